Context: an optimization exercise on an open-source flow, tuned for small area, a short achievable clock period and few clock cycles. The choices shown serve that exercise and are no tape-out recipe. Where RTL was checked, it was by simulation tests only, not by an equivalence proof against the original. Runs are listed by start time; runs that overlapped did not see each other's results, and the first one shown may already differ from the original design. Not every run is shown, and edits may drop behaviour that the tests do not exercise. No functional check of the RTL was part of runs 7, 8, 10, 11, 13, 14 and 18. No activity file was given, so power comes from the tool's default toggle rates.

### flow/design.v
module dec9 (
    input  wire       clk,
    input  wire       rst,
    input  wire       req_valid,
    output wire       req_ready,
    input  wire [7:0] req_p,
    input  wire [7:0] req_s,
    input  wire       in_valid,
    output wire       in_ready,
    input  wire [7:0] in_data,
    output wire       out_valid,
    input  wire       out_ready,
    output wire [7:0] out_char,
    output wire       out_last,
    output wire [3:0] out_fault,
    output wire [1:0] out_status,
    output wire       out_sign,
    output wire [6:0] out_intg,
    output wire [6:0] out_frac,
    output wire [3:0] out_len
);
    localparam [3:0] F_NONE        = 4'd0;
    localparam [3:0] F_BADNUMBER   = 4'd1;
    localparam [3:0] F_BADPARAM    = 4'd3;
    localparam [3:0] F_EMPTYDIGITS = 4'd7;
    localparam [3:0] F_GROUPRANGE  = 4'd8;
    localparam [1:0] ST_OK        = 2'd0;
    localparam [1:0] ST_TRUNCATED = 2'd1;
    localparam [1:0] ST_OVERFLOW  = 2'd2;
    localparam [31:0] GMAX = 32'd999999999;
    localparam [2:0] S_IDLE  = 3'd0;
    localparam [2:0] S_SETUP = 3'd1;
    localparam [2:0] S_READ  = 3'd2;
    localparam [2:0] S_CHECK = 3'd3;
    localparam [2:0] S_SIGN  = 3'd4;
    localparam [2:0] S_CONV  = 3'd5;
    localparam [2:0] S_EMIT  = 3'd6;
    localparam [2:0] S_FAULT = 3'd7;
    localparam [2:0] K_IP   = 3'd0;   
    localparam [2:0] K_IF   = 3'd1;   
    localparam [2:0] K_FF   = 3'd2;   
    localparam [2:0] K_FP   = 3'd3;   
    localparam [2:0] K_NONE = 3'd4;   
    function [2:0] dig2bytes(input [3:0] d);
        case (d)
            4'd0:    dig2bytes = 3'd0;
            4'd1:    dig2bytes = 3'd1;
            4'd2:    dig2bytes = 3'd1;
            4'd3:    dig2bytes = 3'd2;
            4'd4:    dig2bytes = 3'd2;
            4'd5:    dig2bytes = 3'd3;
            4'd6:    dig2bytes = 3'd3;
            default: dig2bytes = 3'd4;
        endcase
    endfunction
    function [31:0] pow10(input [3:0] k);
        case (k)
            4'd0:    pow10 = 32'd1;
            4'd1:    pow10 = 32'd10;
            4'd2:    pow10 = 32'd100;
            4'd3:    pow10 = 32'd1000;
            4'd4:    pow10 = 32'd10000;
            4'd5:    pow10 = 32'd100000;
            4'd6:    pow10 = 32'd1000000;
            4'd7:    pow10 = 32'd10000000;
            4'd8:    pow10 = 32'd100000000;
            default: pow10 = 32'd1000000000;
        endcase
    endfunction
    reg  [2:0]  state;
    reg  [7:0]  p_r, s_r;
    reg  [7:0]  bytes_left;    
    reg  [7:0]  skip_left;     
    reg         n_ip;          
    reg  [3:0]  n_if;          
    reg  [3:0]  n_ff;          
    reg         n_fp;          
    reg  [3:0]  intg0x_r;      
    reg  [3:0]  frac0x_r;      
    reg         first_byte;    
    reg  [1:0]  fbyte;         
    reg  [23:0] acc;           
    reg  [3:0]  fault_r;
    reg  [1:0]  status_r;
    reg         sign_r;
    reg  [6:0]  intg_r;
    reg  [6:0]  frac_r;
    reg  [3:0]  len_r;
    reg         range_err;     
    reg  [31:0] dig [0:8];
    reg  [3:0]  gi;            
    reg  [5:0]  conv_cnt;
    reg  [31:0] bin_sh;
    reg  [35:0] bcd;
    reg  [3:0]  dk;            
    wire [7:0] ip_digits = p_r - s_r;
    wire [7:0] intg0     = ip_digits / 8'd9;
    wire [3:0] intg0x    = ip_digits % 8'd9;
    wire [7:0] frac0     = s_r / 8'd9;
    wire [3:0] frac0x    = s_r % 8'd9;
    wire [7:0] intg1     = intg0 + (intg0x != 4'd0 ? 8'd1 : 8'd0);
    wire [7:0] frac1     = frac0 + (frac0x != 4'd0 ? 8'd1 : 8'd0);
    wire [7:0] lsize     = {intg0[5:0], 2'b00} + dig2bytes(intg0x)
                         + {frac0[5:0], 2'b00} + dig2bytes(frac0x);
    wire       bad_param = (p_r == 8'd0) || (s_r > p_r);
    wire       overflow  = intg1 > 8'd9;
    wire       truncate  = !overflow && (intg1 + frac1 > 8'd9);
    wire [7:0] ovf_skip  = dig2bytes(intg0x) + {intg0[5:0] - 6'd9, 2'b00};
    wire [7:0] trunc_ff  = 8'd9 - intg1;
    wire [2:0] kind = n_ip           ? K_IP :
                      (n_if != 4'd0) ? K_IF :
                      (n_ff != 4'd0) ? K_FF :
                      n_fp           ? K_FP : K_NONE;
    wire [2:0] fwidth = (kind == K_IP) ? dig2bytes(intg0x_r) :
                        (kind == K_FP) ? dig2bytes(frac0x_r) : 3'd4;
    wire       take_byte  = (state == S_READ) && in_valid && (bytes_left != 8'd0);
    wire       neg        = first_byte ? ~in_data[7] : sign_r;
    wire [7:0] byte_in    = first_byte ? (in_data ^ 8'h80) : in_data;
    wire       in_field   = (skip_left == 8'd0) && (kind != K_NONE) && (fault_r == F_NONE);
    wire       field_done = in_field && ({1'b0, fbyte} == fwidth - 3'd1);
    wire [31:0] raw       = {acc, byte_in};
    wire [31:0] fval      = (fwidth == 3'd1) ? (raw ^ {24'd0, {8{neg}}}) :
                            (fwidth == 3'd2) ? (raw ^ {16'd0, {16{neg}}}) :
                            (fwidth == 3'd3) ? ({{8{raw[23]}}, raw[23:0]} ^ {32{neg}}) :
                                               (raw ^ {32{neg}});
    wire       fbad       = (kind == K_IP) ? (fval >= pow10(intg0x_r + 4'd1)) : (fval > GMAX);
    wire [31:0] fp_group  = fval * pow10(4'd9 - frac0x_r);
    wire [31:0] group     = (kind == K_FP) ? fp_group : fval;
    wire       elide      = (len_r == 4'd0) && (fval == 32'd0) && ((kind == K_IP) || (kind == K_IF));
    wire [3:0] cur_digit = bcd[35:32];
    wire       last_grp  = (gi == len_r - 4'd1);
    assign req_ready  = (state == S_IDLE);
    assign in_ready   = (state == S_READ) && (bytes_left != 8'd0);
    assign out_valid  = (state == S_SIGN) || (state == S_EMIT) || (state == S_FAULT);
    assign out_char   = (state == S_SIGN)  ? 8'h2D :
                        (state == S_EMIT)  ? ((dk == 4'd9) ? 8'h2E : {4'h3, cur_digit}) :
                        8'h00;
    assign out_last   = (state == S_FAULT) || ((state == S_EMIT) && (dk == 4'd8) && last_grp);
    assign out_fault  = fault_r;
    assign out_status = status_r;
    assign out_sign   = sign_r;
    assign out_intg   = intg_r;
    assign out_frac   = frac_r;
    assign out_len    = len_r;
    wire beat = out_valid && out_ready;
    reg [35:0] bcd_adj;
    integer j;
    always @(*) begin
        bcd_adj = bcd;
        for (j = 0; j < 9; j = j + 1)
            if (bcd[4*j +: 4] >= 4'd5)
                bcd_adj[4*j +: 4] = bcd[4*j +: 4] + 4'd3;
    end
    always @(posedge clk) begin
        if (rst) begin
            state <= S_IDLE;
        end else begin
            case (state)
            S_IDLE: begin
                if (req_valid) begin
                    p_r   <= req_p;
                    s_r   <= req_s;
                    state <= S_SETUP;
                end
            end
            S_SETUP: begin
                fault_r    <= F_NONE;
                len_r      <= 4'd0;
                range_err  <= 1'b0;
                first_byte <= 1'b1;
                fbyte      <= 2'd0;
                acc        <= 24'd0;
                if (bad_param) begin
                    fault_r <= F_BADPARAM;
                    state   <= S_FAULT;
                end else begin
                    bytes_left <= lsize;
                    state      <= S_READ;
                    if (overflow) begin
                        skip_left <= ovf_skip;
                        n_ip      <= 1'b0;
                        n_if      <= 4'd9;
                        n_ff      <= 4'd0;
                        n_fp      <= 1'b0;
                        intg0x_r  <= 4'd0;
                        frac0x_r  <= 4'd0;
                        status_r  <= ST_OVERFLOW;
                        intg_r    <= 7'd81;
                        frac_r    <= 7'd0;
                    end else if (truncate) begin
                        skip_left <= 8'd0;
                        n_ip      <= (intg0x != 4'd0);
                        n_if      <= intg0[3:0];
                        n_ff      <= trunc_ff[3:0];
                        n_fp      <= 1'b0;
                        intg0x_r  <= intg0x;
                        frac0x_r  <= 4'd0;
                        status_r  <= ST_TRUNCATED;
                        intg_r    <= intg0[6:0] * 7'd9 + {3'd0, intg0x};
                        frac_r    <= trunc_ff[6:0] * 7'd9;
                    end else begin
                        skip_left <= 8'd0;
                        n_ip      <= (intg0x != 4'd0);
                        n_if      <= intg0[3:0];
                        n_ff      <= frac0[3:0];
                        n_fp      <= (frac0x != 4'd0);
                        intg0x_r  <= intg0x;
                        frac0x_r  <= frac0x;
                        status_r  <= ST_OK;
                        intg_r    <= intg0[6:0] * 7'd9 + {3'd0, intg0x};
                        frac_r    <= frac0[6:0] * 7'd9 + {3'd0, frac0x};
                    end
                end
            end
            S_READ: begin
                if (bytes_left == 8'd0) begin
                    if (fault_r != F_NONE)
                        state <= S_FAULT;
                    else
                        state <= S_CHECK;
                end else if (take_byte) begin
                    bytes_left <= bytes_left - 8'd1;
                    first_byte <= 1'b0;
                    if (first_byte)
                        sign_r <= ~in_data[7];
                    if (skip_left != 8'd0) begin
                        skip_left <= skip_left - 8'd1;
                    end else if (in_field) begin
                        if (field_done) begin
                            fbyte <= 2'd0;
                            acc   <= 24'd0;
                            case (kind)
                                K_IP: n_ip <= 1'b0;
                                K_IF: n_if <= n_if - 4'd1;
                                K_FF: n_ff <= n_ff - 4'd1;
                                default: n_fp <= 1'b0;
                            endcase
                            if (fbad) begin
                                fault_r <= F_BADNUMBER;
                            end else if (elide) begin
                                intg_r <= intg_r - ((kind == K_IP) ? {3'd0, intg0x_r} : 7'd9);
                            end else begin
                                dig[len_r] <= group;
                                len_r      <= len_r + 4'd1;
                                if (group > GMAX)
                                    range_err <= 1'b1;
                            end
                        end else begin
                            fbyte <= fbyte + 2'd1;
                            acc   <= {acc[15:0], byte_in};
                        end
                    end
                end
            end
            S_CHECK: begin
                gi <= 4'd0;
                if (len_r == 4'd0) begin
                    fault_r <= F_EMPTYDIGITS;
                    state   <= S_FAULT;
                end else if (range_err) begin
                    fault_r <= F_GROUPRANGE;
                    state   <= S_FAULT;
                end else begin
                    bin_sh   <= dig[0];
                    bcd      <= 36'd0;
                    conv_cnt <= 6'd0;
                    state    <= sign_r ? S_SIGN : S_CONV;
                end
            end
            S_SIGN: begin
                if (out_ready)
                    state <= S_CONV;
            end
            S_CONV: begin
                bcd      <= {bcd_adj[34:0], bin_sh[31]};
                bin_sh   <= {bin_sh[30:0], 1'b0};
                conv_cnt <= conv_cnt + 6'd1;
                if (conv_cnt == 6'd31) begin
                    dk    <= 4'd0;
                    state <= S_EMIT;
                end
            end
            S_EMIT: begin
                if (beat) begin
                    if (dk == 4'd8 && last_grp) begin
                        state <= S_IDLE;
                    end else if (dk == 4'd9) begin
                        gi       <= gi + 4'd1;
                        bin_sh   <= dig[gi + 4'd1];
                        bcd      <= 36'd0;
                        conv_cnt <= 6'd0;
                        state    <= S_CONV;
                    end else begin
                        dk  <= dk + 4'd1;
                        if (dk != 4'd8)
                            bcd <= {bcd[31:0], 4'd0};
                    end
                end
            end
            S_FAULT: begin
                if (out_ready)
                    state <= S_IDLE;
            end
            default: state <= S_IDLE;
            endcase
        end
    end
endmodule
### flow/run.sh
#!/bin/bash
# synth_recipe.tcl (not shown) runs the flow's synth.tcl, then flattens the netlist and writes it again
# the make line also repeats each setting of config.mk as NAME=value (left out here)
make -C /OpenROAD-flow-scripts/flow DESIGN_CONFIG=/design/flow/config.mk WORK_HOME=/design/flow/orfs CLKGATE_MAP_FILE= SYNTH_SCRIPT=/design/flow/synth_recipe.tcl finish
### flow/config.mk
export PLATFORM = sky130hd
export DESIGN_NAME = dec9
export DESIGN_NICKNAME = dec9
export VERILOG_FILES = /design/flow/design.v
export SDC_FILE = /design/flow/constraint.sdc
export NUM_CORES = 4
export LEC_CHECK = 0
export CAP_MARGIN = 20
export CORE_MARGIN = 2
export CORE_UTILIZATION = 40
export SLEW_MARGIN = 20
### flow/constraint.sdc
create_clock -name core_clock -period 12.0 [get_ports {clk}]
set_input_delay 2.4000 -clock core_clock [delete_from_list [all_inputs] [get_ports {clk}]]
set_output_delay 2.4000 -clock core_clock [all_outputs]
set_load 0.01 [all_outputs]
==> impl_metrics.env, run 1 <==
export IMPL_status="timing/DRC/antenna clean"
export IMPL_syn_to_final_growth_pct=10.99
export IMPL_coreArea_um2=103800
export IMPL_dp_hpwl_mm=89.30
export IMPL_yosys_warnings=1
export IMPL_cp_slowest_stage_delay_ns=0.57
export IMPL_nFillCells=9617
export IMPL_rsz0062_at_grt="no"
export IMPL_avgRoutedWirePerCell_um=21.83
export IMPL_min_period_ns=11.47
export IMPL_grt_util_all_layers_pct=22.42
export IMPL_grt_overflow_total=0
export IMPL_reg2reg_from="frac0x_r[1]"
export IMPL_io_pins=66
export IMPL_drc=0
export IMPL_yosys_cell_types_count=107
export IMPL_fin_crit_sh_pct=95.56
export IMPL_fmax_mhz=87.21
export IMPL_cts_root_buffer="clkbuf_16"
export IMPL_crit_required_ns=12.36
export IMPL_cts_path_max_buffers=3
export IMPL_gp_congestion=0.9358
export IMPL_dieArea_um2=107500
export IMPL_drv_cap=0
export IMPL_slew_violations=0
export IMPL_layout_nets=4784
export IMPL_drive_above_1_share_pct=9.033
export IMPL_grt_pass1_wl_mm=184.8
export IMPL_crit_start="frac0x_r[1]"
export IMPL_grt_pass1_vias=30890
export IMPL_startpoint_type="register"
export IMPL_worst_pin_slew_ns=1.087
export IMPL_arrival_ns=11.83
export IMPL_seq_area_um2=14260
export IMPL_antenna_found_initial=4
export IMPL_final_antenna_net_count=0
export IMPL_drt_iter0_drc=2877
export IMPL_clock_latency_ns=0.60
export IMPL_start_util_pct=40.43
export IMPL_antenna_cells=0
export IMPL_endpoint_kind="register"
export IMPL_cts_buffers=47
export IMPL_cts_sinks=476
export IMPL_holdWs_ns=0.5758
export IMPL_finalClockSkew_ns=0.01710
export IMPL_via_per_inst=5.503
export IMPL_ys_async_sr_fraction_pct=0
export IMPL_hold_start="dig[8][28]"
export IMPL_crit_path_frequent_cell="xnor2_1"
export IMPL_synth_edf_count=473
export IMPL_die_h_um=327.9
export IMPL_tritoncts="built"
export IMPL_multi_input_area_um2=25010
export IMPL_die_x_um=327.9
export IMPL_cpMaxStageDelayCell="a2111o_4"
export IMPL_seq_area_frac_synth_pct=33.99
export IMPL_hold_viol_final=0
export IMPL_cts_max_level=2
export IMPL_netlist_instances=3970
export IMPL_num_vias=30140
export IMPL_crit_type="reg2reg"
export IMPL_hold_path_class="reg2reg"
export IMPL_io_buffers=63
export IMPL_grt_max_degree=66
export IMPL_synth_area_per_cell_um2=10.57
export IMPL_ys_seq_elements=476
export IMPL_wl_mm=119.5
export IMPL_relSlewSlack_pct=27.55
export IMPL_setup_viol=0
export IMPL_crit_path_max_fanout=9
export IMPL_synth_area_um2=41970
export IMPL_drt_pass1_iter_count=8
export IMPL_clk_pin_slew_ns=0.07
export IMPL_synth_ff_type="edfxtp_1"
export IMPL_fin_setup_tns_ns=0
export IMPL_num_rows=118
## what timing repair did
action	CTS	global route
setup buffers	0	0
hold buffers	0	0
hold endpoints to repair	0	0
setup endpoints to repair	0	1
gates resized for setup	0	1
## cells in the mapped netlist, types with 15 or more instances
master / number / share of area (%)
o22ai_1: 17 / 0.25
mux4_2: 64 / 3.4
o21a_1: 15 / 0.27
nor3_1: 49 / 0.58
nor2_1: 275 / 2.5
fa_1: 419 / 20
edfxtp_1: 473 / 34
a222oi_1: 32 / 0.76
and3_1: 22 / 0.33
and2_1: 56 / 0.83
xor2_1: 54 / 1.1
clkbuf_1: 133 / 1.2
a211oi_1: 21 / 0.38
nand2b_1: 33 / 0.49
xnor2_1: 143 / 3.0
a21o_1: 29 / 0.52
ha_1: 276 / 8.2
nand2_1: 479 / 4.3
o21ai_0: 153 / 1.8
nor2b_1: 46 / 0.69
nand3_1: 48 / 0.57
a31oi_1: 20 / 0.30
buf_2: 15 / 0.18
mux2i_1: 47 / 1.1
inv_1: 579 / 5.2
nor3b_1: 22 / 0.39
a21oi_1: 164 / 2.0
o31ai_1: 15 / 0.27
## logic make-up (layout without fill, tap and decap cells)
family                     after synthesis  count (layout)  share of synthesized area, %
AOI/OAI and AO/OA                      609             609                         9.749
xor gates and xnor gates               205             205                         4.451
adders and majority gates              699             699                         28.31
buffers and inverters                  764             889                         6.932
DFF                                    476             476                         33.99
muxes                                  116             116                         4.696
other                                    1               2                      0.008935
and+or+nand+nor                       1100            1100                         11.87
## layout make-up
cell class / instances / share of cell area, %
flip-flops and latches: 476 / 30.62
clock buffers: 58 / 2.659
well taps: 1380 / 3.707
inverters: 596 / 4.803
clock inverters: 27 / 0.6527
repair buffers: 208 / 3.868
multi-input cells: 2731 / 53.69
## cells in the final DEF (no fill, tap or decap), types with 47 or more instances in the layout
master and n:
nor3_1 49, nand2_1 479, buf_4 139, o21ai_0 147
nor2_1 270, nand3_1 47, and2_1 51, edfxtp_1 473
a21oi_1 161, xnor2_1 138, fa_1 419, xor2_1 49
inv_1 579, clkbuf_16 48, clkdlybuf4s50_1 63, mux2i_1 47
ha_1 275, mux4_2 64
## metal layers
metal | vias up | track usage [%] | wire, um
met5 | - | 0 | 28
met4 | 4 | 6.432 | 3594
met3 | 190 | 3.744 | 9446
met2 | 1140 | 35.82 | 54950
met1 | 15190 | 31.44 | 51500
li1 | 13610 | - | -
## state kept, by name (all words and copies together) (netlist names), 7 cells and up
register and count:
acc 24, bcd 36, bin_sh 32, bytes_left 8, dig 288, frac_r 7, intg_r 7, p_r 8
s_r 8, skip_left 8
## path summary, 6_finish.rpt
check | endpoint | slack (ns) | depth (start not counted)
setup / recovery | range_err | 0.53 | 35
setup reg to reg | range_err | 0.53 | 35
hold / removal | bin_sh[28] | 0.58 | 2
hold reg to reg | bin_sh[28] | 0.58 | 2
## through the flow
step	utilization, %	cells	setup slack (ns)	cell area (um^2)
detailed placement	43.32	5389	0.1880	44970
finish	44.88	5476	0.5333	46580
global placement	43.32	5389	0.1894	44970
CTS	44.81	5474	0.5553	46510
global route	44.88	5476	0.09122	46580
floorplan	-	3971	0.7936	41970
## worst max-delay path: cells and delay by family, from the launching register on
| family | cells | cell delay (ns) |
|---|---|---|
| xor+xnor | 11 | 2.19 |
| simple gates | 4 | 1.03 |
| flops | 1 | 0.49 |
| fa+ha+maj | 10 | 4.53 |
| compound gates | 4 | 1.63 |
| buf+inv | 5 | 1.05 |
| mux | 1 | 0.28 |
Testbench counts, summed over its fixed seeds: cycles 421,097.
Power of run 1 is not shown: default switching activity piles up to over one toggle a cycle in this logic, so the estimate is an artifact.
==> run 2, diff against run 1 <==
==> flow/design.v (replaced) <==
module dec9 (
    input  wire       clk,
    input  wire       rst,
    input  wire       req_valid,
    output wire       req_ready,
    input  wire [7:0] req_p,
    input  wire [7:0] req_s,
    input  wire       in_valid,
    output wire       in_ready,
    input  wire [7:0] in_data,
    output wire       out_valid,
    input  wire       out_ready,
    output wire [7:0] out_char,
    output wire       out_last,
    output wire [3:0] out_fault,
    output wire [1:0] out_status,
    output wire       out_sign,
    output wire [6:0] out_intg,
    output wire [6:0] out_frac,
    output wire [3:0] out_len
);
    localparam [3:0] F_NONE        = 4'd0;
    localparam [3:0] F_BADNUMBER   = 4'd1;
    localparam [3:0] F_BADPARAM    = 4'd3;
    localparam [3:0] F_EMPTYDIGITS = 4'd7;
    localparam [3:0] F_GROUPRANGE  = 4'd8;
    localparam [1:0] ST_OK        = 2'd0;
    localparam [1:0] ST_TRUNCATED = 2'd1;
    localparam [1:0] ST_OVERFLOW  = 2'd2;
    localparam [31:0] GMAX = 32'd999999999;
    localparam DEPTH = 9;               
    localparam [1:0] P_IDLE  = 2'd0;
    localparam [1:0] P_SETUP = 2'd1;
    localparam [1:0] P_READ  = 2'd2;
    localparam [1:0] P_FIN   = 2'd3;
    localparam [2:0] K_IP   = 3'd0;   
    localparam [2:0] K_IF   = 3'd1;   
    localparam [2:0] K_FF   = 3'd2;   
    localparam [2:0] K_FP   = 3'd3;   
    localparam [2:0] K_NONE = 3'd4;   
    localparam [2:0] E_IDLE  = 3'd0;
    localparam [2:0] E_WAIT  = 3'd1;   
    localparam [2:0] E_SIGN  = 3'd2;
    localparam [2:0] E_DIG   = 3'd3;
    localparam [2:0] E_DOT   = 3'd4;
    localparam [2:0] E_FAULT = 3'd5;
    function [2:0] dig2bytes(input [3:0] d);
        case (d)
            4'd0:    dig2bytes = 3'd0;
            4'd1:    dig2bytes = 3'd1;
            4'd2:    dig2bytes = 3'd1;
            4'd3:    dig2bytes = 3'd2;
            4'd4:    dig2bytes = 3'd2;
            4'd5:    dig2bytes = 3'd3;
            4'd6:    dig2bytes = 3'd3;
            default: dig2bytes = 3'd4;
        endcase
    endfunction
    function [31:0] pow10(input [3:0] k);
        case (k)
            4'd0:    pow10 = 32'd1;
            4'd1:    pow10 = 32'd10;
            4'd2:    pow10 = 32'd100;
            4'd3:    pow10 = 32'd1000;
            4'd4:    pow10 = 32'd10000;
            4'd5:    pow10 = 32'd100000;
            4'd6:    pow10 = 32'd1000000;
            4'd7:    pow10 = 32'd10000000;
            4'd8:    pow10 = 32'd100000000;
            default: pow10 = 32'd1000000000;
        endcase
    endfunction
    function [35:0] dab(input [35:0] b, input bit_in);
        integer i;
        reg [35:0] t;
        begin
            t = b;
            for (i = 0; i < 9; i = i + 1)
                if (b[4*i +: 4] >= 4'd5)
                    t[4*i +: 4] = b[4*i +: 4] + 4'd3;
            dab = {t[34:0], bit_in};
        end
    endfunction
    reg  [29:0] mem [0:DEPTH-1];
    reg  [3:0]  wp;           
    reg  [3:0]  wp_c;         
    reg  [3:0]  rp;           
    reg  [3:0]  used;         
    reg  [3:0]  avail;        
    wire fifo_full = (used == DEPTH);
    reg  [1:0]  pstate;
    reg  [7:0]  d_r, s_r;      
    reg         bad_r;
    reg  [7:0]  p_left;        
    reg  [7:0]  skip_left;     
    reg         n_ip;
    reg  [3:0]  n_if;
    reg  [3:0]  n_ff;
    reg         n_fp;
    reg  [3:0]  intg0x_r;
    reg  [3:0]  frac0x_r;
    reg         first_byte;
    reg  [1:0]  fbyte;
    reg  [31:0] fr;            
    reg         scaling;
    reg  [3:0]  sc_k;
    reg         b_v;           
    reg  [7:0]  b;
    reg  [3:0]  fault_r;
    reg  [1:0]  status_r;
    reg         sign_r;
    reg  [6:0]  intg_r;
    reg  [6:0]  frac_r;
    reg  [3:0]  len_r;
    reg         range_err;
    reg         q_v;
    reg  [3:0]  q_fault;
    reg  [1:0]  q_status;
    reg         q_sign;
    reg  [6:0]  q_intg;
    reg  [6:0]  q_frac;
    reg  [3:0]  q_len;
    wire [13:0] dm    = {6'd0, d_r} * 14'd57;
    wire [13:0] sm    = {6'd0, s_r} * 14'd57;
    wire [4:0]  intg0 = dm[13:9];
    wire [4:0]  frac0 = sm[13:9];
    wire [7:0]  intg0x8 = d_r - {intg0, 3'b000} - {3'd0, intg0};
    wire [7:0]  frac0x8 = s_r - {frac0, 3'b000} - {3'd0, frac0};
    wire [3:0]  intg0x = intg0x8[3:0];
    wire [3:0]  frac0x = frac0x8[3:0];
    wire [5:0]  intg1 = {1'b0, intg0} + (intg0x != 4'd0 ? 6'd1 : 6'd0);
    wire [5:0]  frac1 = {1'b0, frac0} + (frac0x != 4'd0 ? 6'd1 : 6'd0);
    wire [7:0]  lsize = {1'b0, intg0, 2'b00} + {5'd0, dig2bytes(intg0x)}
                      + {1'b0, frac0, 2'b00} + {5'd0, dig2bytes(frac0x)};
    wire        overflow = intg1 > 6'd9;
    wire        truncate = !overflow && (intg1 + frac1 > 6'd9);
    wire [7:0]  ovf_skip = {5'd0, dig2bytes(intg0x)} + {1'b0, intg0 - 5'd9, 2'b00};
    wire [3:0]  trunc_ff = 4'd9 - intg1[3:0];
    wire [2:0] kind = n_ip           ? K_IP :
                      (n_if != 4'd0) ? K_IF :
                      (n_ff != 4'd0) ? K_FF :
                      n_fp           ? K_FP : K_NONE;
    wire [2:0] fwidth = (kind == K_IP) ? dig2bytes(intg0x_r) :
                        (kind == K_FP) ? dig2bytes(frac0x_r) : 3'd4;
    wire       neg        = first_byte ? ~b[7] : sign_r;
    wire [7:0] byte_in    = first_byte ? (b ^ 8'h80) : b;
    wire       in_field   = (skip_left == 8'd0) && (kind != K_NONE) && (fault_r == F_NONE);
    wire       field_done = in_field && ({1'b0, fbyte} == fwidth - 3'd1);
    wire [31:0] raw       = {fr[23:0], byte_in};
    wire [31:0] fval      = (fwidth == 3'd1) ? (raw ^ {24'd0, {8{neg}}}) :
                            (fwidth == 3'd2) ? (raw ^ {16'd0, {16{neg}}}) :
                            (fwidth == 3'd3) ? ({{8{raw[23]}}, raw[23:0]} ^ {32{neg}}) :
                                               (raw ^ {32{neg}});
    wire       fbad       = (kind == K_IP) ? (fval >= pow10(intg0x_r + 4'd1)) : (fval > GMAX);
    wire       elide      = (len_r == 4'd0) && (fval == 32'd0) && ((kind == K_IP) || (kind == K_IF));
    wire       s1_stall   = b_v && field_done && (kind != K_FP) && fifo_full;
    wire       s1_go      = b_v && !s1_stall;
    wire       sc_push    = scaling && (sc_k == 4'd0) && !fifo_full;
    wire       b_push     = s1_go && field_done && !fbad && !elide && (kind != K_FP);
    wire       push       = b_push || sc_push;
    wire [29:0] push_data = scaling ? fr[29:0] : fval[29:0];
    wire       take_byte  = in_valid && in_ready;
    wire       parse_done = (pstate == P_READ) && (p_left == 8'd0) && !b_v && !scaling;
    wire [3:0] fin_fault  = bad_r                  ? F_BADPARAM :
                            (fault_r != F_NONE)    ? fault_r :
                            (len_r == 4'd0)        ? F_EMPTYDIGITS :
                            range_err              ? F_GROUPRANGE : F_NONE;
    assign req_ready = (pstate == P_IDLE);
    assign in_ready  = (pstate == P_READ) && (p_left != 8'd0) && !s1_stall;
    reg  [2:0]  es;
    reg  [3:0]  f_fault;
    reg  [1:0]  f_status;
    reg         f_sign;
    reg  [6:0]  f_intg;
    reg  [6:0]  f_frac;
    reg  [3:0]  f_len;
    reg  [3:0]  gleft;         
    reg  [3:0]  dk;
    reg  [35:0] em;            
    reg         c_full;
    reg  [3:0]  c_cnt;
    reg  [23:0] cbin;
    reg  [35:0] cbcd;
    wire        c_done = c_full && (c_cnt == 4'd0);
    wire beat     = (es == E_SIGN || es == E_DIG || es == E_DOT || es == E_FAULT) && out_ready;
    wire rec_end  = beat && ((es == E_FAULT) || ((es == E_DIG) && (dk == 4'd8) && (gleft == 4'd1)));
    wire start_rec = ((es == E_IDLE) || rec_end) && q_v;
    wire need_grp = (es == E_WAIT) ||
                    (beat && ((es == E_SIGN) || (es == E_DOT))) ||
                    (start_rec && (q_fault == F_NONE) && !q_sign);
    wire em_take  = need_grp && c_done;
    wire pop      = (!c_full || em_take) && (avail != 4'd0);
    wire q_v_next_busy = q_v && !start_rec;
    wire finish = ((pstate == P_FIN) || parse_done) && !q_v_next_busy;
    assign out_valid  = (es == E_SIGN) || (es == E_DIG) || (es == E_DOT) || (es == E_FAULT);
    assign out_char   = (es == E_SIGN) ? 8'h2D :
                        (es == E_DOT)  ? 8'h2E :
                        (es == E_DIG)  ? {4'h3, em[35:32]} : 8'h00;
    assign out_last   = (es == E_FAULT) || ((es == E_DIG) && (dk == 4'd8) && (gleft == 4'd1));
    assign out_fault  = f_fault;
    assign out_status = f_status;
    assign out_sign   = f_sign;
    assign out_intg   = f_intg;
    assign out_frac   = f_frac;
    assign out_len    = f_len;
    wire rollback = finish && (fin_fault != F_NONE);
    wire commit   = finish && (fin_fault == F_NONE);
    function [3:0] inc9(input [3:0] p);
        inc9 = (p == DEPTH - 1) ? 4'd0 : p + 4'd1;
    endfunction
    always @(posedge clk) begin
        if (push)
            mem[wp] <= push_data;
    end
    always @(posedge clk) begin
        if (rst) begin
            wp    <= 4'd0;
            wp_c  <= 4'd0;
            rp    <= 4'd0;
            used  <= 4'd0;
            avail <= 4'd0;
        end else begin
            if (rollback)
                wp <= wp_c;
            else if (push)
                wp <= inc9(wp);
            if (commit)
                wp_c <= wp;
            if (pop)
                rp <= inc9(rp);
            used  <= used + (push ? 4'd1 : 4'd0) - (pop ? 4'd1 : 4'd0)
                          - (rollback ? len_r : 4'd0);
            avail <= avail + (commit ? len_r : 4'd0) - (pop ? 4'd1 : 4'd0);
        end
    end
    always @(posedge clk) begin
        if (rst) begin
            pstate  <= P_IDLE;
            b_v     <= 1'b0;
            scaling <= 1'b0;
            q_v     <= 1'b0;
        end else begin
            if (start_rec)
                q_v <= 1'b0;
            if (take_byte) begin
                b      <= in_data;
                b_v    <= 1'b1;
                p_left <= p_left - 8'd1;
            end else if (s1_go) begin
                b_v    <= 1'b0;
            end
            case (pstate)
            P_IDLE: begin
                if (req_valid) begin
                    d_r    <= req_p - req_s;
                    s_r    <= req_s;
                    bad_r  <= (req_p == 8'd0) || (req_s > req_p);
                    pstate <= P_SETUP;
                end
            end
            P_SETUP: begin
                fault_r    <= F_NONE;
                len_r      <= 4'd0;
                range_err  <= 1'b0;
                first_byte <= 1'b1;
                fbyte      <= 2'd0;
                fr         <= 32'd0;
                if (bad_r) begin
                    pstate <= P_FIN;
                end else begin
                    p_left <= lsize;
                    pstate <= P_READ;
                    if (overflow) begin
                        skip_left <= ovf_skip;
                        n_ip      <= 1'b0;
                        n_if      <= 4'd9;
                        n_ff      <= 4'd0;
                        n_fp      <= 1'b0;
                        intg0x_r  <= 4'd0;
                        frac0x_r  <= 4'd0;
                        status_r  <= ST_OVERFLOW;
                        intg_r    <= 7'd81;
                        frac_r    <= 7'd0;
                    end else if (truncate) begin
                        skip_left <= 8'd0;
                        n_ip      <= (intg0x != 4'd0);
                        n_if      <= intg0[3:0];
                        n_ff      <= trunc_ff;
                        n_fp      <= 1'b0;
                        intg0x_r  <= intg0x;
                        frac0x_r  <= 4'd0;
                        status_r  <= ST_TRUNCATED;
                        intg_r    <= d_r[6:0];
                        frac_r    <= {trunc_ff, 3'b000} + {3'd0, trunc_ff};
                    end else begin
                        skip_left <= 8'd0;
                        n_ip      <= (intg0x != 4'd0);
                        n_if      <= intg0[3:0];
                        n_ff      <= frac0[3:0];
                        n_fp      <= (frac0x != 4'd0);
                        intg0x_r  <= intg0x;
                        frac0x_r  <= frac0x;
                        status_r  <= ST_OK;
                        intg_r    <= d_r[6:0];
                        frac_r    <= s_r[6:0];
                    end
                end
            end
            P_READ: begin
                if (scaling) begin
                    if (sc_k != 4'd0) begin
                        fr   <= {fr[28:0], 3'b000} + {fr[30:0], 1'b0};
                        sc_k <= sc_k - 4'd1;
                    end else if (!fifo_full) begin
                        scaling <= 1'b0;
                        len_r   <= len_r + 4'd1;
                        if (fr > GMAX)
                            range_err <= 1'b1;
                    end
                end else if (s1_go) begin
                    first_byte <= 1'b0;
                    if (first_byte)
                        sign_r <= ~b[7];
                    if (skip_left != 8'd0) begin
                        skip_left <= skip_left - 8'd1;
                    end else if (in_field) begin
                        if (field_done) begin
                            fbyte <= 2'd0;
                            fr    <= 32'd0;
                            case (kind)
                                K_IP: n_ip <= 1'b0;
                                K_IF: n_if <= n_if - 4'd1;
                                K_FF: n_ff <= n_ff - 4'd1;
                                default: n_fp <= 1'b0;
                            endcase
                            if (fbad) begin
                                fault_r <= F_BADNUMBER;
                            end else if (kind == K_FP) begin
                                fr      <= fval;
                                scaling <= 1'b1;
                                sc_k    <= 4'd9 - frac0x_r;
                            end else if (elide) begin
                                intg_r <= intg_r - ((kind == K_IP) ? {3'd0, intg0x_r} : 7'd9);
                            end else begin
                                len_r <= len_r + 4'd1;
                            end
                        end else begin
                            fbyte <= fbyte + 2'd1;
                            fr    <= {fr[23:0], byte_in};
                        end
                    end
                end
                if (parse_done)
                    pstate <= P_FIN;
                if (finish)
                    pstate <= P_IDLE;
            end
            P_FIN: begin
                if (finish)
                    pstate <= P_IDLE;
            end
            default: pstate <= P_IDLE;
            endcase
            if (finish) begin
                q_v      <= 1'b1;
                q_fault  <= fin_fault;
                q_status <= status_r;
                q_sign   <= sign_r;
                q_intg   <= intg_r;
                q_frac   <= frac_r;
                q_len    <= len_r;
            end
        end
    end
    wire [29:0] rd = mem[rp];
    wire [35:0] c0 = dab(dab(dab({33'd0, rd[29:27]}, rd[26]), rd[25]), rd[24]);
    wire [35:0] c3 = dab(dab(dab(cbcd, cbin[23]), cbin[22]), cbin[21]);
    always @(posedge clk) begin
        if (rst) begin
            c_full <= 1'b0;
        end else begin
            if (pop) begin
                c_full <= 1'b1;
                c_cnt  <= 4'd8;
                cbcd   <= c0;
                cbin   <= rd[23:0];
            end else begin
                if (em_take)
                    c_full <= 1'b0;
                if (c_full && c_cnt != 4'd0) begin
                    cbcd  <= c3;
                    cbin  <= {cbin[20:0], 3'b000};
                    c_cnt <= c_cnt - 4'd1;
                end
            end
        end
    end
    always @(posedge clk) begin
        if (rst) begin
            es <= E_IDLE;
        end else begin
            if (em_take) begin
                em <= cbcd;
                dk <= 4'd0;
            end
            if (start_rec) begin
                f_fault  <= q_fault;
                f_status <= q_status;
                f_sign   <= q_sign;
                f_intg   <= q_intg;
                f_frac   <= q_frac;
                f_len    <= q_len;
                gleft    <= q_len;
                if (q_fault != F_NONE)
                    es <= E_FAULT;
                else if (q_sign)
                    es <= E_SIGN;
                else
                    es <= c_done ? E_DIG : E_WAIT;
            end else if (rec_end) begin
                es <= E_IDLE;
            end else begin
                case (es)
                E_WAIT: if (c_done) es <= E_DIG;
                E_SIGN, E_DOT: if (out_ready) es <= c_done ? E_DIG : E_WAIT;
                E_DIG: if (out_ready) begin
                    if (dk == 4'd8) begin
                        gleft <= gleft - 4'd1;
                        es    <= E_DOT;
                    end else begin
                        dk <= dk + 4'd1;
                        em <= {em[31:0], 4'd0};
                    end
                end
                default: ;
                endcase
            end
        end
    end
endmodule
==> run 2 against run 1 <==
  * Still clean on timing, DRC and antenna
  * Clock-buffer cell count rose by 22
  * Register-to-register slack improved by 2.6 ns
  * Fmax up 30%
  * Utilization is 0.18 points higher
  * Flip-flop and latch count increased by 106
  * Wire length down 33%
  * Setup slack improved by 2.6 ns
  * Cell area fell by 18%
  * Hold slack worse by 0.16 ns
  * First-iteration DRC count is 44% lower
  * Global-route usage down 4.3 points
  * Clock skew is 0.013 ns higher
  * Critical path type unchanged
==> impl_metrics.env, run 2 <==
export IMPL_drive_above_1_share_pct=8.841
export IMPL_drt_pass1_iter_count=6
export IMPL_reg_top3="mem: 270 flops, cbcd: 36 flops, em: 36 flops"
export IMPL_cts_root_buffer="clkbuf_16"
export IMPL_wl_mm=80.45
export IMPL_cp_slowest_stage_delay_ns=0.69
export IMPL_startpoint_type="register"
export IMPL_hold_viol_final=0
export IMPL_largest_reg_flops=270
export IMPL_die_h_um=297.5
export IMPL_min_delay_path_depth=0
export IMPL_num_rows=107
export IMPL_endpoint_kind="register"
export IMPL_grt_util_met2_pct=31.59
export IMPL_final_area_um2=38420
export IMPL_cts_buffers=66
export IMPL_gp_congestion=0.8708
export IMPL_io_pins=66
export IMPL_fmax_mhz=113.3
export IMPL_cts_resized_gates=0
export IMPL_grt_use_met1_pct=23.75
export IMPL_setup_viol=0
export IMPL_crit_required_ns=12.35
export IMPL_r2r_end="n_ff[1]"
export IMPL_rsz0062_at_grt="no"
export IMPL_yosysMostFrequentCell="edfxtp_1"
export IMPL_ys_seq_elements=582
export IMPL_antenna_found_initial=0
export IMPL_layout_nets=3327
export IMPL_cts_sinks=582
export IMPL_synth_edf_count=549
export IMPL_placed_area_um2=36330
export IMPL_path_buf_inv=4
export IMPL_netlist_instances=2956
export IMPL_yosys_warnings=1
export IMPL_rr_worst_depth=35
export IMPL_grt_util_met3_pct=2.279
export IMPL_io_buffers=63
export IMPL_final_cell_mix="edfxtp_1, ha_1, nor2_1"
export IMPL_cts_max_level=3
export IMPL_avgRoutedWirePerCell_um=19.16
export IMPL_netlist_area_leader_share_pct=47.83
export IMPL_grt_util_all_layers_pct=18.07
export IMPL_arrival_ns=9.18
export IMPL_postCtsHoldBufs=0
export IMPL_hold_path_class="reg2reg"
export IMPL_drv_cap=0
export IMPL_fin_setup_tns_ns=0
export IMPL_die_x_um=297.5
export IMPL_postCtsSetupRepairBufs=0
export IMPL_worst_pin_slew_ns=1.133
export IMPL_cts_path_max_buffers=3
export IMPL_synth_area_per_cell_um2=11.66
export IMPL_hold_start="q_intg[3]"
export IMPL_dieArea_um2=88530
export IMPL_dp_hpwl_mm=55.92
export IMPL_antenna_cells=0
export IMPL_layout_commonest_cell="edfxtp_1"
export IMPL_clock_latency_ns=0.62
export IMPL_grt_pass1_wl_mm=128.5
export IMPL_tritoncts="built"
export IMPL_status="timing/DRC/antenna clean"
export IMPL_grt_pass1_vias=23150
export IMPL_coreArea_um2=85280
export IMPL_grt_max_degree=70
export IMPL_grt_most_used_layer="met2"
export IMPL_reg2reg_from="d_r[1]"
export IMPL_start_util_pct=40.41
export IMPL_num_vias=23020
export IMPL_relSlewSlack_pct=23.46
export IMPL_min_period_ns=8.829
export IMPL_drt_iter0_drc=1619
export IMPL_synth_top_area_cell="edfxtp_1"
export IMPL_syn_to_final_growth_pct=11.49
export IMPL_cpMaxStageDelayCell="xnor2_1"
export IMPL_final_antenna_net_count=0
export IMPL_yosys_cell_types_count=94
export IMPL_fin_crit_sh_pct=73.57
export IMPL_seq_area_frac_synth_pct=49.75
export IMPL_holdPathEnd="f_intg[3]"
export IMPL_grt_overflow_total=0
export IMPL_crit_type="reg2reg"
export IMPL_drc=0
export IMPL_synth_area_um2=34470
export IMPL_synth_commonest_cells="edfxtp_1, ha_1, nor2_1"
export IMPL_crit_path_max_fanout=15
export IMPL_clk_pin_slew_ns=0.06
export IMPL_slew_violations=0
export IMPL_via_per_inst=5.484
export IMPL_crit_family="adder cells"
export IMPL_regMostFlops="mem"
export IMPL_ys_async_sr_fraction_pct=0
export IMPL_finalClockSkew_ns=0.03029
export IMPL_reg2reg_slack_ns=3.17
export IMPL_synth_ff_type="edfxtp_1"
export IMPL_synthTopCellsByArea="edfxtp_1, ha_1, mux4_2"
-- run 2: cell types whose count changed in the layout (fill, tap and decap cells not counted), sizes merged, moves of 33 or more --
cell / previous run / this run
mux2: 4 / 39
inv: 588 / 213
xnor2: 148 / 115
nor2: 276 / 219
buf: 145 / 29
edfxtp: 473 / 549
nand2: 480 / 207
fa: 419 / 35
mux2i: 48 / 113
-- run 2: worst max-delay path by stage --
stage	endpoint	cells after the start	from	slack [ns]
final	n_ff[1]	35	d_r[1]	3.17
after global routing	n_ff[1]	35	d_r[1]	2.41
after CTS	n_ff[1]	35	d_r[1]	3.22
after detailed placement	n_ff[1]	35	d_r[1]	3.24
after global placement	n_ff[1]	35	d_r[1]	3.44
after floorplan	frac_r[6]	37	d_r[1]	4.31
-- run 2: routing by layer --
layer	part of all wire, %	up-vias
li1	-	11020
met1	45	11450
met2	50	459
met3	3.8	97
met4	1.8	0
met5	0	-
-- run 2: worst register-to-register path: cells and delay by family, from the launching register on --
kind | cells | cell delay [ns]
fa+ha+maj | 8 | 2.81
compound gates | 9 | 1.52
xor+xnor | 5 | 1.41
simple gates | 7 | 1.27
mux | 2 | 0.58
flops | 1 | 0.52
buf+inv | 4 | 0.47
-- run 2: logic make-up (layout without fill, tap and decap cells) --
family          after synthesis  count (layout)  synth area share, %
other cells                   1               2              0.01088
xor+xnor                    176             176                4.516
simple gates                767             767                10.99
buf+inv                     322             419                3.656
compound gates              602             602                11.17
flops                       582             582                49.75
fa+ha+maj                   294             294                11.44
mux                         212             212                8.477
-- run 2: cell type report --
type | instances | area [um^2]
multi-input cells | 2053 | 16130
repair buffers | 91 | 835.8
clock inverters | 38 | 364.1
fillers | 7722 | 46860
clock buffers | 80 | 1725
well taps | 1144 | 1431
flip-flops and latches | 582 | 17150
inverters | 210 | 788.3
-- run 2: through the flow --
stage | utilization (%) | hold slack (ns) | setup slack (ns) | std cells
floorplan | - | 0.4003 | 4.308 | 2957
global placement | 42.59 | 0.4070 | 3.444 | 4080
detailed placement | 42.60 | 0.4045 | 3.238 | 4080
CTS | 45.05 | 0.4174 | 3.217 | 4198
finish | 45.06 | 0.4170 | 3.171 | 4198
global route | 45.06 | 0.4196 | 2.405 | 4198
Testbench counts for the RTL of run 2, summed over its fixed seeds: cycles 91,599.
Power of run 2 is left out for the same reason.
==> run 3, diff against run 2 <==
==> flow/design.v (replaced) <==
module dec9 (
    input  wire       clk,
    input  wire       rst,
    input  wire       req_valid,
    output wire       req_ready,
    input  wire [7:0] req_p,
    input  wire [7:0] req_s,
    input  wire       in_valid,
    output wire       in_ready,
    input  wire [7:0] in_data,
    output wire       out_valid,
    input  wire       out_ready,
    output wire [7:0] out_char,
    output wire       out_last,
    output wire [3:0] out_fault,
    output wire [1:0] out_status,
    output wire       out_sign,
    output wire [6:0] out_intg,
    output wire [6:0] out_frac,
    output wire [3:0] out_len
);
    localparam [3:0] F_NONE        = 4'd0;
    localparam [3:0] F_BADNUMBER   = 4'd1;
    localparam [3:0] F_BADPARAM    = 4'd3;
    localparam [3:0] F_EMPTYDIGITS = 4'd7;
    localparam [3:0] F_GROUPRANGE  = 4'd8;
    localparam [1:0] ST_OK        = 2'd0;
    localparam [1:0] ST_TRUNCATED = 2'd1;
    localparam [1:0] ST_OVERFLOW  = 2'd2;
    localparam [31:0] GMAX = 32'd999999999;
    localparam DEPTH = 9;               
    localparam [1:0] P_IDLE = 2'd0;
    localparam [1:0] P_S1   = 2'd1;     
    localparam [1:0] P_S2   = 2'd2;     
    localparam [1:0] P_READ = 2'd3;
    localparam [2:0] K_IP   = 3'd0;   
    localparam [2:0] K_IF   = 3'd1;   
    localparam [2:0] K_FF   = 3'd2;   
    localparam [2:0] K_FP   = 3'd3;   
    localparam [2:0] K_NONE = 3'd4;   
    localparam [1:0] NX_REC = 2'd0;   
    localparam [1:0] NX_GRP = 2'd1;   
    localparam [1:0] NX_DOT = 2'd2;   
    function [2:0] dig2bytes(input [3:0] d);
        case (d)
            4'd0:    dig2bytes = 3'd0;
            4'd1:    dig2bytes = 3'd1;
            4'd2:    dig2bytes = 3'd1;
            4'd3:    dig2bytes = 3'd2;
            4'd4:    dig2bytes = 3'd2;
            4'd5:    dig2bytes = 3'd3;
            4'd6:    dig2bytes = 3'd3;
            default: dig2bytes = 3'd4;
        endcase
    endfunction
    function [31:0] pow10(input [3:0] k);
        case (k)
            4'd0:    pow10 = 32'd1;
            4'd1:    pow10 = 32'd10;
            4'd2:    pow10 = 32'd100;
            4'd3:    pow10 = 32'd1000;
            4'd4:    pow10 = 32'd10000;
            4'd5:    pow10 = 32'd100000;
            4'd6:    pow10 = 32'd1000000;
            4'd7:    pow10 = 32'd10000000;
            4'd8:    pow10 = 32'd100000000;
            default: pow10 = 32'd1000000000;
        endcase
    endfunction
    function [35:0] dab(input [35:0] b, input bit_in);
        integer i;
        reg [35:0] t;
        begin
            t = b;
            for (i = 0; i < 9; i = i + 1)
                if (b[4*i +: 4] >= 4'd5)
                    t[4*i +: 4] = b[4*i +: 4] + 4'd3;
            dab = {t[34:0], bit_in};
        end
    endfunction
    function [3:0] inc9(input [3:0] p);
        inc9 = (p == DEPTH - 1) ? 4'd0 : p + 4'd1;
    endfunction
    reg  [29:0] mem [0:DEPTH-1];
    reg  [3:0]  wp;           
    reg  [3:0]  wp_c;         
    reg  [3:0]  rp;           
    reg  [3:0]  used;         
    reg  [3:0]  avail;        
    reg         rq_v;
    reg  [7:0]  p_r, s_r;
    assign req_ready = !rq_v;
    reg  [1:0]  pstate;
    reg         bad_r;
    reg         in_rdy;        
    reg  [7:0]  p_left;        
    reg  [7:0]  skip_left;     
    reg         n_ip;
    reg  [3:0]  n_if;
    reg  [3:0]  n_ff;
    reg         n_fp;
    reg  [3:0]  intg0x_r;
    reg  [3:0]  frac0x_r;
    reg         first_byte;
    reg  [1:0]  fbyte;
    reg  [31:0] fr;            
    reg         c_gt, c_eq;    
    reg         c_z;           
    reg         scaling;
    reg  [3:0]  sc_k;
    reg         b_v;           
    reg  [7:0]  b;
    reg  [3:0]  fault_r;
    reg  [1:0]  status_r;
    reg         sign_r;
    reg  [6:0]  intg_r;
    reg  [6:0]  frac_r;
    reg  [3:0]  len_r;
    reg         range_err;
    reg         q_v;
    reg  [3:0]  q_fault;
    reg  [1:0]  q_status;
    reg         q_sign;
    reg  [6:0]  q_intg;
    reg  [6:0]  q_frac;
    reg  [3:0]  q_len;
    wire [7:0]  d_w   = p_r - s_r;
    wire [13:0] dm    = {6'd0, d_w} * 14'd57;      
    wire [13:0] sm    = {6'd0, s_r} * 14'd57;
    wire [4:0]  i0_w  = dm[13:9];
    wire [4:0]  f0_w  = sm[13:9];
    wire [7:0]  i0x_w = d_w - {i0_w, 3'b000} - {3'd0, i0_w};
    wire [7:0]  f0x_w = s_r - {f0_w, 3'b000} - {3'd0, f0_w};
    wire [4:0]  intg0 = skip_left[4:0];
    wire [4:0]  frac0 = p_left[4:0];
    wire [5:0]  intg1 = {1'b0, intg0} + (intg0x_r != 4'd0 ? 6'd1 : 6'd0);
    wire [5:0]  frac1 = {1'b0, frac0} + (frac0x_r != 4'd0 ? 6'd1 : 6'd0);
    wire [7:0]  lsize = {1'b0, intg0, 2'b00} + {5'd0, dig2bytes(intg0x_r)}
                      + {1'b0, frac0, 2'b00} + {5'd0, dig2bytes(frac0x_r)};
    wire        overflow = intg1 > 6'd9;
    wire        truncate = !overflow && (intg1 + frac1 > 6'd9);
    wire [7:0]  ovf_skip = {5'd0, dig2bytes(intg0x_r)} + {1'b0, intg0 - 5'd9, 2'b00};
    wire [3:0]  trunc_ff = 4'd9 - intg1[3:0];
    wire [2:0] kind = n_ip           ? K_IP :
                      (n_if != 4'd0) ? K_IF :
                      (n_ff != 4'd0) ? K_FF :
                      n_fp           ? K_FP : K_NONE;
    wire [2:0] fwidth = (kind == K_IP) ? dig2bytes(intg0x_r) :
                        (kind == K_FP) ? dig2bytes(frac0x_r) : 3'd4;
    wire [31:0] bound = (kind == K_IP) ? pow10(intg0x_r + 4'd1) : pow10(4'd9);
    wire [1:0]  bj    = fwidth[1:0] - 2'd1 - fbyte;     
    wire [7:0]  tb    = bound[{bj, 3'b000} +: 8];
    wire        above_zero = (fwidth == 3'd4) ||
                             ((bound >> {fwidth[1:0], 3'b000}) == 32'd0);
    wire       neg        = first_byte ? ~b[7] : sign_r;
    wire [7:0] x          = b ^ {first_byte, 7'd0} ^ {8{neg}};    
    wire       fstart     = (fbyte == 2'd0);
    wire       fill       = (fwidth == 3'd3) && x[7];
    wire       gt_in      = fstart ? fill : c_gt;
    wire       eq_in      = fstart ? (above_zero && !fill) : c_eq;
    wire       z_in       = fstart ? 1'b1 : c_z;
    wire       gt_out     = gt_in || (eq_in && (x > tb));
    wire       eq_out     = eq_in && (x == tb);
    wire       z_out      = z_in && (x == 8'd0);
    wire       in_field   = (skip_left == 8'd0) && (kind != K_NONE) && (fault_r == F_NONE);
    wire       field_end  = ({1'b0, fbyte} == fwidth - 3'd1);
    wire       fbad       = gt_out || eq_out;
    wire       elide      = (len_r == 4'd0) && z_out && ((kind == K_IP) || (kind == K_IF));
    wire [31:0] fval      = {fr[23:0], x};
    wire       s1_field   = b_v && (pstate == P_READ) && (skip_left == 8'd0) && in_field;
    wire       b_push     = s1_field && field_end && !fbad && !elide && (kind != K_FP);
    wire       sc_push    = scaling && (sc_k == 4'd0) && (used != DEPTH);
    wire       push       = b_push || sc_push;
    wire [29:0] push_data = scaling ? fr[29:0] : fval[29:0];
    wire       take_byte  = in_valid && in_rdy;
    wire       parse_done = (pstate == P_READ) && (p_left == 8'd0) && !b_v && !scaling;
    wire [3:0] fin_fault  = bad_r                  ? F_BADPARAM :
                            (fault_r != F_NONE)    ? fault_r :
                            (len_r == 4'd0)        ? F_EMPTYDIGITS :
                            range_err              ? F_GROUPRANGE : F_NONE;
    wire       finish     = parse_done && !q_v;
    wire       rollback   = finish && (fin_fault != F_NONE);
    wire       commit     = finish && (fin_fault == F_NONE);
    assign in_ready = in_rdy;
    reg         ov, ol, oc5, oc4;    
    reg  [39:0] em;            
    reg  [3:0]  nleft;         
    reg  [3:0]  gleft;         
    reg  [1:0]  nx;
    reg  [3:0]  f_fault;
    reg  [1:0]  f_status;
    reg         f_sign;
    reg  [6:0]  f_intg;
    reg  [6:0]  f_frac;
    reg  [3:0]  f_len;
    reg         c_full;
    reg         c_spec;        
    reg  [3:0]  c_cnt;
    reg  [23:0] cbin;
    reg  [35:0] cbcd;
    wire        c_done = c_full && (c_cnt == 4'd0);
    wire adv       = !ov || out_ready;
    wire unit_more = ov && (nleft != 4'd0);
    wire start_rec = adv && !unit_more && (nx == NX_REC) && q_v;
    wire em_take   = adv && !unit_more && c_done &&
                     ((nx == NX_GRP) || (start_rec && (q_fault == F_NONE) && !q_sign));
    wire pop       = (!c_full || em_take) && (used != 4'd0) && !((avail == 4'd0) && finish);
    assign out_valid  = ov;
    assign out_last   = ol;
    assign out_char   = {2'b00, oc5, oc4, em[39:36]};
    assign out_fault  = f_fault;
    assign out_status = f_status;
    assign out_sign   = f_sign;
    assign out_intg   = f_intg;
    assign out_frac   = f_frac;
    assign out_len    = f_len;
    wire [3:0] used_n = rollback ? (c_spec ? 4'd0 : used - len_r - (pop ? 4'd1 : 4'd0))
                                 : used + (push ? 4'd1 : 4'd0) - (pop ? 4'd1 : 4'd0);
    always @(posedge clk) begin
        if (push)
            mem[wp] <= push_data;
    end
    always @(posedge clk) begin
        if (rst) begin
            wp    <= 4'd0;
            wp_c  <= 4'd0;
            rp    <= 4'd0;
            used  <= 4'd0;
            avail <= 4'd0;
        end else begin
            if (rollback)
                wp <= wp_c;
            else if (push)
                wp <= inc9(wp);
            if (commit)
                wp_c <= wp;
            if (rollback && c_spec)
                rp <= wp_c;
            else if (pop)
                rp <= inc9(rp);
            used <= used_n;
            if (commit)
                avail <= used - (pop ? 4'd1 : 4'd0);
            else if (pop && avail != 4'd0)
                avail <= avail - 4'd1;
        end
    end
    wire rd_n   = (pstate == P_S2) || ((pstate == P_READ) && !finish);
    wire pl_nz_n = (pstate == P_S2) ? !bad_r :
                   take_byte ? (p_left != 8'd1) : (p_left != 8'd0);
    always @(posedge clk) begin
        if (rst) begin
            pstate  <= P_IDLE;
            rq_v    <= 1'b0;
            in_rdy  <= 1'b0;
            b_v     <= 1'b0;
            scaling <= 1'b0;
            q_v     <= 1'b0;
        end else begin
            in_rdy <= rd_n && pl_nz_n && (used + (push ? 4'd1 : 4'd0) <= 4'd7);
            if (req_valid && !rq_v) begin
                p_r  <= req_p;
                s_r  <= req_s;
                rq_v <= 1'b1;
            end
            if (start_rec)
                q_v <= 1'b0;
            b_v <= take_byte;
            if (take_byte) begin
                b      <= in_data;
                p_left <= p_left - 8'd1;
            end
            case (pstate)
            P_IDLE: begin
                if (rq_v)
                    pstate <= P_S1;
            end
            P_S1: begin
                rq_v       <= 1'b0;
                bad_r      <= (p_r == 8'd0) || (s_r > p_r);
                skip_left  <= {3'd0, i0_w};
                p_left     <= {3'd0, f0_w};
                intg0x_r   <= i0x_w[3:0];
                frac0x_r   <= f0x_w[3:0];
                intg_r     <= d_w[6:0];
                frac_r     <= s_r[6:0];
                fault_r    <= F_NONE;
                len_r      <= 4'd0;
                range_err  <= 1'b0;
                first_byte <= 1'b1;
                fbyte      <= 2'd0;
                fr         <= 32'd0;
                pstate     <= P_S2;
            end
            P_S2: begin
                pstate <= P_READ;
                if (bad_r) begin
                    p_left    <= 8'd0;
                    skip_left <= 8'd0;
                    n_ip      <= 1'b0;
                    n_if      <= 4'd0;
                    n_ff      <= 4'd0;
                    n_fp      <= 1'b0;
                end else begin
                    p_left <= lsize;
                    if (overflow) begin
                        skip_left <= ovf_skip;
                        n_ip      <= 1'b0;
                        n_if      <= 4'd9;
                        n_ff      <= 4'd0;
                        n_fp      <= 1'b0;
                        intg0x_r  <= 4'd0;
                        frac0x_r  <= 4'd0;
                        status_r  <= ST_OVERFLOW;
                        intg_r    <= 7'd81;
                        frac_r    <= 7'd0;
                    end else if (truncate) begin
                        skip_left <= 8'd0;
                        n_ip      <= (intg0x_r != 4'd0);
                        n_if      <= intg0[3:0];
                        n_ff      <= trunc_ff;
                        n_fp      <= 1'b0;
                        frac0x_r  <= 4'd0;
                        status_r  <= ST_TRUNCATED;
                        frac_r    <= {trunc_ff, 3'b000} + {3'd0, trunc_ff};
                    end else begin
                        skip_left <= 8'd0;
                        n_ip      <= (intg0x_r != 4'd0);
                        n_if      <= intg0[3:0];
                        n_ff      <= frac0[3:0];
                        n_fp      <= (frac0x_r != 4'd0);
                        status_r  <= ST_OK;
                    end
                end
            end
            P_READ: begin
                if (scaling) begin
                    if (sc_k != 4'd0) begin
                        fr   <= {fr[28:0], 3'b000} + {fr[30:0], 1'b0};
                        sc_k <= sc_k - 4'd1;
                    end else if (used != DEPTH) begin
                        scaling <= 1'b0;
                        len_r   <= len_r + 4'd1;
                        if (fr > GMAX)
                            range_err <= 1'b1;
                    end
                end else if (b_v) begin
                    first_byte <= 1'b0;
                    if (first_byte)
                        sign_r <= ~b[7];
                    if (skip_left != 8'd0) begin
                        skip_left <= skip_left - 8'd1;
                    end else if (in_field) begin
                        c_gt <= gt_out;
                        c_eq <= eq_out;
                        c_z  <= z_out;
                        if (field_end) begin
                            fbyte <= 2'd0;
                            fr    <= 32'd0;
                            case (kind)
                                K_IP: n_ip <= 1'b0;
                                K_IF: n_if <= n_if - 4'd1;
                                K_FF: n_ff <= n_ff - 4'd1;
                                default: n_fp <= 1'b0;
                            endcase
                            if (fbad) begin
                                fault_r <= F_BADNUMBER;
                            end else if (kind == K_FP) begin
                                fr      <= fval;
                                scaling <= 1'b1;
                                sc_k    <= 4'd9 - frac0x_r;
                            end else if (elide) begin
                                intg_r <= intg_r - ((kind == K_IP) ? {3'd0, intg0x_r} : 7'd9);
                            end else begin
                                len_r <= len_r + 4'd1;
                            end
                        end else begin
                            fbyte <= fbyte + 2'd1;
                            fr    <= fval;
                        end
                    end
                end
                if (finish)
                    pstate <= P_IDLE;
            end
            default: pstate <= P_IDLE;
            endcase
            if (finish) begin
                q_v      <= 1'b1;
                q_fault  <= fin_fault;
                q_status <= status_r;
                q_sign   <= sign_r;
                q_intg   <= intg_r;
                q_frac   <= frac_r;
                q_len    <= len_r;
            end
        end
    end
    wire [29:0] rd = mem[rp];
    wire [35:0] c0 = dab(dab(dab({33'd0, rd[29:27]}, rd[26]), rd[25]), rd[24]);
    wire [35:0] c3 = dab(dab(dab(cbcd, cbin[23]), cbin[22]), cbin[21]);
    always @(posedge clk) begin
        if (rst) begin
            c_full <= 1'b0;
            c_spec <= 1'b0;
        end else begin
            if (rollback && c_spec) begin
                c_full <= 1'b0;
                c_spec <= 1'b0;
            end else if (pop) begin
                c_full <= 1'b1;
                c_spec <= (avail == 4'd0) && !commit;
                c_cnt  <= 4'd8;
                cbcd   <= c0;
                cbin   <= rd[23:0];
            end else begin
                if (em_take)
                    c_full <= 1'b0;
                if (commit)
                    c_spec <= 1'b0;
                if (c_full && c_cnt != 4'd0) begin
                    cbcd  <= c3;
                    cbin  <= {cbin[20:0], 3'b000};
                    c_cnt <= c_cnt - 4'd1;
                end
            end
        end
    end
    always @(posedge clk) begin
        if (rst) begin
            ov <= 1'b0;
            ol <= 1'b0;
            nx <= NX_REC;
            nleft <= 4'd0;
        end else if (adv) begin
            if (unit_more) begin
                em    <= {em[35:0], 4'd0};
                nleft <= nleft - 4'd1;
                oc4   <= 1'b1;
                ol    <= (nleft == 4'd1) && (gleft == 4'd0);
            end else begin
                case (nx)
                NX_GRP: begin
                    if (c_done) begin
                        em    <= {cbcd, 4'd0};
                        ov    <= 1'b1;
                        oc5   <= 1'b1;
                        oc4   <= 1'b1;
                        ol    <= 1'b0;
                        nleft <= 4'd8;
                        gleft <= gleft - 4'd1;
                        nx    <= (gleft == 4'd1) ? NX_REC : NX_DOT;
                    end else begin
                        ov <= 1'b0;
                    end
                end
                NX_DOT: begin
                    em[39:36] <= 4'hE;
                    ov    <= 1'b1;
                    oc5   <= 1'b1;
                    oc4   <= 1'b0;
                    ol    <= 1'b0;
                    nleft <= 4'd0;
                    nx    <= NX_GRP;
                end
                default: begin
                    if (q_v) begin
                        f_fault  <= q_fault;
                        f_status <= q_status;
                        f_sign   <= q_sign;
                        f_intg   <= q_intg;
                        f_frac   <= q_frac;
                        f_len    <= q_len;
                        nleft    <= 4'd0;
                        if (q_fault != F_NONE) begin
                            em[39:36] <= 4'h0;
                            ov  <= 1'b1;
                            oc5 <= 1'b0;
                            oc4 <= 1'b0;
                            ol  <= 1'b1;
                            nx  <= NX_REC;
                        end else if (q_sign) begin
                            em[39:36] <= 4'hD;
                            ov    <= 1'b1;
                            oc5   <= 1'b1;
                            oc4   <= 1'b0;
                            ol    <= 1'b0;
                            gleft <= q_len;
                            nx    <= NX_GRP;
                        end else if (c_done) begin
                            em    <= {cbcd, 4'd0};
                            ov    <= 1'b1;
                            oc5   <= 1'b1;
                            oc4   <= 1'b1;
                            ol    <= 1'b0;
                            nleft <= 4'd8;
                            gleft <= q_len - 4'd1;
                            nx    <= (q_len == 4'd1) ? NX_REC : NX_DOT;
                        end else begin
                            ov    <= 1'b0;
                            ol    <= 1'b0;
                            gleft <= q_len;
                            nx    <= NX_GRP;
                        end
                    end else begin
                        ov <= 1'b0;
                        ol <= 1'b0;
                    end
                end
                endcase
            end
        end
    end
endmodule
==> run 3 against run 2 <==
  * Setup slack better by 2.0 ns
  * Global-route usage down 0.70 points
  * Critical path depth down 2
  * Synthesized area down 2.7%
  * Wire length down 6.3%
  * Largest cell class unchanged
  * Clock-buffer cell count up 2
  * Fmax up 29%
  * Flip-flop and latch count up 13
  * Highest routed layer unchanged
  * Register-to-register slack better by 2.0 ns
  * First-iteration DRC count down 13%
==> impl_metrics.env, run 3 <==
export IMPL_synth_area_um2=33520
export IMPL_final_cell_mix="edfxtp_1, ha_1, nor2_1"
export IMPL_grt_pass1_vias=22160
export IMPL_synth_ff_type="edfxtp_1"
export IMPL_drive_above_1_share_pct=8.691
export IMPL_regMostFlops="mem"
export IMPL_crit_path_max_fanout=14
export IMPL_via_per_inst=5.428
export IMPL_worst_pin_slew_ns=1.127
export IMPL_fmax_mhz=146.0
export IMPL_die_h_um=293.5
export IMPL_ys_seq_elements=595
export IMPL_clock_latency_ns=0.62
export IMPL_multi_input_area_um2=14980
export IMPL_synthTopCellsByArea="edfxtp_1, ha_1, mux4_2"
export IMPL_fin_cells=4014
export IMPL_status="timing/DRC/antenna clean"
export IMPL_rsz0062_at_grt="no"
export IMPL_dp_hpwl_mm=50.86
export IMPL_hold_path_class="reg2reg"
export IMPL_gp_congestion=0.8792
export IMPL_reg_top3="mem: 270 flops, em: 40 flops, cbcd: 36 flops"
export IMPL_tritoncts="built"
export IMPL_crit_type="reg2reg"
export IMPL_yosys_cell_types_count=90
export IMPL_largest_reg_flops=270
export IMPL_num_rows=106
export IMPL_seq_area_frac_synth_pct=52.08
export IMPL_avgRoutedWirePerCell_um=18.77
export IMPL_drc=0
export IMPL_reg2reg_slack_ns=5.15
export IMPL_layout_nets=3186
export IMPL_synth_top_area_cell="edfxtp_1"
export IMPL_syn_to_final_growth_pct=11.97
export IMPL_synth_area_per_cell_um2=11.86
export IMPL_postCtsHoldBufs=0
export IMPL_drv_cap=0
export IMPL_grt_overflow_total=0
export IMPL_arrival_ns=7.33
export IMPL_leakage_nw=13.80
export IMPL_cts_path_max_buffers=3
export IMPL_crit_required_ns=12.48
export IMPL_drt_iter0_drc=1412
export IMPL_placed_area_um2=35330
export IMPL_finalClockSkew_ns=0.02520
export IMPL_cts_buffers=68
export IMPL_grt_pass1_wl_mm=119.1
export IMPL_min_period_ns=6.850
export IMPL_grt_max_degree=82
export IMPL_layout_commonest_cell="edfxtp_1"
export IMPL_crit_family="compound AO/OA/AOI/OAI gates"
export IMPL_fin_setup_tns_ns=0
export IMPL_ys_async_sr_fraction_pct=0
export IMPL_holdWs_ns=0.4177
export IMPL_wl_mm=75.35
export IMPL_cts_max_level=3
export IMPL_io_pins=66
export IMPL_postCtsSetupRepairBufs=0
export IMPL_dieArea_um2=86130
export IMPL_cts_root_buffer="clkbuf_16"
export IMPL_coreArea_um2=83290
export IMPL_cts_sinks=595
export IMPL_yosys_warnings=1
export IMPL_path_buf_inv=5
export IMPL_final_area_um2=37530
export IMPL_cp_slowest_stage_delay_ns=0.74
export IMPL_drt_pass1_iter_count=8
export IMPL_die_x_um=293.5
export IMPL_cts_resized_gates=0
export IMPL_netlist_area_leader_share_pct=49.63
export IMPL_peakVddDrop_uv=187.6
export IMPL_yosysMostFrequentCell="edfxtp_1"
export IMPL_antenna_found_initial=0
export IMPL_hold_viol_final=0
export IMPL_synth_commonest_cells="edfxtp_1, ha_1, nor2_1"
export IMPL_endpoint_kind="register"
export IMPL_grt_util_all_layers_pct=17.37
export IMPL_slew_violations=0
export IMPL_netlist_instances=2827
export IMPL_antenna_cells=0
export IMPL_seq_area_um2=17470
export IMPL_cpMaxStageDelayCell="xnor2_1"
export IMPL_nFillCells=7388
export IMPL_start_util_pct=40.24
export IMPL_clk_pin_slew_ns=0.06
export IMPL_io_buffers=63
export IMPL_synth_edf_count=554
export IMPL_num_vias=21790
export IMPL_fin_crit_sh_pct=57.08
export IMPL_relSlewSlack_pct=24.07
export IMPL_place_inst=3891
export IMPL_final_antenna_net_count=0
export IMPL_startpoint_type="register"
export IMPL_cellPowerDensity_nw_per_um2=274.7
export IMPL_setup_viol=0
[run 3: cell count changes after synthesis, sizes merged, moves of 14 or more]
cell     delta
ha         -16
nand2b     +16
inv        -29
mux2i      -37
o22ai      +15
a22o       +31
nor2       +16
o221ai     -15
a2bb2oi    +14
o21ai      -40
mux2       -27
nand3      -14
nor3       +14
[run 3: path summary, 6_finish.rpt]
path,end,start,cells past startpoint
worst min-delay path,q_frac[1],frac_r[1],0
worst min register to register,q_frac[1],frac_r[1],0
worst max register to register,used[3],intg0x_r[0],33
worst max-delay path,used[3],intg0x_r[0],33
[run 3: area by class of cell]
class                   instances  area share (%)
flip-flops and latches        595           46.54
multi-input cells            1940           39.91
clock buffers                  82           4.784
well taps                    1080           3.601
repair buffers                 95           2.307
inverters                     181           1.810
clock inverters                41           1.047
[run 3: kinds of logic (layout without fill, tap and decap cells)]
logic type | after synthesis | count (layout) | share of synthesized area [%]
other | 1 | 2 | 0.01119
multiplexers | 148 | 148 | 6.801
AND/OR/NAND/NOR | 763 | 763 | 11.06
XOR/XNOR | 168 | 168 | 4.453
buffers and inverters | 293 | 399 | 3.483
AO/OA/AOI/OAI | 583 | 583 | 11.07
adder cells (fa/ha/maj) | 276 | 276 | 11.04
flip-flops | 595 | 595 | 52.08
[run 3: worst register-to-register path: cells and delay by family (launching register included)]
family          cells  cell delay, ns
buf+inv             5            0.70
simple gates        8            0.89
compound gates     11            2.02
flops               1            0.62
fa+ha+maj           5            1.30
xor+xnor            4            1.20
[run 3: power by group]
part / total [W] / switching [W] / internal (W) / leakage, nW
combinational: 0.00522 / 0.00301 / 0.00221 / 7.31
sequential: 0.00305 / 0.000285 / 0.00277 / 5.44
clock: 0.00204 / 0.000868 / 0.00117 / 1.05
total: 0.0103 / 0.00416 / 0.00615 / 13.8
[run 3: routing by layer]
metal  up-vias  wire, um  share of wire (%)  track usage (%)
met5         -         0                  0                0
met4         0      1941                2.6            5.811
met3       120      3368                4.5            2.776
met2       479     38020                 50            30.82
met1     10690     32020                 42            21.49
li1      10500         -                  -                -
[run 3: through the flow]
stage	power, W	setup slack, ns	util [%]
2_1_floorplan	0.007126	3.183	-
5_1_grt	0.01117	4.413	45.06
6_report	0.01031	5.150	45.06
3_3_place_gp	0.008101	5.454	42.42
3_5_place_dp	0.008313	5.243	42.42
4_1_cts	0.01041	5.225	45.05
Testbench counts for the RTL of run 3, summed over its fixed seeds: cycles 90,479.
==> run 4, diff against run 3 <==
--- a/flow/config.mk
+++ b/flow/config.mk
@@ -8,4 +8,4 @@
 export CAP_MARGIN = 20
 export CORE_MARGIN = 2
-export CORE_UTILIZATION = 40
+export CORE_UTILIZATION = 65
 export SLEW_MARGIN = 20
==> run 4 against run 3 <==
  * Via count rose by 2.4%
  * First-iteration DRC count is 25% higher
  * Flip-flop and latch count stayed put
  * Wire length decreased by 0.65%
  * Die area is 38% lower
  * Setup slack better by 0.065 ns
  * Register-to-register slack better by 0.07 ns
  * Largest cell class unchanged
  * Synthesized area is the same
==> impl_metrics.env, run 4 <==
export IMPL_status="timing/DRC/antenna clean"
export IMPL_num_rows=83
export IMPL_cts_max_level=2
export IMPL_netlist_area_leader_share_pct=49.63
export IMPL_num_vias=22300
export IMPL_min_delay_path_depth=0
export IMPL_crit_required_ns=12.51
export IMPL_syn_to_final_growth_pct=9.665
export IMPL_min_period_ns=6.785
export IMPL_arrival_ns=7.30
export IMPL_ys_seq_elements=595
export IMPL_synth_area_per_cell_um2=11.86
export IMPL_reg_top3="mem: 270 flops, em: 40 flops, cbcd: 36 flops"
export IMPL_synth_ff_type="edfxtp_1"
export IMPL_cts_sinks=595
export IMPL_drive_above_1_share_pct=8.313
export IMPL_cts_root_buffer="clkbuf_16"
export IMPL_die_x_um=231.1
export IMPL_final_antenna_net_count=0
export IMPL_io_pins=66
export IMPL_largest_reg_flops=270
export IMPL_grt_util_all_layers_pct=28.43
export IMPL_layout_nets=3179
export IMPL_crit_family="compound AO/OA/AOI/OAI gates"
export IMPL_cp_slowest_stage_delay_ns=0.73
export IMPL_dp_hpwl_mm=50.01
export IMPL_clk_pin_slew_ns=0.06
export IMPL_setup_viol=0
export IMPL_yosysMostFrequentCell="edfxtp_1"
export IMPL_synthTopCellsByArea="edfxtp_1, ha_1, mux4_2"
export IMPL_dieArea_um2=53400
export IMPL_crit_start="intg0x_r[0]"
export IMPL_reg2reg_from="intg0x_r[0]"
export IMPL_io_buffers=63
export IMPL_netlist_instances=2827
export IMPL_die_h_um=231.1
export IMPL_layout_commonest_cell="edfxtp_1"
export IMPL_clock_latency_ns=0.66
export IMPL_grt_pass1_wl_mm=118.9
export IMPL_endpoint_kind="register"
export IMPL_drt_pass1_iter_count=5
export IMPL_fin_setup_tns_ns=0
export IMPL_yosys_warnings=1
export IMPL_synth_commonest_cells="edfxtp_1, ha_1, nor2_1"
export IMPL_final_core_util_pct=71.80
export IMPL_drc=0
export IMPL_fin_crit_sh_pct=56.54
export IMPL_synth_top_area_cell="edfxtp_1"
export IMPL_rr_worst_depth=33
export IMPL_synth_edf_count=554
export IMPL_avgRoutedWirePerCell_um=20.77
export IMPL_path_buf_inv=5
export IMPL_tritoncts="built"
export IMPL_rsz0062_at_grt="no"
export IMPL_r2r_end="used[3]"
export IMPL_holdPathEnd="f_frac[5]"
export IMPL_ys_async_sr_fraction_pct=0
export IMPL_hold_start="q_frac[5]"
export IMPL_cpMaxStageDelayCell="xnor2_1"
export IMPL_drv_cap=0
export IMPL_startpoint_type="register"
export IMPL_worst_pin_slew_ns=0.9952
export IMPL_slew_violations=0
export IMPL_place_inst=3492
export IMPL_postCtsSetupRepairBufs=0
export IMPL_cts_path_max_buffers=3
export IMPL_wl_mm=74.87
export IMPL_antenna_found_initial=0
export IMPL_yosys_cell_types_count=90
export IMPL_grt_pass1_vias=22220
export IMPL_grt_overflow_total=0
export IMPL_relSlewSlack_pct=33.66
export IMPL_coreArea_um2=51200
export IMPL_crit_path_max_fanout=14
export IMPL_fin_cells=3605
export IMPL_cts_resized_gates=0
export IMPL_fmax_mhz=147.4
export IMPL_gp_congestion=0.9163
export IMPL_reg2reg_slack_ns=5.22
export IMPL_final_cell_mix="edfxtp_1, ha_1, nor2_1"
export IMPL_cts_buffers=60
export IMPL_hold_viol_final=0
export IMPL_start_util_pct=65.47
export IMPL_finalClockSkew_ns=0.05162
export IMPL_via_per_inst=6.186
export IMPL_seq_area_frac_synth_pct=52.08
export IMPL_drt_iter0_drc=1758
export IMPL_hold_path_class="reg2reg"
export IMPL_grt_max_degree=97
export IMPL_postCtsHoldBufs=0
export IMPL_synth_area_um2=33520
export IMPL_crit_type="reg2reg"
export IMPL_regMostFlops="mem"
run 4: area by class of cell:
| class | count | area [um^2] |
|---|---|---|
| Tap cell | 680 | 850.8 |
| Clock buffer | 74 | 1574 |
| Sequential cell | 595 | 17470 |
| Timing Repair Buffer | 96 | 873.3 |
| Multi-Input combinational cell | 1940 | 14970 |
| Inverter | 181 | 679.4 |
| Fill cell | 3535 | 14440 |
| Antenna cell | 2 | 5.005 |
| Clock inverter | 37 | 339.1 |
run 4: how the worst max path moves through the flow:
stage | endpoint | slack [ns] | cells after the start
2_1_floorplan | c_cnt[0] | 3.18 | 9
6_report | used[3] | 5.22 | 33
3_5_place_dp | used[3] | 5.30 | 33
5_1_grt | used[2] | 4.57 | 31
4_1_cts | used[3] | 5.30 | 33
3_3_place_gp | used[3] | 5.50 | 33
run 4: routing by layer:
| metal | vias up | GRT usage, % | routed length [um] |
|---|---|---|---|
| li1 | 10490 | - | - |
| met1 | 10980 | 39.36 | 32090 |
| met2 | 700 | 47.07 | 36210 |
| met3 | 127 | 4.761 | 5006 |
| met4 | 0 | 7.440 | 1555 |
| met5 | - | 0 | 0 |
run 4: logic make-up after synthesis:
logic type                 synth area share, %
xor gates and xnor gates                 4.453
AOI/OAI and AO/OA                        11.07
and+or+nand+nor                          11.06
DFF                                      52.08
muxes                                    6.801
adders and majority gates                11.04
buffers and inverters                    3.483
other                                  0.01119
run 4: metrics by stage:
| step | worst slack, ns | area (um^2) | hold slack (ns) |
|---|---|---|---|
| 5_1_grt | 4.574 | 36750 | 0.4269 |
| 3_5_place_dp | 5.297 | 34830 | 0.4045 |
| 2_1_floorplan | 3.183 | 33520 | 0.4003 |
| 3_3_place_gp | 5.499 | 34830 | 0.4023 |
| 4_1_cts | 5.299 | 36750 | 0.4205 |
| 6_report | 5.215 | 36760 | 0.4188 |
Power of run 4 is not shown: the default activity estimate is doubtful for this run.
==> run 5, diff against run 4 <==
--- a/flow/design.v
+++ b/flow/design.v
@@ -29,9 +29,10 @@
     localparam [1:0] ST_OVERFLOW  = 2'd2;
     localparam [31:0] GMAX = 32'd999999999;
-    localparam DEPTH = 9;               
-    localparam [1:0] P_IDLE = 2'd0;
-    localparam [1:0] P_S1   = 2'd1;     
-    localparam [1:0] P_S2   = 2'd2;     
-    localparam [1:0] P_READ = 2'd3;
+    localparam [3:0] DEPTH = 4'd8;
+    localparam [2:0] P_IDLE = 3'd0;
+    localparam [2:0] P_S0   = 3'd1;     
+    localparam [2:0] P_S1   = 3'd2;     
+    localparam [2:0] P_S2   = 3'd3;     
+    localparam [2:0] P_READ = 3'd4;
     localparam [2:0] K_IP   = 3'd0;   
     localparam [2:0] K_IF   = 3'd1;   
@@ -79,11 +80,8 @@
         end
     endfunction
-    function [3:0] inc9(input [3:0] p);
-        inc9 = (p == DEPTH - 1) ? 4'd0 : p + 4'd1;
-    endfunction
-    reg  [29:0] mem [0:DEPTH-1];
-    reg  [3:0]  wp;           
-    reg  [3:0]  wp_c;         
-    reg  [3:0]  rp;           
+    reg  [29:0] mem [0:7];
+    reg  [2:0]  wp;           
+    reg  [2:0]  wp_c;         
+    reg  [2:0]  rp;           
     reg  [3:0]  used;         
     reg  [3:0]  avail;        
@@ -91,5 +89,5 @@
     reg  [7:0]  p_r, s_r;
     assign req_ready = !rq_v;
-    reg  [1:0]  pstate;
+    reg  [2:0]  pstate;
     reg         bad_r;
     reg         in_rdy;        
@@ -100,8 +98,15 @@
     reg  [3:0]  n_ff;
     reg         n_fp;
+    reg  [1:0]  fbyte;
     reg  [3:0]  intg0x_r;
     reg  [3:0]  frac0x_r;
+    reg         d_fld;         
+    reg         d_first;       
+    reg         d_last;        
+    reg  [1:0]  d_kind;
+    reg  [7:0]  d_tb;          
+    reg         d_w3;          
+    reg         d_abz;         
     reg         first_byte;
-    reg  [1:0]  fbyte;
     reg  [31:0] fr;            
     reg         c_gt, c_eq;    
@@ -111,5 +116,5 @@
     reg         b_v;           
     reg  [7:0]  b;
-    reg  [3:0]  fault_r;
+    reg         bn_r;          
     reg  [1:0]  status_r;
     reg         sign_r;
@@ -125,10 +130,9 @@
     reg  [6:0]  q_frac;
     reg  [3:0]  q_len;
-    wire [7:0]  d_w   = p_r - s_r;
-    wire [13:0] dm    = {6'd0, d_w} * 14'd57;      
+    wire [13:0] dm    = {6'd0, p_r} * 14'd57;      
     wire [13:0] sm    = {6'd0, s_r} * 14'd57;
     wire [4:0]  i0_w  = dm[13:9];
     wire [4:0]  f0_w  = sm[13:9];
-    wire [7:0]  i0x_w = d_w - {i0_w, 3'b000} - {3'd0, i0_w};
+    wire [7:0]  i0x_w = p_r - {i0_w, 3'b000} - {3'd0, i0_w};
     wire [7:0]  f0x_w = s_r - {f0_w, 3'b000} - {3'd0, f0_w};
     wire [4:0]  intg0 = skip_left[4:0];
@@ -148,26 +152,59 @@
     wire [2:0] fwidth = (kind == K_IP) ? dig2bytes(intg0x_r) :
                         (kind == K_FP) ? dig2bytes(frac0x_r) : 3'd4;
-    wire [31:0] bound = (kind == K_IP) ? pow10(intg0x_r + 4'd1) : pow10(4'd9);
-    wire [1:0]  bj    = fwidth[1:0] - 2'd1 - fbyte;     
-    wire [7:0]  tb    = bound[{bj, 3'b000} +: 8];
-    wire        above_zero = (fwidth == 3'd4) ||
-                             ((bound >> {fwidth[1:0], 3'b000}) == 32'd0);
+    wire       field_end = ({1'b0, fbyte} == fwidth - 3'd1);
+    wire       adv_b  = b_v && (pstate == P_READ);
+    reg  [7:0] skip_n;
+    reg        n_ip_n, n_fp_n;
+    reg  [3:0] n_if_n, n_ff_n;
+    reg  [1:0] fbyte_n;
+    always @(*) begin
+        skip_n  = skip_left;
+        n_ip_n  = n_ip;
+        n_if_n  = n_if;
+        n_ff_n  = n_ff;
+        n_fp_n  = n_fp;
+        fbyte_n = fbyte;
+        if (adv_b) begin
+            if (skip_left != 8'd0) begin
+                skip_n = skip_left - 8'd1;
+            end else if (kind != K_NONE) begin
+                if (field_end) begin
+                    fbyte_n = 2'd0;
+                    case (kind)
+                        K_IP: n_ip_n = 1'b0;
+                        K_IF: n_if_n = n_if - 4'd1;
+                        K_FF: n_ff_n = n_ff - 4'd1;
+                        default: n_fp_n = 1'b0;
+                    endcase
+                end else begin
+                    fbyte_n = fbyte + 2'd1;
+                end
+            end
+        end
+    end
+    wire [2:0] kind_n = n_ip_n           ? K_IP :
+                        (n_if_n != 4'd0) ? K_IF :
+                        (n_ff_n != 4'd0) ? K_FF :
+                        n_fp_n           ? K_FP : K_NONE;
+    wire [2:0] fwid_n = (kind_n == K_IP) ? dig2bytes(intg0x_r) :
+                        (kind_n == K_FP) ? dig2bytes(frac0x_r) : 3'd4;
+    wire [31:0] bound_n = (kind_n == K_IP) ? pow10(intg0x_r + 4'd1) : pow10(4'd9);
+    wire [1:0]  bj_n    = fwid_n[1:0] - 2'd1 - fbyte_n;   
+    wire        fld_n   = (skip_n == 8'd0) && (kind_n != K_NONE);
+    wire        last_n  = ({1'b0, fbyte_n} == fwid_n - 3'd1);
     wire       neg        = first_byte ? ~b[7] : sign_r;
     wire [7:0] x          = b ^ {first_byte, 7'd0} ^ {8{neg}};    
-    wire       fstart     = (fbyte == 2'd0);
-    wire       fill       = (fwidth == 3'd3) && x[7];
-    wire       gt_in      = fstart ? fill : c_gt;
-    wire       eq_in      = fstart ? (above_zero && !fill) : c_eq;
-    wire       z_in       = fstart ? 1'b1 : c_z;
-    wire       gt_out     = gt_in || (eq_in && (x > tb));
-    wire       eq_out     = eq_in && (x == tb);
+    wire       fill       = d_w3 && x[7];
+    wire       gt_in      = d_first ? fill : c_gt;
+    wire       eq_in      = d_first ? (d_abz && !fill) : c_eq;
+    wire       z_in       = d_first || c_z;
+    wire       gt_out     = gt_in || (eq_in && (x > d_tb));
+    wire       eq_out     = eq_in && (x == d_tb);
     wire       z_out      = z_in && (x == 8'd0);
-    wire       in_field   = (skip_left == 8'd0) && (kind != K_NONE) && (fault_r == F_NONE);
-    wire       field_end  = ({1'b0, fbyte} == fwidth - 3'd1);
     wire       fbad       = gt_out || eq_out;
-    wire       elide      = (len_r == 4'd0) && z_out && ((kind == K_IP) || (kind == K_IF));
+    wire       elide      = (len_r == 4'd0) && z_out && ((d_kind == K_IP[1:0]) || (d_kind == K_IF[1:0]));
     wire [31:0] fval      = {fr[23:0], x};
-    wire       s1_field   = b_v && (pstate == P_READ) && (skip_left == 8'd0) && in_field;
-    wire       b_push     = s1_field && field_end && !fbad && !elide && (kind != K_FP);
+    wire       f_end      = adv_b && d_fld && d_last && !bn_r;
+    wire       b_push     = f_end && !fbad && !elide && (d_kind != K_FP[1:0]);
     wire       sc_push    = scaling && (sc_k == 4'd0) && (used != DEPTH);
     wire       push       = b_push || sc_push;
@@ -176,5 +213,5 @@
     wire       parse_done = (pstate == P_READ) && (p_left == 8'd0) && !b_v && !scaling;
     wire [3:0] fin_fault  = bad_r                  ? F_BADPARAM :
-                            (fault_r != F_NONE)    ? fault_r :
+                            bn_r                   ? F_BADNUMBER :
                             (len_r == 4'd0)        ? F_EMPTYDIGITS :
                             range_err              ? F_GROUPRANGE : F_NONE;
@@ -197,5 +234,5 @@
     reg         c_spec;        
     reg  [3:0]  c_cnt;
-    reg  [23:0] cbin;
+    reg  [2:0]  c_nb;          
     reg  [35:0] cbcd;
     wire        c_done = c_full && (c_cnt == 4'd0);
@@ -205,5 +242,7 @@
     wire em_take   = adv && !unit_more && c_done &&
                      ((nx == NX_GRP) || (start_rec && (q_fault == F_NONE) && !q_sign));
-    wire pop       = (!c_full || em_take) && (used != 4'd0) && !((avail == 4'd0) && finish);
+    wire c_start   = (!c_full || em_take) && (used != 4'd0) && !((avail == 4'd0) && finish);
+    wire c_abort   = rollback && c_full && (c_cnt != 4'd0) && (avail == 4'd0);
+    wire pop       = c_full && (c_cnt == 4'd1) && !c_abort;
     assign out_valid  = ov;
     assign out_last   = ol;
@@ -223,7 +262,7 @@
     always @(posedge clk) begin
         if (rst) begin
-            wp    <= 4'd0;
-            wp_c  <= 4'd0;
-            rp    <= 4'd0;
+            wp    <= 3'd0;
+            wp_c  <= 3'd0;
+            rp    <= 3'd0;
             used  <= 4'd0;
             avail <= 4'd0;
@@ -232,5 +271,5 @@
                 wp <= wp_c;
             else if (push)
-                wp <= inc9(wp);
+                wp <= wp + 3'd1;
             if (commit)
                 wp_c <= wp;
@@ -238,5 +277,5 @@
                 rp <= wp_c;
             else if (pop)
-                rp <= inc9(rp);
+                rp <= rp + 3'd1;
             used <= used_n;
             if (commit)
@@ -246,7 +285,10 @@
         end
     end
-    wire rd_n   = (pstate == P_S2) || ((pstate == P_READ) && !finish);
-    wire pl_nz_n = (pstate == P_S2) ? !bad_r :
-                   take_byte ? (p_left != 8'd1) : (p_left != 8'd0);
+    wire rd_n     = (pstate == P_S2) || ((pstate == P_READ) && !finish);
+    wire pl_nz_n  = (pstate == P_S2) ? !bad_r :
+                    take_byte ? (p_left != 8'd1) : (p_left != 8'd0);
+    wire push_est = adv_b && d_fld && d_last && (d_kind != K_FP[1:0]);
+    wire pend_n   = take_byte && fld_n && last_n && (kind_n != K_FP);
+    wire room_n   = ({1'b0, used} + {4'd0, push_est} + {4'd0, pend_n}) <= {1'b0, DEPTH - 4'd1};
     always @(posedge clk) begin
         if (rst) begin
@@ -258,5 +300,5 @@
             q_v     <= 1'b0;
         end else begin
-            in_rdy <= rd_n && pl_nz_n && (used + (push ? 4'd1 : 4'd0) <= 4'd7);
+            in_rdy <= rd_n && pl_nz_n && room_n;
             if (req_valid && !rq_v) begin
                 p_r  <= req_p;
@@ -271,19 +313,36 @@
                 p_left <= p_left - 8'd1;
             end
+            skip_left <= skip_n;
+            n_ip      <= n_ip_n;
+            n_if      <= n_if_n;
+            n_ff      <= n_ff_n;
+            n_fp      <= n_fp_n;
+            fbyte     <= fbyte_n;
+            d_fld     <= fld_n;
+            d_first   <= (fbyte_n == 2'd0);
+            d_last    <= last_n;
+            d_kind    <= kind_n[1:0];
+            d_tb      <= bound_n[{bj_n, 3'b000} +: 8];
+            d_w3      <= (fwid_n == 3'd3);
+            d_abz     <= (fwid_n == 3'd4) || ((bound_n >> {fwid_n[1:0], 3'b000}) == 32'd0);
             case (pstate)
             P_IDLE: begin
                 if (rq_v)
-                    pstate <= P_S1;
+                    pstate <= P_S0;
+            end
+            P_S0: begin
+                bad_r  <= (p_r == 8'd0) || (s_r > p_r);
+                p_r    <= p_r - s_r;
+                pstate <= P_S1;
             end
             P_S1: begin
                 rq_v       <= 1'b0;
-                bad_r      <= (p_r == 8'd0) || (s_r > p_r);
                 skip_left  <= {3'd0, i0_w};
                 p_left     <= {3'd0, f0_w};
                 intg0x_r   <= i0x_w[3:0];
                 frac0x_r   <= f0x_w[3:0];
-                intg_r     <= d_w[6:0];
+                intg_r     <= p_r[6:0];
                 frac_r     <= s_r[6:0];
-                fault_r    <= F_NONE;
+                bn_r       <= 1'b0;
                 len_r      <= 4'd0;
                 range_err  <= 1'b0;
@@ -349,38 +408,30 @@
                     if (first_byte)
                         sign_r <= ~b[7];
-                    if (skip_left != 8'd0) begin
-                        skip_left <= skip_left - 8'd1;
-                    end else if (in_field) begin
+                    if (d_fld) begin
                         c_gt <= gt_out;
                         c_eq <= eq_out;
                         c_z  <= z_out;
-                        if (field_end) begin
-                            fbyte <= 2'd0;
-                            fr    <= 32'd0;
-                            case (kind)
-                                K_IP: n_ip <= 1'b0;
-                                K_IF: n_if <= n_if - 4'd1;
-                                K_FF: n_ff <= n_ff - 4'd1;
-                                default: n_fp <= 1'b0;
-                            endcase
-                            if (fbad) begin
-                                fault_r <= F_BADNUMBER;
-                            end else if (kind == K_FP) begin
-                                fr      <= fval;
-                                scaling <= 1'b1;
-                                sc_k    <= 4'd9 - frac0x_r;
-                            end else if (elide) begin
-                                intg_r <= intg_r - ((kind == K_IP) ? {3'd0, intg0x_r} : 7'd9);
-                            end else begin
-                                len_r <= len_r + 4'd1;
+                        if (d_last) begin
+                            fr <= 32'd0;
+                            if (!bn_r) begin
+                                if (fbad) begin
+                                    bn_r <= 1'b1;
+                                end else if (d_kind == K_FP[1:0]) begin
+                                    fr      <= fval;
+                                    scaling <= 1'b1;
+                                    sc_k    <= 4'd9 - frac0x_r;
+                                end else if (elide) begin
+                                    intg_r <= intg_r - ((d_kind == K_IP[1:0]) ? {3'd0, intg0x_r} : 7'd9);
+                                end else begin
+                                    len_r <= len_r + 4'd1;
+                                end
                             end
                         end else begin
-                            fbyte <= fbyte + 2'd1;
-                            fr    <= fval;
+                            fr <= fval;
                         end
                     end
                 end
                 if (finish)
-                    pstate <= P_IDLE;
+                    pstate <= rq_v ? P_S0 : P_IDLE;
             end
             default: pstate <= P_IDLE;
@@ -399,5 +450,7 @@
     wire [29:0] rd = mem[rp];
     wire [35:0] c0 = dab(dab(dab({33'd0, rd[29:27]}, rd[26]), rd[25]), rd[24]);
-    wire [35:0] c3 = dab(dab(dab(cbcd, cbin[23]), cbin[22]), cbin[21]);
+    wire [35:0] c3 = dab(dab(dab(cbcd, c_nb[2]), c_nb[1]), c_nb[0]);
+    wire [4:0]  nb_at = {c_cnt - 4'd2, 1'b0} + {1'b0, c_cnt - 4'd2};
+    wire [2:0]  nb_next = rd[nb_at +: 3];
     always @(posedge clk) begin
         if (rst) begin
@@ -405,21 +458,23 @@
             c_spec <= 1'b0;
         end else begin
-            if (rollback && c_spec) begin
+            if ((rollback && c_spec) || c_abort) begin
                 c_full <= 1'b0;
                 c_spec <= 1'b0;
-            end else if (pop) begin
+            end else if (c_start) begin
                 c_full <= 1'b1;
-                c_spec <= (avail == 4'd0) && !commit;
+                c_spec <= 1'b0;
                 c_cnt  <= 4'd8;
                 cbcd   <= c0;
-                cbin   <= rd[23:0];
+                c_nb   <= rd[23:21];
             end else begin
                 if (em_take)
                     c_full <= 1'b0;
-                if (commit)
+                if (pop)
+                    c_spec <= (avail == 4'd0) && !commit;
+                else if (commit)
                     c_spec <= 1'b0;
                 if (c_full && c_cnt != 4'd0) begin
                     cbcd  <= c3;
-                    cbin  <= {cbin[20:0], 3'b000};
+                    c_nb  <= nb_next;
                     c_cnt <= c_cnt - 4'd1;
                 end
--- a/flow/config.mk
+++ b/flow/config.mk
@@ -8,4 +8,4 @@
 export CAP_MARGIN = 20
 export CORE_MARGIN = 2
-export CORE_UTILIZATION = 65
+export CORE_UTILIZATION = 40
 export SLEW_MARGIN = 20
==> run 5 against run 4 <==
  * Wire length rose by 3.8%
  * Sequential share of layout area fell by 2.9 points
  * Via count fell by 3.4%
==> impl_metrics.env, run 5 <==
export IMPL_postCtsSetupRepairBufs=0
export IMPL_crit_type="reg2reg"
export IMPL_layout_nets=3073
export IMPL_fmax_mhz=154.5
export IMPL_wirelength_met1_mm=34.98
export IMPL_status="timing/DRC/antenna clean"
export IMPL_endpoint_kind="register"
export IMPL_grt_max_degree=61
export IMPL_arrival_ns=6.96
export IMPL_synth_area_um2=32610
export IMPL_dr_wl_met2_mm=37.63
export IMPL_reg_top3="mem: 240 flops, em: 40 flops, cbcd: 36 flops"
export IMPL_drc=0
export IMPL_antenna_cells=0
export IMPL_fin_setup_tns_ns=0
export IMPL_cts_max_level=2
export IMPL_cellPowerDensity_nw_per_um2=220.0
export IMPL_fin_crit_sh_pct=53.95
export IMPL_regMostFlops="mem"
export IMPL_synth_top_area_cell="edfxtp_1"
export IMPL_synth_commonest_cells="edfxtp_1, ha_1, nor2_1"
export IMPL_grt_pass1_vias=21840
export IMPL_die_x_um=289.5
export IMPL_clock_latency_ns=0.67
export IMPL_via_per_inst=5.564
export IMPL_synthTopCellsByArea="edfxtp_1, ha_1, mux4_2"
export IMPL_dr_wl_met3_mm=3.639
export IMPL_relSlewSlack_pct=25.16
export IMPL_yosys_cell_types_count=83
export IMPL_num_vias=21540
export IMPL_grt_overflow_total=0
export IMPL_worst_pin_slew_ns=1.118
export IMPL_avgRoutedWirePerCell_um=20.07
export IMPL_ys_seq_elements=556
export IMPL_cts_path_max_buffers=3
export IMPL_cts_root_buffer="clkbuf_16"
export IMPL_die_h_um=289.5
export IMPL_final_antenna_net_count=0
export IMPL_crit_required_ns=12.48
export IMPL_drive_above_1_share_pct=10.10
export IMPL_dieArea_um2=83820
export IMPL_yosys_warnings=1
export IMPL_grt_util_all_layers_pct=18.46
export IMPL_slew_violations=0
export IMPL_rsz0062_at_grt="no"
export IMPL_io_pins=66
export IMPL_tritoncts="built"
export IMPL_synth_area_per_cell_um2=12.02
export IMPL_clk_pin_slew_ns=0.06
export IMPL_largest_reg_flops=240
export IMPL_cts_sinks=556
export IMPL_coreArea_um2=80680
export IMPL_ys_async_sr_fraction_pct=0
export IMPL_dp_hpwl_mm=53.95
export IMPL_peakVddDrop_uv=161.1
export IMPL_netlist_instances=2712
export IMPL_crit_path_max_fanout=15
export IMPL_syn_to_final_growth_pct=12.15
export IMPL_drt_iter0_drc=1487
export IMPL_layout_commonest_cell="edfxtp_1"
export IMPL_io_buffers=63
export IMPL_final_cell_mix="edfxtp_1, ha_1, nor2_1"
export IMPL_drv_cap=0
export IMPL_holdWs_ns=0.4179
export IMPL_highest_layer="met4"
export IMPL_hold_viol_final=0
export IMPL_start_util_pct=40.42
export IMPL_grt_pass1_wl_mm=122.2
export IMPL_setup_viol=0
export IMPL_yosysMostFrequentCell="edfxtp_1"
export IMPL_netlist_area_leader_share_pct=47.71
export IMPL_finalClockSkew_ns=0.06446
export IMPL_antenna_found_initial=1
export IMPL_wl_mm=77.73
export IMPL_hold_path_class="reg2reg"
export IMPL_drt_pass1_iter_count=6
export IMPL_synth_edf_count=518
export IMPL_fin_cells=3872
export IMPL_gp_congestion=0.9014
export IMPL_min_period_ns=6.474
export IMPL_seq_area_frac_synth_pct=50.04
export IMPL_startpoint_type="register"
export IMPL_cts_resized_gates=0
export IMPL_place_inst=3756
export IMPL_leakage_nw=13.43
export IMPL_cts_buffers=61
export IMPL_synth_ff_type="edfxtp_1"
export IMPL_postCtsHoldBufs=0
export IMPL_num_rows=104
-- run 5: changes by cell type in the layout (fill, tap and decap cells not counted), moves of 10 or more --
cell | previous run | this run
nor2_1 | 232 | 189
a21oi_1 | 187 | 151
edfxtp_1 | 554 | 518
nand2_1 | 204 | 168
mux2_2 | 11 | 44
nand2b_1 | 64 | 36
mux4_2 | 60 | 73
a2bb2oi_1 | 15 | 3
o21ai_1 | 13 | 3
-- run 5: kinds of logic (layout without fill, tap and decap cells) --
kind of cell    Yosys count  after routing  share of synthesized area [%]
flops                   556            556                          50.04
xor+xnor                178            178                          4.896
other cells               1              2                        0.01150
fa+ha+maj               283            283                          11.67
buf+inv                 284            383                          3.427
simple gates            662            662                          9.950
compound gates          554            554                          11.07
mux                     194            194                          8.937
-- run 5: critical path, cell delays in order (launching register included) --
cell and delay, ns:
edfxtp_1 0.50, inv_1 0.22, ha_1 0.41, nor3_1 0.12, a211oi_1 0.60, a32oi_1 0.12
ha_1 0.33, xnor2_1 0.17, nor3b_1 0.23, mux2_2 0.26, nand3_1 0.19, mux2i_1 0.17
and3_1 0.23, a32oi_1 0.43, inv_1 0.13, ha_1 0.51, nor3_1 0.35, nand4_1 0.12
a31oi_1 0.42, fa_1 0.29, nand2_1 0.07, xnor2_1 0.12, a2111oi_0 0.35
-- run 5: metrics by stage --
step                total power [W]  setup slack [ns]  util [%]  instance area, um^2
floorplan                  0.005326             4.920         -                32610
global placement           0.005939             5.872     42.66                34420
detailed placement         0.006115             5.606     42.66                34420
CTS                        0.008092             5.595     45.26                36510
global route               0.008608             5.180     45.33                36570
finish                     0.008045             5.526     45.33                36570
-- run 5: worst paths after layout --
kind	slack, ns	from	endpoint	cells after the start
min reg2reg	0.42	q_frac[5]	f_frac[5]	0
max reg2reg	5.53	intg0x_r[0]	in_rdy	22
min	0.42	q_frac[5]	f_frac[5]	0
max	5.53	intg0x_r[0]	in_rdy	22
-- run 5: area by class of cell --
class | instances | area [um^2]
fill | 7341 | 44110
sequential | 556 | 16320
multi-input combinational | 1873 | 15290
clock buffer | 68 | 1553
tap | 1060 | 1326
timing repair buffer | 90 | 868.3
inverter | 179 | 671.9
clock inverter | 46 | 540.5
-- run 5: layer usage --
metal | GRT usage, % | vias to the layer above
li1 | - | 10210
met1 | 25.08 | 10740
met2 | 31.52 | 493
met3 | 2.174 | 100
met4 | 4.603 | 0
met5 | 0 | -
-- run 5: power breakdown --
| group | switching (W) | leakage [nW] | internal (W) |
|---|---|---|---|
| clock network | 0.000813 | 1.00 | 0.00114 |
| registers | 0.000164 | 5.05 | 0.00245 |
| logic | 0.00202 | 7.37 | 0.00146 |
| total | 0.00300 | 13.4 | 0.00505 |
Testbench counts for the RTL of run 5, summed over its fixed seeds: cycles 90,664.
==> run 6, diff against run 5 <==
--- a/flow/config.mk
+++ b/flow/config.mk
@@ -8,4 +8,4 @@
 export CAP_MARGIN = 20
 export CORE_MARGIN = 2
-export CORE_UTILIZATION = 40
+export CORE_UTILIZATION = 65
 export SLEW_MARGIN = 20
==> run 6 against run 5 <==
  * Final cell count down 10%
  * Still clean on timing, DRC and antenna
  * First-iteration DRC count up 29%
  * Critical path type unchanged
  * Synthesized area did not move
  * Clock skew is 0.036 ns lower
  * Via count increased by 1.9%
  * Highest routed layer unchanged
  * Non-clock buffer count stayed put
  * Synthesized cell count is the same
==> impl_metrics.env, run 6 <==
export IMPL_tritoncts="built"
export IMPL_r2r_end="in_rdy"
export IMPL_ys_seq_elements=556
export IMPL_synth_ff_type="edfxtp_1"
export IMPL_synth_area_um2=32610
export IMPL_largest_reg_flops=240
export IMPL_fin_setup_tns_ns=0
export IMPL_regMostFlops="mem"
export IMPL_relSlewSlack_pct=20.64
export IMPL_startpoint_type="register"
export IMPL_grt_pass1_wl_mm=121.3
export IMPL_dieArea_um2=51970
export IMPL_slew_violations=0
export IMPL_clock_latency_ns=0.65
export IMPL_crit_start="intg0x_r[0]"
export IMPL_hold_viol_final=0
export IMPL_final_cell_mix="edfxtp_1, ha_1, nor2_1"
export IMPL_synth_commonest_cells="edfxtp_1, ha_1, nor2_1"
export IMPL_rsz0062_at_grt="no"
export IMPL_rr_worst_depth=22
export IMPL_endpoint_kind="register"
export IMPL_reg2reg_slack_ns=5.74
export IMPL_synth_edf_count=518
export IMPL_arrival_ns=6.77
export IMPL_drc=0
export IMPL_grt_pass1_vias=21940
export IMPL_seq_area_frac_synth_pct=50.04
export IMPL_via_per_inst=6.311
export IMPL_dp_hpwl_mm=51.78
export IMPL_antenna_cells=0
export IMPL_crit_type="reg2reg"
export IMPL_num_rows=82
export IMPL_die_h_um=228.0
export IMPL_drt_pass1_iter_count=5
export IMPL_cts_buffers=59
export IMPL_netlist_instances=2712
export IMPL_drive_above_1_share_pct=9.836
export IMPL_peakVddDrop_uv=192.8
export IMPL_postCtsHoldBufs=0
export IMPL_grt_util_all_layers_pct=29.53
export IMPL_avgRoutedWirePerCell_um=21.88
export IMPL_num_vias=21950
export IMPL_fin_crit_sh_pct=52.15
export IMPL_cellPowerDensity_nw_per_um2=221.6
export IMPL_netlist_area_leader_share_pct=47.71
export IMPL_cts_path_max_buffers=3
export IMPL_ys_async_sr_fraction_pct=0
export IMPL_cts_max_level=2
export IMPL_hold_path_class="reg2reg"
export IMPL_endpoint="in_rdy"
export IMPL_final_antenna_net_count=0
export IMPL_yosys_cell_types_count=83
export IMPL_postCtsSetupRepairBufs=0
export IMPL_wl_mm=76.09
export IMPL_gp_congestion=0.9220
export IMPL_coreArea_um2=49860
export IMPL_synthTopCellsByArea="edfxtp_1, ha_1, mux4_2"
export IMPL_clk_pin_slew_ns=0.07
export IMPL_start_util_pct=65.39
export IMPL_reg2reg_from="intg0x_r[0]"
export IMPL_crit_required_ns=12.51
export IMPL_nFillCells=3382
export IMPL_setup_viol=0
export IMPL_io_pins=66
export IMPL_leakage_nw=13.39
export IMPL_synth_area_per_cell_um2=12.02
export IMPL_grt_max_degree=61
export IMPL_yosys_warnings=1
export IMPL_reg_top3="mem: 240 flops, em: 40 flops, cbcd: 36 flops"
export IMPL_finalClockSkew_ns=0.02809
export IMPL_io_buffers=63
export IMPL_min_period_ns=6.258
export IMPL_antenna_found_initial=0
export IMPL_layout_nets=3071
export IMPL_worst_pin_slew_ns=1.178
export IMPL_cts_root_buffer="clkbuf_16"
export IMPL_crit_path_max_fanout=15
export IMPL_syn_to_final_growth_pct=10.21
export IMPL_cts_resized_gates=0
export IMPL_layout_commonest_cell="edfxtp_1"
export IMPL_die_x_um=228.0
export IMPL_fmax_mhz=159.8
export IMPL_drv_cap=0
export IMPL_grt_overflow_total=0
export IMPL_status="timing/DRC/antenna clean"
export IMPL_synth_top_area_cell="edfxtp_1"
export IMPL_cts_sinks=556
export IMPL_yosysMostFrequentCell="edfxtp_1"
export IMPL_drt_iter0_drc=1923
export IMPL_finalPower_w=0.007962
export IMPL_min_delay_path_depth=0
[run 6: cell counts after synthesis]
No cell type changed its count.
[run 6: final cells by class]
cell class              count  area (um^2)  area share, %
clock buffers              69         1514          4.213
clock inverters            39        461.7          1.285
inverters                 179        673.1          1.873
multi-input cells        1873        15280          42.51
flip-flops and latches    556        16320          45.42
well taps                 672        840.8          2.340
repair buffers             90        845.8          2.354
[run 6: worst max-delay path, stage by stage (launching register included)]
cell and delay (ns):
edfxtp_1 0.50, inv_1 0.20, ha_1 0.38, nor3_1 0.12, a211oi_1 0.62, a32oi_1 0.12, ha_1 0.34, xnor2_1 0.16
nor3b_1 0.21, mux2_2 0.25, nand3_1 0.17, mux2i_1 0.16, and3_1 0.23, a32oi_1 0.39, inv_1 0.12, ha_1 0.49
nor3_1 0.36, nand4_1 0.13, a31oi_1 0.35, fa_1 0.29, nand2_1 0.08, xnor2_1 0.13, a2111oi_0 0.34
[run 6: where the power goes]
| part | switching (W) | total [W] | internal [W] |
|---|---|---|---|
| Combinational | 0.00202 | 0.00348 | 0.00146 |
| Sequential | 0.000164 | 0.00262 | 0.00245 |
| Clock | 0.000787 | 0.00187 | 0.00108 |
| Total | 0.00297 | 0.00796 | 0.00500 |
[run 6: how the worst min path moves through the flow]
stage                     slack (ns)       from         to
after detailed placement        0.40  q_frac[2]  f_frac[2]
final                           0.42  q_frac[2]  f_frac[2]
after floorplan                 0.40  q_frac[0]  f_frac[0]
after global placement          0.40  q_intg[3]  f_intg[3]
after CTS                       0.41  q_intg[3]  f_intg[3]
after global routing            0.43  q_intg[3]  f_intg[3]
[run 6: routing by layer]
layer	track usage [%]	wire (um)	up-vias
li1	-	-	10230
met1	41.72	32390	10850
met2	48.07	36490	745
met3	4.538	5305	132
met4	8.272	1915	0
met5	0	0	-
[run 6: cells by family (layout without fill, tap and decap cells)]
kind of cell	count (synthesis)	after routing	share of synthesized area, %
fa+ha+maj	283	283	11.67
other cells	1	2	0.01150
xor+xnor	178	178	4.896
compound gates	554	554	11.07
mux	194	194	8.937
buf+inv	284	377	3.427
simple gates	662	662	9.950
flops	556	556	50.04
[run 6: metrics by stage]
stage,hold WS (ns),instances,instance area [um^2],worst slack (ns),utilization [%]
after floorplan,0.4003,2713,32610,4.920,-
after global placement,0.4039,3368,33930,6.117,68.04
after detailed placement,0.4045,3368,33930,5.850,68.04
after CTS,0.4134,3476,35900,5.831,72.00
after global routing,0.4276,3478,35940,5.144,72.07
final,0.4164,3478,35940,5.742,72.07
==> run 7, diff against run 6 <==
==> flow/design.v (replaced) <==
module dec9 (
    input  wire       clk,
    input  wire       rst,
    input  wire       req_valid,
    output wire       req_ready,
    input  wire [7:0] req_p,
    input  wire [7:0] req_s,
    input  wire       in_valid,
    output wire       in_ready,
    input  wire [7:0] in_data,
    output wire       out_valid,
    input  wire       out_ready,
    output wire [7:0] out_char,
    output wire       out_last,
    output wire [3:0] out_fault,
    output wire [1:0] out_status,
    output wire       out_sign,
    output wire [6:0] out_intg,
    output wire [6:0] out_frac,
    output wire [3:0] out_len
);
    localparam [3:0] F_NONE        = 4'd0;
    localparam [3:0] F_BADNUMBER   = 4'd1;
    localparam [3:0] F_BADPARAM    = 4'd3;
    localparam [3:0] F_EMPTYDIGITS = 4'd7;
    localparam [3:0] F_GROUPRANGE  = 4'd8;
    localparam [1:0] ST_OK        = 2'd0;
    localparam [1:0] ST_TRUNCATED = 2'd1;
    localparam [1:0] ST_OVERFLOW  = 2'd2;
    localparam [31:0] GMAX = 32'd999999999;
    localparam [3:0] DEPTH = 4'd8;
    localparam [2:0] P_IDLE = 3'd0;
    localparam [2:0] P_S0   = 3'd1;     
    localparam [2:0] P_S1   = 3'd2;     
    localparam [2:0] P_S2   = 3'd3;     
    localparam [2:0] P_READ = 3'd4;
    localparam [2:0] K_IP   = 3'd0;   
    localparam [2:0] K_IF   = 3'd1;   
    localparam [2:0] K_FF   = 3'd2;   
    localparam [2:0] K_FP   = 3'd3;   
    localparam [2:0] K_NONE = 3'd4;   
    localparam [1:0] NX_REC = 2'd0;   
    localparam [1:0] NX_GRP = 2'd1;   
    localparam [1:0] NX_DOT = 2'd2;   
    function [2:0] dig2bytes(input [3:0] d);
        case (d)
            4'd0:    dig2bytes = 3'd0;
            4'd1:    dig2bytes = 3'd1;
            4'd2:    dig2bytes = 3'd1;
            4'd3:    dig2bytes = 3'd2;
            4'd4:    dig2bytes = 3'd2;
            4'd5:    dig2bytes = 3'd3;
            4'd6:    dig2bytes = 3'd3;
            default: dig2bytes = 3'd4;
        endcase
    endfunction
    function [31:0] pow10(input [3:0] k);
        case (k)
            4'd0:    pow10 = 32'd1;
            4'd1:    pow10 = 32'd10;
            4'd2:    pow10 = 32'd100;
            4'd3:    pow10 = 32'd1000;
            4'd4:    pow10 = 32'd10000;
            4'd5:    pow10 = 32'd100000;
            4'd6:    pow10 = 32'd1000000;
            4'd7:    pow10 = 32'd10000000;
            4'd8:    pow10 = 32'd100000000;
            default: pow10 = 32'd1000000000;
        endcase
    endfunction
    function [4:0] div9(input [7:0] v);
        reg [13:0] m;
        begin
            m = {6'd0, v} * 14'd57;        
            div9 = m[13:9];
        end
    endfunction
    function [3:0] mod9(input [7:0] v);
        reg [4:0] t;                       
        begin
            t = {3'd0, v[7:6]} + {2'd0, v[2:0]} + (5'd9 - {2'd0, v[5:3]});
            if (t >= 5'd18)
                t = t - 5'd18;
            else if (t >= 5'd9)
                t = t - 5'd9;
            mod9 = t[3:0];
        end
    endfunction
    function [35:0] dab(input [35:0] b, input bit_in);
        integer i;
        reg [35:0] t;
        begin
            t = b;
            for (i = 0; i < 9; i = i + 1)
                if (b[4*i +: 4] >= 4'd5)
                    t[4*i +: 4] = b[4*i +: 4] + 4'd3;
            dab = {t[34:0], bit_in};
        end
    endfunction
    reg  [29:0] mem [0:7];
    reg  [2:0]  wp;           
    reg  [2:0]  wp_c;         
    reg  [2:0]  rp;           
    reg  [3:0]  used;         
    reg  [3:0]  avail;        
    reg         rq_v;
    reg  [7:0]  p_r, s_r;
    assign req_ready = !rq_v;
    reg  [2:0]  pstate;
    reg         bad_r;
    reg         in_rdy;        
    reg         cap_first;     
    reg  [7:0]  p_left;        
    reg  [7:0]  skip_left;     
    reg         n_ip;
    reg  [3:0]  n_if;
    reg  [3:0]  n_ff;
    reg         n_fp;
    reg  [1:0]  fbyte;
    reg  [3:0]  intg0x_r;
    reg  [3:0]  frac0x_r;
    reg         primed;        
    reg         d_fld;         
    reg         d_first;       
    reg         d_last;        
    reg  [1:0]  d_kind;
    reg  [7:0]  d_tb;          
    reg         d_w3;          
    reg         d_abz;         
    reg  [31:0] fr;            
    reg         c_gt, c_eq;    
    reg         c_z;           
    reg         scaling;
    reg  [3:0]  sc_k;
    reg         b_v;           
    reg  [7:0]  x;
    reg         bn_r;          
    reg  [1:0]  status_r;
    reg         sign_r;
    reg  [6:0]  intg_r;
    reg  [6:0]  frac_r;
    reg  [3:0]  len_r;
    reg         range_err;
    reg         q_v;
    reg  [3:0]  q_fault;
    reg  [1:0]  q_status;
    reg         q_sign;
    reg  [6:0]  q_intg;
    reg  [6:0]  q_frac;
    reg  [3:0]  q_len;
    wire [4:0]  intg0 = skip_left[4:0];
    wire [4:0]  frac0 = p_left[4:0];
    wire [5:0]  intg1 = {1'b0, intg0} + (intg0x_r != 4'd0 ? 6'd1 : 6'd0);
    wire [5:0]  frac1 = {1'b0, frac0} + (frac0x_r != 4'd0 ? 6'd1 : 6'd0);
    wire [7:0]  lsize = {1'b0, intg0, 2'b00} + {5'd0, dig2bytes(intg0x_r)}
                      + {1'b0, frac0, 2'b00} + {5'd0, dig2bytes(frac0x_r)};
    wire        overflow = intg1 > 6'd9;
    wire        truncate = !overflow && (intg1 + frac1 > 6'd9);
    wire [7:0]  ovf_skip = {5'd0, dig2bytes(intg0x_r)} + {1'b0, intg0 - 5'd9, 2'b00};
    wire [3:0]  trunc_ff = 4'd9 - intg1[3:0];
    wire [2:0] kind = n_ip           ? K_IP :
                      (n_if != 4'd0) ? K_IF :
                      (n_ff != 4'd0) ? K_FF :
                      n_fp           ? K_FP : K_NONE;
    wire [2:0] fwidth = (kind == K_IP) ? dig2bytes(intg0x_r) :
                        (kind == K_FP) ? dig2bytes(frac0x_r) : 3'd4;
    wire       field_end = ({1'b0, fbyte} == fwidth - 3'd1);
    wire [31:0] bound = (kind == K_IP) ? pow10(intg0x_r + 4'd1) : pow10(4'd9);
    wire [1:0]  bj    = fwidth[1:0] - 2'd1 - fbyte;     
    wire       adv_b  = b_v && (pstate == P_READ);
    wire       step   = adv_b || ((pstate == P_READ) && !primed);
    wire       fill       = d_w3 && x[7];
    wire       gt_in      = d_first ? fill : c_gt;
    wire       eq_in      = d_first ? (d_abz && !fill) : c_eq;
    wire       z_in       = d_first || c_z;
    wire       gt_out     = gt_in || (eq_in && (x > d_tb));
    wire       eq_out     = eq_in && (x == d_tb);
    wire       z_out      = z_in && (x == 8'd0);
    wire       fbad       = gt_out || eq_out;
    wire       elide      = (len_r == 4'd0) && z_out && ((d_kind == K_IP[1:0]) || (d_kind == K_IF[1:0]));
    wire [31:0] fval      = {fr[23:0], x};
    wire       f_end      = adv_b && d_fld && d_last && !bn_r;
    wire       b_push     = f_end && !fbad && !elide && (d_kind != K_FP[1:0]);
    wire       sc_push    = scaling && (sc_k == 4'd0) && (used != DEPTH);
    wire       push       = b_push || sc_push;
    wire       wr_slot    = f_end || sc_push;
    wire [29:0] wr_data   = scaling ? fr[29:0] : fval[29:0];
    wire       take_byte  = in_valid && in_rdy;
    wire       parse_done = (pstate == P_READ) && (p_left == 8'd0) && !b_v && !scaling;
    wire [3:0] fin_fault  = bad_r                  ? F_BADPARAM :
                            bn_r                   ? F_BADNUMBER :
                            (len_r == 4'd0)        ? F_EMPTYDIGITS :
                            range_err              ? F_GROUPRANGE : F_NONE;
    wire       finish     = parse_done && !q_v;
    wire       rollback   = finish && (fin_fault != F_NONE);
    wire       commit     = finish && (fin_fault == F_NONE);
    assign in_ready = in_rdy;
    reg         ov, ol, oc5, oc4;    
    reg  [39:0] em;            
    reg  [3:0]  nleft;         
    reg  [3:0]  gleft;         
    reg  [1:0]  nx;
    reg  [3:0]  f_fault;
    reg  [1:0]  f_status;
    reg         f_sign;
    reg  [6:0]  f_intg;
    reg  [6:0]  f_frac;
    reg  [3:0]  f_len;
    reg         c_full;
    reg         c_spec;        
    reg  [3:0]  c_cnt;
    reg  [2:0]  c_nb;          
    reg  [35:0] cbcd;
    wire        c_done = c_full && (c_cnt == 4'd1);
    wire adv       = !ov || out_ready;
    wire unit_more = ov && (nleft != 4'd0);
    wire start_rec = adv && !unit_more && (nx == NX_REC) && q_v;
    wire em_take   = adv && !unit_more && c_done &&
                     ((nx == NX_GRP) || (start_rec && (q_fault == F_NONE) && !q_sign));
    wire c_start   = !c_full && (used != 4'd0) && !((avail == 4'd0) && finish);
    wire c_abort   = rollback && c_full && (c_cnt != 4'd1) && (avail == 4'd0);
    wire pop       = c_full && (c_cnt == 4'd2) && !c_abort;
    assign out_valid  = ov;
    assign out_last   = ol;
    assign out_char   = {2'b00, oc5, oc4, em[39:36]};
    assign out_fault  = f_fault;
    assign out_status = f_status;
    assign out_sign   = f_sign;
    assign out_intg   = f_intg;
    assign out_frac   = f_frac;
    assign out_len    = f_len;
    wire [3:0] used_n = rollback ? (c_spec ? 4'd0 : used - len_r - (pop ? 4'd1 : 4'd0))
                                 : used + (push ? 4'd1 : 4'd0) - (pop ? 4'd1 : 4'd0);
    always @(posedge clk) begin
        if (wr_slot)
            mem[wp] <= wr_data;
    end
    always @(posedge clk) begin
        if (rst) begin
            wp    <= 3'd0;
            wp_c  <= 3'd0;
            rp    <= 3'd0;
            used  <= 4'd0;
            avail <= 4'd0;
        end else begin
            if (rollback)
                wp <= wp_c;
            else if (push)
                wp <= wp + 3'd1;
            if (commit)
                wp_c <= wp;
            if (rollback && c_spec)
                rp <= wp_c;
            else if (pop)
                rp <= rp + 3'd1;
            used <= used_n;
            if (commit)
                avail <= used - (pop ? 4'd1 : 4'd0);
            else if (pop && avail != 4'd0)
                avail <= avail - 4'd1;
        end
    end
    wire rd_n     = (pstate == P_S2) || ((pstate == P_READ) && !finish);
    wire pl_nz_n  = (pstate == P_S2) ? !bad_r :
                    take_byte ? (p_left != 8'd1) : (p_left != 8'd0);
    wire push_est = adv_b && d_fld && d_last && (d_kind != K_FP[1:0]);
    wire room_n   = ({1'b0, used} + {4'd0, push_est} + {4'd0, take_byte}) <= {1'b0, DEPTH - 4'd1};
    wire drain    = (pstate == P_READ) && primed &&
                    (bn_r || ((kind == K_NONE) && (b_v || take_byte || !d_fld)));
    always @(posedge clk) begin
        if (rst) begin
            pstate  <= P_IDLE;
            rq_v    <= 1'b0;
            in_rdy  <= 1'b0;
            b_v     <= 1'b0;
            scaling <= 1'b0;
            q_v     <= 1'b0;
        end else begin
            in_rdy <= rd_n && pl_nz_n && (room_n || drain);
            b_v    <= take_byte;
            if (req_valid && !rq_v)
                rq_v <= 1'b1;
            if (pstate == P_S1)
                rq_v <= 1'b0;
            if (start_rec)
                q_v <= 1'b0;
            if (finish)
                q_v <= 1'b1;
            case (pstate)
            P_IDLE: if (rq_v) pstate <= P_S0;
            P_S0:   pstate <= P_S1;
            P_S1:   pstate <= P_S2;
            P_S2:   pstate <= P_READ;
            P_READ: begin
                if (scaling) begin
                    if (sc_k == 4'd0 && used != DEPTH)
                        scaling <= 1'b0;
                end else if (adv_b && d_fld && d_last && !bn_r && !fbad && d_kind == K_FP[1:0]) begin
                    scaling <= 1'b1;
                end
                if (finish)
                    pstate <= rq_v ? P_S0 : P_IDLE;
            end
            default: pstate <= P_IDLE;
            endcase
        end
    end
    always @(posedge clk) begin
        if (req_valid && !rq_v) begin
            p_r <= req_p;
            s_r <= req_s;
        end
        if (take_byte) begin
            x         <= in_data ^ {cap_first, 7'd0} ^ {8{cap_first ? ~in_data[7] : sign_r}};
            p_left    <= p_left - 8'd1;
            cap_first <= 1'b0;
            if (cap_first)
                sign_r <= ~in_data[7];
        end
        if (step) begin
            primed  <= 1'b1;
            d_fld   <= (skip_left == 8'd0) && (kind != K_NONE);
            d_first <= (fbyte == 2'd0);
            d_last  <= field_end;
            d_kind  <= kind[1:0];
            d_tb    <= bound[{bj, 3'b000} +: 8];
            d_w3    <= (fwidth == 3'd3);
            d_abz   <= (fwidth == 3'd4) || ((bound >> {fwidth[1:0], 3'b000}) == 32'd0);
            if (skip_left != 8'd0) begin
                skip_left <= skip_left - 8'd1;
            end else if (kind != K_NONE) begin
                if (field_end) begin
                    fbyte <= 2'd0;
                    case (kind)
                        K_IP: n_ip <= 1'b0;
                        K_IF: n_if <= n_if - 4'd1;
                        K_FF: n_ff <= n_ff - 4'd1;
                        default: n_fp <= 1'b0;
                    endcase
                end else begin
                    fbyte <= fbyte + 2'd1;
                end
            end
        end
        case (pstate)
        P_S0: begin
            bad_r <= (p_r == 8'd0) || (s_r > p_r);
            p_r   <= p_r - s_r;
        end
        P_S1: begin
            skip_left <= {3'd0, div9(p_r)};
            p_left    <= {3'd0, div9(s_r)};
            intg0x_r  <= mod9(p_r);
            frac0x_r  <= mod9(s_r);
            intg_r    <= p_r[6:0];
            frac_r    <= s_r[6:0];
            bn_r      <= 1'b0;
            len_r     <= 4'd0;
            range_err <= 1'b0;
            cap_first <= 1'b1;
            primed    <= 1'b0;
            fbyte     <= 2'd0;
            fr        <= 32'd0;
        end
        P_S2: begin
            if (bad_r) begin
                p_left    <= 8'd0;
                skip_left <= 8'd0;
                n_ip      <= 1'b0;
                n_if      <= 4'd0;
                n_ff      <= 4'd0;
                n_fp      <= 1'b0;
            end else begin
                p_left <= lsize;
                if (overflow) begin
                    skip_left <= ovf_skip;
                    n_ip      <= 1'b0;
                    n_if      <= 4'd9;
                    n_ff      <= 4'd0;
                    n_fp      <= 1'b0;
                    intg0x_r  <= 4'd0;
                    frac0x_r  <= 4'd0;
                    status_r  <= ST_OVERFLOW;
                    intg_r    <= 7'd81;
                    frac_r    <= 7'd0;
                end else if (truncate) begin
                    skip_left <= 8'd0;
                    n_ip      <= (intg0x_r != 4'd0);
                    n_if      <= intg0[3:0];
                    n_ff      <= trunc_ff;
                    n_fp      <= 1'b0;
                    frac0x_r  <= 4'd0;
                    status_r  <= ST_TRUNCATED;
                    frac_r    <= {trunc_ff, 3'b000} + {3'd0, trunc_ff};
                end else begin
                    skip_left <= 8'd0;
                    n_ip      <= (intg0x_r != 4'd0);
                    n_if      <= intg0[3:0];
                    n_ff      <= frac0[3:0];
                    n_fp      <= (frac0x_r != 4'd0);
                    status_r  <= ST_OK;
                end
            end
        end
        P_READ: begin
            if (scaling) begin
                if (sc_k != 4'd0) begin
                    fr   <= {fr[28:0], 3'b000} + {fr[30:0], 1'b0};
                    sc_k <= sc_k - 4'd1;
                end else if (used != DEPTH) begin
                    len_r <= len_r + 4'd1;
                    if (fr > GMAX)
                        range_err <= 1'b1;
                end
            end else if (adv_b && d_fld) begin
                c_gt <= gt_out;
                c_eq <= eq_out;
                c_z  <= z_out;
                if (d_last) begin
                    fr <= 32'd0;
                    if (!bn_r) begin
                        if (fbad) begin
                            bn_r <= 1'b1;
                        end else if (d_kind == K_FP[1:0]) begin
                            fr   <= fval;
                            sc_k <= 4'd9 - frac0x_r;
                        end else if (elide) begin
                            intg_r <= intg_r - ((d_kind == K_IP[1:0]) ? {3'd0, intg0x_r} : 7'd9);
                        end else begin
                            len_r <= len_r + 4'd1;
                        end
                    end
                end else begin
                    fr <= fval;
                end
            end
        end
        default: ;
        endcase
        if (finish) begin
            q_fault  <= fin_fault;
            q_status <= status_r;
            q_sign   <= sign_r;
            q_intg   <= intg_r;
            q_frac   <= frac_r;
            q_len    <= len_r;
        end
    end
    wire [29:0] rd = mem[rp];
    wire [35:0] c0 = dab(dab(dab({33'd0, rd[29:27]}, rd[26]), rd[25]), rd[24]);
    wire [35:0] c3 = dab(dab(dab(cbcd, c_nb[2]), c_nb[1]), c_nb[0]);
    wire [4:0]  nb_at = {c_cnt - 4'd2, 1'b0} + {1'b0, c_cnt - 4'd2};
    wire [2:0]  nb_next = rd[nb_at +: 3];
    always @(posedge clk) begin
        if (rst) begin
            c_full <= 1'b0;
            c_spec <= 1'b0;
        end else begin
            if ((rollback && c_spec) || c_abort) begin
                c_full <= 1'b0;
                c_spec <= 1'b0;
            end else if (c_start) begin
                c_full <= 1'b1;
                c_spec <= 1'b0;
            end else begin
                if (em_take)
                    c_full <= 1'b0;
                if (pop)
                    c_spec <= (avail == 4'd0) && !commit;
                else if (commit)
                    c_spec <= 1'b0;
            end
        end
    end
    always @(posedge clk) begin
        if (c_start) begin
            c_cnt <= 4'd8;
            cbcd  <= c0;
            c_nb  <= rd[23:21];
        end else if (c_full && c_cnt != 4'd1) begin
            cbcd  <= c3;
            c_nb  <= nb_next;
            c_cnt <= c_cnt - 4'd1;
        end
    end
    always @(posedge clk) begin
        if (rst) begin
            ov <= 1'b0;
            ol <= 1'b0;
            nx <= NX_REC;
            nleft <= 4'd0;
        end else if (adv) begin
            if (unit_more) begin
                nleft <= nleft - 4'd1;
                ol    <= (nleft == 4'd1) && (gleft == 4'd0);
            end else begin
                case (nx)
                NX_GRP: begin
                    ov <= c_done;
                    if (c_done) begin
                        ol    <= 1'b0;
                        nleft <= 4'd8;
                        nx    <= (gleft == 4'd1) ? NX_REC : NX_DOT;
                    end
                end
                NX_DOT: begin
                    ov    <= 1'b1;
                    ol    <= 1'b0;
                    nleft <= 4'd0;
                    nx    <= NX_GRP;
                end
                default: begin
                    ol <= 1'b0;
                    ov <= 1'b0;
                    if (q_v) begin
                        nleft <= 4'd0;
                        if (q_fault != F_NONE) begin
                            ov <= 1'b1;
                            ol <= 1'b1;
                        end else if (q_sign) begin
                            ov <= 1'b1;
                            nx <= NX_GRP;
                        end else begin
                            ov <= c_done;
                            nx <= NX_GRP;
                            if (c_done) begin
                                nleft <= 4'd8;
                                nx    <= (q_len == 4'd1) ? NX_REC : NX_DOT;
                            end
                        end
                    end
                end
                endcase
            end
        end
    end
    always @(posedge clk) begin
        if (adv) begin
            if (unit_more) begin
                em  <= {em[35:0], 4'd0};
                oc4 <= 1'b1;
            end else begin
                case (nx)
                NX_GRP: begin
                    if (c_done) begin
                        em    <= {c3, 4'd0};
                        oc5   <= 1'b1;
                        oc4   <= 1'b1;
                        gleft <= gleft - 4'd1;
                    end
                end
                NX_DOT: begin
                    em[39:36] <= 4'hE;
                    oc5 <= 1'b1;
                    oc4 <= 1'b0;
                end
                default: begin
                    if (q_v) begin
                        f_fault  <= q_fault;
                        f_status <= q_status;
                        f_sign   <= q_sign;
                        f_intg   <= q_intg;
                        f_frac   <= q_frac;
                        f_len    <= q_len;
                        if (q_fault != F_NONE) begin
                            em[39:36] <= 4'h0;
                            oc5 <= 1'b0;
                            oc4 <= 1'b0;
                        end else if (q_sign) begin
                            em[39:36] <= 4'hD;
                            oc5   <= 1'b1;
                            oc4   <= 1'b0;
                            gleft <= q_len;
                        end else if (c_done) begin
                            em    <= {c3, 4'd0};
                            oc5   <= 1'b1;
                            oc4   <= 1'b1;
                            gleft <= q_len - 4'd1;
                        end else begin
                            gleft <= q_len;
                        end
                    end
                end
                endcase
            end
        end
    end
endmodule
==> run 7 against run 6 <==
  * Non-clock buffer count grew 5
  * Synthesized area grew 0.64%
  * Cell area grew 0.21%
  * First-iteration DRC count rose by 1.7%
  * Flip-flop and latch count up 1
  * Sequential power down 2%
  * Synthesized cell count grew 6.0%
  * Sequential share of layout area shrank 0.87 points
  * Final cell count increased by 4.8%
  * Critical path type unchanged
  * Largest cell class unchanged
  * Largest power group unchanged
==> impl_metrics.env, run 7 <==
export IMPL_cts_path_max_buffers=3
export IMPL_num_vias=22430
export IMPL_rr_worst_depth=18
export IMPL_worst_pin_slew_ns=1.003
export IMPL_holdWs_ns=0.4110
export IMPL_cts_buffers=57
export IMPL_r2r_end="cbcd[2]"
export IMPL_endpoint_kind="register"
export IMPL_leakage_nw=13.52
export IMPL_ys_seq_elements=557
export IMPL_crit_chain="buf_4 > mux4_2 > mux2i_4 > inv_1 > ha_1 > inv_1 > a211oi_1 > a21oi_1 > ha_1 > nor2b_1 > nor2_2 > nor3_2 > xnor2_2 > ha_1 > nand2b_1 > a21bo_2 > o21ai_1 > a21oi_1"
export IMPL_grt_overflow_total=0
export IMPL_cts_root_buffer="clkbuf_16"
export IMPL_synth_area_per_cell_um2=11.41
export IMPL_hold_start="q_status[1]"
export IMPL_placed_area_um2=34080
export IMPL_cellPowerDensity_nw_per_um2=226.5
export IMPL_synth_commonest_cells="edfxtp_1, ha_1, nand2_1"
export IMPL_antenna_found_initial=1
export IMPL_drt_iter0_drc=1956
export IMPL_syn_to_final_growth_pct=9.734
export IMPL_grt_pass1_wl_mm=119.1
export IMPL_cts_resized_gates=0
export IMPL_io_pins=66
export IMPL_dieArea_um2=52300
export IMPL_cts_max_level=2
export IMPL_grt_pass1_vias=22500
export IMPL_arrival_ns=5.20
export IMPL_synth_area_um2=32820
export IMPL_coreArea_um2=49970
export IMPL_final_core_util_pct=72.07
export IMPL_die_h_um=228.7
export IMPL_crit_required_ns=12.36
export IMPL_min_period_ns=4.845
export IMPL_hold_path_class="reg2reg"
export IMPL_synth_top_area_cell="edfxtp_1"
export IMPL_path_buf_inv=3
export IMPL_cts_sinks=557
export IMPL_hold_viol_final=0
export IMPL_final_area_um2=36010
export IMPL_grt_util_all_layers_pct=28.60
export IMPL_synth_comb_area_leader="adder cells"
export IMPL_final_cell_mix="edfxtp_1, ha_1, nand2_1"
export IMPL_synth_ff_type="edfxtp_1"
export IMPL_cpMaxStageDelayCell="buf_4"
export IMPL_postCtsHoldBufs=0
export IMPL_nFillCells=3543
export IMPL_drv_cap=0
export IMPL_synthAdderAreaFrac_pct=12.44
export IMPL_finalClockSkew_ns=0.03013
export IMPL_crit_path_frequent_cell="ha_1"
export IMPL_yosys_cell_types_count=87
export IMPL_grt_max_degree=62
export IMPL_crit_type="reg2reg"
export IMPL_peakVddDrop_uv=171.1
export IMPL_muxShareOfSynthArea_pct=8.369
export IMPL_clk_pin_slew_ns=0.06
export IMPL_ys_async_sr_fraction_pct=0
export IMPL_crit_family="buffers and inverters"
export IMPL_via_per_inst=6.152
export IMPL_start_util_pct=65.68
export IMPL_avgRoutedWirePerCell_um=20.24
export IMPL_yosys_warnings=1
export IMPL_fin_crit_sh_pct=40.38
export IMPL_gp_congestion=0.8950
export IMPL_num_rows=82
export IMPL_reg_top3="mem: 240 flops, em: 40 flops, cbcd: 36 flops"
export IMPL_worst_path_stages=18
export IMPL_netlist_area_leader_share_pct=44.65
export IMPL_rsz0062_at_grt="no"
export IMPL_synth_xor_area_share_pct=4.533
export IMPL_status="timing/DRC/antenna clean"
export IMPL_io_buffers=63
export IMPL_final_antenna_net_count=0
export IMPL_layout_commonest_cell="edfxtp_1"
export IMPL_wl_mm=73.80
export IMPL_synth_compound_area_share_pct=11.65
export IMPL_seq_area_frac_synth_pct=48.86
export IMPL_reg2reg_slack_ns=7.15
export IMPL_fmax_mhz=206.4
export IMPL_die_x_um=228.7
export IMPL_setup_viol=0
export IMPL_drc=0
export IMPL_tritoncts="built"
export IMPL_dp_hpwl_mm=52.27
export IMPL_crit_path_max_fanout=60
export IMPL_seq_area_um2=16040
export IMPL_fin_setup_tns_ns=0
export IMPL_clock_latency_ns=0.64
export IMPL_synthTopCellsByArea="edfxtp_1, ha_1, mux4_2"
export IMPL_drt_pass1_iter_count=5
export IMPL_cp_slowest_stage_delay_ns=0.68
export IMPL_yosysMostFrequentCell="edfxtp_1"
export IMPL_endpoint="cbcd[2]"
export IMPL_multi_input_area_um2=15580
export IMPL_postCtsSetupRepairBufs=0
export IMPL_relSlewSlack_pct=32.26
export IMPL_yosys_area_share_simple_pct=10.32
export IMPL_netlist_instances=2875
export IMPL_slew_violations=0
export IMPL_layout_nets=3257
export IMPL_synth_edf_count=488
export IMPL_drive_above_1_share_pct=9.149
export IMPL_largest_reg_flops=240
export IMPL_startpoint_type="register"
export IMPL_regMostFlops="mem"
run 7: cell types whose count changed after synthesis, sizes merged, moves of 19 or more:
cell    change
a21oi      +28
a22o       -26
dfxtp      +31
edfxtp     -30
ha         +19
inv        +21
nand2      +84
nand3      +31
o21ai      +86
run 7: worst min path at each step:
| stage | end | depth (start not counted) | slack, ns |
|---|---|---|---|
| after floorplan | f_frac[0] | 0 | 0.40 |
| after global placement | f_status[1] | 0 | 0.40 |
| after detailed placement | f_status[1] | 0 | 0.40 |
| after CTS | f_status[1] | 0 | 0.41 |
| after global routing | f_status[1] | 0 | 0.41 |
| final | f_status[1] | 0 | 0.41 |
run 7: cell families (layout without fill, tap and decap cells):
kind of cell	after synthesis	after routing
AOI/OAI and AO/OA	627	627
adders and majority gates	304	304
xor gates and xnor gates	169	169
buffers and inverters	308	405
DFF	557	557
and+or+nand+nor	727	727
other	1	3
muxes	182	182
run 7: stage by stage:
stage,worst slack [ns],cells,total power (W)
after CTS,7.175,3644,0.008151
after global placement,7.381,3536,0.006190
after floorplan,6.130,2876,0.005450
final,7.155,3646,0.008157
after global routing,6.712,3645,0.008739
after detailed placement,7.242,3536,0.006348
run 7: where the power goes:
part           switching (W)  total (W)  internal, W
sequential          0.000191    0.00256      0.00237
combinational        0.00226    0.00382      0.00155
clock               0.000754    0.00178      0.00103
total                0.00321    0.00816      0.00495
run 7: area by class of cell:
type | count | share of cell area (%)
Tap cell | 672 | 2.335
Timing Repair Buffer | 95 | 2.474
Clock buffer | 80 | 4.371
Sequential cell | 557 | 44.55
Clock inverter | 28 | 0.8860
Multi-Input combinational cell | 2011 | 43.27
Inverter | 202 | 2.106
Antenna cell | 1 | 0.006949
run 7: per-layer routing:
layer / part of all wire (%) / global-route usage, % / up-vias / wire length, um
met4: 2.5 / 8.538 / 0 / 1824
li1: - / - / 10600 / -
met1: 43 / 39.93 / 10950 / 31730
met2: 47 / 47.15 / 745 / 34900
met3: 7.2 / 3.817 / 133 / 5349
met5: 0 / 0 / - / 0
==> run 8, diff against run 7 <==
--- a/flow/design.v
+++ b/flow/design.v
@@ -34,4 +34,5 @@
     localparam [2:0] P_S1   = 3'd2;     
     localparam [2:0] P_S2   = 3'd3;     
+    localparam [2:0] P_S3   = 3'd5;     
     localparam [2:0] P_READ = 3'd4;
     localparam [2:0] K_IP   = 3'd0;   
@@ -98,5 +99,5 @@
         end
     endfunction
-    reg  [29:0] mem [0:7];
+    reg  [30:0] mem [0:7];
     reg  [2:0]  wp;           
     reg  [2:0]  wp_c;         
@@ -159,4 +160,9 @@
     wire [7:0]  ovf_skip = {5'd0, dig2bytes(intg0x_r)} + {1'b0, intg0 - 5'd9, 2'b00};
     wire [3:0]  trunc_ff = 4'd9 - intg1[3:0];
+    wire [7:0]  pl_lsize = fr[7:0];
+    wire [7:0]  pl_skip  = fr[15:8];
+    wire        pl_ovf   = fr[16];
+    wire        pl_trunc = fr[17];
+    wire [3:0]  pl_tff   = fr[21:18];
     wire [2:0] kind = n_ip           ? K_IP :
                       (n_if != 4'd0) ? K_IF :
@@ -185,5 +191,7 @@
     wire       push       = b_push || sc_push;
     wire       wr_slot    = f_end || sc_push;
-    wire [29:0] wr_data   = scaling ? fr[29:0] : fval[29:0];
+    wire [5:0]  wr_top    = scaling ? fr[29:24] : fr[21:16];
+    wire [35:0] wr_bcd    = dab(dab(dab({33'd0, wr_top[5:3]}, wr_top[2]), wr_top[1]), wr_top[0]);
+    wire [30:0] wr_data   = {wr_bcd[6:0], scaling ? fr[23:0] : fval[23:0]};
     wire       take_byte  = in_valid && in_rdy;
     wire       parse_done = (pstate == P_READ) && (p_left == 8'd0) && !b_v && !scaling;
@@ -230,6 +238,11 @@
     assign out_frac   = f_frac;
     assign out_len    = f_len;
-    wire [3:0] used_n = rollback ? (c_spec ? 4'd0 : used - len_r - (pop ? 4'd1 : 4'd0))
-                                 : used + (push ? 4'd1 : 4'd0) - (pop ? 4'd1 : 4'd0);
+    wire [3:0] used_inc = used + 4'd1;
+    wire [3:0] used_dec = used - 4'd1;
+    wire [3:0] used_rb  = used - len_r;
+    wire [3:0] used_rbd = used - len_r - 4'd1;
+    wire [3:0] used_n = rollback ? (c_spec ? 4'd0 : (pop ? used_rbd : used_rb)) :
+                        (push && !pop) ? used_inc :
+                        (pop && !push) ? used_dec : used;
     always @(posedge clk) begin
         if (wr_slot)
@@ -261,6 +274,6 @@
         end
     end
-    wire rd_n     = (pstate == P_S2) || ((pstate == P_READ) && !finish);
-    wire pl_nz_n  = (pstate == P_S2) ? !bad_r :
+    wire rd_n     = (pstate == P_S3) || ((pstate == P_READ) && !finish);
+    wire pl_nz_n  = (pstate == P_S3) ? !bad_r :
                     take_byte ? (p_left != 8'd1) : (p_left != 8'd0);
     wire push_est = adv_b && d_fld && d_last && (d_kind != K_FP[1:0]);
@@ -291,5 +304,6 @@
             P_S0:   pstate <= P_S1;
             P_S1:   pstate <= P_S2;
-            P_S2:   pstate <= P_READ;
+            P_S2:   pstate <= P_S3;
+            P_S3:   pstate <= P_READ;
             P_READ: begin
                 if (scaling) begin
@@ -364,4 +378,8 @@
         end
         P_S2: begin
+            fr <= {11'd0, trunc_ff, truncate, overflow, ovf_skip, lsize};
+        end
+        P_S3: begin
+            fr <= 32'd0;
             if (bad_r) begin
                 p_left    <= 8'd0;
@@ -372,7 +390,7 @@
                 n_fp      <= 1'b0;
             end else begin
-                p_left <= lsize;
-                if (overflow) begin
-                    skip_left <= ovf_skip;
+                p_left <= pl_lsize;
+                if (pl_ovf) begin
+                    skip_left <= pl_skip;
                     n_ip      <= 1'b0;
                     n_if      <= 4'd9;
@@ -384,13 +402,13 @@
                     intg_r    <= 7'd81;
                     frac_r    <= 7'd0;
-                end else if (truncate) begin
+                end else if (pl_trunc) begin
                     skip_left <= 8'd0;
                     n_ip      <= (intg0x_r != 4'd0);
                     n_if      <= intg0[3:0];
-                    n_ff      <= trunc_ff;
+                    n_ff      <= pl_tff;
                     n_fp      <= 1'b0;
                     frac0x_r  <= 4'd0;
                     status_r  <= ST_TRUNCATED;
-                    frac_r    <= {trunc_ff, 3'b000} + {3'd0, trunc_ff};
+                    frac_r    <= {pl_tff, 3'b000} + {3'd0, pl_tff};
                 end else begin
                     skip_left <= 8'd0;
@@ -447,9 +465,19 @@
         end
     end
-    wire [29:0] rd = mem[rp];
-    wire [35:0] c0 = dab(dab(dab({33'd0, rd[29:27]}, rd[26]), rd[25]), rd[24]);
+    wire [30:0] rd = mem[rp];
+    wire [35:0] c0 = {29'd0, rd[30:24]};
     wire [35:0] c3 = dab(dab(dab(cbcd, c_nb[2]), c_nb[1]), c_nb[0]);
-    wire [4:0]  nb_at = {c_cnt - 4'd2, 1'b0} + {1'b0, c_cnt - 4'd2};
-    wire [2:0]  nb_next = rd[nb_at +: 3];
+    reg  [2:0]  nb_next;
+    always @(*) begin
+        case (c_cnt[2:0])
+            3'd0:    nb_next = rd[20:18];       
+            3'd7:    nb_next = rd[17:15];
+            3'd6:    nb_next = rd[14:12];
+            3'd5:    nb_next = rd[11:9];
+            3'd4:    nb_next = rd[8:6];
+            3'd3:    nb_next = rd[5:3];
+            default: nb_next = rd[2:0];         
+        endcase
+    end
     always @(posedge clk) begin
         if (rst) begin
==> run 8 against run 7 <==
  * Clock skew decreased by 0.0044 ns
  * Hold slack improved by 0.0069 ns
  * Global-route usage increased by 1.9 points
  * Highest routed layer unchanged
  * Largest power group unchanged
==> impl_metrics.env, run 8 <==
export IMPL_cts_path_max_buffers=3
export IMPL_slew_violations=0
export IMPL_synthTopCellsByArea="edfxtp_1, ha_1, dfxtp_1"
export IMPL_synth_compound_area_share_pct=11.78
export IMPL_reg_top3="mem: 248 flops, em: 40 flops, cbcd: 36 flops"
export IMPL_num_rows=82
export IMPL_cts_sinks=565
export IMPL_drt_pass1_iter_count=7
export IMPL_switching_power_w=0.003122
export IMPL_worst_pin_slew_ns=0.9935
export IMPL_cts_root_buffer="clkbuf_16"
export IMPL_fmax_mhz=215.1
export IMPL_netlist_area_leader_share_pct=44.75
export IMPL_min_period_ns=4.649
export IMPL_synth_comb_area_leader="adder cells"
export IMPL_status="timing/DRC/antenna clean"
export IMPL_synth_edf_count=490
export IMPL_postCtsHoldBufs=0
export IMPL_io_buffers=63
export IMPL_layout_commonest_cell="edfxtp_1"
export IMPL_synth_area_per_cell_um2=11.69
export IMPL_grt_pass1_vias=22870
export IMPL_endpoint_kind="register"
export IMPL_place_ws_ns=6.914
export IMPL_synth_ff_type="edfxtp_1"
export IMPL_synth_commonest_cells="edfxtp_1, ha_1, nand2_1"
export IMPL_grt_max_degree=50
export IMPL_regMostFlops="mem"
export IMPL_cellPowerDensity_nw_per_um2=222.7
export IMPL_finalClockSkew_ns=0.02570
export IMPL_crit_type="reg2reg"
export IMPL_largest_reg_flops=248
export IMPL_switching_share_pct=38.76
export IMPL_drv_cap=0
export IMPL_die_x_um=228.9
export IMPL_peakVddDrop_uv=134.0
export IMPL_start_util_pct=65.68
export IMPL_num_vias=22550
export IMPL_setup_ws_ns=7.351
export IMPL_muxShareOfSynthArea_pct=8.679
export IMPL_relSlewSlack_pct=33.07
export IMPL_cts_resized_gates=0
export IMPL_ys_seq_elements=565
export IMPL_wl_mm=79.01
export IMPL_startpoint_type="register"
export IMPL_nFillCells=3517
export IMPL_dr_wl_met2_mm=38.51
export IMPL_cts_buffers=58
export IMPL_fin_cells=3578
export IMPL_crit_required_ns=12.51
export IMPL_p_int_w=0.004933
export IMPL_layout_nets=3186
export IMPL_die_h_um=228.9
export IMPL_leakage_nw=13.32
export IMPL_rsz0062_at_grt="no"
export IMPL_grt_pass1_wl_mm=124.9
export IMPL_yosys_warnings=1
export IMPL_final_core_util_pct=72.24
export IMPL_cts_max_level=2
export IMPL_clk_pin_slew_ns=0.06
export IMPL_pwr_share_comb_pct=44.4
export IMPL_synth_area_um2=32880
export IMPL_wirelength_met1_mm=32.52
export IMPL_p_clk_share_pct=23.0
export IMPL_drive_above_1_share_pct=10.26
export IMPL_hold_viol_final=0
export IMPL_reg2reg_slack_ns=7.35
export IMPL_crit_path_max_fanout=29
export IMPL_yosysMostFrequentCell="edfxtp_1"
export IMPL_hold_path_class="reg2reg"
export IMPL_tritoncts="built"
export IMPL_netlist_instances=2814
export IMPL_avgRoutedWirePerCell_um=22.08
export IMPL_postCtsSetupRepairBufs=0
export IMPL_drc=0
export IMPL_highest_layer="met4"
export IMPL_place_inst=3471
export IMPL_io_pins=66
export IMPL_gp_congestion=0.9453
export IMPL_syn_to_final_growth_pct=9.996
export IMPL_fin_crit_sh_pct=38.74
export IMPL_arrival_ns=5.16
export IMPL_dieArea_um2=52400
export IMPL_drt_iter0_drc=2086
export IMPL_clock_latency_ns=0.64
export IMPL_ys_async_sr_fraction_pct=0
export IMPL_grt_overflow_total=0
export IMPL_final_antenna_net_count=0
export IMPL_fin_setup_tns_ns=0
export IMPL_grt_util_all_layers_pct=30.46
export IMPL_synth_xor_area_share_pct=4.224
export IMPL_final_cell_mix="edfxtp_1, ha_1, nand2_1"
export IMPL_synth_top_area_cell="edfxtp_1"
export IMPL_dr_wl_met3_mm=5.585
export IMPL_seq_area_frac_synth_pct=49.31
export IMPL_antenna_found_initial=1
export IMPL_yosys_area_share_simple_pct=10.36
export IMPL_via_per_inst=6.302
export IMPL_seq_power_share_pct=32.6
export IMPL_coreArea_um2=50070
export IMPL_yosys_cell_types_count=99
export IMPL_synthAdderAreaFrac_pct=12.12
export IMPL_setup_viol=0
export IMPL_dp_hpwl_mm=55.90
==> run 8: cell count changes after synthesis, sizes merged, moves of 8 or more <==
cell,delta
a21oi,-21
inv,-14
mux2i,+13
nand2,-40
nor2,-25
nor2b,+10
o22ai,-8
or3,+8
xnor2,-14
==> run 8: per-stage QoR <==
stage	hold WS (ns)	cell area, um^2	power, W
2_1_floorplan	0.4003	32890	0.005275
3_5_place_dp	0.4045	34180	0.006181
4_1_cts	0.4166	36140	0.008052
3_3_place_gp	0.4028	34180	0.006006
6_report	0.4180	36170	0.008055
5_1_grt	0.4216	36170	0.008607
==> run 8: worst paths after layout <==
kind / depth (start not counted) / startpoint / end
max: 15 / pstate[2] / used[3]
min: 0 / q_frac[1] / f_frac[1]
max reg2reg: 15 / pstate[2] / used[3]
min reg2reg: 0 / q_frac[1] / f_frac[1]
==> run 8: layout make-up <==
class	count	area [um^2]	area share [%]
Clock buffer	69	1533	4.238
Multi-Input combinational cell	1962	15620	43.19
Timing Repair Buffer	85	815.8	2.255
Antenna cell	1	2.502	0.006918
Inverter	188	705.7	1.951
Clock inverter	36	427.9	1.183
Tap cell	672	840.8	2.325
Sequential cell	565	16220	44.85
==> run 8: critical path, cell delays in order (launching register included) <==
cell and delay (ns):
dfxtp_1 0.49, nor2b_2 0.52, nand2_2 0.30, inv_2 0.33
nand4_2 0.24, inv_2 0.51, o21a_1 0.28, a31oi_2 0.27
or2b_1 0.37, ha_1 0.29, a21o_1 0.18, a21oi_1 0.19
nor2b_1 0.16, mux2i_1 0.10, xnor2_1 0.17, o22ai_1 0.09
==> run 8: cell families (layout without fill, tap and decap cells) <==
| group | count (synthesis) | after routing |
|---|---|---|
| AO/OA/AOI/OAI | 608 | 608 |
| AND/OR/NAND/NOR | 701 | 701 |
| other | 1 | 3 |
| adder cells (fa/ha/maj) | 297 | 297 |
| flip-flops | 565 | 565 |
| multiplexers | 198 | 198 |
| XOR/XNOR | 156 | 156 |
| buffers and inverters | 288 | 378 |
==> run 8: per-layer routing <==
layer / GRT usage, % / vias to the layer above
li1: - / 10490
met2: 51.64 / 846
met1: 40.15 / 11070
met3: 4.853 / 152
met5: 0 / -
met4: 10.47 / 0
==> run 8: power groups by stage <==
stage,Combinational (W),Clock (W),Sequential (W)
finish,0.00357,0.00185,0.00263
global route,0.00401,0.00195,0.00265
CTS,0.00355,0.00188,0.00262
detailed placement,0.00352,0,0.00266
global placement,0.00335,0,0.00265
floorplan,0.00272,0,0.00255
==> run 9, diff against run 8 <==
--- a/flow/design.v
+++ b/flow/design.v
@@ -30,10 +30,10 @@
     localparam [31:0] GMAX = 32'd999999999;
     localparam [3:0] DEPTH = 4'd8;
-    localparam [2:0] P_IDLE = 3'd0;
-    localparam [2:0] P_S0   = 3'd1;     
-    localparam [2:0] P_S1   = 3'd2;     
-    localparam [2:0] P_S2   = 3'd3;     
-    localparam [2:0] P_S3   = 3'd5;     
-    localparam [2:0] P_READ = 3'd4;
+    localparam P_IDLE = 0;
+    localparam P_S0   = 1;     
+    localparam P_S1   = 2;     
+    localparam P_S2   = 3;     
+    localparam P_S3   = 4;     
+    localparam P_READ = 5;     
     localparam [2:0] K_IP   = 3'd0;   
     localparam [2:0] K_IF   = 3'd1;   
@@ -108,5 +108,5 @@
     reg  [7:0]  p_r, s_r;
     assign req_ready = !rq_v;
-    reg  [2:0]  pstate;
+    reg  [5:0]  ps;
     reg         bad_r;
     reg         in_rdy;        
@@ -174,6 +174,6 @@
     wire [31:0] bound = (kind == K_IP) ? pow10(intg0x_r + 4'd1) : pow10(4'd9);
     wire [1:0]  bj    = fwidth[1:0] - 2'd1 - fbyte;     
-    wire       adv_b  = b_v && (pstate == P_READ);
-    wire       step   = adv_b || ((pstate == P_READ) && !primed);
+    wire       adv_b  = b_v;                
+    wire       step   = adv_b || (ps[P_READ] && !primed);
     wire       fill       = d_w3 && x[7];
     wire       gt_in      = d_first ? fill : c_gt;
@@ -195,5 +195,5 @@
     wire [30:0] wr_data   = {wr_bcd[6:0], scaling ? fr[23:0] : fval[23:0]};
     wire       take_byte  = in_valid && in_rdy;
-    wire       parse_done = (pstate == P_READ) && (p_left == 8'd0) && !b_v && !scaling;
+    wire       parse_done = ps[P_READ] && (p_left == 8'd0) && !b_v && !scaling;
     wire [3:0] fin_fault  = bad_r                  ? F_BADPARAM :
                             bn_r                   ? F_BADNUMBER :
@@ -205,5 +205,5 @@
     assign in_ready = in_rdy;
     reg         ov, ol, oc5, oc4;    
-    reg  [39:0] em;            
+    reg  [35:0] em;            
     reg  [3:0]  nleft;         
     reg  [3:0]  gleft;         
@@ -231,5 +231,5 @@
     assign out_valid  = ov;
     assign out_last   = ol;
-    assign out_char   = {2'b00, oc5, oc4, em[39:36]};
+    assign out_char   = {2'b00, oc5, oc4, em[35:32]};
     assign out_fault  = f_fault;
     assign out_status = f_status;
@@ -274,14 +274,14 @@
         end
     end
-    wire rd_n     = (pstate == P_S3) || ((pstate == P_READ) && !finish);
-    wire pl_nz_n  = (pstate == P_S3) ? !bad_r :
+    wire rd_n     = ps[P_S3] || (ps[P_READ] && !finish);
+    wire pl_nz_n  = ps[P_S3] ? !bad_r :
                     take_byte ? (p_left != 8'd1) : (p_left != 8'd0);
     wire push_est = adv_b && d_fld && d_last && (d_kind != K_FP[1:0]);
     wire room_n   = ({1'b0, used} + {4'd0, push_est} + {4'd0, take_byte}) <= {1'b0, DEPTH - 4'd1};
-    wire drain    = (pstate == P_READ) && primed &&
+    wire drain    = ps[P_READ] && primed &&
                     (bn_r || ((kind == K_NONE) && (b_v || take_byte || !d_fld)));
     always @(posedge clk) begin
         if (rst) begin
-            pstate  <= P_IDLE;
+            ps      <= 6'd1 << P_IDLE;
             rq_v    <= 1'b0;
             in_rdy  <= 1'b0;
@@ -294,5 +294,5 @@
             if (req_valid && !rq_v)
                 rq_v <= 1'b1;
-            if (pstate == P_S1)
+            if (ps[P_S1])
                 rq_v <= 1'b0;
             if (start_rec)
@@ -300,22 +300,35 @@
             if (finish)
                 q_v <= 1'b1;
-            case (pstate)
-            P_IDLE: if (rq_v) pstate <= P_S0;
-            P_S0:   pstate <= P_S1;
-            P_S1:   pstate <= P_S2;
-            P_S2:   pstate <= P_S3;
-            P_S3:   pstate <= P_READ;
-            P_READ: begin
-                if (scaling) begin
-                    if (sc_k == 4'd0 && used != DEPTH)
-                        scaling <= 1'b0;
-                end else if (adv_b && d_fld && d_last && !bn_r && !fbad && d_kind == K_FP[1:0]) begin
-                    scaling <= 1'b1;
-                end
-                if (finish)
-                    pstate <= rq_v ? P_S0 : P_IDLE;
+            if (ps[P_IDLE] && rq_v) begin
+                ps[P_IDLE] <= 1'b0;
+                ps[P_S0]   <= 1'b1;
+            end
+            if (ps[P_S0]) begin
+                ps[P_S0] <= 1'b0;
+                ps[P_S1] <= 1'b1;
+            end
+            if (ps[P_S1]) begin
+                ps[P_S1] <= 1'b0;
+                ps[P_S2] <= 1'b1;
+            end
+            if (ps[P_S2]) begin
+                ps[P_S2] <= 1'b0;
+                ps[P_S3] <= 1'b1;
+            end
+            if (ps[P_S3]) begin
+                ps[P_S3]   <= 1'b0;
+                ps[P_READ] <= 1'b1;
+            end
+            if (scaling) begin
+                if (sc_k == 4'd0 && used != DEPTH)
+                    scaling <= 1'b0;
+            end else if (adv_b && d_fld && d_last && !bn_r && !fbad && d_kind == K_FP[1:0]) begin
+                scaling <= 1'b1;
+            end
+            if (finish) begin
+                ps[P_READ] <= 1'b0;
+                ps[P_S0]   <= rq_v;
+                ps[P_IDLE] <= !rq_v;
             end
-            default: pstate <= P_IDLE;
-            endcase
         end
     end
@@ -357,10 +370,9 @@
             end
         end
-        case (pstate)
-        P_S0: begin
+        if (ps[P_S0]) begin
             bad_r <= (p_r == 8'd0) || (s_r > p_r);
             p_r   <= p_r - s_r;
         end
-        P_S1: begin
+        if (ps[P_S1]) begin
             skip_left <= {3'd0, div9(p_r)};
             p_left    <= {3'd0, div9(s_r)};
@@ -377,8 +389,8 @@
             fr        <= 32'd0;
         end
-        P_S2: begin
+        if (ps[P_S2]) begin
             fr <= {11'd0, trunc_ff, truncate, overflow, ovf_skip, lsize};
         end
-        P_S3: begin
+        if (ps[P_S3]) begin
             fr <= 32'd0;
             if (bad_r) begin
@@ -421,5 +433,5 @@
             end
         end
-        P_READ: begin
+        if (ps[P_READ]) begin
             if (scaling) begin
                 if (sc_k != 4'd0) begin
@@ -454,6 +466,4 @@
             end
         end
-        default: ;
-        endcase
         if (finish) begin
             q_fault  <= fin_fault;
@@ -566,5 +576,5 @@
         if (adv) begin
             if (unit_more) begin
-                em  <= {em[35:0], 4'd0};
+                em  <= {em[31:0], em[3:0]};
                 oc4 <= 1'b1;
             end else begin
@@ -572,5 +582,5 @@
                 NX_GRP: begin
                     if (c_done) begin
-                        em    <= {c3, 4'd0};
+                        em    <= c3;
                         oc5   <= 1'b1;
                         oc4   <= 1'b1;
@@ -579,5 +589,5 @@
                 end
                 NX_DOT: begin
-                    em[39:36] <= 4'hE;
+                    em[35:32] <= 4'hE;
                     oc5 <= 1'b1;
                     oc4 <= 1'b0;
@@ -592,14 +602,14 @@
                         f_len    <= q_len;
                         if (q_fault != F_NONE) begin
-                            em[39:36] <= 4'h0;
+                            em[35:32] <= 4'h0;
                             oc5 <= 1'b0;
                             oc4 <= 1'b0;
                         end else if (q_sign) begin
-                            em[39:36] <= 4'hD;
+                            em[35:32] <= 4'hD;
                             oc5   <= 1'b1;
                             oc4   <= 1'b0;
                             gleft <= q_len;
                         end else if (c_done) begin
-                            em    <= {c3, 4'd0};
+                            em    <= c3;
                             oc5   <= 1'b1;
                             oc4   <= 1'b1;
==> run 9 against run 8 <==
  * Setup slack better by 0.14 ns
  * Power fell by 23%
  * Utilization increased by 0.16 points
  * Critical path type unchanged
  * Global-route usage grew 2.4 points
  * Clock power barely moved
  * Synthesized cell count is 3.8% higher
==> impl_metrics.env, run 9 <==
export IMPL_clk_pin_slew_ns=0.06
export IMPL_cellPowerDensity_nw_per_um2=171.2
export IMPL_wl_mm=85.89
export IMPL_crit_required_ns=12.28
export IMPL_final_antenna_net_count=0
export IMPL_io_pins=66
export IMPL_yosys_area_share_simple_pct=11.06
export IMPL_final_cell_mix="edfxtp_1, ha_1, nand2_1"
export IMPL_synthAdderAreaFrac_pct=12.09
export IMPL_muxShareOfSynthArea_pct=8.983
export IMPL_largest_reg_flops=248
export IMPL_crit_path_frequent_cell="ha_1"
export IMPL_cts_root_buffer="clkbuf_16"
export IMPL_grt_util_all_layers_pct=32.86
export IMPL_fin_setup_tns_ns=0
export IMPL_drive_above_1_share_pct=10.56
export IMPL_crit_family="compound AO/OA/AOI/OAI gates"
export IMPL_fin_crit_sh_pct=37.61
export IMPL_cts_resized_gates=0
export IMPL_grt_overflow_total=0
export IMPL_yosysMostFrequentCell="edfxtp_1"
export IMPL_arrival_ns=4.79
export IMPL_num_rows=82
export IMPL_regMostFlops="mem"
export IMPL_hold_viol_final=0
export IMPL_cts_sinks=564
export IMPL_dieArea_um2=52720
export IMPL_status="timing/DRC/antenna clean"
export IMPL_final_core_util_pct=72.40
export IMPL_cpMaxStageDelayCell="o21ai_0"
export IMPL_placed_area_um2=34390
export IMPL_grt_max_degree=48
export IMPL_slew_violations=0
export IMPL_cp_slowest_stage_delay_ns=0.80
export IMPL_final_area_um2=36320
export IMPL_dp_hpwl_mm=59.23
export IMPL_avgRoutedWirePerCell_um=23.32
export IMPL_synth_xor_area_share_pct=3.809
export IMPL_holdWs_ns=0.4146
export IMPL_antenna_found_initial=1
export IMPL_hold_path_class="reg2reg"
export IMPL_startpoint_type="register"
export IMPL_drt_pass1_iter_count=6
export IMPL_clock_latency_ns=0.65
export IMPL_crit_chain="buf_4 > mux2i_2 > nor3_1 > a21oi_1 > ha_1 > nand2b_1 > a211oi_1 > a2bb2oi_2 > xnor2_1 > ha_1 > o21ai_0"
export IMPL_synthTopCellsByArea="edfxtp_1, ha_1, dfxtp_1"
export IMPL_fmax_mhz=221.6
export IMPL_die_h_um=229.6
export IMPL_yosys_cell_types_count=108
export IMPL_tritoncts="built"
export IMPL_drt_iter0_drc=1934
export IMPL_synth_top_area_cell="edfxtp_1"
export IMPL_synth_comb_area_leader="compound AO/OA/AOI/OAI gates"
export IMPL_crit_type="reg2reg"
export IMPL_ys_seq_elements=564
export IMPL_gp_congestion=0.9778
export IMPL_antenna_cells=0
export IMPL_cts_max_level=2
export IMPL_fin_cells=3684
export IMPL_netlist_instances=2920
export IMPL_path_buf_inv=1
export IMPL_setup_viol=0
export IMPL_peakVddDrop_uv=137.1
export IMPL_synth_edf_count=426
export IMPL_netlist_area_leader_share_pct=38.67
export IMPL_postCtsSetupRepairBufs=0
export IMPL_die_x_um=229.6
export IMPL_worst_pin_slew_ns=1.052
export IMPL_io_buffers=63
export IMPL_postCtsHoldBufs=0
export IMPL_synth_area_um2=33080
export IMPL_synth_ff_type="edfxtp_1"
export IMPL_via_per_inst=6.452
export IMPL_coreArea_um2=50170
export IMPL_finalClockSkew_ns=0.04061
export IMPL_min_period_ns=4.513
export IMPL_place_inst=3575
export IMPL_leakage_nw=13.75
export IMPL_synth_area_per_cell_um2=11.33
export IMPL_grt_pass1_wl_mm=134.6
export IMPL_seq_area_frac_synth_pct=47.02
export IMPL_ys_async_sr_fraction_pct=0
export IMPL_drv_cap=0
export IMPL_cts_buffers=58
export IMPL_start_util_pct=65.94
export IMPL_relSlewSlack_pct=29.88
export IMPL_syn_to_final_growth_pct=9.796
export IMPL_endpoint_kind="register"
export IMPL_drc=0
export IMPL_yosys_warnings=1
export IMPL_num_vias=23770
export IMPL_cts_path_max_buffers=3
export IMPL_layout_commonest_cell="edfxtp_1"
export IMPL_synth_commonest_cells="edfxtp_1, ha_1, nand2_1"
export IMPL_synth_compound_area_share_pct=13.14
export IMPL_layout_nets=3290
export IMPL_reg_top3="mem: 248 flops, cbcd: 36 flops"
export IMPL_crit_path_max_fanout=47
export IMPL_rsz0062_at_grt="no"
export IMPL_grt_pass1_vias=23930
==> run 9: worst paths after layout <==
kind,end,slack [ns],start,depth (start not counted)
setup / recovery,mem[2][27],7.49,scaling,11
hold reg to reg,f_status[1],0.41,q_status[1],0
hold / removal,f_status[1],0.41,q_status[1],0
setup reg to reg,mem[2][27],7.49,scaling,11
==> run 9: per-layer routing <==
layer	up-vias	part of all wire [%]	track usage, %
met4	0	4.7	14.55
li1	10850	-	-
met1	11640	40	42.86
met5	-	0	0
met2	1053	48	55.11
met3	223	7.5	4.395
==> run 9: cell families after synthesis <==
kind of cell             after synthesis
AND/OR/NAND/NOR                      733
AO/OA/AOI/OAI                        665
flip-flops                           564
buffers and inverters                310
adder cells (fa/ha/maj)              298
multiplexers                         206
XOR/XNOR                             143
other                                  1
==> run 9: cell type report <==
| type | instances | area, um^2 |
|---|---|---|
| Clock inverter | 35 | 374.1 |
| Sequential cell | 564 | 15560 |
| Clock buffer | 74 | 1562 |
| Fill cell | 3448 | 13850 |
| Inverter | 197 | 744.5 |
| Multi-Input combinational cell | 2047 | 16300 |
| Tap cell | 672 | 840.8 |
| Timing Repair Buffer | 95 | 938.4 |
==> run 9: stage by stage <==
stage	worst slack [ns]	total power (W)
global placement	7.502	0.004267
finish	7.487	0.006217
CTS	7.548	0.006201
global route	7.134	0.006527
floorplan	7.911	0.003815
detailed placement	7.472	0.004362
==> run 9: power by group <==
| part | switching (W) | internal [W] |
|---|---|---|
| combinational | 0.00114 | 0.000762 |
| sequential | 0.000205 | 0.00227 |
| clock | 0.000791 | 0.00105 |
==> run 9: worst register-to-register path, stage by stage (launching register included) <==
cell	delay, ns
dfxtp_2	0.42
buf_4	0.52
mux2i_2	0.59
nor3_1	0.11
a21oi_1	0.28
ha_1	0.24
nand2b_1	0.12
a211oi_1	0.35
a2bb2oi_2	0.28
xnor2_1	0.17
ha_1	0.27
o21ai_0	0.80
Testbench counts for the RTL of run 9, summed over its fixed seeds: cycles 91,038.
==> run 10, diff against run 9 <==
--- a/flow/design.v
+++ b/flow/design.v
@@ -88,4 +88,73 @@
         end
     endfunction
+    function [6:0] bcd6(input [5:0] v);
+        case (v)
+            6'd0: bcd6 = 7'h00;
+            6'd1: bcd6 = 7'h01;
+            6'd2: bcd6 = 7'h02;
+            6'd3: bcd6 = 7'h03;
+            6'd4: bcd6 = 7'h04;
+            6'd5: bcd6 = 7'h05;
+            6'd6: bcd6 = 7'h06;
+            6'd7: bcd6 = 7'h07;
+            6'd8: bcd6 = 7'h08;
+            6'd9: bcd6 = 7'h09;
+            6'd10: bcd6 = 7'h10;
+            6'd11: bcd6 = 7'h11;
+            6'd12: bcd6 = 7'h12;
+            6'd13: bcd6 = 7'h13;
+            6'd14: bcd6 = 7'h14;
+            6'd15: bcd6 = 7'h15;
+            6'd16: bcd6 = 7'h16;
+            6'd17: bcd6 = 7'h17;
+            6'd18: bcd6 = 7'h18;
+            6'd19: bcd6 = 7'h19;
+            6'd20: bcd6 = 7'h20;
+            6'd21: bcd6 = 7'h21;
+            6'd22: bcd6 = 7'h22;
+            6'd23: bcd6 = 7'h23;
+            6'd24: bcd6 = 7'h24;
+            6'd25: bcd6 = 7'h25;
+            6'd26: bcd6 = 7'h26;
+            6'd27: bcd6 = 7'h27;
+            6'd28: bcd6 = 7'h28;
+            6'd29: bcd6 = 7'h29;
+            6'd30: bcd6 = 7'h30;
+            6'd31: bcd6 = 7'h31;
+            6'd32: bcd6 = 7'h32;
+            6'd33: bcd6 = 7'h33;
+            6'd34: bcd6 = 7'h34;
+            6'd35: bcd6 = 7'h35;
+            6'd36: bcd6 = 7'h36;
+            6'd37: bcd6 = 7'h37;
+            6'd38: bcd6 = 7'h38;
+            6'd39: bcd6 = 7'h39;
+            6'd40: bcd6 = 7'h40;
+            6'd41: bcd6 = 7'h41;
+            6'd42: bcd6 = 7'h42;
+            6'd43: bcd6 = 7'h43;
+            6'd44: bcd6 = 7'h44;
+            6'd45: bcd6 = 7'h45;
+            6'd46: bcd6 = 7'h46;
+            6'd47: bcd6 = 7'h47;
+            6'd48: bcd6 = 7'h48;
+            6'd49: bcd6 = 7'h49;
+            6'd50: bcd6 = 7'h50;
+            6'd51: bcd6 = 7'h51;
+            6'd52: bcd6 = 7'h52;
+            6'd53: bcd6 = 7'h53;
+            6'd54: bcd6 = 7'h54;
+            6'd55: bcd6 = 7'h55;
+            6'd56: bcd6 = 7'h56;
+            6'd57: bcd6 = 7'h57;
+            6'd58: bcd6 = 7'h58;
+            6'd59: bcd6 = 7'h59;
+            6'd60: bcd6 = 7'h60;
+            6'd61: bcd6 = 7'h61;
+            6'd62: bcd6 = 7'h62;
+            6'd63: bcd6 = 7'h63;
+            default: bcd6 = 7'h00;
+        endcase
+    endfunction
     function [35:0] dab(input [35:0] b, input bit_in);
         integer i;
@@ -192,6 +261,5 @@
     wire       wr_slot    = f_end || sc_push;
     wire [5:0]  wr_top    = scaling ? fr[29:24] : fr[21:16];
-    wire [35:0] wr_bcd    = dab(dab(dab({33'd0, wr_top[5:3]}, wr_top[2]), wr_top[1]), wr_top[0]);
-    wire [30:0] wr_data   = {wr_bcd[6:0], scaling ? fr[23:0] : fval[23:0]};
+    wire [30:0] wr_data   = {bcd6(wr_top), scaling ? fr[23:0] : fval[23:0]};
     wire       take_byte  = in_valid && in_rdy;
     wire       parse_done = ps[P_READ] && (p_left == 8'd0) && !b_v && !scaling;
==> flow/flow/run.sh (new file) <==
#!/bin/bash
# The standard layout (standard.sh: ORFS synthesis to finish), with
# the port buffers made of buf_2 cells in place of the default pick.
set -euo pipefail
export BUFFER_PORTS_ARGS="-buffer_cell sky130_fd_sc_hd__buf_2"
bash standard.sh > standard.log 2>&1
==> flow/standard.sh (new file) <==
#!/bin/bash
# synth_recipe.tcl (not shown) runs the flow's synth.tcl, then flattens the netlist and writes it again
# the make line also repeats each setting of config.mk as NAME=value (left out here)
make -C /OpenROAD-flow-scripts/flow DESIGN_CONFIG=/design/flow/config.mk WORK_HOME=/design/flow/orfs CLKGATE_MAP_FILE= SYNTH_SCRIPT=/design/flow/synth_recipe.tcl "${@:-finish}"
removed: flow/run.sh
==> run 10 against run 9 <==
  * Setup slack better by 0.53 ns
  * Still clean on timing, DRC and antenna
  * Via count is 0.76% lower
  * Clock-buffer cell count is 3 lower
  * Combinational power is 17% higher
  * Utilization is 1.5 points lower
  * Clock power hardly changed
  * Wire length is 4.9% lower
  * Synthesized cell count is 2.4% higher
  * Synthesized area is 0.93% higher
  * Critical endpoint is now fr[7]
  * First-iteration DRC count is 4.9% lower
  * Final cell count is 1.6% higher
  * Highest routed layer unchanged
  * Power is 5.3% higher
==> impl_metrics.env, run 10 <==
export IMPL_start_util_pct=65.35
export IMPL_endpoint="fr[7]"
export IMPL_cts_resized_gates=0
export IMPL_dp_hpwl_mm=56.01
export IMPL_seq_area_frac_synth_pct=46.59
export IMPL_ys_async_sr_fraction_pct=0
export IMPL_layout_nets=3341
export IMPL_synth_area_um2=33390
export IMPL_leakage_nw=13.90
export IMPL_finalClockSkew_ns=0.05461
export IMPL_synth_area_per_cell_um2=11.17
export IMPL_tritoncts="built"
export IMPL_fmax_mhz=251.2
export IMPL_crit_path_max_fanout=11
export IMPL_gp_congestion=0.9375
export IMPL_dieArea_um2=53200
export IMPL_drc=0
export IMPL_grt_util_all_layers_pct=30.95
export IMPL_grt_overflow_total=0
export IMPL_endpoint_kind="register"
export IMPL_netlist_instances=2989
export IMPL_antenna_cells=0
export IMPL_rsz0062_at_grt="no"
export IMPL_fin_setup_tns_ns=0
export IMPL_drt_pass1_iter_count=6
export IMPL_synthTopCellsByArea="edfxtp_1, ha_1, dfxtp_1"
export IMPL_clock_latency_ns=0.65
export IMPL_cts_sinks=564
export IMPL_layout_commonest_cell="edfxtp_1"
export IMPL_grt_use_met1_pct=39.22
export IMPL_drt_iter0_drc=1839
export IMPL_grt_util_met2_pct=54.44
export IMPL_drv_cap=0
export IMPL_hold_viol_final=0
export IMPL_worst_pin_slew_ns=1.073
export IMPL_postCtsHoldBufs=0
export IMPL_arrival_ns=4.52
export IMPL_cellPowerDensity_nw_per_um2=180.7
export IMPL_drive_above_1_share_pct=12.08
export IMPL_yosys_warnings=1
export IMPL_num_rows=83
export IMPL_status="timing/DRC/antenna clean"
export IMPL_syn_to_final_growth_pct=8.480
export IMPL_grt_pass1_vias=23680
export IMPL_grt_max_degree=55
export IMPL_hold_path_class="reg2reg"
export IMPL_synth_commonest_cells="edfxtp_1, ha_1, nand2_1"
export IMPL_io_pins=66
export IMPL_antenna_found_initial=0
export IMPL_reg2reg_from="intg0x_r[0]"
export IMPL_wl_mm=81.69
export IMPL_grt_most_used_layer="met2"
export IMPL_nFillCells=3659
export IMPL_reg2reg_slack_ns=8.02
export IMPL_die_h_um=230.6
export IMPL_placed_area_um2=34270
export IMPL_rr_worst_depth=17
export IMPL_synth_ff_type="edfxtp_1"
export IMPL_largest_reg_flops=248
export IMPL_final_area_um2=36220
export IMPL_postCtsSetupRepairBufs=0
export IMPL_min_period_ns=3.980
export IMPL_cts_path_max_buffers=3
export IMPL_final_cell_mix="edfxtp_1, ha_1, nand2_1"
export IMPL_crit_start="intg0x_r[0]"
export IMPL_setup_viol=0
export IMPL_slew_violations=0
export IMPL_yosysMostFrequentCell="edfxtp_1"
export IMPL_relSlewSlack_pct=27.68
export IMPL_yosys_cell_types_count=107
export IMPL_crit_required_ns=12.54
export IMPL_r2r_end="fr[7]"
export IMPL_num_vias=23590
export IMPL_grt_util_met3_pct=3.878
export IMPL_coreArea_um2=51090
export IMPL_die_x_um=230.6
export IMPL_netlist_area_leader_share_pct=38.31
export IMPL_via_per_inst=6.300
export IMPL_synth_edf_count=426
export IMPL_crit_type="reg2reg"
export IMPL_avgRoutedWirePerCell_um=21.82
export IMPL_clk_pin_slew_ns=0.06
export IMPL_cts_max_level=2
export IMPL_startpoint_type="register"
export IMPL_fin_crit_sh_pct=33.17
export IMPL_cts_buffers=58
export IMPL_reg_top3="mem: 248 flops, cbcd: 36 flops"
export IMPL_final_antenna_net_count=0
export IMPL_final_core_util_pct=70.89
export IMPL_ys_seq_elements=564
export IMPL_synth_top_area_cell="edfxtp_1"
export IMPL_cts_root_buffer="clkbuf_16"
export IMPL_io_buffers=63
export IMPL_regMostFlops="mem"
export IMPL_grt_pass1_wl_mm=129.4
export IMPL_peakVddDrop_uv=133.6
## run 10: changes by cell type in the layout (fill, tap and decap cells not counted), moves of 8 or more
cell / delta
a211oi_1: -8
a21boi_1: -13
buf_2: +63
clkdlybuf4s50_1: -63
inv_1: +9
mux2i_1: +13
nand2_1: +16
nand3_1: +13
nor2_1: +16
nor3b_1: -10
o21ai_0: +23
o21ai_1: -12
o21bai_1: +10
o22ai_1: +14
## run 10: worst min path at each step
stage | from | endpoint | cells after the start
global route | q_intg[0] | f_intg[0] | 0
finish | q_intg[1] | f_intg[1] | 0
floorplan | q_frac[0] | f_frac[0] | 0
CTS | q_intg[0] | f_intg[0] | 0
detailed placement | q_intg[3] | f_intg[3] | 0
global placement | q_frac[5] | f_frac[5] | 0
## run 10: area by class of cell
| class | instances | area (um^2) | area share (%) |
|---|---|---|---|
| flip-flops and latches | 564 | 15560 | 42.97 |
| inverters | 199 | 747.0 | 2.062 |
| multi-input cells | 2105 | 16590 | 45.81 |
| clock buffers | 71 | 1531 | 4.228 |
| clock inverters | 36 | 411.6 | 1.136 |
| well taps | 680 | 850.8 | 2.349 |
| repair buffers | 89 | 523.0 | 1.444 |
## run 10: worst max-delay path, stage by stage (launching register included)
cell and delay, ns:
dfxtp_1 0.53, inv_1 0.19, ha_1 0.34, nor3_1 0.28, nand2_1 0.08, nand2_1 0.12
fa_1 0.42, inv_1 0.08, fa_1 0.24, inv_1 0.07, ha_1 0.28, a21o_1 0.18
a21oi_1 0.21, o21bai_1 0.10, a21oi_1 0.18, xor2_1 0.16, a221oi_1 0.10, a2111oi_2 0.30
## run 10: kinds of logic (layout without fill, tap and decap cells)
kind of cell | Yosys count | in the layout | share of synthesized area (%)
other | 1 | 2 | 0.01123
flip-flops | 564 | 564 | 46.59
multiplexers | 221 | 221 | 9.424
AO/OA/AOI/OAI | 683 | 683 | 13.23
buffers and inverters | 321 | 395 | 3.912
XOR/XNOR | 149 | 149 | 3.953
AND/OR/NAND/NOR | 755 | 755 | 11.02
adder cells (fa/ha/maj) | 295 | 295 | 11.86
## run 10: per-layer routing
layer | wire (um) | vias to the layer above
met2 | 40850 | 830
met5 | 0 | -
met1 | 32980 | 11500
li1 | - | 11070
met3 | 4596 | 195
met4 | 3274 | 0
## run 10: metrics by stage
step                worst slack (ns)  hold WS, ns  total power [W]  cells
global route                   7.659       0.4149         0.006917   3744
global placement               7.765       0.4028         0.004579   3636
finish                         8.020       0.4107         0.006546   3744
CTS                            8.019       0.4148         0.006546   3744
floorplan                      7.901       0.4003         0.004106   2990
detailed placement             7.736       0.4045         0.004687   3637
## run 10: where the power goes
group,switching [W],internal [W],total [W]
Clock,0.000789,0.00106,0.00185
Sequential,0.000196,0.00227,0.00246
Combinational,0.00133,0.000905,0.00223
Total,0.00231,0.00423,0.00655
==> run 11, diff against run 10 <==
==> flow/flow/run.sh (replaced) <==
#!/bin/bash
# The standard layout (standard.sh: ORFS synthesis to finish), with
# the port buffers made of buf_2 cells in place of the default pick, and
# ORFS's timing repair aiming past the clock period (slack margin).
set -euo pipefail
export BUFFER_PORTS_ARGS="-buffer_cell sky130_fd_sc_hd__buf_2"
export SETUP_SLACK_MARGIN=7.7
bash standard.sh > standard.log 2>&1
==> run 11 against run 10 <==
  * Via count about the same
  * Utilization about the same
  * Flip-flop and latch count stayed put
  * Fmax increased by 0.30%
  * Non-clock buffer count is the same
  * Register-to-register slack hardly changed
  * Critical endpoint unchanged
==> impl_metrics.env, run 11 <==
export IMPL_status="timing/DRC/antenna clean"
export IMPL_relSlewSlack_pct=27.68
export IMPL_leakage_nw=13.90
export IMPL_wl_mm=81.71
export IMPL_die_x_um=230.6
export IMPL_io_pins=66
export IMPL_num_rows=83
export IMPL_crit_required_ns=12.54
export IMPL_worst_pin_slew_ns=1.073
export IMPL_cts_buffers=58
export IMPL_antenna_cells=0
export IMPL_seq_area_frac_synth_pct=46.59
export IMPL_cts_root_buffer="clkbuf_16"
export IMPL_path_buf_inv=3
export IMPL_final_core_util_pct=70.89
export IMPL_drt_pass1_iter_count=6
export IMPL_netlist_instances=2989
export IMPL_postCtsSetupRepairBufs=0
export IMPL_drv_cap=0
export IMPL_endpoint="fr[7]"
export IMPL_peakVddDrop_uv=133.2
export IMPL_clk_pin_slew_ns=0.06
export IMPL_finalClockSkew_ns=0.05444
export IMPL_yosys_warnings=1
export IMPL_arrival_ns=4.51
export IMPL_synth_edf_count=426
export IMPL_clock_latency_ns=0.65
export IMPL_postCtsHoldBufs=0
export IMPL_final_antenna_net_count=0
export IMPL_crit_start="intg0x_r[1]"
export IMPL_drc=0
export IMPL_cellPowerDensity_nw_per_um2=180.7
export IMPL_startpoint_type="register"
export IMPL_synth_area_per_cell_um2=11.17
export IMPL_reg2reg_from="intg0x_r[1]"
export IMPL_ys_async_sr_fraction_pct=0
export IMPL_crit_path_max_fanout=12
export IMPL_crit_path_frequent_cell="inv_1"
export IMPL_synth_top_area_cell="edfxtp_1"
export IMPL_via_per_inst=6.299
export IMPL_cp_slowest_stage_delay_ns=0.57
export IMPL_drive_above_1_share_pct=12.11
export IMPL_grt_pass1_wl_mm=129.4
export IMPL_setup_viol=0
export IMPL_reg2reg_slack_ns=8.03
export IMPL_dp_hpwl_mm=56.01
export IMPL_coreArea_um2=51090
export IMPL_r2r_end="fr[7]"
export IMPL_ys_seq_elements=564
export IMPL_grt_util_all_layers_pct=30.95
export IMPL_slew_violations=0
export IMPL_synth_commonest_cells="edfxtp_1, ha_1, nand2_1"
export IMPL_regMostFlops="mem"
export IMPL_avgRoutedWirePerCell_um=21.82
export IMPL_yosysMostFrequentCell="edfxtp_1"
export IMPL_worst_path_stages=17
export IMPL_grt_max_degree=55
export IMPL_cpMaxStageDelayCell="dfxtp_1"
export IMPL_reg_top3="mem: 248 flops, cbcd: 36 flops"
export IMPL_drt_iter0_drc=1839
export IMPL_cts_sinks=564
export IMPL_crit_chain="inv_1 > ha_1 > nor3_1 > nand2_1 > nand2_1 > fa_1 > inv_1 > fa_1 > inv_1 > ha_1 > a21o_1 > a21oi_1 > o21bai_1 > a21oi_1 > xor2_1 > a221oi_1 > a2111oi_2"
export IMPL_tritoncts="built"
export IMPL_io_buffers=63
export IMPL_dieArea_um2=53200
export IMPL_grt_pass1_vias=23680
export IMPL_hold_path_class="reg2reg"
export IMPL_endpoint_kind="register"
export IMPL_gp_congestion=0.9375
export IMPL_crit_type="reg2reg"
export IMPL_crit_family="adder cells"
export IMPL_cts_path_max_buffers=3
export IMPL_layout_commonest_cell="edfxtp_1"
export IMPL_netlist_area_leader_share_pct=38.31
export IMPL_min_period_ns=3.968
export IMPL_largest_reg_flops=248
export IMPL_layout_nets=3341
export IMPL_synth_area_um2=33390
export IMPL_fmax_mhz=252.0
export IMPL_cts_max_level=2
export IMPL_start_util_pct=65.35
export IMPL_rr_worst_depth=17
export IMPL_hold_viol_final=0
export IMPL_grt_overflow_total=0
export IMPL_synthTopCellsByArea="edfxtp_1, ha_1, dfxtp_1"
export IMPL_die_h_um=230.6
export IMPL_final_cell_mix="edfxtp_1, ha_1, nand2_1"
export IMPL_antenna_found_initial=0
export IMPL_yosys_cell_types_count=107
export IMPL_rsz0062_at_grt="no"
export IMPL_syn_to_final_growth_pct=8.484
export IMPL_fin_crit_sh_pct=33.07
export IMPL_synth_ff_type="edfxtp_1"
export IMPL_num_vias=23580
export IMPL_nFillCells=3660
export IMPL_fin_setup_tns_ns=0
==> run 11: changes by cell type in the layout (fill, tap and decap cells not counted) <==
cell and change:
dfxtp_1 -1, dfxtp_2 +1
==> run 11: worst min path at each step <==
stage	startpoint	to	slack [ns]	cells after the start
2_1_floorplan	q_frac[0]	f_frac[0]	0.40	0
3_3_place_gp	q_frac[5]	f_frac[5]	0.40	0
3_5_place_dp	q_intg[3]	f_intg[3]	0.40	0
4_1_cts	q_intg[0]	f_intg[0]	0.41	0
5_1_grt	q_intg[0]	f_intg[0]	0.41	0
6_report	q_intg[1]	f_intg[1]	0.41	0
==> run 11: worst register-to-register path: stages (launching register included) <==
cell and delay [ns]:
dfxtp_1 0.57, inv_1 0.17, ha_1 0.32, nor3_1 0.28
nand2_1 0.08, nand2_1 0.12, fa_1 0.43, inv_1 0.08
fa_1 0.24, inv_1 0.07, ha_1 0.28, a21o_1 0.18
a21oi_1 0.21, o21bai_1 0.10, a21oi_1 0.18, xor2_1 0.16
a221oi_1 0.10, a2111oi_2 0.30
==> run 11: routing by layer <==
metal  global-route usage (%)  wire length, um
met1                    39.22            32980
met2                    54.44            40900
met3                    3.878             4596
met4                    11.69             3235
met5                        0                0
==> run 11: cell type report <==
type	instances	area [um^2]	share of cell area, %
inverters	199	747.0	2.062
clock inverters	36	411.6	1.136
well taps	680	850.8	2.349
multi-input cells	2105	16590	45.81
flip-flops and latches	564	15560	42.97
repair buffers	89	523.0	1.444
clock buffers	71	1531	4.228
==> run 11: report_power, final <==
group | internal [W] | switching [W]
clock network | 0.00106 | 0.000789
logic | 0.000905 | 0.00133
registers | 0.00227 | 0.000196
total | 0.00423 | 0.00231
==> run 11: repair_timing <==
action	in CTS	in global routing
endpoints found under the setup margin	0	1
resized for setup	0	1
hold endpoints to repair	0	0
==> run 11: cell families after synthesis <==
family,share of synthesized area (%)
muxes,9.424
buffers and inverters,3.912
adders and majority gates,11.86
AOI/OAI and AO/OA,13.23
xor gates and xnor gates,3.953
DFF,46.59
other,0.01123
and+or+nand+nor,11.02
==> run 11: per-stage QoR <==
step,cell area (um^2),power [W],hold WS (ns),setup WS (ns),std cells
2_1_floorplan,33390,0.004106,0.4003,7.901,2990
3_3_place_gp,34250,0.004579,0.4028,7.765,3636
3_5_place_dp,34270,0.004687,0.4045,7.736,3637
4_1_cts,36220,0.006546,0.4148,8.019,3744
5_1_grt,36220,0.006918,0.4149,7.725,3744
6_report,36220,0.006546,0.4107,8.032,3744
==> run 12, diff against run 11 <==
--- a/flow/design.v
+++ b/flow/design.v
@@ -36,4 +36,5 @@
     localparam P_S3   = 4;     
     localparam P_READ = 5;     
+    localparam P_S1B  = 6;     
     localparam [2:0] K_IP   = 3'd0;   
     localparam [2:0] K_IF   = 3'd1;   
@@ -77,15 +78,4 @@
         end
     endfunction
-    function [3:0] mod9(input [7:0] v);
-        reg [4:0] t;                       
-        begin
-            t = {3'd0, v[7:6]} + {2'd0, v[2:0]} + (5'd9 - {2'd0, v[5:3]});
-            if (t >= 5'd18)
-                t = t - 5'd18;
-            else if (t >= 5'd9)
-                t = t - 5'd9;
-            mod9 = t[3:0];
-        end
-    endfunction
     function [6:0] bcd6(input [5:0] v);
         case (v)
@@ -157,16 +147,22 @@
         endcase
     endfunction
+    function [3:0] adj3(input [3:0] d);
+        begin
+            adj3[3] = d[3] | (d[2] & d[0]) | (d[2] & d[1]);
+            adj3[2] = (d[2] & ~d[1] & ~d[0]) | (d[3] & d[0]);
+            adj3[1] = (d[1] & ~d[2]) | (d[1] & d[0]) | (d[3] & ~d[0]);
+            adj3[0] = (~d[3] & ~d[2] & d[0]) | (d[2] & d[1] & ~d[0]) | (d[3] & ~d[0]);
+        end
+    endfunction
     function [35:0] dab(input [35:0] b, input bit_in);
         integer i;
         reg [35:0] t;
         begin
-            t = b;
             for (i = 0; i < 9; i = i + 1)
-                if (b[4*i +: 4] >= 4'd5)
-                    t[4*i +: 4] = b[4*i +: 4] + 4'd3;
+                t[4*i +: 4] = adj3(b[4*i +: 4]);
             dab = {t[34:0], bit_in};
         end
     endfunction
-    reg  [30:0] mem [0:7];
+    reg  [29:0] mem [0:7];
     reg  [2:0]  wp;           
     reg  [2:0]  wp_c;         
@@ -177,5 +173,5 @@
     reg  [7:0]  p_r, s_r;
     assign req_ready = !rq_v;
-    reg  [5:0]  ps;
+    reg  [6:0]  ps;
     reg         bad_r;
     reg         in_rdy;        
@@ -219,15 +215,17 @@
     reg  [6:0]  q_frac;
     reg  [3:0]  q_len;
+    wire [7:0]  i0x_w = p_r - {skip_left[4:0], 3'b000} - {3'd0, skip_left[4:0]};
+    wire [7:0]  f0x_w = s_r - {p_left[4:0], 3'b000} - {3'd0, p_left[4:0]};
     wire [4:0]  intg0 = skip_left[4:0];
     wire [4:0]  frac0 = p_left[4:0];
     wire [5:0]  intg1 = {1'b0, intg0} + (intg0x_r != 4'd0 ? 6'd1 : 6'd0);
     wire [5:0]  frac1 = {1'b0, frac0} + (frac0x_r != 4'd0 ? 6'd1 : 6'd0);
-    wire [7:0]  lsize = {1'b0, intg0, 2'b00} + {5'd0, dig2bytes(intg0x_r)}
-                      + {1'b0, frac0, 2'b00} + {5'd0, dig2bytes(frac0x_r)};
+    wire [7:0]  ls_grp = {1'b0, intg0 + frac0, 2'b00};
+    wire [3:0]  ls_lft = {1'b0, dig2bytes(intg0x_r)} + {1'b0, dig2bytes(frac0x_r)};
     wire        overflow = intg1 > 6'd9;
     wire        truncate = !overflow && (intg1 + frac1 > 6'd9);
     wire [7:0]  ovf_skip = {5'd0, dig2bytes(intg0x_r)} + {1'b0, intg0 - 5'd9, 2'b00};
     wire [3:0]  trunc_ff = 4'd9 - intg1[3:0];
-    wire [7:0]  pl_lsize = fr[7:0];
+    wire [7:0]  pl_lsize = fr[7:0] + {4'd0, fr[25:22]};
     wire [7:0]  pl_skip  = fr[15:8];
     wire        pl_ovf   = fr[16];
@@ -260,6 +258,5 @@
     wire       push       = b_push || sc_push;
     wire       wr_slot    = f_end || sc_push;
-    wire [5:0]  wr_top    = scaling ? fr[29:24] : fr[21:16];
-    wire [30:0] wr_data   = {bcd6(wr_top), scaling ? fr[23:0] : fval[23:0]};
+    wire [29:0] wr_data   = scaling ? fr[29:0] : fval[29:0];
     wire       take_byte  = in_valid && in_rdy;
     wire       parse_done = ps[P_READ] && (p_left == 8'd0) && !b_v && !scaling;
@@ -351,5 +348,5 @@
     always @(posedge clk) begin
         if (rst) begin
-            ps      <= 6'd1 << P_IDLE;
+            ps      <= 7'd1 << P_IDLE;
             rq_v    <= 1'b0;
             in_rdy  <= 1'b0;
@@ -362,5 +359,5 @@
             if (req_valid && !rq_v)
                 rq_v <= 1'b1;
-            if (ps[P_S1])
+            if (ps[P_S1B])
                 rq_v <= 1'b0;
             if (start_rec)
@@ -377,6 +374,10 @@
             end
             if (ps[P_S1]) begin
-                ps[P_S1] <= 1'b0;
-                ps[P_S2] <= 1'b1;
+                ps[P_S1]  <= 1'b0;
+                ps[P_S1B] <= 1'b1;
+            end
+            if (ps[P_S1B]) begin
+                ps[P_S1B] <= 1'b0;
+                ps[P_S2]  <= 1'b1;
             end
             if (ps[P_S2]) begin
@@ -445,6 +446,4 @@
             skip_left <= {3'd0, div9(p_r)};
             p_left    <= {3'd0, div9(s_r)};
-            intg0x_r  <= mod9(p_r);
-            frac0x_r  <= mod9(s_r);
             intg_r    <= p_r[6:0];
             frac_r    <= s_r[6:0];
@@ -457,6 +456,10 @@
             fr        <= 32'd0;
         end
+        if (ps[P_S1B]) begin
+            intg0x_r <= i0x_w[3:0];
+            frac0x_r <= f0x_w[3:0];
+        end
         if (ps[P_S2]) begin
-            fr <= {11'd0, trunc_ff, truncate, overflow, ovf_skip, lsize};
+            fr <= {6'd0, ls_lft, trunc_ff, truncate, overflow, ovf_skip, ls_grp};
         end
         if (ps[P_S3]) begin
@@ -543,6 +546,6 @@
         end
     end
-    wire [30:0] rd = mem[rp];
-    wire [35:0] c0 = {29'd0, rd[30:24]};
+    wire [29:0] rd = mem[rp];
+    wire [35:0] c0 = {29'd0, bcd6(rd[29:24])};
     wire [35:0] c3 = dab(dab(dab(cbcd, c_nb[2]), c_nb[1]), c_nb[0]);
     reg  [2:0]  nb_next;
==> flow/flow/run.sh (replaced) <==
#!/bin/bash
# The standard layout (standard.sh: ORFS synthesis to finish), with
# the port buffers made of buf_2 cells in place of the default pick.
set -euo pipefail
export BUFFER_PORTS_ARGS="-buffer_cell sky130_fd_sc_hd__buf_2"
bash standard.sh > standard.log 2>&1
==> run 12 against run 11 <==
  * Flip-flop and latch count shrank 7
  * Utilization grew 0.42 points
  * Die area shrank 0.30%
  * Non-clock buffer count grew 4
  * Largest cell class unchanged
==> impl_metrics.env, run 12 <==
export IMPL_status="timing/DRC/antenna clean"
export IMPL_grt_pass1_vias=24520
export IMPL_wl_mm=85.08
export IMPL_largest_reg_flops=240
export IMPL_netlist_instances=3130
export IMPL_gp_congestion=0.9218
export IMPL_clk_pin_slew_ns=0.06
export IMPL_startpoint_type="register"
export IMPL_netlist_area_leader_share_pct=37.71
export IMPL_synthAdderAreaFrac_pct=8.931
export IMPL_final_core_util_pct=71.32
export IMPL_avgRoutedWirePerCell_um=22.31
export IMPL_synth_commonest_cells="edfxtp_1, nand2_1, nor2_1"
export IMPL_synth_area_um2=33290
export IMPL_coreArea_um2=50380
export IMPL_drt_pass1_iter_count=6
export IMPL_cpMaxStageDelayCell="fa_1"
export IMPL_setup_viol=0
export IMPL_rsz0062_at_grt="no"
export IMPL_cts_sinks=557
export IMPL_endpoint_kind="register"
export IMPL_holdPathEnd="f_frac[1]"
export IMPL_yosys_cell_types_count=104
export IMPL_min_delay_path_depth=0
export IMPL_die_x_um=230.3
export IMPL_seq_area_frac_synth_pct=46.07
export IMPL_min_period_ns=3.973
export IMPL_cts_root_buffer="clkbuf_16"
export IMPL_synth_top_area_cell="edfxtp_1"
export IMPL_grt_pass1_wl_mm=134.9
export IMPL_synth_ff_type="edfxtp_1"
export IMPL_slew_violations=0
export IMPL_synth_comb_area_leader="compound AO/OA/AOI/OAI gates"
export IMPL_cts_buffers=57
export IMPL_start_util_pct=66.08
export IMPL_reg2reg_slack_ns=8.03
export IMPL_ys_async_sr_fraction_pct=0
export IMPL_crit_path_max_fanout=8
export IMPL_drive_above_1_share_pct=11.91
export IMPL_fin_crit_sh_pct=33.10
export IMPL_crit_required_ns=12.33
export IMPL_synth_edf_count=418
export IMPL_worst_pin_slew_ns=1.025
export IMPL_yosys_warnings=1
export IMPL_drc=0
export IMPL_cts_path_max_buffers=3
export IMPL_via_per_inst=6.657
export IMPL_hold_start="q_frac[1]"
export IMPL_finalClockSkew_ns=0.03927
export IMPL_grt_overflow_total=0
export IMPL_placed_area_um2=33880
export IMPL_crit_type="reg2reg"
export IMPL_cellPowerDensity_nw_per_um2=174.7
export IMPL_synth_area_per_cell_um2=10.64
export IMPL_muxShareOfSynthArea_pct=7.656
export IMPL_drt_iter0_drc=2665
export IMPL_cts_resized_gates=0
export IMPL_holdWs_ns=0.4002
export IMPL_leakage_nw=12.92
export IMPL_dp_hpwl_mm=57.60
export IMPL_nFillCells=3601
export IMPL_grt_max_degree=60
export IMPL_tritoncts="built"
export IMPL_synth_compound_area_share_pct=16.88
export IMPL_rr_worst_depth=12
export IMPL_reg_top3="mem: 240 flops, cbcd: 36 flops"
export IMPL_synth_xor_area_share_pct=3.864
export IMPL_num_vias=25380
export IMPL_grt_util_all_layers_pct=31.97
export IMPL_crit_chain="fa_1 > fa_1 > ha_1 > ha_1 > nand4_1 > o21bai_1 > a21o_1 > a2111oi_0 > nor3_1 > a31oi_1 > xnor2_1 > o21ai_0"
export IMPL_hold_path_class="reg2reg"
export IMPL_io_pins=66
export IMPL_relSlewSlack_pct=30.77
export IMPL_hold_viol_final=0
export IMPL_fmax_mhz=251.7
export IMPL_syn_to_final_growth_pct=7.927
export IMPL_antenna_found_initial=1
export IMPL_drv_cap=0
export IMPL_cts_max_level=2
export IMPL_yosysMostFrequentCell="edfxtp_1"
export IMPL_regMostFlops="mem"
export IMPL_num_rows=82
export IMPL_layout_nets=3337
export IMPL_die_h_um=230.3
export IMPL_postCtsHoldBufs=0
export IMPL_yosys_area_share_simple_pct=12.33
export IMPL_final_cell_mix="edfxtp_1, nand2_1, nor2_1"
export IMPL_fin_setup_tns_ns=0
export IMPL_final_area_um2=35930
export IMPL_dieArea_um2=53040
export IMPL_io_buffers=63
export IMPL_postCtsSetupRepairBufs=0
export IMPL_reg2reg_from="s_r[1]"
export IMPL_peakVddDrop_uv=129.9
export IMPL_clock_latency_ns=0.64
export IMPL_cp_slowest_stage_delay_ns=0.65
export IMPL_arrival_ns=4.31
export IMPL_ys_seq_elements=557
export IMPL_final_antenna_net_count=0
export IMPL_r2r_end="p_left[4]"
export IMPL_synthTopCellsByArea="edfxtp_1, dfxtp_1, ha_1"
export IMPL_layout_commonest_cell="edfxtp_1"
export IMPL_antenna_cells=0
## run 12: cell types whose count changed after synthesis, moves of 13 or more
cell | previous run | this run
ha_1 | 259 | 183
clkbuf_1 | 79 | 137
inv_1 | 199 | 153
mux2i_1 | 89 | 44
nor2_1 | 191 | 227
nand2_1 | 221 | 251
a211oi_1 | 30 | 57
a31oi_1 | 20 | 42
nor3_1 | 59 | 81
buf_2 | 14 | 32
nand2b_1 | 49 | 34
o21ai_0 | 175 | 190
and3_1 | 31 | 18
o211ai_1 | 13 | 26
## run 12: layout make-up
class | instances | area, um^2 | area share, %
well taps | 672 | 840.8 | 2.340
multi-input cells | 2224 | 16580 | 46.15
repair buffers | 93 | 540.5 | 1.504
flip-flops and latches | 557 | 15340 | 42.70
clock inverters | 44 | 531.8 | 1.480
clock buffers | 64 | 1494 | 4.158
inverters | 159 | 599.3 | 1.668
## run 12: cell families after synthesis
logic type / after synthesis
muxes: 167
adders and majority gates: 218
xor gates and xnor gates: 146
and+or+nand+nor: 857
AOI/OAI and AO/OA: 834
other: 1
DFF: 557
buffers and inverters: 350
## run 12: routing by layer
| layer | wire (um) | track usage (%) | vias to the layer above | share of wire, % |
|---|---|---|---|---|
| li1 | - | - | 11690 | - |
| met1 | 35370 | 44.37 | 12420 | 42 |
| met2 | 41290 | 52.93 | 1114 | 49 |
| met3 | 6120 | 3.708 | 155 | 7.2 |
| met4 | 2251 | 10.20 | 2 | 2.6 |
| met5 | 49 | 0 | - | 0.058 |
## run 12: worst max-delay path: cells and delay by family (launching register included)
| kind | cells | cell delay (ns) |
|---|---|---|
| compound gates | 5 | 0.98 |
| xor+xnor | 1 | 0.15 |
| fa+ha+maj | 4 | 1.70 |
| flops | 1 | 0.61 |
| simple gates | 2 | 0.27 |
## run 12: how the worst max path moves through the flow
stage | slack, ns | end | start
detailed placement | 7.53 | f_intg[1] | out_ready
global placement | 7.66 | f_intg[1] | out_ready
CTS | 8.02 | p_left[4] | s_r[1]
finish | 8.03 | p_left[4] | s_r[1]
floorplan | 7.76 | f_fault[0] | out_ready
global route | 7.75 | p_left[4] | s_r[1]
## run 12: through the flow
stage	cells	power (W)	worst slack (ns)
after detailed placement	3704	0.004358	7.535
after CTS	3812	0.006253	8.018
after global placement	3704	0.004301	7.663
after floorplan	3131	0.003929	7.757
after global routing	3813	0.006600	7.745
final	3813	0.006276	8.027
## run 12: power by group
group	internal, W	switching (W)
Sequential	0.00220	0.000328
Clock	0.00110	0.000790
Combinational	0.000745	0.00111
Total	0.00404	0.00223
Testbench counts for the RTL of run 12, summed over its fixed seeds: cycles 91,325.
==> run 13, diff against run 12 <==
--- a/flow/design.v
+++ b/flow/design.v
@@ -71,11 +71,108 @@
         endcase
     endfunction
-    function [4:0] div9(input [7:0] v);
-        reg [13:0] m;
+    function [8:0] div9a(input [7:0] v);
+        reg [7:0] r;
+        reg [2:0] q;
         begin
-            m = {6'd0, v} * 14'd57;        
-            div9 = m[13:9];
+            r = v;
+            q[2] = (r >= 8'd144); if (q[2]) r = r - 8'd144;
+            q[1] = (r >= 8'd72);  if (q[1]) r = r - 8'd72;
+            q[0] = (r >= 8'd36);  if (q[0]) r = r - 8'd36;
+            div9a = {q, r[5:0]};
         end
     endfunction
+    function [5:0] div9b(input [5:0] v);
+        reg [5:0] r;
+        reg [1:0] q;
+        begin
+            r = v;
+            q[1] = (r >= 6'd18); if (q[1]) r = r - 6'd18;
+            q[0] = (r >= 6'd9);  if (q[0]) r = r - 6'd9;
+            div9b = {q, r[3:0]};
+        end
+    endfunction
+    function [7:0] tb_ip(input [3:0] x, input [1:0] fb);
+        case ({x, fb})
+            6'd4: tb_ip = 8'h64;
+            6'd5: tb_ip = 8'h00;
+            6'd6: tb_ip = 8'h00;
+            6'd7: tb_ip = 8'h00;
+            6'd8: tb_ip = 8'he8;
+            6'd9: tb_ip = 8'h00;
+            6'd10: tb_ip = 8'h00;
+            6'd11: tb_ip = 8'h03;
+            6'd12: tb_ip = 8'h27;
+            6'd13: tb_ip = 8'h10;
+            6'd14: tb_ip = 8'h00;
+            6'd15: tb_ip = 8'h00;
+            6'd16: tb_ip = 8'h86;
+            6'd17: tb_ip = 8'ha0;
+            6'd18: tb_ip = 8'h00;
+            6'd19: tb_ip = 8'h01;
+            6'd20: tb_ip = 8'h0f;
+            6'd21: tb_ip = 8'h42;
+            6'd22: tb_ip = 8'h40;
+            6'd23: tb_ip = 8'h00;
+            6'd24: tb_ip = 8'h98;
+            6'd25: tb_ip = 8'h96;
+            6'd26: tb_ip = 8'h80;
+            6'd27: tb_ip = 8'h00;
+            6'd28: tb_ip = 8'h05;
+            6'd29: tb_ip = 8'hf5;
+            6'd30: tb_ip = 8'he1;
+            6'd31: tb_ip = 8'h00;
+            6'd32: tb_ip = 8'h3b;
+            6'd33: tb_ip = 8'h9a;
+            6'd34: tb_ip = 8'hca;
+            6'd35: tb_ip = 8'h00;
+            default: tb_ip = 8'h00;
+        endcase
+    endfunction
+    function [7:0] tb_fp(input [3:0] x, input [1:0] fb);
+        case ({x, fb})
+            6'd4: tb_fp = 8'h00;
+            6'd5: tb_fp = 8'h3b;
+            6'd6: tb_fp = 8'h9a;
+            6'd7: tb_fp = 8'hca;
+            6'd8: tb_fp = 8'h00;
+            6'd9: tb_fp = 8'h3b;
+            6'd10: tb_fp = 8'h9a;
+            6'd11: tb_fp = 8'hca;
+            6'd12: tb_fp = 8'hca;
+            6'd13: tb_fp = 8'h00;
+            6'd14: tb_fp = 8'h3b;
+            6'd15: tb_fp = 8'h9a;
+            6'd16: tb_fp = 8'hca;
+            6'd17: tb_fp = 8'h00;
+            6'd18: tb_fp = 8'h3b;
+            6'd19: tb_fp = 8'h9a;
+            6'd20: tb_fp = 8'h9a;
+            6'd21: tb_fp = 8'hca;
+            6'd22: tb_fp = 8'h00;
+            6'd23: tb_fp = 8'h3b;
+            6'd24: tb_fp = 8'h9a;
+            6'd25: tb_fp = 8'hca;
+            6'd26: tb_fp = 8'h00;
+            6'd27: tb_fp = 8'h3b;
+            6'd28: tb_fp = 8'h3b;
+            6'd29: tb_fp = 8'h9a;
+            6'd30: tb_fp = 8'hca;
+            6'd31: tb_fp = 8'h00;
+            6'd32: tb_fp = 8'h3b;
+            6'd33: tb_fp = 8'h9a;
+            6'd34: tb_fp = 8'hca;
+            6'd35: tb_fp = 8'h00;
+            default: tb_fp = 8'h00;
+        endcase
+    endfunction
+    function [7:0] tb_full(input [1:0] fb);
+        case (fb)
+            2'd0: tb_full = 8'h3b;
+            2'd1: tb_full = 8'h9a;
+            2'd2: tb_full = 8'hca;
+            2'd3: tb_full = 8'h00;
+            default: tb_full = 8'h00;
+        endcase
+    endfunction
     function [6:0] bcd6(input [5:0] v);
         case (v)
@@ -215,6 +312,8 @@
     reg  [6:0]  q_frac;
     reg  [3:0]  q_len;
-    wire [7:0]  i0x_w = p_r - {skip_left[4:0], 3'b000} - {3'd0, skip_left[4:0]};
-    wire [7:0]  f0x_w = s_r - {p_left[4:0], 3'b000} - {3'd0, p_left[4:0]};
+    wire [8:0]  da_p = div9a(p_r);
+    wire [8:0]  da_s = div9a(s_r);
+    wire [5:0]  db_p = div9b(skip_left[5:0]);
+    wire [5:0]  db_s = div9b(p_left[5:0]);
     wire [4:0]  intg0 = skip_left[4:0];
     wire [4:0]  frac0 = p_left[4:0];
@@ -291,5 +390,6 @@
     wire em_take   = adv && !unit_more && c_done &&
                      ((nx == NX_GRP) || (start_rec && (q_fault == F_NONE) && !q_sign));
-    wire c_start   = !c_full && (used != 4'd0) && !((avail == 4'd0) && finish);
+    wire c_go      = !c_full && (used != 4'd0);
+    wire c_start   = c_go && !((avail == 4'd0) && finish);
     wire c_abort   = rollback && c_full && (c_cnt != 4'd1) && (avail == 4'd0);
     wire pop       = c_full && (c_cnt == 4'd2) && !c_abort;
@@ -420,5 +520,6 @@
             d_last  <= field_end;
             d_kind  <= kind[1:0];
-            d_tb    <= bound[{bj, 3'b000} +: 8];
+            d_tb    <= (kind == K_IP) ? tb_ip(intg0x_r, fbyte) :
+                       (kind == K_FP) ? tb_fp(frac0x_r, fbyte) : tb_full(fbyte);
             d_w3    <= (fwidth == 3'd3);
             d_abz   <= (fwidth == 3'd4) || ((bound >> {fwidth[1:0], 3'b000}) == 32'd0);
@@ -444,6 +545,8 @@
         end
         if (ps[P_S1]) begin
-            skip_left <= {3'd0, div9(p_r)};
-            p_left    <= {3'd0, div9(s_r)};
+            skip_left <= {2'd0, da_p[5:0]};
+            p_left    <= {2'd0, da_s[5:0]};
+            intg0x_r  <= {1'b0, da_p[8:6]};
+            frac0x_r  <= {1'b0, da_s[8:6]};
             intg_r    <= p_r[6:0];
             frac_r    <= s_r[6:0];
@@ -457,6 +560,8 @@
         end
         if (ps[P_S1B]) begin
-            intg0x_r <= i0x_w[3:0];
-            frac0x_r <= f0x_w[3:0];
+            skip_left <= {3'd0, intg0x_r[2:0], db_p[5:4]};
+            p_left    <= {3'd0, frac0x_r[2:0], db_s[5:4]};
+            intg0x_r  <= db_p[3:0];
+            frac0x_r  <= db_s[3:0];
         end
         if (ps[P_S2]) begin
@@ -583,5 +688,5 @@
     end
     always @(posedge clk) begin
-        if (c_start) begin
+        if (c_go) begin
             c_cnt <= 4'd8;
             cbcd  <= c0;
==> run 13 against run 12 <==
  * Register-to-register slack got worse by 0.84 ns
  * Clock power rose by 2%
  * Cell area is 1.6% higher
==> impl_metrics.env, run 13 <==
export IMPL_netlist_area_leader_share_pct=37.09
export IMPL_grt_max_degree=61
export IMPL_layout_commonest_cell="edfxtp_1"
export IMPL_drc=0
export IMPL_cellPowerDensity_nw_per_um2=172.2
export IMPL_die_x_um=232.2
export IMPL_grt_pass1_vias=25770
export IMPL_cts_buffers=56
export IMPL_cts_path_max_buffers=3
export IMPL_endpoint="used[3]"
export IMPL_crit_required_ns=12.50
export IMPL_relSlewSlack_pct=28.35
export IMPL_min_period_ns=4.812
export IMPL_num_vias=27250
export IMPL_synth_edf_count=418
export IMPL_clk_pin_slew_ns=0.06
export IMPL_yosys_warnings=1
export IMPL_drive_above_1_share_pct=10.92
export IMPL_die_h_um=232.2
export IMPL_crit_type="reg2reg"
export IMPL_arrival_ns=5.31
export IMPL_setup_ws_ns=7.188
export IMPL_syn_to_final_growth_pct=7.815
export IMPL_cp_slowest_stage_delay_ns=0.59
export IMPL_synth_commonest_cells="edfxtp_1, nor2_1, nand2_1"
export IMPL_rsz0062_at_grt="no"
export IMPL_ys_seq_elements=557
export IMPL_ys_async_sr_fraction_pct=0
export IMPL_cts_max_level=2
export IMPL_nFillCells=3735
export IMPL_grt_pass1_wl_mm=143.8
export IMPL_io_pins=66
export IMPL_reg2reg_from="p_left[1]"
export IMPL_gp_congestion=0.9309
export IMPL_regMostFlops="mem"
export IMPL_cts_resized_gates=0
export IMPL_leakage_nw=13.13
export IMPL_finalClockSkew_ns=0.03320
export IMPL_num_rows=83
export IMPL_yosysMostFrequentCell="edfxtp_1"
export IMPL_tritoncts="built"
export IMPL_yosys_cell_types_count=109
export IMPL_wl_mm=92.36
export IMPL_drt_iter0_drc=2588
export IMPL_drv_cap=0
export IMPL_startpoint_type="register"
export IMPL_final_antenna_net_count=0
export IMPL_cts_root_buffer="clkbuf_16"
export IMPL_synth_top_area_cell="edfxtp_1"
export IMPL_path_buf_inv=2
export IMPL_synthTopCellsByArea="edfxtp_1, dfxtp_1, ha_1"
export IMPL_crit_family="compound AO/OA/AOI/OAI gates"
export IMPL_avgRoutedWirePerCell_um=23.06
export IMPL_synth_ff_type="edfxtp_1"
export IMPL_crit_start="p_left[1]"
export IMPL_grt_most_used_layer="met2"
export IMPL_hold_path_class="reg2reg"
export IMPL_dieArea_um2=53910
export IMPL_fin_crit_sh_pct=40.10
export IMPL_synth_area_um2=33850
export IMPL_synth_area_per_cell_um2=10.11
export IMPL_r2r_end="used[3]"
export IMPL_postCtsHoldBufs=0
export IMPL_place_ws_ns=7.299
export IMPL_grt_overflow_total=0
export IMPL_grt_util_met3_pct=4.629
export IMPL_netlist_instances=3348
export IMPL_io_buffers=63
export IMPL_crit_chain="inv_1 > ha_1 > nor3b_1 > nand4_1 > inv_2 > o21ai_1 > o31a_1 > or2_2 > ha_1 > a21o_1 > a21oi_1 > nor2_1 > mux2i_1 > mux2i_1 > o21ai_0"
export IMPL_antenna_found_initial=1
export IMPL_endpoint_kind="register"
export IMPL_seq_area_frac_synth_pct=45.31
export IMPL_setup_viol=0
export IMPL_reg2reg_slack_ns=7.19
export IMPL_largest_reg_flops=240
export IMPL_hold_viol_final=0
export IMPL_fin_setup_tns_ns=0
export IMPL_grt_util_all_layers_pct=33.88
export IMPL_postCtsSetupRepairBufs=0
export IMPL_clock_latency_ns=0.64
export IMPL_cts_sinks=557
export IMPL_via_per_inst=6.801
export IMPL_fmax_mhz=207.8
export IMPL_worst_path_stages=15
export IMPL_grt_use_met1_pct=46.76
export IMPL_status="timing/DRC/antenna clean"
export IMPL_layout_nets=3470
export IMPL_start_util_pct=65.84
export IMPL_dp_hpwl_mm=62.71
export IMPL_reg_top3="mem: 240 flops, cbcd: 36 flops"
export IMPL_grt_util_met2_pct=56.02
export IMPL_peakVddDrop_uv=181.8
export IMPL_final_cell_mix="edfxtp_1, nor2_1, nand2_1"
export IMPL_crit_path_max_fanout=31
export IMPL_rr_worst_depth=15
export IMPL_worst_pin_slew_ns=1.069
export IMPL_cpMaxStageDelayCell="o31a_1"
export IMPL_drt_pass1_iter_count=5
export IMPL_coreArea_um2=51410
export IMPL_slew_violations=0
==> run 13: cell types whose count changed after synthesis, moves of 22 or more <==
cell	change
clkbuf_1	+27
a21oi_1	+22
nor2_1	+57
fa_1	-22
ha_1	-31
o21ai_0	+33
==> run 13: cell families (layout without fill, tap and decap cells) <==
logic type,after synthesis,in the layout,share of synthesized area [%]
flip-flops,557,557,45.31
XOR/XNOR,133,133,3.464
other,1,3,0.01108
AO/OA/AOI/OAI,977,977,19.20
buffers and inverters,371,347,4.377
adder cells (fa/ha/maj),164,164,6.299
multiplexers,172,172,7.615
AND/OR/NAND/NOR,973,973,13.73
==> run 13: worst min path at each step <==
stage	end	cells past startpoint	from	slack (ns)
floorplan	f_frac[0]	0	q_frac[0]	0.40
finish	f_frac[2]	0	q_frac[2]	0.42
detailed placement	f_frac[2]	0	q_frac[2]	0.40
CTS	f_intg[3]	0	q_intg[3]	0.42
global route	f_status[1]	0	q_status[1]	0.43
global placement	f_frac[1]	0	q_frac[1]	0.40
==> run 13: final cells by class <==
cell class / instances / area (um^2) / area share [%]
Antenna cell: 1 / 2.502 / 0.006858
Clock buffer: 67 / 1513 / 4.145
Clock inverter: 38 / 529.3 / 1.450
Inverter: 150 / 563.0 / 1.543
Multi-Input combinational cell: 2421 / 17110 / 46.90
Sequential cell: 557 / 15340 / 42.04
Tap cell: 680 / 850.8 / 2.332
Timing Repair Buffer: 92 / 578.1 / 1.584
==> run 13: layer usage <==
layer  wire length, um  vias to the layer above  share of wire, %
met5                 0                        -                 0
met4              2636                        0               2.9
met3              7514                      198               8.1
met2             44720                     1309                48
met1             37490                    13270                41
li1                  -                    12470                 -
==> run 13: worst register-to-register path, delay by kind of cell (launching register included) <==
family / cells / cell delay, ns
compound gates: 5 / 1.55
simple gates: 4 / 0.89
buf+inv: 2 / 0.80
mux: 2 / 0.36
fa+ha+maj: 2 / 0.51
flops: 1 / 0.58
==> run 13: power by group <==
| part | internal [W] | switching, W | leakage [nW] |
|---|---|---|---|
| Sequential | 0.00219 | 0.000347 | 4.99 |
| Combinational | 0.000718 | 0.00110 | 7.14 |
| Clock | 0.00114 | 0.000782 | 0.999 |
==> run 13: through the flow <==
step | hold slack [ns] | cells | cell area, um^2 | total power, W | utilization (%)
3_5_place_dp | 0.4045 | 3897 | 34370 | 0.004323 | 66.86
5_1_grt | 0.4262 | 4005 | 36490 | 0.006582 | 70.98
6_report | 0.4209 | 4006 | 36490 | 0.006282 | 70.99
4_1_cts | 0.4209 | 4002 | 36410 | 0.006235 | 70.83
3_3_place_gp | 0.4023 | 3897 | 34370 | 0.004257 | 66.86
2_1_floorplan | 0.4003 | 3349 | 33850 | 0.003870 | -
==> run 14, diff against run 13 <==
==> flow/flow/run.sh (replaced) <==
#!/bin/bash
# The standard layout (standard.sh: ORFS synthesis to finish), with
# the port buffers made of buf_2 cells in place of the default pick, and
# ORFS's timing repair aiming past the clock period (slack margin).
set -euo pipefail
export BUFFER_PORTS_ARGS="-buffer_cell sky130_fd_sc_hd__buf_2"
export SETUP_SLACK_MARGIN=8.4
bash standard.sh > standard.log 2>&1
==> run 14 against run 13 <==
  * Still clean
  * Clock power decreased by 3%
  * Utilization increased by 1.0 points
  * Wire length decreased by 0.58%
  * First-iteration DRC count increased by 17%
  * Via count increased by 0.27%
  * Non-clock buffer count increased by 41
  * Combinational power increased by 2%
  * Sequential power about the same
  * Critical path type is now reg2out
  * Critical endpoint is now out_char[5]
==> impl_metrics.env, run 14 <==
export IMPL_synth_compound_area_share_pct=19.20
export IMPL_synth_comb_area_leader="compound AO/OA/AOI/OAI gates"
export IMPL_cts_sinks=557
export IMPL_muxShareOfSynthArea_pct=7.615
export IMPL_yosys_area_share_simple_pct=13.73
export IMPL_clk_pin_slew_ns=0.06
export IMPL_start_util_pct=65.84
export IMPL_yosysMostFrequentCell="edfxtp_1"
export IMPL_dp_hpwl_mm=62.14
export IMPL_slew_violations=0
export IMPL_p_int_w=0.004042
export IMPL_final_cell_mix="edfxtp_1, nor2_1, nand2_1"
export IMPL_worst_pin_slew_ns=1.059
export IMPL_dieArea_um2=53910
export IMPL_seq_power_share_pct=40.5
export IMPL_netlist_instances=3348
export IMPL_grt_max_degree=61
export IMPL_synth_xor_area_share_pct=3.464
export IMPL_synth_commonest_cells="edfxtp_1, nor2_1, nand2_1"
export IMPL_pwr_share_comb_pct=29.6
export IMPL_drive_above_1_share_pct=12.97
export IMPL_final_antenna_net_count=0
export IMPL_ys_seq_elements=557
export IMPL_tritoncts="built"
export IMPL_avgRoutedWirePerCell_um=22.67
export IMPL_cp_slowest_stage_delay_ns=0.42
export IMPL_relSlewSlack_pct=29.04
export IMPL_synth_edf_count=418
export IMPL_synth_area_um2=33850
export IMPL_finalClockSkew_ns=0.03868
export IMPL_endpoint_kind="output port"
export IMPL_drv_cap=0
export IMPL_hold_viol_final=0
export IMPL_yosys_cell_types_count=109
export IMPL_crit_family="flip-flops"
export IMPL_cpMaxStageDelayCell="edfxtp_1"
export IMPL_status="timing/DRC/antenna clean"
export IMPL_switching_share_pct=35.58
export IMPL_seq_area_frac_synth_pct=45.31
export IMPL_p_clk_share_pct=29.9
export IMPL_cts_buffers=57
export IMPL_min_period_ns=3.597
export IMPL_gp_congestion=0.9277
export IMPL_setup_viol=0
export IMPL_grt_util_all_layers_pct=33.72
export IMPL_netlist_area_leader_share_pct=37.09
export IMPL_synthAdderAreaFrac_pct=6.299
export IMPL_leakage_nw=13.35
export IMPL_num_rows=83
export IMPL_ys_async_sr_fraction_pct=0
export IMPL_crit_path_max_fanout=2
export IMPL_startpoint_type="register"
export IMPL_rsz0062_at_grt="yes"
export IMPL_arrival_ns=1.20
export IMPL_synth_area_per_cell_um2=10.11
export IMPL_largest_reg_flops=240
export IMPL_crit_required_ns=9.60
export IMPL_grt_overflow_total=0
export IMPL_cts_max_level=2
export IMPL_layout_nets=3513
export IMPL_cts_path_max_buffers=3
export IMPL_yosys_warnings=1
export IMPL_fin_setup_tns_ns=0
export IMPL_switching_power_w=0.002233
export IMPL_num_vias=27320
export IMPL_fmax_mhz=278.0
export IMPL_path_buf_inv=1
export IMPL_drt_iter0_drc=3037
export IMPL_peakVddDrop_uv=142.1
export IMPL_regMostFlops="mem"
export IMPL_clock_latency_ns=0.63
export IMPL_syn_to_final_growth_pct=9.342
export IMPL_crit_chain="buf_2"
export IMPL_io_pins=66
export IMPL_die_x_um=232.2
export IMPL_io_buffers=63
export IMPL_coreArea_um2=51410
export IMPL_antenna_found_initial=4
export IMPL_grt_pass1_wl_mm=143.1
export IMPL_drt_pass1_iter_count=6
export IMPL_die_h_um=232.2
export IMPL_via_per_inst=6.744
export IMPL_drc=0
export IMPL_grt_pass1_vias=25540
export IMPL_crit_type="reg2out"
export IMPL_cts_root_buffer="clkbuf_16"
export IMPL_synth_ff_type="edfxtp_1"
export IMPL_cellPowerDensity_nw_per_um2=169.5
export IMPL_wl_mm=91.83
export IMPL_synthTopCellsByArea="edfxtp_1, dfxtp_1, ha_1"
export IMPL_fin_crit_sh_pct=29.98
export IMPL_synth_top_area_cell="edfxtp_1"
export IMPL_reg_top3="mem: 240 flops, cbcd: 36 flops"
export IMPL_holdWs_ns=0.4195
export IMPL_hold_path_class="reg2reg"
export IMPL_layout_commonest_cell="edfxtp_1"
==> run 14: cell counts after synthesis <==
Identical to the previous run, type by type.
==> run 14: repair_timing <==
item	4_1_cts	5_1_grt
resized for setup	18	34
gates cloned	1	0
pin swaps	4	9
setup buffers	16	25
endpoints found under the setup margin	105	73
hold buffers	0	0
endpoints found under the hold margin	0	0
==> run 14: layout make-up <==
cell class	instances	area [um^2]
Sequential cell	557	15360
Multi-Input combinational cell	2421	17270
Timing Repair inverter	1	6.256
Inverter	150	586.8
Clock inverter	23	339.1
Clock buffer	84	1667
Timing Repair Buffer	133	924.6
Tap cell	680	850.8
Antenna cell	2	5.005
Fill cell	3681	14400
==> run 14: logic make-up (layout without fill, tap and decap cells) <==
logic type | after synthesis | after routing
flops | 557 | 557
fa+ha+maj | 164 | 164
mux | 172 | 172
xor+xnor | 133 | 133
buf+inv | 371 | 391
simple gates | 973 | 973
other cells | 1 | 4
compound gates | 977 | 977
==> run 14: per-stage QoR <==
step                std cells  worst slack [ns]  util, %  total power [W]  instance area, um^2
floorplan                3349             8.405        -         0.003870                33900
global placement         3896             7.911    66.94         0.004260                34410
global route             4049             8.255    71.98         0.006578                37000
finish                   4051             8.403    71.99         0.006274                37010
detailed placement       3896             7.755    66.94         0.004320                34410
CTS                      4020             8.216    71.18         0.006203                36590
==> run 14: worst paths after layout <==
| check | from | to | slack (ns) | depth (start not counted) |
|---|---|---|---|---|
| worst min-delay path | q_frac[6] | f_frac[6] | 0.42 | 0 |
| worst max register to register | x[2] | intg_r[5] | 8.47 | 10 |
| worst max-delay path | oc5 | out_char[5] | 8.40 | 1 |
| worst min register to register | q_frac[6] | f_frac[6] | 0.42 | 0 |
==> run 14: power groups by stage <==
stage	sequential (W)	combinational, W	clock, W
floorplan	0.00230	0.00157	0
global placement	0.00255	0.00171	0
detailed placement	0.00257	0.00175	0
CTS	0.00253	0.00178	0.00189
global route	0.00257	0.00205	0.00196
finish	0.00254	0.00186	0.00188
==> run 14: per-layer routing <==
layer / global-route usage (%) / part of all wire (%)
met1: 46.13 / 40
met2: 53.91 / 47
met3: 6.655 / 9.3
met4: 11.58 / 3.4
met5: 0 / 0.033
==> run 15, diff against run 14 <==
==> flow/design.v: back to that of run 12 <==
==> run 15 against run 14 <==
  * Still clean on timing, DRC and antenna
  * Clock-buffer cell count fell by 18
  * Sequential power about the same
  * Die area is 1.6% lower
  * Critical endpoint unchanged
  * Highest routed layer unchanged
==> impl_metrics.env, run 15 <==
export IMPL_io_pins=66
export IMPL_fin_crit_sh_pct=29.85
export IMPL_num_vias=25390
export IMPL_cts_root_buffer="clkbuf_16"
export IMPL_gp_congestion=0.9540
export IMPL_syn_to_final_growth_pct=9.291
export IMPL_path_buf_inv=1
export IMPL_worst_pin_slew_ns=1.084
export IMPL_multi_input_area_um2=16800
export IMPL_reg_top3="mem: 240 flops, cbcd: 36 flops"
export IMPL_yosys_cell_types_count=104
export IMPL_dieArea_um2=53040
export IMPL_crit_chain="buf_2"
export IMPL_synth_top_area_cell="edfxtp_1"
export IMPL_drc=0
export IMPL_clk_pin_slew_ns=0.06
export IMPL_switching_power_w=0.002243
export IMPL_place_inst=3702
export IMPL_synth_commonest_cells="edfxtp_1, nand2_1, nor2_1"
export IMPL_startpoint_type="register"
export IMPL_leakage_nw=13.08
export IMPL_r2r_end="skip_left[4]"
export IMPL_via_per_inst=6.606
export IMPL_yosysMostFrequentCell="edfxtp_1"
export IMPL_layout_nets=3370
export IMPL_die_x_um=230.3
export IMPL_layout_commonest_cell="edfxtp_1"
export IMPL_fmax_mhz=279.2
export IMPL_ys_seq_elements=557
export IMPL_avgRoutedWirePerCell_um=22.08
export IMPL_netlist_instances=3130
export IMPL_num_rows=82
export IMPL_cp_slowest_stage_delay_ns=0.40
export IMPL_fin_cells=3843
export IMPL_grt_overflow_total=0
export IMPL_endpoint_kind="output port"
export IMPL_cpMaxStageDelayCell="edfxtp_1"
export IMPL_drt_iter0_drc=2388
export IMPL_antenna_found_initial=2
export IMPL_rsz0062_at_grt="yes"
export IMPL_crit_family="flip-flops"
export IMPL_pwr_share_comb_pct=30.7
export IMPL_peakVddDrop_uv=169.5
export IMPL_relSlewSlack_pct=27.57
export IMPL_hold_viol_final=0
export IMPL_drive_above_1_share_pct=13.56
export IMPL_synth_edf_count=418
export IMPL_placed_area_um2=33940
export IMPL_yosys_warnings=1
export IMPL_grt_max_degree=59
export IMPL_arrival_ns=1.18
export IMPL_hold_start="q_frac[0]"
export IMPL_cts_max_level=2
export IMPL_grt_pass1_wl_mm=133.2
export IMPL_cellPowerDensity_nw_per_um2=172.9
export IMPL_synth_area_um2=33290
export IMPL_finalClockSkew_ns=0.02448
export IMPL_clock_latency_ns=0.63
export IMPL_crit_path_max_fanout=2
export IMPL_p_int_w=0.004049
export IMPL_grt_pass1_vias=24260
export IMPL_slew_violations=0
export IMPL_synthTopCellsByArea="edfxtp_1, dfxtp_1, ha_1"
export IMPL_ys_async_sr_fraction_pct=0
export IMPL_seq_area_frac_synth_pct=46.07
export IMPL_drt_pass1_iter_count=7
export IMPL_dp_hpwl_mm=57.73
export IMPL_tritoncts="built"
export IMPL_grt_util_all_layers_pct=31.67
export IMPL_nFillCells=3585
export IMPL_drv_cap=0
export IMPL_holdWs_ns=0.4173
export IMPL_crit_required_ns=9.60
export IMPL_final_antenna_net_count=0
export IMPL_reg2reg_slack_ns=8.44
export IMPL_hold_path_class="reg2reg"
export IMPL_fin_setup_tns_ns=0
export IMPL_synth_ff_type="edfxtp_1"
export IMPL_cts_buffers=56
export IMPL_finalPower_w=0.006291
export IMPL_p_clk_share_pct=29.1
export IMPL_synth_area_per_cell_um2=10.64
export IMPL_wl_mm=84.84
export IMPL_start_util_pct=66.08
export IMPL_io_buffers=63
export IMPL_coreArea_um2=50380
export IMPL_rr_worst_depth=11
export IMPL_cts_sinks=557
export IMPL_setup_viol=0
export IMPL_status="timing/DRC/antenna clean"
export IMPL_die_h_um=230.3
export IMPL_final_cell_mix="edfxtp_1, nand2_1, nor2_1"
export IMPL_min_delay_path_depth=0
export IMPL_seq_power_share_pct=40.1
export IMPL_reg2reg_from="p_r[2]"
export IMPL_netlist_area_leader_share_pct=37.71
export IMPL_largest_reg_flops=240
export IMPL_final_area_um2=36380
export IMPL_holdPathEnd="f_frac[0]"
export IMPL_crit_type="reg2out"
export IMPL_cts_path_max_buffers=3
export IMPL_switching_share_pct=35.65
export IMPL_min_period_ns=3.582
export IMPL_regMostFlops="mem"
export IMPL_seq_area_um2=15350
run 15: cell families (layout without fill, tap and decap cells):
group           after synthesis  after routing  synth area share (%)
compound gates              834            834                 16.88
other cells                   1              3               0.01127
mux                         167            167                 7.656
flops                       557            557                 46.07
xor+xnor                    146            146                 3.864
fa+ha+maj                   218            218                 8.931
buf+inv                     350            389                 4.262
simple gates                857            857                 12.33
run 15: what timing repair did:
action                     in CTS  in global routing
setup endpoints to repair      35                 63
pin swaps                       9                 25
setup buffers                  16                 21
resized for setup              15                 31
hold buffers                    0                  0
run 15: final cells by class:
class	count	share of cell area [%]
flip-flops and latches	557	42.19
multi-input cells	2224	46.18
repair buffers	127	2.321
inverters	159	1.665
clock buffers	66	3.983
well taps	672	2.311
clock inverters	37	1.341
diodes	1	0.006878
run 15: worst max path at each step:
stage	endpoint	slack (ns)	from	cells past startpoint
2_1_floorplan	register	8.38	out_ready	3
3_3_place_gp	f_intg[1]	8.00	out_ready	4
3_5_place_dp	f_intg[2]	7.96	out_ready	4
4_1_cts	out_char[5]	8.38	oc5	1
5_1_grt	skip_left[4]	8.31	p_r[1]	14
6_report	out_char[5]	8.42	oc5	1
run 15: stage by stage:
stage | util [%] | setup slack [ns]
floorplan | - | 8.382
global placement | 67.29 | 7.996
detailed placement | 67.37 | 7.961
CTS | 71.60 | 8.385
global route | 72.21 | 8.315
finish | 72.22 | 8.418
run 15: power groups by stage:
stage	clock network [W]	registers (W)	logic [W]
after floorplan	0	0.00232	0.00161
after global placement	0	0.00255	0.00177
after detailed placement	0	0.00255	0.00182
after CTS	0.00185	0.00251	0.00186
after global routing	0.00193	0.00255	0.00214
final	0.00183	0.00253	0.00193
run 15: metal layers:
layer	global-route usage, %	wire [um]	up-vias
li1	-	-	11760
met1	43.16	34850	12300
met2	52.82	41320	1147
met3	4.948	6418	179
met4	9.073	2246	2
met5	0	7	-
run 15: worst reg2reg max path: cells and delay by family (launching register included):
family                     cells  cell delay (ns)
and+or+nand+nor                1             0.10
AOI/OAI and AO/OA              4             0.86
xor gates and xnor gates       1             0.14
adders and majority gates      4             1.52
buffers and inverters          1             0.17
DFF                            1             0.49
Testbench counts for the RTL of run 15, summed over its fixed seeds: cycles 91,325.
==> run 16, diff against run 15 <==
--- a/flow/design.v
+++ b/flow/design.v
@@ -147,18 +147,12 @@
         endcase
     endfunction
-    function [3:0] adj3(input [3:0] d);
-        begin
-            adj3[3] = d[3] | (d[2] & d[0]) | (d[2] & d[1]);
-            adj3[2] = (d[2] & ~d[1] & ~d[0]) | (d[3] & d[0]);
-            adj3[1] = (d[1] & ~d[2]) | (d[1] & d[0]) | (d[3] & ~d[0]);
-            adj3[0] = (~d[3] & ~d[2] & d[0]) | (d[2] & d[1] & ~d[0]) | (d[3] & ~d[0]);
-        end
-    endfunction
     function [35:0] dab(input [35:0] b, input bit_in);
         integer i;
         reg [35:0] t;
         begin
+            t = b;
             for (i = 0; i < 9; i = i + 1)
-                t[4*i +: 4] = adj3(b[4*i +: 4]);
+                if (b[4*i +: 4] >= 4'd5)
+                    t[4*i +: 4] = b[4*i +: 4] + 4'd3;
             dab = {t[34:0], bit_in};
         end
@@ -198,5 +192,4 @@
     reg         c_z;           
     reg         scaling;
-    reg  [3:0]  sc_k;
     reg         b_v;           
     reg  [7:0]  x;
@@ -255,5 +248,5 @@
     wire       f_end      = adv_b && d_fld && d_last && !bn_r;
     wire       b_push     = f_end && !fbad && !elide && (d_kind != K_FP[1:0]);
-    wire       sc_push    = scaling && (sc_k == 4'd0) && (used != DEPTH);
+    wire       sc_push    = scaling && (frac0x_r == 4'd0) && (used != DEPTH);
     wire       push       = b_push || sc_push;
     wire       wr_slot    = f_end || sc_push;
@@ -390,5 +383,5 @@
             end
             if (scaling) begin
-                if (sc_k == 4'd0 && used != DEPTH)
+                if (frac0x_r == 4'd0 && used != DEPTH)
                     scaling <= 1'b0;
             end else if (adv_b && d_fld && d_last && !bn_r && !fbad && d_kind == K_FP[1:0]) begin
@@ -506,7 +499,7 @@
         if (ps[P_READ]) begin
             if (scaling) begin
-                if (sc_k != 4'd0) begin
-                    fr   <= {fr[28:0], 3'b000} + {fr[30:0], 1'b0};
-                    sc_k <= sc_k - 4'd1;
+                if (frac0x_r != 4'd0) begin
+                    fr       <= {fr[28:0], 3'b000} + {fr[30:0], 1'b0};
+                    frac0x_r <= frac0x_r - 4'd1;
                 end else if (used != DEPTH) begin
                     len_r <= len_r + 4'd1;
@@ -525,5 +518,5 @@
                         end else if (d_kind == K_FP[1:0]) begin
                             fr   <= fval;
-                            sc_k <= 4'd9 - frac0x_r;
+                            frac0x_r <= 4'd9 - frac0x_r;    
                         end else if (elide) begin
                             intg_r <= intg_r - ((d_kind == K_IP[1:0]) ? {3'd0, intg0x_r} : 7'd9);
--- a/flow/config.mk
+++ b/flow/config.mk
@@ -8,4 +8,6 @@
 export CAP_MARGIN = 20
 export CORE_MARGIN = 2
-export CORE_UTILIZATION = 65
+export CORE_UTILIZATION = 75
+export CTS_CLUSTER_DIAMETER = 100
+export CTS_CLUSTER_SIZE = 22
 export SLEW_MARGIN = 20
==> run 16 against run 15 <==
  * Clock power fell by 42%
  * Power fell by 6.1%
  * Still clean on timing, DRC and antenna
  * Critical path depth rose by 17
  * Die area fell by 17%
  * First-iteration DRC count rose by 12%
  * Sequential power fell by 6%
  * Global-route usage rose by 5.2 points
  * Utilization rose by 9.6 points
  * Final cell count fell by 10%
  * Hold slack improved by 0.0092 ns
  * Synthesized area fell by 4.3%
==> impl_metrics.env, run 16 <==
export IMPL_final_cell_mix="edfxtp_1, ha_1, nand2_1"
export IMPL_pwr_share_comb_pct=41.8
export IMPL_drt_pass1_iter_count=6
export IMPL_worst_pin_slew_ns=0.9860
export IMPL_switching_share_pct=38.00
export IMPL_via_per_inst=6.804
export IMPL_reg_top3="mem: 240 flops, cbcd: 36 flops, em: 36 flops"
export IMPL_cts_path_max_buffers=3
export IMPL_peakVddDrop_uv=188.3
export IMPL_clock_latency_ns=0.62
export IMPL_avgRoutedWirePerCell_um=24.05
export IMPL_coreArea_um2=41950
export IMPL_grt_pass1_wl_mm=126.6
export IMPL_gp_congestion=1.002
export IMPL_min_period_ns=3.767
export IMPL_p_int_w=0.003664
export IMPL_drive_above_1_share_pct=15.10
export IMPL_ys_seq_elements=553
export IMPL_grt_max_degree=58
export IMPL_synth_area_per_cell_um2=11.27
export IMPL_nFillCells=2393
export IMPL_hold_start="q_intg[0]"
export IMPL_status="timing/DRC/antenna clean"
export IMPL_finalPower_w=0.005910
export IMPL_drc=0
export IMPL_largest_reg_flops=240
export IMPL_dp_hpwl_mm=56.94
export IMPL_grt_overflow_total=0
export IMPL_seq_area_frac_synth_pct=47.81
export IMPL_synthTopCellsByArea="edfxtp_1, ha_1, dfxtp_1"
export IMPL_fin_crit_sh_pct=31.39
export IMPL_yosysMostFrequentCell="edfxtp_1"
export IMPL_finalClockSkew_ns=0.03425
export IMPL_crit_required_ns=12.45
export IMPL_io_buffers=63
export IMPL_final_area_um2=34310
export IMPL_hold_viol_final=0
export IMPL_syn_to_final_growth_pct=7.744
export IMPL_rr_worst_depth=18
export IMPL_num_vias=23460
export IMPL_multi_input_area_um2=15930
export IMPL_postCtsHoldBufs=0
export IMPL_cts_root_buffer="clkbuf_16"
export IMPL_yosys_warnings=1
export IMPL_min_delay_path_depth=0
export IMPL_layout_nets=3189
export IMPL_cp_slowest_stage_delay_ns=0.41
export IMPL_relSlewSlack_pct=32.39
export IMPL_ys_async_sr_fraction_pct=0
export IMPL_endpoint_kind="register"
export IMPL_reg2reg_slack_ns=8.23
export IMPL_placed_area_um2=32540
export IMPL_r2r_end="em[34]"
export IMPL_crit_path_frequent_cell="a21oi_2"
export IMPL_synth_commonest_cells="edfxtp_1, ha_1, nand2_1"
export IMPL_cts_max_level=1
export IMPL_cellPowerDensity_nw_per_um2=172.2
export IMPL_drt_iter0_drc=2683
export IMPL_arrival_ns=4.22
export IMPL_crit_chain="inv_2 > ha_2 > nand2b_4 > a21oi_2 > mux2_2 > a21oi_2 > mux2i_2 > inv_1 > ha_4 > nand2b_4 > nand2_1 > a21oi_2 > a311oi_2 > a21oi_2 > mux2_2 > nor2_1 > a211oi_2 > a21oi_1"
export IMPL_drv_cap=0
export IMPL_tritoncts="built"
export IMPL_hold_path_class="reg2reg"
export IMPL_cpMaxStageDelayCell="mux2_2"
export IMPL_cts_buffers=29
export IMPL_fin_setup_tns_ns=0
export IMPL_p_clk_share_pct=18.2
export IMPL_seq_power_share_pct=40.0
export IMPL_crit_path_max_fanout=4
export IMPL_yosys_cell_types_count=93
export IMPL_final_antenna_net_count=0
export IMPL_switching_power_w=0.002246
export IMPL_regMostFlops="mem"
export IMPL_rsz0062_at_grt="yes"
export IMPL_synth_edf_count=415
export IMPL_clk_pin_slew_ns=0.10
export IMPL_die_h_um=210.1
export IMPL_setup_viol=0
export IMPL_holdPathEnd="f_intg[0]"
export IMPL_grt_util_all_layers_pct=36.84
export IMPL_netlist_area_leader_share_pct=39.13
export IMPL_reg2reg_from="cbcd[28]"
export IMPL_cts_sinks=553
export IMPL_slew_violations=0
export IMPL_layout_commonest_cell="edfxtp_1"
export IMPL_io_pins=66
export IMPL_synth_ff_type="edfxtp_1"
export IMPL_synth_area_um2=31850
export IMPL_netlist_instances=2825
export IMPL_synth_top_area_cell="edfxtp_1"
export IMPL_start_util_pct=75.92
export IMPL_final_core_util_pct=81.80
export IMPL_antenna_found_initial=3
export IMPL_num_rows=75
export IMPL_seq_area_um2=15240
export IMPL_dieArea_um2=44130
export IMPL_grt_pass1_vias=23230
export IMPL_crit_type="reg2reg"
export IMPL_leakage_nw=12.87
export IMPL_startpoint_type="register"
export IMPL_wl_mm=82.90
export IMPL_fmax_mhz=265.5
export IMPL_die_x_um=210.1
==> run 16: changes by cell type in the layout (fill, tap and decap cells not counted), moves of 22 or more <==
cell       previous run  this run
nor2_1              219       188
clkbuf_16            56        29
a21oi_1             187       151
a31oi_1              42        15
nand2_1             250       206
nor3_1               76        54
mux2i_1              42        64
ha_1                177       231
a211oi_1             56        29
nand3_1              66        44
==> run 16: worst max-delay path: cells and delay by family, from the launching register on <==
family	cells	cell delay, ns
simple gates	4	0.34
mux	3	1.16
fa+ha+maj	2	0.45
compound gates	7	1.06
flops	1	0.35
buf+inv	2	0.25
==> run 16: kinds of logic (layout without fill, tap and decap cells) <==
kind of cell    count (synthesis)  after routing  share of synthesized area (%)
compound gates                630            630                          12.51
xor+xnor                      157            157                          4.365
fa+ha+maj                     276            276                          11.62
buf+inv                       295            376                          3.768
flops                         553            553                          47.81
mux                           201            201                          9.182
other cells                     1              3                        0.01178
simple gates                  712            712                          10.74
==> run 16: how the worst max path moves through the flow <==
stage,startpoint,endpoint,cells past startpoint
after floorplan,p_r[1],skip_left[4],13
after global placement,out_ready,em[1],4
after detailed placement,out_ready,em[0],4
after CTS,x[5],used[3],15
after global routing,cbcd[28],em[34],20
final,cbcd[28],em[34],18
==> run 16: metrics by stage <==
| step | hold WS [ns] | cells | worst slack [ns] |
|---|---|---|---|
| final | 0.4265 | 3447 | 8.233 |
| after global routing | 0.4315 | 3447 | 8.122 |
| after CTS | 0.4249 | 3407 | 8.223 |
| after detailed placement | 0.4054 | 3332 | 8.070 |
| after global placement | 0.4028 | 3332 | 8.110 |
| after floorplan | 0.4003 | 2826 | 8.407 |
==> run 16: layout make-up <==
| class | count | share of cell area [%] |
|---|---|---|
| Sequential cell | 553 | 44.42 |
| Inverter | 177 | 1.954 |
| Multi-Input combinational cell | 1978 | 46.42 |
| Clock buffer | 52 | 2.367 |
| Clock inverter | 2 | 0.08387 |
| Tap cell | 539 | 1.965 |
| Antenna cell | 1 | 0.007293 |
| Timing Repair Buffer | 144 | 2.764 |
| Timing Repair inverter | 1 | 0.01459 |
==> run 16: power groups by stage <==
stage	registers, W	logic [W]	clock network, W
2_1_floorplan	0.00230	0.00170	0
3_3_place_gp	0.00238	0.00206	0
3_5_place_dp	0.00239	0.00218	0
4_1_cts	0.00235	0.00224	0.00108
5_1_grt	0.00237	0.00270	0.00114
6_report	0.00237	0.00247	0.00107
==> run 16: routing by layer <==
metal / global-route usage [%] / vias to the layer above / part of all wire [%]
met1: 47.49 / 11370 / 37
met2: 62.46 / 1322 / 49
met4: 15.95 / 2 / 4.7
met3: 5.766 / 291 / 9.2
met5: 0 / - / 0.016
li1: - / 10470 / -
==> run 16: repair_timing <==
action,in CTS,in global routing
endpoints found under the setup margin,89,120
pin swaps,6,42
gates cloned,0,1
setup buffers,21,38
resized for setup,28,85
Testbench counts for the RTL of run 16, summed over its fixed seeds: cycles 91,325.
==> run 17, diff against run 16 <==
--- a/flow/config.mk
+++ b/flow/config.mk
@@ -8,5 +8,5 @@
 export CAP_MARGIN = 20
 export CORE_MARGIN = 2
-export CORE_UTILIZATION = 75
+export CORE_UTILIZATION = 65
 export CTS_CLUSTER_DIAMETER = 100
 export CTS_CLUSTER_SIZE = 22
==> run 17 against run 16 <==
  * Power decreased by 1.2%
  * Clock power about the same
  * Synthesized area unchanged
  * Global-route usage decreased by 5.1 points
  * Critical endpoint is now out_char[2]
  * Cell area increased by 0.48%
  * Sequential power about the same
  * First-iteration DRC count decreased by 23%
  * Register-to-register slack improved by 0.19 ns
  * Fmax increased by 3.9%
  * Setup slack improved by 0.14 ns
  * Still clean
  * Final cell count increased by 2.5%
==> impl_metrics.env, run 17 <==
export IMPL_yosysMostFrequentCell="edfxtp_1"
export IMPL_p_int_w=0.003660
export IMPL_cts_sinks=553
export IMPL_crit_type="reg2out"
export IMPL_num_vias=22590
export IMPL_grt_pass1_vias=22460
export IMPL_final_antenna_net_count=0
export IMPL_startpoint_type="register"
export IMPL_synthTopCellsByArea="edfxtp_1, ha_1, dfxtp_1"
export IMPL_antenna_found_initial=1
export IMPL_seq_power_share_pct=40.4
export IMPL_setup_viol=0
export IMPL_cpMaxStageDelayCell="edfxtp_1"
export IMPL_synth_commonest_cells="edfxtp_1, ha_1, nand2_1"
export IMPL_grt_overflow_total=0
export IMPL_drive_above_1_share_pct=15.40
export IMPL_synth_ff_type="edfxtp_1"
export IMPL_cts_buffers=29
export IMPL_crit_family="flip-flops"
export IMPL_relSlewSlack_pct=18.64
export IMPL_status="timing/DRC/antenna clean"
export IMPL_netlist_instances=2825
export IMPL_largest_reg_flops=240
export IMPL_slew_violations=0
export IMPL_wl_mm=80.59
export IMPL_num_rows=81
export IMPL_yosys_cell_types_count=93
export IMPL_synth_area_per_cell_um2=11.27
export IMPL_clock_latency_ns=0.62
export IMPL_fin_setup_tns_ns=0
export IMPL_worst_pin_slew_ns=1.208
export IMPL_dieArea_um2=50780
export IMPL_fin_crit_sh_pct=30.20
export IMPL_die_h_um=225.4
export IMPL_path_buf_inv=1
export IMPL_crit_chain="buf_2"
export IMPL_ys_seq_elements=553
export IMPL_gp_congestion=0.9651
export IMPL_crit_required_ns=9.60
export IMPL_cp_slowest_stage_delay_ns=0.45
export IMPL_cts_max_level=1
export IMPL_crit_path_max_fanout=2
export IMPL_leakage_nw=12.90
export IMPL_setup_ws_ns=8.376
export IMPL_clk_pin_slew_ns=0.10
export IMPL_drc=0
export IMPL_coreArea_um2=48650
export IMPL_synth_edf_count=415
export IMPL_synth_area_um2=31850
export IMPL_min_period_ns=3.624
export IMPL_hold_path_class="reg2reg"
export IMPL_grt_max_degree=58
export IMPL_fmax_mhz=275.9
export IMPL_avgRoutedWirePerCell_um=22.80
export IMPL_nFillCells=3496
export IMPL_hold_viol_final=0
export IMPL_reg_top3="mem: 240 flops, cbcd: 36 flops, em: 36 flops"
export IMPL_cellPowerDensity_nw_per_um2=169.4
export IMPL_endpoint_kind="output port"
export IMPL_cts_root_buffer="clkbuf_16"
export IMPL_postCtsHoldBufs=0
export IMPL_arrival_ns=1.22
export IMPL_syn_to_final_growth_pct=8.262
export IMPL_die_x_um=225.4
export IMPL_drv_cap=0
export IMPL_p_clk_share_pct=18.4
export IMPL_layout_commonest_cell="edfxtp_1"
export IMPL_rsz0062_at_grt="yes"
export IMPL_regMostFlops="mem"
export IMPL_finalPower_w=0.005841
export IMPL_netlist_area_leader_share_pct=39.13
export IMPL_tritoncts="built"
export IMPL_seq_area_frac_synth_pct=47.81
export IMPL_io_pins=66
export IMPL_grt_pass1_wl_mm=125.3
export IMPL_via_per_inst=6.392
export IMPL_synth_top_area_cell="edfxtp_1"
export IMPL_grt_util_all_layers_pct=31.73
export IMPL_final_cell_mix="edfxtp_1, ha_1, nand2_1"
export IMPL_cts_path_max_buffers=3
export IMPL_drt_pass1_iter_count=5
export IMPL_switching_power_w=0.002181
export IMPL_pwr_share_comb_pct=41.1
export IMPL_place_ws_ns=7.767
export IMPL_layout_nets=3192
export IMPL_finalClockSkew_ns=0.02232
export IMPL_yosys_warnings=1
export IMPL_start_util_pct=65.47
export IMPL_io_buffers=63
export IMPL_switching_share_pct=37.35
export IMPL_multi_input_area_um2=15930
export IMPL_seq_area_um2=15250
export IMPL_peakVddDrop_uv=140.8
export IMPL_drt_iter0_drc=2057
export IMPL_ys_async_sr_fraction_pct=0
export IMPL_dp_hpwl_mm=56.61
==> run 17: cell counts after synthesis <==
No cell type changed its count.
==> run 17: final cells by class <==
type                            count  share of cell area (%)
Multi-Input combinational cell   1978                   46.20
Sequential cell                   553                   44.22
Timing Repair Buffer              148                   2.932
Clock buffer                       50                   2.333
Tap cell                          622                   2.257
Inverter                          177                   1.945
Clock inverter                      4                 0.09798
Antenna cell                        2                 0.01452
==> run 17: path summary, 6_finish.rpt <==
kind	cells past startpoint	slack [ns]	to	start
worst max-delay path	1	8.38	out_char[2]	em[34]
worst min-delay path	0	0.43	q_status[1]	status_r[1]
worst max register to register	12	8.42	p_left[4]	s_r[2]
worst min register to register	0	0.43	q_status[1]	status_r[1]
==> run 17: what timing repair did <==
action	CTS	global route
gates cloned	0	1
gates resized for setup	32	85
pin swaps	6	37
setup buffers	28	30
endpoints found under the hold margin	0	0
endpoints found under the setup margin	60	75
==> run 17: logic make-up (layout without fill, tap and decap cells) <==
kind of cell | Yosys count | count (layout) | synth area share (%)
XOR/XNOR | 157 | 157 | 4.365
multiplexers | 201 | 201 | 9.182
AO/OA/AOI/OAI | 630 | 630 | 12.51
other | 1 | 4 | 0.01178
flip-flops | 553 | 553 | 47.81
AND/OR/NAND/NOR | 712 | 712 | 10.74
buffers and inverters | 295 | 379 | 3.768
adder cells (fa/ha/maj) | 276 | 276 | 11.62
==> run 17: metrics by stage <==
stage	cells	cell area [um^2]	util [%]	hold WS [ns]
after floorplan	2826	31890	-	0.4003
after global placement	3418	32700	67.21	0.4113
after detailed placement	3418	32700	67.21	0.4188
after CTS	3500	33870	69.62	0.4276
after global routing	3532	34470	70.86	0.4477
final	3534	34480	70.87	0.4275
==> run 17: power groups by stage <==
stage               clock [W]  sequential, W  combinational, W
floorplan                   0        0.00230           0.00170
global placement            0        0.00239           0.00208
detailed placement          0        0.00239           0.00218
CTS                   0.00109        0.00235           0.00224
global route          0.00115        0.00238           0.00267
finish                0.00108        0.00236           0.00240
==> run 17: per-layer routing <==
layer  up-vias  global-route usage [%]  share of wire [%]
li1      10470                       -                  -
met1     11150                   42.35                 41
met2       795                   54.17                 49
met3       179                   4.159                6.5
met4         2                   9.912                2.9
met5         -                       0              0.022
==> run 18, diff against run 17 <==
--- a/flow/design.v
+++ b/flow/design.v
@@ -263,4 +263,5 @@
     assign in_ready = in_rdy;
     reg         ov, ol, oc5, oc4;    
+    reg  [3:0]  onib;          
     reg  [35:0] em;            
     reg  [3:0]  nleft;         
@@ -289,5 +290,5 @@
     assign out_valid  = ov;
     assign out_last   = ol;
-    assign out_char   = {2'b00, oc5, oc4, em[35:32]};
+    assign out_char   = {2'b00, oc5, oc4, onib};
     assign out_fault  = f_fault;
     assign out_status = f_status;
@@ -640,11 +641,13 @@
         if (adv) begin
             if (unit_more) begin
-                em  <= {em[31:0], em[3:0]};
-                oc4 <= 1'b1;
+                onib <= em[35:32];
+                em   <= {em[31:0], em[3:0]};
+                oc4  <= 1'b1;
             end else begin
                 case (nx)
                 NX_GRP: begin
                     if (c_done) begin
-                        em    <= c3;
+                        onib  <= c3[35:32];
+                        em    <= {c3[31:0], 4'd0};
                         oc5   <= 1'b1;
                         oc4   <= 1'b1;
@@ -653,7 +656,7 @@
                 end
                 NX_DOT: begin
-                    em[35:32] <= 4'hE;
-                    oc5 <= 1'b1;
-                    oc4 <= 1'b0;
+                    onib <= 4'hE;
+                    oc5  <= 1'b1;
+                    oc4  <= 1'b0;
                 end
                 default: begin
@@ -666,14 +669,15 @@
                         f_len    <= q_len;
                         if (q_fault != F_NONE) begin
-                            em[35:32] <= 4'h0;
-                            oc5 <= 1'b0;
-                            oc4 <= 1'b0;
+                            onib <= 4'h0;
+                            oc5  <= 1'b0;
+                            oc4  <= 1'b0;
                         end else if (q_sign) begin
-                            em[35:32] <= 4'hD;
+                            onib  <= 4'hD;
                             oc5   <= 1'b1;
                             oc4   <= 1'b0;
                             gleft <= q_len;
                         end else if (c_done) begin
-                            em    <= c3;
+                            onib  <= c3[35:32];
+                            em    <= {c3[31:0], 4'd0};
                             oc5   <= 1'b1;
                             oc4   <= 1'b1;
==> run 18 against run 17 <==
  * Via count increased by 2.8%
  * Die area increased by 1.0%
  * Critical path depth is the same
  * Clock skew up 0.016 ns
  * Flip-flop and latch count stayed put
  * Largest cell class unchanged
  * Highest routed layer is now met4
==> impl_metrics.env, run 18 <==
export IMPL_synth_edf_count=415
export IMPL_finalPower_w=0.006842
export IMPL_antenna_found_initial=0
export IMPL_crit_required_ns=9.60
export IMPL_nFillCells=3511
export IMPL_grt_use_met1_pct=43.57
export IMPL_io_pins=66
export IMPL_startpoint_type="register"
export IMPL_drt_pass1_iter_count=7
export IMPL_antenna_cells=0
export IMPL_crit_chain="buf_2"
export IMPL_crit_family="flip-flops"
export IMPL_coreArea_um2=48950
export IMPL_seq_area_um2=15260
export IMPL_cts_path_max_buffers=3
export IMPL_placed_area_um2=33170
export IMPL_final_cell_mix="edfxtp_1, ha_1, nand2_1"
export IMPL_setup_ws_ns=8.384
export IMPL_grt_overflow_total=0
export IMPL_yosys_cell_types_count=91
export IMPL_cp_slowest_stage_delay_ns=0.43
export IMPL_fin_setup_tns_ns=0
export IMPL_regMostFlops="mem"
export IMPL_gp_congestion=0.9412
export IMPL_drc=0
export IMPL_num_rows=81
export IMPL_layout_nets=3228
export IMPL_relSlewSlack_pct=23.07
export IMPL_dp_hpwl_mm=56.98
export IMPL_grt_util_met3_pct=3.667
export IMPL_wl_mm=81.36
export IMPL_yosys_warnings=1
export IMPL_dieArea_um2=51310
export IMPL_synth_commonest_cells="edfxtp_1, ha_1, nand2_1"
export IMPL_worst_pin_slew_ns=1.146
export IMPL_grt_pass1_wl_mm=125.0
export IMPL_cts_sinks=553
export IMPL_syn_to_final_growth_pct=8.779
export IMPL_cts_buffers=29
export IMPL_cts_max_level=1
export IMPL_tritoncts="built"
export IMPL_drv_cap=0
export IMPL_synth_top_area_cell="edfxtp_1"
export IMPL_io_buffers=63
export IMPL_cts_root_buffer="clkbuf_16"
export IMPL_avgRoutedWirePerCell_um=22.54
export IMPL_ys_async_sr_fraction_pct=0
export IMPL_reg_top3="mem: 240 flops, cbcd: 36 flops"
export IMPL_grt_util_all_layers_pct=31.46
export IMPL_drive_above_1_share_pct=15.31
export IMPL_die_h_um=226.5
export IMPL_cellPowerDensity_nw_per_um2=195.4
export IMPL_synth_area_per_cell_um2=11.19
export IMPL_num_vias=23230
export IMPL_clock_latency_ns=0.64
export IMPL_drt_iter0_drc=2339
export IMPL_postCtsHoldBufs=0
export IMPL_seq_area_frac_synth_pct=47.31
export IMPL_arrival_ns=1.22
export IMPL_slew_violations=0
export IMPL_start_util_pct=65.75
export IMPL_leakage_nw=13.10
export IMPL_multi_input_area_um2=16360
export IMPL_synth_area_um2=32180
export IMPL_synthTopCellsByArea="edfxtp_1, ha_1, dfxtp_1"
export IMPL_peakVddDrop_uv=149.9
export IMPL_path_buf_inv=1
export IMPL_hold_path_class="reg2reg"
export IMPL_status="timing/DRC/antenna clean"
export IMPL_crit_type="reg2out"
export IMPL_largest_reg_flops=240
export IMPL_place_ws_ns=7.970
export IMPL_die_x_um=226.5
export IMPL_endpoint_kind="output port"
export IMPL_hold_viol_final=0
export IMPL_ys_seq_elements=553
export IMPL_yosysMostFrequentCell="edfxtp_1"
export IMPL_layout_commonest_cell="edfxtp_1"
export IMPL_rsz0062_at_grt="yes"
export IMPL_netlist_area_leader_share_pct=38.72
export IMPL_setup_viol=0
export IMPL_via_per_inst=6.434
export IMPL_final_area_um2=35010
export IMPL_fmax_mhz=276.5
export IMPL_crit_path_max_fanout=2
export IMPL_grt_pass1_vias=22580
export IMPL_netlist_instances=2877
export IMPL_cpMaxStageDelayCell="edfxtp_1"
export IMPL_fin_crit_sh_pct=30.13
export IMPL_synth_ff_type="edfxtp_1"
export IMPL_clk_pin_slew_ns=0.10
export IMPL_holdWs_ns=0.4233
export IMPL_final_antenna_net_count=0
export IMPL_min_period_ns=3.616
export IMPL_grt_util_met2_pct=52.72
export IMPL_grt_most_used_layer="met2"
export IMPL_finalClockSkew_ns=0.03818
export IMPL_grt_max_degree=58
## run 18: cell count changes after synthesis, moves of 9 or more
cell / before / now
o21ai_0: 180 / 161
clkbuf_1: 71 / 98
o21ai_1: 7 / 17
nor2_1: 196 / 179
a21o_1: 32 / 41
nand3_1: 44 / 70
o21a_1: 30 / 14
## run 18: path summary, 6_finish.rpt
path | startpoint | endpoint | slack [ns] | depth (start not counted)
worst min-delay path | q_frac[2] | f_frac[2] | 0.42 | 0
worst min register to register | q_frac[2] | f_frac[2] | 0.42 | 0
worst max-delay path | onib[0] | out_char[0] | 8.38 | 1
worst max register to register | s_r[1] | p_left[4] | 8.43 | 14
## run 18: through the flow
| step | std cells | utilization, % |
|---|---|---|
| 2_1_floorplan | 2878 | - |
| 3_3_place_gp | 3505 | 67.74 |
| 3_5_place_dp | 3505 | 67.75 |
| 4_1_cts | 3583 | 70.20 |
| 5_1_grt | 3610 | 71.52 |
| 6_report | 3610 | 71.52 |
## run 18: cells by family (layout without fill, tap and decap cells)
| kind of cell | count (synthesis) | after routing | synth area share (%) |
|---|---|---|---|
| and+or+nand+nor | 728 | 728 | 11.06 |
| adders and majority gates | 277 | 277 | 11.53 |
| DFF | 553 | 553 | 47.31 |
| AOI/OAI and AO/OA | 654 | 654 | 13.11 |
| other | 1 | 2 | 0.01165 |
| xor gates and xnor gates | 150 | 150 | 4.105 |
| buffers and inverters | 309 | 377 | 3.709 |
| muxes | 205 | 205 | 9.167 |
## run 18: per-layer routing
metal | part of all wire, % | vias to the layer above
met2 | 48 | 898
met1 | 42 | 11470
met3 | 6.8 | 148
met4 | 2.7 | 0
li1 | - | 10710
met5 | 0 | -
## run 18: repair_timing
item	CTS	global route
pin swaps	7	40
setup buffers	24	22
endpoints found under the setup margin	48	76
gates resized for setup	36	88
## run 18: report_power, final
part           leakage (nW)  total, W  switching [W]  internal [W]
clock                 0.413   0.00110       0.000621      0.000477
combinational          7.74   0.00330        0.00188       0.00142
sequential             4.95   0.00244       0.000209       0.00224
## run 18: final cells by class
type	instances	share of cell area, %
clock buffers	51	2.370
clock inverters	3	0.1144
inverters	182	1.973
multi-input cells	2016	46.73
flip-flops and latches	553	43.58
well taps	664	2.373
repair buffers	141	2.852
==> run 19, diff against run 18 <==
--- a/flow/design.v
+++ b/flow/design.v
@@ -263,5 +263,4 @@
     assign in_ready = in_rdy;
     reg         ov, ol, oc5, oc4;    
-    reg  [3:0]  onib;          
     reg  [35:0] em;            
     reg  [3:0]  nleft;         
@@ -290,5 +289,5 @@
     assign out_valid  = ov;
     assign out_last   = ol;
-    assign out_char   = {2'b00, oc5, oc4, onib};
+    assign out_char   = {2'b00, oc5, oc4, em[35:32]};
     assign out_fault  = f_fault;
     assign out_status = f_status;
@@ -641,13 +640,11 @@
         if (adv) begin
             if (unit_more) begin
-                onib <= em[35:32];
-                em   <= {em[31:0], em[3:0]};
-                oc4  <= 1'b1;
+                em  <= {em[31:0], em[3:0]};
+                oc4 <= 1'b1;
             end else begin
                 case (nx)
                 NX_GRP: begin
                     if (c_done) begin
-                        onib  <= c3[35:32];
-                        em    <= {c3[31:0], 4'd0};
+                        em    <= c3;
                         oc5   <= 1'b1;
                         oc4   <= 1'b1;
@@ -656,7 +653,7 @@
                 end
                 NX_DOT: begin
-                    onib <= 4'hE;
-                    oc5  <= 1'b1;
-                    oc4  <= 1'b0;
+                    em[35:32] <= 4'hE;
+                    oc5 <= 1'b1;
+                    oc4 <= 1'b0;
                 end
                 default: begin
@@ -669,15 +666,14 @@
                         f_len    <= q_len;
                         if (q_fault != F_NONE) begin
-                            onib <= 4'h0;
-                            oc5  <= 1'b0;
-                            oc4  <= 1'b0;
+                            em[35:32] <= 4'h0;
+                            oc5 <= 1'b0;
+                            oc4 <= 1'b0;
                         end else if (q_sign) begin
-                            onib  <= 4'hD;
+                            em[35:32] <= 4'hD;
                             oc5   <= 1'b1;
                             oc4   <= 1'b0;
                             gleft <= q_len;
                         end else if (c_done) begin
-                            onib  <= c3[35:32];
-                            em    <= {c3[31:0], 4'd0};
+                            em    <= c3;
                             oc5   <= 1'b1;
                             oc4   <= 1'b1;
--- a/flow/config.mk
+++ b/flow/config.mk
@@ -9,4 +9,5 @@
 export CORE_MARGIN = 2
 export CORE_UTILIZATION = 65
+export CTS_BUF_LIST = sky130_fd_sc_hd__clkbuf_8 sky130_fd_sc_hd__clkbuf_16
 export CTS_CLUSTER_DIAMETER = 100
 export CTS_CLUSTER_SIZE = 22
==> run 19 against run 18 <==
  * Clock-buffer cell count fell by 22
  * Synthesized cell count fell by 1.8%
  * Sequential share of layout area rose by 0.62 points
  * Die area fell by 1.0%
  * Largest power group unchanged
  * Highest routed layer is now met5
==> impl_metrics.env, run 19 <==
export IMPL_seq_area_frac_synth_pct=47.81
export IMPL_antenna_found_initial=1
export IMPL_yosys_cell_types_count=93
export IMPL_reg2reg_slack_ns=8.45
export IMPL_crit_family="flip-flops"
export IMPL_arrival_ns=1.22
export IMPL_drt_iter0_drc=2102
export IMPL_crit_required_ns=9.60
export IMPL_drive_above_1_share_pct=15.46
export IMPL_cellPowerDensity_nw_per_um2=169.1
export IMPL_via_per_inst=6.399
export IMPL_holdWs_ns=0.4270
export IMPL_drc=0
export IMPL_synth_ff_type="edfxtp_1"
export IMPL_regMostFlops="mem"
export IMPL_ys_seq_elements=553
export IMPL_cts_sinks=553
export IMPL_crit_type="reg2out"
export IMPL_cts_root_buffer="clkbuf_16"
export IMPL_postCtsHoldBufs=0
export IMPL_layout_nets=3193
export IMPL_place_ws_ns=7.767
export IMPL_grt_util_all_layers_pct=31.73
export IMPL_synth_commonest_cells="edfxtp_1, ha_1, nand2_1"
export IMPL_hold_path_class="reg2reg"
export IMPL_num_vias=22620
export IMPL_status="timing/DRC/antenna clean"
export IMPL_cts_buffers=29
export IMPL_clock_latency_ns=0.62
export IMPL_finalPower_w=0.005834
export IMPL_drv_cap=0
export IMPL_cts_max_level=1
export IMPL_hold_start="status_r[1]"
export IMPL_yosysMostFrequentCell="edfxtp_1"
export IMPL_synth_top_area_cell="edfxtp_1"
export IMPL_io_buffers=63
export IMPL_netlist_area_leader_share_pct=39.13
export IMPL_peakVddDrop_uv=139.5
export IMPL_final_cell_mix="edfxtp_1, ha_1, nand2_1"
export IMPL_fin_setup_tns_ns=0
export IMPL_rsz0062_at_grt="yes"
export IMPL_cp_slowest_stage_delay_ns=0.45
export IMPL_reg_top3="mem: 240 flops, cbcd: 36 flops, em: 36 flops"
export IMPL_clk_pin_slew_ns=0.09
export IMPL_num_rows=81
export IMPL_coreArea_um2=48650
export IMPL_cts_path_max_buffers=3
export IMPL_path_buf_inv=1
export IMPL_io_pins=66
export IMPL_final_antenna_net_count=0
export IMPL_crit_path_max_fanout=2
export IMPL_crit_chain="buf_2"
export IMPL_endpoint_kind="output port"
export IMPL_grt_pass1_wl_mm=125.3
export IMPL_grt_overflow_total=0
export IMPL_synthTopCellsByArea="edfxtp_1, ha_1, dfxtp_1"
export IMPL_tritoncts="built"
export IMPL_min_period_ns=3.622
export IMPL_crit_start="em[34]"
export IMPL_synth_edf_count=415
export IMPL_fmax_mhz=276.1
export IMPL_synth_area_um2=31850
export IMPL_syn_to_final_growth_pct=8.305
export IMPL_grt_pass1_vias=22470
export IMPL_largest_reg_flops=240
export IMPL_die_x_um=225.4
export IMPL_gp_congestion=0.9651
export IMPL_die_h_um=225.4
export IMPL_worst_pin_slew_ns=1.226
export IMPL_grt_max_degree=58
export IMPL_leakage_nw=12.99
export IMPL_slew_violations=0
export IMPL_layout_commonest_cell="edfxtp_1"
export IMPL_avgRoutedWirePerCell_um=22.82
export IMPL_netlist_instances=2825
export IMPL_cpMaxStageDelayCell="edfxtp_1"
export IMPL_relSlewSlack_pct=17.42
export IMPL_dieArea_um2=50780
export IMPL_wl_mm=80.68
export IMPL_finalClockSkew_ns=0.02875
export IMPL_yosys_warnings=1
export IMPL_dp_hpwl_mm=56.61
export IMPL_setup_viol=0
export IMPL_ys_async_sr_fraction_pct=0
export IMPL_start_util_pct=65.47
export IMPL_hold_viol_final=0
export IMPL_fin_crit_sh_pct=30.18
export IMPL_synth_area_per_cell_um2=11.27
export IMPL_reg2reg_from="s_r[2]"
export IMPL_drt_pass1_iter_count=5
export IMPL_setup_ws_ns=8.378
export IMPL_startpoint_type="register"
-- run 19: per-layer routing --
layer,vias to the layer above,part of all wire [%],track usage [%]
li1,10470,-,-
met1,11190,42,42.36
met2,795,49,54.18
met3,168,6.3,4.159
met4,2,2.9,9.912
met5,-,0.019,0
-- run 19: logic make-up (layout without fill, tap and decap cells) --
family                     Yosys count  in the layout  share of synthesized area, %
muxes                              201            201                         9.182
buffers and inverters              295            380                         3.768
xor gates and xnor gates           157            157                         4.365
adders and majority gates          276            276                         11.62
DFF                                553            553                         47.81
AOI/OAI and AO/OA                  630            630                         12.51
other                                1              4                       0.01178
and+or+nand+nor                    712            712                         10.74
-- run 19: final cells by class --
type                            count  area, um^2
Multi-Input combinational cell   1978       15930
Sequential cell                   553       15250
Fill cell                        3492       14150
Timing Repair Buffer              149        1022
Tap cell                          622       778.2
Clock buffer                       29       725.7
Inverter                          177       670.6
Clock inverter                     25       112.6
Antenna cell                        2       5.005
-- run 19: path summary, 6_finish.rpt --
path / endpoint / depth (start not counted)
max: out_char[2] / 1
min: q_status[1] / 0
max reg2reg: p_left[4] / 12
min reg2reg: q_status[1] / 0
-- run 19: report_power, final --
group / leakage (nW) / internal (W) / switching, W
logic: 7.69 / 0.00102 / 0.00139
registers: 4.81 / 0.00218 / 0.000180
clock network: 0.488 / 0.000445 / 0.000618
total: 13.0 / 0.00364 / 0.00219
-- run 19: per-stage QoR --
step                      instance area (um^2)  cells  utilization [%]
after floorplan                          31890   2826                -
after CTS                                33880   3501            69.63
after detailed placement                 32700   3418            67.21
final                                    34490   3535            70.90
after global routing                     34490   3533            70.89
after global placement                   32700   3418            67.21
-- run 19: what timing repair did --
item | in CTS | in global routing
setup endpoints to repair | 60 | 76
resized for setup | 32 | 87
pin swaps | 6 | 40
setup buffers | 29 | 30
cloned | 0 | 1
Testbench counts for the RTL of run 19, summed over its fixed seeds: cycles 91,325.
==> run 20, diff against run 19 <==
--- a/flow/config.mk
+++ b/flow/config.mk
@@ -9,6 +9,5 @@
 export CORE_MARGIN = 2
 export CORE_UTILIZATION = 65
-export CTS_BUF_LIST = sky130_fd_sc_hd__clkbuf_8 sky130_fd_sc_hd__clkbuf_16
-export CTS_CLUSTER_DIAMETER = 100
-export CTS_CLUSTER_SIZE = 22
+export CTS_CLUSTER_DIAMETER = 120
+export CTS_CLUSTER_SIZE = 26
 export SLEW_MARGIN = 20
==> run 20 against run 19 <==
  * Clock power down 6%
  * Critical endpoint is now out_char[1]
  * Clock-buffer cell count is 15 higher
  * Sequential share of layout area increased by 0.17 points
  * Power shrank 0.94%
  * Still clean
  * Utilization is 0.27 points lower
  * Sequential power about the same
  * Clock skew rose by 0.0098 ns
==> impl_metrics.env, run 20 <==
export IMPL_hold_viol_final=0
export IMPL_final_cell_mix="edfxtp_1, ha_1, nand2_1"
export IMPL_arrival_ns=1.21
export IMPL_via_per_inst=6.411
export IMPL_switching_share_pct=37.61
export IMPL_path_buf_inv=1
export IMPL_postCtsHoldBufs=0
export IMPL_worst_path_stages=1
export IMPL_setup_viol=0
export IMPL_largest_reg_flops=240
export IMPL_final_antenna_net_count=0
export IMPL_cts_path_max_buffers=3
export IMPL_reg2reg_from="p_r[3]"
export IMPL_grt_util_met3_pct=3.924
export IMPL_grt_max_degree=58
export IMPL_holdWs_ns=0.4383
export IMPL_hold_path_class="reg2reg"
export IMPL_rsz0062_at_grt="yes"
export IMPL_grt_util_all_layers_pct=31.66
export IMPL_cts_buffers=25
export IMPL_grt_pass1_wl_mm=124.8
export IMPL_start_util_pct=65.47
export IMPL_cp_slowest_stage_delay_ns=0.45
export IMPL_rr_worst_depth=12
export IMPL_crit_family="flip-flops"
export IMPL_antenna_found_initial=2
export IMPL_num_vias=22560
export IMPL_seq_power_share_pct=40.9
export IMPL_die_h_um=225.4
export IMPL_crit_required_ns=9.60
export IMPL_peakVddDrop_uv=139.6
export IMPL_slew_violations=0
export IMPL_drc=0
export IMPL_r2r_end="skip_left[1]"
export IMPL_crit_start="em[33]"
export IMPL_startpoint_type="register"
export IMPL_pwr_share_comb_pct=41.8
export IMPL_endpoint="out_char[1]"
export IMPL_endpoint_kind="output port"
export IMPL_fin_crit_sh_pct=30.11
export IMPL_synth_area_um2=31850
export IMPL_synth_top_area_cell="edfxtp_1"
export IMPL_clk_pin_slew_ns=0.11
export IMPL_wl_mm=80.08
export IMPL_fmax_mhz=276.8
export IMPL_yosysMostFrequentCell="edfxtp_1"
export IMPL_avgRoutedWirePerCell_um=22.76
export IMPL_status="timing/DRC/antenna clean"
export IMPL_layout_nets=3182
export IMPL_cts_sinks=553
export IMPL_drv_cap=0
export IMPL_dp_hpwl_mm=56.61
export IMPL_cpMaxStageDelayCell="edfxtp_1"
export IMPL_fin_setup_tns_ns=0
export IMPL_finalClockSkew_ns=0.03858
export IMPL_synth_commonest_cells="edfxtp_1, ha_1, nand2_1"
export IMPL_syn_to_final_growth_pct=7.889
export IMPL_io_pins=66
export IMPL_drive_above_1_share_pct=15.26
export IMPL_grt_use_met1_pct=42.49
export IMPL_grt_util_met2_pct=53.98
export IMPL_finalPower_w=0.005779
export IMPL_crit_chain="buf_2"
export IMPL_seq_area_frac_synth_pct=47.81
export IMPL_drt_iter0_drc=2059
export IMPL_netlist_area_leader_share_pct=39.13
export IMPL_regMostFlops="mem"
export IMPL_coreArea_um2=48650
export IMPL_crit_path_max_fanout=2
export IMPL_dieArea_um2=50780
export IMPL_cts_max_level=1
export IMPL_cts_root_buffer="clkbuf_16"
export IMPL_p_clk_share_pct=17.4
export IMPL_worst_pin_slew_ns=1.156
export IMPL_switching_power_w=0.002174
export IMPL_min_period_ns=3.613
export IMPL_drt_pass1_iter_count=7
export IMPL_ys_async_sr_fraction_pct=0
export IMPL_place_inst=3418
export IMPL_relSlewSlack_pct=22.14
export IMPL_synthTopCellsByArea="edfxtp_1, ha_1, dfxtp_1"
export IMPL_clock_latency_ns=0.60
export IMPL_leakage_nw=12.81
export IMPL_num_rows=81
export IMPL_ys_seq_elements=553
export IMPL_cellPowerDensity_nw_per_um2=168.2
export IMPL_yosys_warnings=1
export IMPL_grt_pass1_vias=22480
export IMPL_io_buffers=63
export IMPL_reg2reg_slack_ns=8.44
export IMPL_p_int_w=0.003605
export IMPL_crit_type="reg2out"
export IMPL_synth_ff_type="edfxtp_1"
export IMPL_yosys_cell_types_count=93
export IMPL_die_x_um=225.4
export IMPL_tritoncts="built"
export IMPL_fin_cells=3519
export IMPL_synth_edf_count=415
export IMPL_gp_congestion=0.9651
export IMPL_netlist_instances=2825
export IMPL_reg_top3="mem: 240 flops, cbcd: 36 flops, em: 36 flops"
export IMPL_grt_overflow_total=0
export IMPL_synth_area_per_cell_um2=11.27
export IMPL_layout_commonest_cell="edfxtp_1"
export IMPL_grt_most_used_layer="met2"
-- run 20: how the worst min path moves through the flow --
stage                start  cells past startpoint           to  slack, ns
3_3_place_gp   status_r[1]                      0  q_status[1]       0.41
4_1_cts        status_r[1]                      0  q_status[1]       0.44
6_report       status_r[1]                      0  q_status[1]       0.44
3_5_place_dp   status_r[1]                      0  q_status[1]       0.42
5_1_grt        status_r[1]                      0  q_status[1]       0.46
2_1_floorplan    q_frac[0]                      0    f_frac[0]       0.40
-- run 20: timing repair --
item                                    in CTS  in global routing
setup buffers                               28                 24
cloned                                       1                  0
hold endpoints to repair                     0                  0
endpoints found under the setup margin      59                 75
gates resized for setup                     32                 90
pin swaps                                    6                 39
-- run 20: metrics by stage --
stage               area (um^2)  worst slack, ns  utilization, %
floorplan                 31890            8.407               -
global placement          32700            7.888           67.21
detailed placement        32700            7.767           67.21
CTS                       33790            8.358           69.46
global route              34360            8.313           70.63
finish                    34360            8.387           70.63
-- run 20: final cells by class --
class                           instances  area [um^2]
Clock buffer                           44        696.9
Timing Repair Buffer                  142        980.9
Antenna cell                            1        2.502
Clock inverter                          2        28.78
Sequential cell                       553        15250
Fill cell                            3491        14290
Tap cell                              622        778.2
Inverter                              177        670.6
Multi-Input combinational cell       1978        15950
-- run 20: kinds of logic (layout without fill, tap and decap cells) --
logic type                 Yosys count  in the layout  share of synthesized area [%]
muxes                              201            201                          9.182
DFF                                553            553                          47.81
other                                1              3                        0.01178
buffers and inverters              295            365                          3.768
adders and majority gates          276            276                          11.62
xor gates and xnor gates           157            157                          4.365
and+or+nand+nor                    712            712                          10.74
AOI/OAI and AO/OA                  630            630                          12.51
-- run 20: power groups by stage --
stage,clock (W),sequential (W),combinational [W]
final,0.00100,0.00236,0.00241
after global routing,0.00108,0.00238,0.00268
after CTS,0.00102,0.00235,0.00224
after detailed placement,0,0.00239,0.00218
after global placement,0,0.00239,0.00208
after floorplan,0,0.00230,0.00170
-- run 20: metal layers --
metal  wire length (um)  vias to the layer above
li1                   -                    10460
met1              33620                    11190
met2              39060                      736
met3               4765                      183
met4               2577                        2
met5                 57                        -
==> run 21, diff against run 20 <==
==> flow/flow/run.sh (replaced) <==
#!/bin/bash
# The standard layout (standard.sh: ORFS synthesis to finish), with
# the port buffers made of buf_4 cells in place of the default pick, and
# ORFS's timing repair aiming past the clock period (slack margin).
set -euo pipefail
export BUFFER_PORTS_ARGS="-buffer_cell sky130_fd_sc_hd__buf_4"
export SETUP_SLACK_MARGIN=8.4
bash standard.sh > standard.log 2>&1
--- a/flow/config.mk
+++ b/flow/config.mk
@@ -9,5 +9,5 @@
 export CORE_MARGIN = 2
 export CORE_UTILIZATION = 65
-export CTS_CLUSTER_DIAMETER = 120
-export CTS_CLUSTER_SIZE = 26
+export CTS_CLUSTER_DIAMETER = 100
+export CTS_CLUSTER_SIZE = 22
 export SLEW_MARGIN = 20
==> run 21 against run 20 <==
  * Critical path depth unchanged
  * Utilization rose by 0.67 points
  * First-iteration DRC count fell by 1.7%
  * Synthesized area did not move
  * Via count up 0.16%
  * Power is 1.9% higher
  * Setup slack got worse by 0.0061 ns
  * Clock power is 7% higher
  * Clock-buffer cell count up 7
  * Highest routed layer is now met4
  * Still clean on timing, DRC and antenna
  * Combinational power increased by 2%
==> impl_metrics.env, run 21 <==
export IMPL_cpMaxStageDelayCell="edfxtp_1"
export IMPL_drive_above_1_share_pct=15.24
export IMPL_tritoncts="built"
export IMPL_netlist_instances=2825
export IMPL_arrival_ns=1.22
export IMPL_die_x_um=225.4
export IMPL_min_delay_path_depth=0
export IMPL_grt_pass1_wl_mm=122.4
export IMPL_grt_overflow_total=0
export IMPL_yosys_cell_types_count=93
export IMPL_final_cell_mix="edfxtp_1, ha_1, nand2_1"
export IMPL_drt_pass1_iter_count=6
export IMPL_nFillCells=3419
export IMPL_layout_nets=3188
export IMPL_cts_buffers=29
export IMPL_hold_viol_final=0
export IMPL_yosys_warnings=1
export IMPL_finalClockSkew_ns=0.02651
export IMPL_setup_viol=0
export IMPL_dieArea_um2=50780
export IMPL_crit_type="reg2out"
export IMPL_wl_mm=79.23
export IMPL_path_buf_inv=1
export IMPL_cts_max_level=1
export IMPL_dp_hpwl_mm=55.95
export IMPL_cts_sinks=553
export IMPL_synth_area_per_cell_um2=11.27
export IMPL_grt_pass1_vias=21910
export IMPL_regMostFlops="mem"
export IMPL_gp_congestion=1.005
export IMPL_num_rows=81
export IMPL_crit_chain="buf_6"
export IMPL_die_h_um=225.4
export IMPL_cts_path_max_buffers=3
export IMPL_seq_area_frac_synth_pct=47.81
export IMPL_num_vias=22600
export IMPL_cp_slowest_stage_delay_ns=0.46
export IMPL_cts_root_buffer="clkbuf_16"
export IMPL_leakage_nw=12.93
export IMPL_largest_reg_flops=240
export IMPL_reg_top3="mem: 240 flops, cbcd: 36 flops, em: 36 flops"
export IMPL_endpoint_kind="output port"
export IMPL_coreArea_um2=48650
export IMPL_rsz0062_at_grt="yes"
export IMPL_ys_async_sr_fraction_pct=0
export IMPL_worst_path_stages=1
export IMPL_yosysMostFrequentCell="edfxtp_1"
export IMPL_crit_family="flip-flops"
export IMPL_drt_iter0_drc=2025
export IMPL_layout_commonest_cell="edfxtp_1"
export IMPL_start_util_pct=65.47
export IMPL_slew_violations=0
export IMPL_clk_pin_slew_ns=0.09
export IMPL_final_core_util_pct=71.30
export IMPL_grt_max_degree=58
export IMPL_io_buffers=63
export IMPL_clock_latency_ns=0.62
export IMPL_crit_required_ns=9.60
export IMPL_netlist_area_leader_share_pct=39.13
export IMPL_synth_area_um2=31850
export IMPL_min_period_ns=3.619
export IMPL_io_pins=66
export IMPL_synthTopCellsByArea="edfxtp_1, ha_1, dfxtp_1"
export IMPL_fin_setup_tns_ns=0
export IMPL_antenna_found_initial=0
export IMPL_grt_util_all_layers_pct=31.00
export IMPL_worst_pin_slew_ns=1.076
export IMPL_cellPowerDensity_nw_per_um2=169.7
export IMPL_drc=0
export IMPL_peakVddDrop_uv=177.3
export IMPL_placed_area_um2=32820
export IMPL_place_ws_ns=8.034
export IMPL_crit_path_max_fanout=2
export IMPL_avgRoutedWirePerCell_um=22.46
export IMPL_fmax_mhz=276.3
export IMPL_final_antenna_net_count=0
export IMPL_syn_to_final_growth_pct=8.915
export IMPL_via_per_inst=6.406
export IMPL_status="timing/DRC/antenna clean"
export IMPL_hold_path_class="reg2reg"
export IMPL_setup_ws_ns=8.381
export IMPL_final_area_um2=34690
export IMPL_antenna_cells=0
export IMPL_finalPower_w=0.005886
export IMPL_synth_ff_type="edfxtp_1"
export IMPL_synth_top_area_cell="edfxtp_1"
export IMPL_startpoint_type="register"
export IMPL_fin_crit_sh_pct=30.16
export IMPL_synth_commonest_cells="edfxtp_1, ha_1, nand2_1"
export IMPL_ys_seq_elements=553
export IMPL_drv_cap=0
export IMPL_relSlewSlack_pct=27.50
export IMPL_rr_worst_depth=14
export IMPL_synth_edf_count=415
run 21: cell counts after synthesis:
No cell type changed its count.
run 21: what timing repair did:
action,in CTS,in global routing
hold buffers,0,0
pin swaps,6,57
resized for setup,33,101
endpoints found under the setup margin,117,79
setup buffers,21,35
cloned,1,0
run 21: per-layer routing:
layer | track usage, % | routed length [um]
met5 | 0 | 0
met4 | 10.79 | 2693
met3 | 3.181 | 5196
met2 | 52.22 | 38670
met1 | 42.14 | 32670
run 21: path summary, 6_finish.rpt:
kind / end / startpoint / slack, ns
setup / recovery: out_char[1] / em[33] / 8.38
hold / removal: f_intg[3] / q_intg[3] / 0.42
setup reg to reg: skip_left[1] / p_r[2] / 8.46
hold reg to reg: f_intg[3] / q_intg[3] / 0.42
run 21: cell families (layout without fill, tap and decap cells):
group / count (synthesis) / count (layout) / synth area share, %
xor gates and xnor gates: 157 / 157 / 4.365
AOI/OAI and AO/OA: 630 / 630 / 12.51
and+or+nand+nor: 712 / 712 / 10.74
DFF: 553 / 553 / 47.81
muxes: 201 / 201 / 9.182
other: 1 / 2 / 0.01178
buffers and inverters: 295 / 375 / 3.768
adders and majority gates: 276 / 276 / 11.62
run 21: report_power, final:
part,switching [W],leakage [nW],internal [W]
sequential,0.000171,4.81,0.00218
combinational,0.00142,7.71,0.00104
clock,0.000608,0.404,0.000466
run 21: area by class of cell:
cell class,count,area [um^2],share of cell area [%]
inverter,177,678.2,1.955
clock buffer,51,808.3,2.330
multi-input combinational,1978,15960,46.00
tap,622,778.2,2.244
clock inverter,3,40.04,0.1154
timing repair buffer,143,1167,3.366
timing repair inverter,1,7.507,0.02164
sequential,553,15250,43.96
run 21: per-stage QoR:
stage               std cells  hold slack (ns)
floorplan                2826           0.4003
global placement         3415           0.4040
detailed placement       3415           0.4045
CTS                      3491           0.4238
global route             3528           0.4276
finish                   3528           0.4235

[separate check: timing with driven ports]
The flow's constraints put no driver on any port. The routed layouts listed below were extracted and timed again, unchanged, in two steps.
Step 1: set_driving_cell puts a clkbuf_16 on clk and a buf_2 on each other input, an assumption about the parent block.
Step 2 moves the port delays by t, midway between the first and last clock arrival at a register: inputs arrive t later, outputs are due t later. That takes back most of the time a late clock gives input paths.
a / b / c = ideal ports / drivers / drivers and shift; a / b = the first two.
run	t, ns	setup WS [ns]	hold slack, ns	worst register clock-pin slew, ns
run 1	0.653	0.533 / 0.533 / 0.103	0.576 / 0.576 / 0.576	0.07 / 0.07
run 2	0.667	3.171 / 3.171 / 3.171	0.417 / 0.417 / 0.417	0.06 / 0.06
run 3	0.669	5.150 / 5.150 / 5.150	0.418 / 0.418 / 0.418	0.07 / 0.07
run 4	0.699	5.215 / 5.215 / 5.215	0.419 / 0.419 / 0.419	0.07 / 0.07
run 5	0.696	5.526 / 5.526 / 5.526	0.418 / 0.418 / 0.418	0.06 / 0.06
run 6	0.700	5.742 / 5.742 / 5.742	0.416 / 0.416 / 0.416	0.07 / 0.07
run 7	0.687	7.155 / 7.155 / 7.155	0.411 / 0.411 / 0.411	0.07 / 0.07
run 8	0.690	7.351 / 7.351 / 6.942	0.418 / 0.418 / 0.418	0.07 / 0.07
run 9	0.696	7.487 / 7.487 / 7.487	0.415 / 0.415 / 0.415	0.07 / 0.07
run 10	0.683	8.020 / 8.020 / 7.753	0.411 / 0.411 / 0.411	0.07 / 0.07
run 11	0.683	8.032 / 8.032 / 7.753	0.411 / 0.411 / 0.411	0.07 / 0.07
run 12	0.681	8.027 / 8.027 / 7.602	0.400 / 0.400 / 0.400	0.07 / 0.07
run 13	0.681	7.188 / 7.188 / 7.188	0.421 / 0.421 / 0.421	0.07 / 0.07
run 14	0.681	8.403 / 8.339 / 7.902	0.419 / 0.419 / 0.419	0.08 / 0.08
run 15	0.680	8.418 / 8.356 / 7.910	0.417 / 0.417 / 0.417	0.07 / 0.07
run 16	0.657	8.233 / 8.233 / 8.056	0.426 / 0.426 / 0.426	0.11 / 0.11
run 17	0.669	8.376 / 8.314 / 8.027	0.428 / 0.428 / 0.428	0.10 / 0.10
run 18	0.679	8.384 / 8.324 / 8.083	0.423 / 0.423 / 0.423	0.10 / 0.10
run 19	0.671	8.378 / 8.317 / 7.992	0.427 / 0.427 / 0.427	0.10 / 0.10
run 20	0.647	8.387 / 8.326 / 8.018	0.438 / 0.438 / 0.438	0.12 / 0.12
run 21	0.670	8.381 / 8.320 / 8.066	0.424 / 0.424 / 0.424	0.10 / 0.10
After both steps every run listed still meets setup and hold. For run 15, which loses most, drivers alone change the setup slack by -0.062 ns; drivers and shift together by -0.508 ns.
